Source: an optimization exercise on an open RTL-to-GDS flow (aim: small area, a short achievable clock period and few clock cycles). Production flows keep margins and buffers that such runs may drop. RTL that was checked went through simulation tests only; none was proved equivalent to the original. Runs are listed by start time; runs that overlapped did not see each other's results, and the first one shown may already differ from the original design. Not every run is shown, and edits may drop behaviour that the tests do not exercise. Function not checked in run 1: the RTL went through the layout flow alone.

==> flow/design.v <==
module ia_alu (
    input  wire [2:0] op,      
    input  wire [7:0] a,       
    input  wire [7:0] b,       
    output reg  [7:0] r,
    output reg        c,
    output reg        v,
    output wire       z,
    output wire       n
);
    localparam ALU_ADD  = 3'd0;
    localparam ALU_TWOS = 3'd1;
    localparam ALU_AND  = 3'd2;
    localparam ALU_OR   = 3'd3;
    localparam ALU_XOR  = 3'd4;
    localparam ALU_NOT  = 3'd5;
    reg [7:0] x, y;
    reg [8:0] s;
    always @(*) begin
        x = (op == ALU_TWOS) ? ~a : a;
        y = (op == ALU_TWOS) ? 8'h01 : b;
        s = {1'b0, x} + {1'b0, y};
        c = s[8];
        v = (x[7] == y[7]) && (s[7] != x[7]);
        case (op)
            ALU_ADD, ALU_TWOS: r = s[7:0];
            ALU_AND:           r = a & b;
            ALU_OR:            r = a | b;
            ALU_XOR:           r = a ^ b;
            default:           r = ~a;
        endcase
    end
    assign z = (r == 8'h00);
    assign n = r[7];
endmodule
module ia_mem (
    input  wire       clk,
    input  wire       we,
    input  wire [7:0] waddr,
    input  wire [7:0] wdata,
    input  wire [7:0] raddr_a,
    output wire [7:0] rdata_a,
    input  wire [7:0] raddr_b,
    output wire [7:0] rdata_b
);
    reg [7:0] mem [0:255];
    always @(posedge clk)
        if (we) mem[waddr] <= wdata;
    assign rdata_a = mem[raddr_a];
    assign rdata_b = mem[raddr_b];
endmodule
module ia_cpu (
    input  wire       clk,
    input  wire       rst,           
    input  wire       load_we,       
    input  wire [7:0] load_addr,     
    input  wire [7:0] load_data,
    output wire [7:0] mem_rdata,     
    input  wire       start,         
    output wire       halted,
    output wire       fault,
    output wire [7:0] acc,
    output wire [7:0] pc,
    output wire [3:0] status,        
    output wire       out_valid,
    output wire [7:0] out_data,
    input  wire       out_ready,
    input  wire       in_valid,
    input  wire [7:0] in_data,
    output wire       in_ready
);
    localparam [5:0]
        U_FETCH    = 6'd0,  U_DECODE   = 6'd1,  U_EXECUTE  = 6'd2,  U_BRANCH  = 6'd3,
        U_END      = 6'd4,  U_BUSREQ   = 6'd5,  U_BUSGRANT = 6'd6,  U_BUSREL  = 6'd7,
        U_READON   = 6'd8,  U_READOFF  = 6'd9,  U_WRITEON  = 6'd10, U_WRITEOFF = 6'd11,
        U_MAR_PC   = 6'd12, U_MAR_MDR  = 6'd13, U_ABUS_MAR = 6'd14, U_ABUS_MDR = 6'd15,
        U_MEMOUT   = 6'd16, U_MEMIN    = 6'd17, U_LOAD_MDR = 6'd18, U_LOAD_ACC = 6'd19,
        U_LOAD_PC  = 6'd20, U_CIR1     = 6'd21, U_CIR2     = 6'd22, U_INC_MAR = 6'd23,
        U_INC_PC   = 6'd24, U_DBUS_ACC = 6'd25, U_DBUS_MDR = 6'd26, U_DBUS_OPND = 6'd27,
        U_DBUS_RES = 6'd28, U_GETVAL1  = 6'd29, U_GETVAL2  = 6'd30, U_ALU_ADD = 6'd31,
        U_ALU_TWOS = 6'd32, U_ALU_LOGIC = 6'd33, U_ALU_NOT = 6'd34, U_IO_OPEN = 6'd35,
        U_IO_PUT   = 6'd36, U_IO_CB    = 6'd37, U_IO_CLOSE = 6'd38, U_IN_LOAD = 6'd39,
        U_IO_REL   = 6'd40;
    localparam [1:0] N_SEQ = 2'd0, N_FETCH = 2'd1, N_EXEC = 2'd2, N_DISP = 2'd3;
    localparam [6:0]
        A_FETCH = 7'd0,   A_OPND0 = 7'd18, A_OPND1 = 7'd23,
        A_EXEC  = 7'd34,  A_ADD    = 7'd35, A_SUB   = 7'd45, A_LOGIC = 7'd56,
        A_NOT   = 7'd66,  A_READ   = 7'd74, A_WRITE = 7'd82, A_GOTO  = 7'd90,
        A_BRANCH = 7'd95, A_OUTPUT = 7'd96, A_INPUT = 7'd100, A_END  = 7'd102;
    localparam [1:0] S_IDLE = 2'd0, S_RUN = 2'd1, S_HALT = 2'd2;
    reg [1:0]  run;
    reg        fault_r;
    reg [6:0]  upc;
    reg [7:0]  pc_r, mar, mdr, acc_r;
    reg [13:0] cir;
    reg [3:0]  st;           
    reg [7:0]  abus, dbus, iobus;
    reg [7:0]  val1, val2, res;
    reg        req, gnt, rd, wr, iognt, submark;
    wire [3:0] opcode = cir[13:10];
    wire [1:0] amode  = cir[9:8];
    wire [7:0] opnd   = cir[7:0];
    reg [5:0] uop;
    reg [1:0] unext;
    always @(*) begin
        unext = N_SEQ;
        case (upc)
            7'd0:   uop = U_FETCH;
            7'd1:   uop = U_BUSREQ;
            7'd2:   uop = U_BUSGRANT;
            7'd3:   uop = U_MAR_PC;
            7'd4:   uop = U_READON;
            7'd5:   uop = U_ABUS_MAR;
            7'd6:   uop = U_MEMOUT;
            7'd7:   uop = U_LOAD_MDR;
            7'd8:   uop = U_CIR1;
            7'd9:   uop = U_INC_MAR;
            7'd10:  uop = U_ABUS_MAR;
            7'd11:  uop = U_MEMOUT;
            7'd12:  uop = U_LOAD_MDR;
            7'd13:  uop = U_CIR2;
            7'd14:  uop = U_READOFF;
            7'd15:  uop = U_INC_PC;
            7'd16:  uop = U_BUSREL;
            7'd17:  begin uop = U_DECODE; unext = N_DISP; end
            7'd18:  uop = U_BUSREQ;
            7'd19:  uop = U_BUSGRANT;
            7'd20:  uop = U_DBUS_OPND;
            7'd21:  uop = U_LOAD_MDR;
            7'd22:  begin uop = U_BUSREL; unext = N_EXEC; end
            7'd23:  uop = U_BUSREQ;
            7'd24:  uop = U_BUSGRANT;
            7'd25:  uop = U_DBUS_OPND;
            7'd26:  uop = U_LOAD_MDR;
            7'd27:  uop = U_MAR_MDR;
            7'd28:  uop = U_READON;
            7'd29:  uop = U_ABUS_MAR;
            7'd30:  uop = U_MEMOUT;
            7'd31:  uop = U_LOAD_MDR;
            7'd32:  uop = U_READOFF;
            7'd33:  begin uop = U_BUSREL; unext = N_EXEC; end
            7'd34:  begin uop = U_EXECUTE; unext = N_DISP; end
            7'd35:  uop = U_BUSREQ;
            7'd36:  uop = U_BUSGRANT;
            7'd37:  uop = U_DBUS_ACC;
            7'd38:  uop = U_GETVAL1;
            7'd39:  uop = U_DBUS_MDR;
            7'd40:  uop = U_GETVAL2;
            7'd41:  uop = U_ALU_ADD;
            7'd42:  uop = U_DBUS_RES;
            7'd43:  uop = U_LOAD_ACC;
            7'd44:  begin uop = U_BUSREL; unext = N_FETCH; end
            7'd45:  uop = U_BUSREQ;
            7'd46:  uop = U_BUSGRANT;
            7'd47:  uop = U_DBUS_MDR;
            7'd48:  uop = U_GETVAL1;
            7'd49:  uop = U_ALU_TWOS;
            7'd50:  uop = U_DBUS_ACC;
            7'd51:  uop = U_GETVAL2;
            7'd52:  uop = U_ALU_ADD;
            7'd53:  uop = U_DBUS_RES;
            7'd54:  uop = U_LOAD_ACC;
            7'd55:  begin uop = U_BUSREL; unext = N_FETCH; end
            7'd56:  uop = U_BUSREQ;
            7'd57:  uop = U_BUSGRANT;
            7'd58:  uop = U_DBUS_MDR;
            7'd59:  uop = U_GETVAL1;
            7'd60:  uop = U_DBUS_ACC;
            7'd61:  uop = U_GETVAL2;
            7'd62:  uop = U_ALU_LOGIC;
            7'd63:  uop = U_DBUS_RES;
            7'd64:  uop = U_LOAD_ACC;
            7'd65:  begin uop = U_BUSREL; unext = N_FETCH; end
            7'd66:  uop = U_BUSREQ;
            7'd67:  uop = U_BUSGRANT;
            7'd68:  uop = U_DBUS_ACC;
            7'd69:  uop = U_GETVAL1;
            7'd70:  uop = U_ALU_NOT;
            7'd71:  uop = U_DBUS_RES;
            7'd72:  uop = U_LOAD_ACC;
            7'd73:  begin uop = U_BUSREL; unext = N_FETCH; end
            7'd74:  uop = U_BUSREQ;
            7'd75:  uop = U_BUSGRANT;
            7'd76:  uop = U_READON;
            7'd77:  uop = U_ABUS_MDR;
            7'd78:  uop = U_MEMOUT;
            7'd79:  uop = U_LOAD_ACC;
            7'd80:  uop = U_READOFF;
            7'd81:  begin uop = U_BUSREL; unext = N_FETCH; end
            7'd82:  uop = U_BUSREQ;
            7'd83:  uop = U_BUSGRANT;
            7'd84:  uop = U_WRITEON;
            7'd85:  uop = U_ABUS_MDR;
            7'd86:  uop = U_DBUS_ACC;
            7'd87:  uop = U_MEMIN;
            7'd88:  uop = U_WRITEOFF;
            7'd89:  begin uop = U_BUSREL; unext = N_FETCH; end
            7'd90:  uop = U_BUSREQ;
            7'd91:  uop = U_BUSGRANT;
            7'd92:  uop = U_DBUS_MDR;
            7'd93:  uop = U_LOAD_PC;
            7'd94:  begin uop = U_BUSREL; unext = N_FETCH; end
            7'd95:  begin uop = U_BRANCH; unext = N_DISP; end
            7'd96:  uop = U_IO_OPEN;
            7'd97:  uop = U_IO_PUT;
            7'd98:  uop = U_IO_CB;
            7'd99:  begin uop = U_IO_CLOSE; unext = N_FETCH; end
            7'd100: uop = U_IN_LOAD;
            7'd101: begin uop = U_IO_REL; unext = N_FETCH; end
            default: uop = U_END;
        endcase
    end
    wire class_none = (opcode == 4'd5) || (opcode >= 4'd13);
    reg [6:0] exec_target;
    always @(*) begin
        case (opcode)
            4'd0:                  exec_target = A_ADD;
            4'd1:                  exec_target = A_SUB;
            4'd2, 4'd3, 4'd4:      exec_target = A_LOGIC;
            4'd5:                  exec_target = A_NOT;
            4'd6:                  exec_target = A_READ;
            4'd7:                  exec_target = A_WRITE;
            4'd8:                  exec_target = A_GOTO;
            4'd9, 4'd10, 4'd11, 4'd12: exec_target = A_BRANCH;
            4'd13:                 exec_target = A_OUTPUT;
            4'd14:                 exec_target = A_INPUT;
            default:               exec_target = A_END;
        endcase
    end
    wire [1:0] br_sel   = opcode[1:0] - 2'd1;
    wire       br_taken = st[br_sel];
    wire io_wait = (uop == U_IO_CB && !out_ready) || (uop == U_IN_LOAD && !in_valid);
    reg  [2:0] alu_op;
    wire [7:0] alu_r;
    wire       alu_c, alu_v, alu_z, alu_n;
    always @(*) begin
        case (uop)
            U_ALU_TWOS:  alu_op = 3'd1;
            U_ALU_NOT:   alu_op = 3'd5;
            U_ALU_LOGIC: alu_op = (opcode == 4'd2) ? 3'd2 : (opcode == 4'd3) ? 3'd3 : 3'd4;
            default:     alu_op = 3'd0;
        endcase
    end
    ia_alu u_alu (
        .op(alu_op), .a(val1), .b(val2),
        .r(alu_r), .c(alu_c), .v(alu_v), .z(alu_z), .n(alu_n)
    );
    wire       running = (run == S_RUN);
    wire       cpu_we  = running && (uop == U_MEMIN);
    wire       host_we = (run == S_IDLE) && load_we;
    wire [7:0] mem_q;
    ia_mem u_mem (
        .clk(clk),
        .we(cpu_we || host_we),
        .waddr(cpu_we ? abus : load_addr),
        .wdata(cpu_we ? dbus : load_data),
        .raddr_a(abus),
        .rdata_a(mem_q),
        .raddr_b(load_addr),
        .rdata_b(mem_rdata)
    );
    always @(posedge clk) begin
        if (rst) begin
            run     <= S_IDLE;
            fault_r <= 1'b0;
            upc     <= A_FETCH;
            pc_r    <= 8'd0;
            mar     <= 8'd0;
            mdr     <= 8'd0;
            acc_r   <= 8'd0;
            cir     <= 14'd0;
            st      <= 4'd0;
            abus    <= 8'd0;
            dbus    <= 8'd0;
            iobus   <= 8'd0;
            val1    <= 8'd0;
            val2    <= 8'd0;
            res     <= 8'd0;
            req     <= 1'b0;
            gnt     <= 1'b0;
            rd      <= 1'b0;
            wr      <= 1'b0;
            iognt   <= 1'b0;
            submark <= 1'b0;
        end else if (run == S_IDLE) begin
            if (start) begin
                run <= S_RUN;
                upc <= A_FETCH;
            end
        end else if (running) begin
            if (!io_wait) begin
                case (unext)
                    N_SEQ:   upc <= upc + 7'd1;
                    N_FETCH: upc <= A_FETCH;
                    N_EXEC:  upc <= A_EXEC;
                    default: begin
                        if (uop == U_DECODE)
                            upc <= class_none ? A_EXEC : (amode[0] ? A_OPND1 : A_OPND0);
                        else if (uop == U_EXECUTE)
                            upc <= exec_target;
                        else  
                            upc <= br_taken ? A_GOTO : A_FETCH;
                    end
                endcase
            end
            case (uop)
                U_DECODE:    if (amode[1]) begin run <= S_HALT; fault_r <= 1'b1; end
                U_END:       run <= S_HALT;
                U_BUSREQ:    req <= 1'b1;
                U_BUSGRANT:  gnt <= 1'b1;
                U_BUSREL:    begin req <= 1'b0; gnt <= 1'b0; end
                U_READON:    rd <= 1'b1;
                U_READOFF:   rd <= 1'b0;
                U_WRITEON:   wr <= 1'b1;
                U_WRITEOFF:  wr <= 1'b0;
                U_MAR_PC:    mar <= pc_r;
                U_MAR_MDR:   mar <= mdr;
                U_ABUS_MAR:  abus <= mar;
                U_ABUS_MDR:  abus <= mdr;
                U_MEMOUT:    dbus <= mem_q;
                U_LOAD_MDR:  mdr <= dbus;
                U_LOAD_ACC:  acc_r <= dbus;
                U_LOAD_PC:   pc_r <= dbus;
                U_CIR1:      cir[13:6] <= mdr;
                U_CIR2:      cir[5:0] <= mdr[5:0];
                U_INC_MAR:   mar <= mar + 8'd1;
                U_INC_PC:    pc_r <= pc_r + 8'd2;
                U_DBUS_ACC:  dbus <= acc_r;
                U_DBUS_MDR:  dbus <= mdr;
                U_DBUS_OPND: dbus <= opnd;
                U_DBUS_RES:  dbus <= res;
                U_GETVAL1:   val1 <= dbus;
                U_GETVAL2:   val2 <= dbus;
                U_ALU_ADD:   begin res <= alu_r; st <= {alu_c, alu_v, alu_n, alu_z}; submark <= (upc == 7'd52); end
                U_ALU_TWOS:  begin res <= alu_r; val1 <= alu_r; st <= {alu_c, alu_v, alu_n, alu_z}; end
                U_ALU_LOGIC,
                U_ALU_NOT:   begin res <= alu_r; st[1:0] <= {alu_n, alu_z}; end
                U_IO_OPEN:   iognt <= 1'b1;
                U_IO_PUT:    iobus <= acc_r;
                U_IO_CLOSE:  iognt <= 1'b0;
                U_IN_LOAD:   if (in_valid) acc_r <= in_data;
                U_IO_REL:    iognt <= 1'b0;
                default:     ;
            endcase
        end
    end
    assign halted    = (run == S_HALT);
    assign fault     = fault_r;
    assign acc       = acc_r;
    assign pc        = pc_r;
    assign status    = st;
    assign out_valid = running && (uop == U_IO_CB);
    assign out_data  = iobus;
    assign in_ready  = running && (uop == U_IN_LOAD);
endmodule
==> flow/run.sh <==
#!/bin/bash
# synth_recipe.tcl (not shown) runs the flow's synth.tcl, then flattens the netlist and writes it again
# the make line also repeats each setting of config.mk as NAME=value (left out here)
make -C /OpenROAD-flow-scripts/flow DESIGN_CONFIG=/design/flow/config.mk WORK_HOME=/design/flow/orfs CLKGATE_MAP_FILE= SYNTH_SCRIPT=/design/flow/synth_recipe.tcl finish
==> flow/config.mk <==
export PLATFORM = sky130hd
export DESIGN_NAME = ia_cpu
export DESIGN_NICKNAME = ia_cpu
export VERILOG_FILES = /design/flow/design.v
export SDC_FILE = /design/flow/constraint.sdc
export NUM_CORES = 4
export LEC_CHECK = 0
export CAP_MARGIN = 20
export CORE_MARGIN = 2
export CORE_UTILIZATION = 40
export PLACE_DENSITY = 0.6
export SLEW_MARGIN = 20
==> flow/constraint.sdc <==
create_clock -name core_clock -period 8.0 [get_ports {clk}]
set_input_delay 1.6000 -clock core_clock [delete_from_list [all_inputs] [get_ports {clk}]]
set_output_delay 1.6000 -clock core_clock [all_outputs]
set_load 0.01 [all_outputs]
==> reports/qor.yml, run 1 <==
path_clk_slew_ns: 0.06
setup-violations-final: 0
drc: 0
cp_top_family: "multiplexers"
grt_pass1_wl_mm: 435
fin_setup_tns_ns: 0
crit_type: "in -> out"
cts_made_buffers: 225
final_nets: 5399
grt_max_degree: 225
synth_seq_cells: 2178
rows: 186
worst_slack_ns: 0.836
finalCriticalPeriod_ns: 7.16
final_util: 0.454
track_usage: 0.233
relSlewSlack: 0.166
ant_nets: 0
syn_area_um2: 103000
cap_viol_max_count: 0
antenna_found_initial: 14
cts_tree: "done"
synth_nets: 5283
required_ns: 6.40
cts.sinks: 2178
synth-edff-count: 2048
crit_slowest_cell: "mux4_2"
cts_hold_buf: 0
pre_cts_ws_ns: 0.812
status: "no timing/DRC/antenna violations"
gp_congestion: 0.881
die_area_um2: 263000
fin_crit_sh: 0.896
coreArea_um2: 257000
port_buffers: 69
cpMostUsedCell: "mux4_2"
drt_wl_total_mm: 309
postSynthAreaPerCell_um2: 19.9
grt_pass1_vias: 57100
globalRoute.totalOverflow: 0
ios: 70
wl_per_cell_um: 34.7
viasPerCell: 6.43
skew_ns: 0.0493
root_buffer: "clkbuf_16"
vias: 57300
initial_core_util: 0.402
htree_levels: 4
synth_flop_cell: "edfxtp_1"
synth_cell_types: 83
ys_seq_area_frac: 0.620
cp.buffers_inverters: 3
insertion_delay_ns: 0.89
drv_slew: 0
rsz0062_at_grt: "false"
yosysWarnings: 3
async_flop_share: 0
worstMarginPinSlew_ns: 1.25
cts_buffer_depth: 3
crit_arrival_ns: 5.56
die_h_um: 512
area.growth.synth_to_final_pct: 12.8
cts-resized-gates: 0
crit_fanout: 37
max_freq_mhz: 140
synth_cells: 5206
hold_viol: 0
placed_area_um2: 109000
firstDrtPassIters: 6
crit_path_max_incr_delay_ns: 0.60
die_x_um: 512
drive_gt1_frac: 0.365
dr.first_iter.drc_count: 8378
dp_hpwl_mm: 194
post_cts_buffers: 0
min_path_type: "reg -> reg"
worstSetupStartpointType: "primary input"
critPathCaptureType: "output pin"
stdcell_area_um2: 117000
crit_chain: "buf_8 -> buf_4 -> mux4_2 -> mux4_2 -> mux4_2 -> mux4_2 -> clkdlybuf4s50_1"
path summary, 6_finish.rpt:
kind                                   start                 to  slack (ns)  cells after the start
worst max register to register        run[1]  u_mem.mem[208][4]        2.36                      6
worst min register to register        cir[6]             cir[6]        0.46                      2
worst max-delay path            load_addr[0]       mem_rdata[4]        0.84                      7
worst min-delay path                  cir[6]             cir[6]        0.46                      2
synth_stat cells (7+ instances only):
library cell,instances,share of area
edfxtp_1,2048,0.59
mux4_2,1344,0.29
nor2_1,421,0.015
clkbuf_1,255,0.0093
nand2_1,152,0.0055
dfxtp_1,130,0.025
buf_2,97,0.0047
a21oi_1,81,0.0039
mux2i_1,80,0.0077
o21ai_0,58,0.0028
nand3_1,48,0.0023
ha_1,46,0.0056
buf_1,42,0.0015
inv_1,42,0.0015
a211oi_1,40,0.0029
a22oi_1,25,0.0018
nor3_1,23,0.0011
xnor2_1,16,0.0014
a31oi_1,15,0.00091
buf_4,15,0.0011
nand2b_1,15,0.00091
o211ai_1,12,0.00087
a221oi_1,10,0.00085
nor2b_1,10,0.00061
o31ai_1,9,0.00065
or3_1,9,0.00054
and2_1,8,0.00048
and3_1,8,0.00048
nor3b_1,8,0.00058
nor4_1,8,0.00048
a2111oi_0,7,0.00059
a21o_1,7,0.00051
nand3b_1,7,0.00051
cells in the final DEF (no fill, tap or decap), drive strengths merged, types with 7 or more instances in the layout:
cell / n
nor2: 422
clkdlybuf4s50: 62
a211oi: 40
a2111oi: 7
diode: 9
edfxtp: 2048
nand2b: 15
dfxtp: 130
nor3b: 8
buf: 244
mux4: 1344
o21ai: 59
a21o: 7
clkinvlp: 13
nand3b: 7
clkinv: 99
a221oi: 10
clkbuf: 277
inv: 45
mux2i: 80
nor4: 8
and3: 8
nor2b: 10
and2: 8
o31ai: 10
or3: 9
a31oi: 15
a311oi: 7
nand2: 152
xnor2: 16
o211ai: 12
nor3: 23
a22oi: 25
bufinv: 26
ha: 46
a21oi: 81
nand3: 48
tightest hold or removal path: cells and delay by family, from the launching register on:
kind               cells  cell delay, ns
DFF                    1            0.31
AOI/OAI and AO/OA      1            0.06
and+or+nand+nor        1            0.05
layout make-up:
type                            instances  area (µm²)
Fill cell                           21600      140000
Sequential cell                      2178       64100
Multi-Input combinational cell       2567       37600
Clock buffer                          277        5980
Tap cell                             3384        4230
Timing Repair Buffer                  306        3040
Clock inverter                        139        1510
Inverter                               44         165
Antenna cell                            9        22.5
through the flow:
step           cells  hold WS [ns]
5_1_grt         8898         0.468
6_report        8904         0.462
3_5_place_dp    8476         0.450
2_1_floorplan   5206         0.436
4_1_cts         8892         0.459
3_3_place_gp    8467         0.455
registers in the layout, indices dropped and copies added (netlist names), 8 cells and up, named ones only:
| name | cells |
|---|---|
| u_mem.mem | 2048 |
| cir | 14 |
| abus | 8 |
| acc_r | 8 |
| dbus | 8 |
| iobus | 8 |
| mar | 8 |
| mdr | 8 |
| pc_r | 8 |
| val1 | 8 |
| val2 | 8 |
logic make-up after synthesis:
| kind of cell | synth area share |
|---|---|
| muxes | 0.301 |
| AOI/OAI and AO/OA | 0.0219 |
| adders and majority gates | 0.00576 |
| buffers and inverters | 0.0189 |
| DFF | 0.620 |
| and+or+nand+nor | 0.0307 |
| xor gates and xnor gates | 0.00169 |
per-layer routing:
layer  GRT usage  vias up  wire length (µm)
met3      0.0418      493             27500
met1       0.322    31000            121000
met2       0.373     3076            150000
met4      0.0772        4             10500
li1            -    22700                 -
met5           0        -                32
Power of run 1 is not shown: the default activity estimate is doubtful for this run.
==> run 2: changes to the inputs <==
==> flow/design.v (replaced) <==
module ia_alu (
    input  wire [2:0] op,
    input  wire [7:0] a,       
    input  wire [7:0] x,       
    output reg  [7:0] r,
    output wire       c,
    output wire       v,
    output wire       z,
    output wire       n
);
    wire       sub = op[0];
    wire [7:0] y   = sub ? ~x : x;
    wire [8:0] s   = {1'b0, a} + {1'b0, y} + {8'd0, sub};
    wire       x0  = (x == 8'h00);
    wire       x80 = (x == 8'h80);
    assign c = s[8] & ~(sub & x0);
    assign v = (sub & x80) ? a[7] : ((a[7] == y[7]) && (s[7] != a[7]));
    always @(*) begin
        case (op)
            3'd0, 3'd1: r = s[7:0];
            3'd2:       r = a & x;
            3'd3:       r = a | x;
            3'd4:       r = a ^ x;
            default:    r = ~a;
        endcase
    end
    assign z = (r == 8'h00);
    assign n = r[7];
endmodule
module ia_mem (
    input  wire       clk,
    input  wire       we,
    input  wire [6:0] waddr,
    input  wire [7:0] wdata,
    input  wire [6:0] raddr,
    output wire [7:0] rdata
);
    reg [7:0] mem [0:127];
    always @(posedge clk)
        if (we) mem[waddr] <= wdata;
    assign rdata = mem[raddr];
endmodule
module ia_cpu (
    input  wire       clk,
    input  wire       rst,           
    input  wire       load_we,       
    input  wire [7:0] load_addr,     
    input  wire [7:0] load_data,
    output wire [7:0] mem_rdata,     
    input  wire       start,         
    output wire       halted,
    output wire       fault,
    output wire [7:0] acc,
    output wire [7:0] pc,
    output wire [3:0] status,        
    output wire       out_valid,
    output wire [7:0] out_data,
    input  wire       out_ready,
    input  wire       in_valid,
    input  wire [7:0] in_data,
    output wire       in_ready
);
    localparam [1:0] S_IDLE = 2'd0, S_RUN = 2'd1, S_HALT = 2'd2;
    localparam [1:0] P_FETCH = 2'd0, P_OPND = 2'd1, P_READ = 2'd2;
    reg [1:0] run;
    reg       fault_r;
    reg [1:0] phase;
    reg [7:0] pc_r, acc_r;
    reg [3:0] st;            
    reg [3:0] ir_op;         
    reg [6:0] ra_e, ra_o;    
    reg       ra_sel;        
    wire running = (run == S_RUN);
    wire [6:0] rd_e = running ? ra_e : load_addr[7:1];
    wire [6:0] rd_o = running ? ra_o : load_addr[7:1];
    wire       sel  = running ? ra_sel : load_addr[0];
    wire [7:0] q_e, q_o;
    wire       cpu_we;
    wire [7:0] cpu_wa;
    wire       we    = running ? cpu_we : ((run == S_IDLE) && load_we);
    wire [7:0] wa    = running ? cpu_wa : load_addr;
    wire [7:0] wd    = running ? acc_r : load_data;
    ia_mem u_even (.clk(clk), .we(we && !wa[0]), .waddr(wa[7:1]), .wdata(wd),
                   .raddr(rd_e), .rdata(q_e));
    ia_mem u_odd  (.clk(clk), .we(we &&  wa[0]), .waddr(wa[7:1]), .wdata(wd),
                   .raddr(rd_o), .rdata(q_o));
    wire [7:0] b0 = sel ? q_o : q_e;      
    wire [7:0] b1 = sel ? q_e : q_o;      
    assign mem_rdata = b0;
    wire       fetch = (phase == P_FETCH);
    wire [3:0] op    = fetch ? b0[7:4] : ir_op;
    wire [1:0] md    = fetch ? b0[3:2] : 2'b00;
    wire [7:0] x     = fetch ? {b0[1:0], b1[5:0]} : b0;
    wire       bad      = md[1];
    wire       no_opnd  = (op == 4'd5) || (op >= 4'd13);
    wire       indirect = md[0] && !no_opnd;
    wire       is_alu   = (op <= 4'd5);
    wire       is_read  = (op == 4'd6);
    wire       is_write = (op == 4'd7);
    wire       is_goto  = (op == 4'd8);
    wire       is_br    = (op >= 4'd9) && (op <= 4'd12);
    wire       is_out   = (op == 4'd13);
    wire       is_in    = (op == 4'd14);
    wire       is_end   = (op == 4'd15);
    wire [1:0] br_sel   = op[1:0] - 2'd1;    
    wire       br_taken = st[br_sel];
    wire exec    = running && (phase != P_READ) && !bad && !indirect;
    wire stall   = (is_out && !out_ready) || (is_in && !in_valid);
    assign cpu_we = exec && is_write;
    assign cpu_wa = x;
    wire [7:0] alu_r;
    wire       alu_c, alu_v, alu_z, alu_n;
    ia_alu u_alu (.op(op[2:0]), .a(acc_r), .x(x),
                  .r(alu_r), .c(alu_c), .v(alu_v), .z(alu_z), .n(alu_n));
    wire [7:0] pc_inc  = pc_r + 8'd2;
    wire       jump    = exec && (is_goto || (is_br && br_taken));
    wire [7:0] pc_next = jump ? x : (fetch ? pc_inc : pc_r);
    always @(posedge clk) begin
        if (rst) begin
            run     <= S_IDLE;
            fault_r <= 1'b0;
            phase   <= P_FETCH;
            pc_r    <= 8'd0;
            acc_r   <= 8'd0;
            st      <= 4'd0;
            ra_e    <= 7'd0;
            ra_o    <= 7'd0;
            ra_sel  <= 1'b0;
        end else if (run == S_IDLE) begin
            if (start) begin
                run    <= S_RUN;
                phase  <= P_FETCH;
                ra_e   <= 7'd0;
                ra_o   <= 7'd0;
                ra_sel <= 1'b0;
            end
        end else if (running) begin
            if (phase == P_READ) begin
                acc_r <= b0;
                phase <= P_FETCH;
                ra_e  <= pc_r[7:1] + {6'd0, pc_r[0]};
                ra_o  <= pc_r[7:1];
                ra_sel <= pc_r[0];
            end else if (bad) begin
                run     <= S_HALT;
                fault_r <= 1'b1;
                pc_r    <= pc_inc;
            end else if (indirect || (is_read && exec)) begin
                if (fetch) pc_r <= pc_inc;
                phase  <= indirect ? P_OPND : P_READ;
                ir_op  <= op;
                ra_e   <= x[7:1];
                ra_o   <= x[7:1];
                ra_sel <= x[0];
            end else if (!stall) begin
                if (is_end) run <= S_HALT;
                if (is_alu) begin
                    acc_r <= alu_r;
                    if (op[2:1] == 2'b00) st <= {alu_c, alu_v, alu_n, alu_z};
                    else                  st[1:0] <= {alu_n, alu_z};
                end
                if (is_in) acc_r <= in_data;
                pc_r   <= pc_next;
                phase  <= P_FETCH;
                ra_e   <= pc_next[7:1] + {6'd0, pc_next[0]};
                ra_o   <= pc_next[7:1];
                ra_sel <= pc_next[0];
            end
        end
    end
    assign halted    = (run == S_HALT);
    assign fault     = fault_r;
    assign acc       = acc_r;
    assign pc        = pc_r;
    assign status    = st;
    assign out_valid = exec && is_out;
    assign out_data  = acc_r;
    assign in_ready  = exec && is_in;
endmodule
--- a/flow/config.mk
+++ b/flow/config.mk
@@ -10,3 +10,4 @@
 export CORE_UTILIZATION = 40
 export PLACE_DENSITY = 0.6
 export SLEW_MARGIN = 20
+export SYNTH_HIERARCHICAL = 1
==> run 2 against run 1 <==
Utilization grew 2.5 points. Sequential share of layout area grew 7.4 points. Maximum frequency shrank 9.8%. Global-route usage shrank 4.2 points. Synthesized cell count shrank 25%.
==> reports/qor.yml, run 2 <==
yosysMostFrequentCell: "edfxtp_1"
synth-edff-count: 2052  # +0.20%
die_area_um2: 213000  # -19%
regArea_um2: 62400  # -2.6%
antenna_found_initial: 15  # +1
nFillCells: 17100  # -21%
synth_nets: 3971  # -25%
cts_made_buffers: 203  # -9.8%
die_h_um: 462  # -9.9%
synth_flop_cell: "edfxtp_1"
final_nets: 4694  # -13%
die_x_um: 462  # -9.9%
area.growth.synth_to_final_pct: 19.4
worstMarginPinSlew_ns: 1.09  # -0.157 ns
viasPerCell: 5.52  # -14%
ys_seq_area_frac: 0.745  # +0.125
vias: 42100  # -27%
ys_top_cells_by_area: "edfxtp_1, mux4_2, nor2_1"
cts.sinks: 2092  # -3.9%
skew_ns: 0.0402  # -0.00906 ns
async_flop_share: 0  # unchanged
crit_path_max_incr_delay_ns: 0.54  # -0.06 ns
syn_area_um2: 83800  # -19%
drv_slew: 0  # unchanged
dp_hpwl_mm: 130  # -33%
firstDrtPassIters: 5  # -1
ios: 70  # unchanged
final_cell_mix: "edfxtp_1, mux4_2, buf_4"
cp.buffers_inverters: 6  # +3
drc: 0  # unchanged
hold_viol: 0  # unchanged
insertion_delay_ns: 0.85  # -0.04 ns
wl_per_cell_um: 26.7  # -23%
drt_wl_total_mm: 204  # -34%
gr-usage-met1: 0.278  # -0.0445
worst_slack_ns: 0.0559  # -0.780 ns
crit_fanout: 5  # -86%
relSlewSlack: 0.270  # +0.105
worstSetupStartpointType: "primary input"
cap_viol_max_count: 0  # unchanged
fin_crit_sh: 0.993  # +0.0975
globalRoute.totalOverflow: 0  # unchanged
critPathCaptureType: "output pin"
crit_chain: "clkdlybuf4s50_1 -> buf_4 -> nand2_1 -> buf_4 -> nand2_8 -> bufbuf_16 -> buf_12 -> mux4_2 -> mux4_2 -> mux4_2 -> mux2_2 -> nand2b_1 -> a2111o_1 -> o211ai_1 -> a211o_1 -> nand2_4 -> nor3_2 -> clkdlybuf4s15_2"
cts_buffer_depth: 3  # unchanged
coreArea_um2: 209000  # -19%
rows: 168  # -9.7%
crit_type: "in -> out"
gp_congestion: 0.857  # -2.7%
cts_tree: "done"
status: "no timing/DRC/antenna violations"
busiest_layer: "met2"
drive_gt1_frac: 0.357  # -0.00745
track_usage: 0.191  # -0.0419
initial_core_util: 0.401  # -0.00118
root_buffer: "clkbuf_16"
cp_top_family: "multiplexers"
synth_cells: 3912  # -25%
finalCriticalPeriod_ns: 7.94  # +0.780 ns
synth_commonest_cells: "edfxtp_1, mux4_2, nor2_1"
synth_top_area_frac: 0.735  # +0.140
min_path_type: "reg -> reg"
crit_arrival_ns: 6.34  # +0.78 ns
htree_levels: 4  # unchanged
grt_pass1_vias: 42100  # -26%
synth_largest_area_cell: "edfxtp_1"
multi_input_area_um2: 20400  # -46%
path_clk_slew_ns: 0.06  # about the same
use_met3: 0.0314  # -0.0104
synth_seq_cells: 2092  # -3.9%
synth_cell_types: 73  # -12%
dr.first_iter.drc_count: 4819  # -42%
port_buffers: 69  # unchanged
cpMostUsedCell: "mux4_2"
yosysWarnings: 9  # +6
final_common_cell: "edfxtp_1"
required_ns: 6.40  # about the same
crit_slowest_cell: "mux4_2"
ant_nets: 0  # unchanged
pre_cts_ws_ns: -0.530  # -1.34 ns
largestRegisters: "u_even.mem (1024), u_odd.mem (1024)"
grt_pass1_wl_mm: 297  # -32%
grt_max_degree: 205  # -8.9%
met2_usage: 0.300  # -0.0730
setup-violations-final: 0  # unchanged
max_freq_mhz: 126  # -9.8%
postSynthAreaPerCell_um2: 21.4  # +7.9%
## run 2: final timing paths
| kind | start | end | slack [ns] | depth (start not counted) |
|---|---|---|---|---|
| worst max-delay path | load_addr[1] | in_ready | 0.06 | 18 |
| worst min-delay path | ra_o[1] | ra_o[1] | 0.46 | 2 |
| worst max register to register | run[1] | u_odd.mem[68][4] | 0.65 | 27 |
| worst min register to register | ra_o[1] | ra_o[1] | 0.46 | 2 |
## run 2: modules after synthesis, one instance, submodules excluded
module	cells	cell area, µm²	times used
ia_mem	1627	39500	2
ia_cpu	505	3710	1
ia_alu	153	1100	1
## run 2: kinds of logic (layout without fill, tap and decap cells)
kind of cell | Yosys count | count (layout) | synth area share
xor+xnor | 30 | 30 | 0.00313
fa+ha+maj | 29 | 29 | 0.00442
flops | 2092 | 2092 | 0.745
compound gates | 161 | 161 | 0.0132
buf+inv | 262 | 1159 | 0.0144
simple gates | 591 | 591 | 0.0302
mux | 747 | 747 | 0.190
other cells | 0 | 5 | 0
## run 2: stage by stage
stage	setup TNS (ns)	util	hold WS [ns]	cell area [µm²]	instances
after floorplan	0	-	0.425	83800	3912
after CTS	0	0.478	0.459	99900	7609
after global placement	-432.28	0.446	0.441	93100	7226
after detailed placement	-411.51	0.446	0.443	93100	7226
after global routing	-0.00725	0.479	0.483	100000	7615
final	0	0.479	0.460	100000	7619
## run 2: per-layer routing
metal | part of all wire | vias up | wire, µm
li1 | - | 17800 | -
met1 | 0.43 | 22500 | 88100
met2 | 0.48 | 1537 | 97100
met3 | 0.068 | 230 | 13800
met4 | 0.023 | 2 | 4690
met5 | 0.000064 | - | 13
## run 2: timing repair
| item | in CTS | in global routing |
|---|---|---|
| setup buffers | 0 | 3 |
| cloned | 4 | 0 |
| gates resized for setup | 13 | 11 |
| hold buffers | 0 | 0 |
| endpoints found under the setup margin | 2 | 4 |
| pin swaps | 1 | 2 |
## run 2: final cells by class
cell class / instances / area share
diodes: 5 / 0.000125
clock buffers: 233 / 0.0519
clock inverters: 146 / 0.0146
inverters: 39 / 0.00146
multi-input cells: 1558 / 0.204
flip-flops and latches: 2092 / 0.624
well taps: 2805 / 0.0351
repair buffers: 741 / 0.0691
## run 2: worst reg2reg max path: stages, from the launching register on
cell and delay (ns):
dfxtp_1 0.48, nand2b_4 0.42, nand2_1 0.13, buf_4 0.21, nand2_8 0.14, bufbuf_16 0.31, buf_12 0.11, mux4_2 0.48
mux4_2 0.54, mux4_2 0.54, mux2_2 0.33, nand2b_1 0.16, a2111o_1 0.35, o211ai_1 0.14, a211o_1 0.26, nand2_4 0.11
buf_4 0.15, nor2_1 0.12, a22oi_1 0.09, buf_4 0.17, nor3_1 0.51, buf_4 0.25, nor2b_1 0.18, buf_4 0.15
nand2_1 0.11, buf_4 0.21, nor2_1 0.21, buf_4 0.20
Testbench counts for the RTL of run 2, summed over its fixed seeds: cycles 54,249.
Power of run 2 is not shown: the default activity estimate is doubtful for this run.
==> run 3: changes to the inputs <==
==> flow/design.v (replaced) <==
module ia_alu (
    input  wire [2:0] op,
    input  wire [7:0] a,       
    input  wire [7:0] x,       
    output reg  [7:0] r,
    output wire       c,
    output wire       v,
    output reg        z,
    output wire       n
);
    wire       sub = op[0];
    wire [7:0] y   = sub ? ~x : x;
    wire [8:0] s   = {1'b0, a} + {1'b0, y} + {8'd0, sub};
    wire       x0  = (x == 8'h00);
    wire       x80 = (x == 8'h80);
    assign c = s[8] & ~(sub & x0);
    assign v = (sub & x80) ? a[7] : ((a[7] == y[7]) && (s[7] != a[7]));
    wire [7:0] ax   = a ^ x;
    wire [7:0] aox  = a | x;
    wire       zadd = ~ax[0] && (ax[7:1] == aox[6:0]);
    always @(*) begin
        case (op)
            3'd0: begin r = s[7:0]; z = zadd; end
            3'd1: begin r = s[7:0]; z = (a == x); end
            3'd2: begin r = a & x;  z = ((a & x) == 8'h00); end
            3'd3: begin r = a | x;  z = (aox == 8'h00); end
            3'd4: begin r = a ^ x;  z = (ax == 8'h00); end
            default: begin r = ~a;  z = (a == 8'hff); end
        endcase
    end
    assign n = r[7];
endmodule
module ia_mem (
    input  wire       clk,
    input  wire       we,
    input  wire [5:0] waddr,
    input  wire [7:0] wdata,
    input  wire [5:0] raddr,
    output wire [7:0] rdata
);
    reg [7:0] mem [0:63];
    always @(posedge clk)
        if (we) mem[waddr] <= wdata;
    assign rdata = mem[raddr];
endmodule
module ia_cpu (
    input  wire       clk,
    input  wire       rst,           
    input  wire       load_we,       
    input  wire [7:0] load_addr,     
    input  wire [7:0] load_data,
    output wire [7:0] mem_rdata,     
    input  wire       start,         
    output wire       halted,
    output wire       fault,
    output wire [7:0] acc,
    output wire [7:0] pc,
    output wire [3:0] status,        
    output wire       out_valid,
    output wire [7:0] out_data,
    input  wire       out_ready,
    input  wire       in_valid,
    input  wire [7:0] in_data,
    output wire       in_ready
);
    localparam [1:0] S_IDLE = 2'd0, S_RUN = 2'd1, S_HALT = 2'd2;
    localparam [1:0] C_M = 2'd0, C_I = 2'd1, C_O = 2'd2;
    reg [1:0]  run;
    reg        fault_r;
    reg [1:0]  cyc;          
    reg [7:0]  pc_r;         
    reg [7:0]  acc_r;
    reg [3:0]  st;           
    reg [13:0] ir;           
    reg        irv;          
    reg [3:0]  oop;          
    reg        oload;        
    reg [5:0]  ra0, ra1, ra2, ra3;   
    reg [1:0]  wsel;         
    reg [1:0]  osel;         
    reg        pfj;          
    wire running = (run == S_RUN);
    wire cm = (cyc == C_M);
    wire ci = (cyc == C_I);
    wire co = (cyc == C_O);
    wire [5:0] rd0 = running ? ra0 : load_addr[7:2];
    wire [5:0] rd1 = running ? ra1 : load_addr[7:2];
    wire [5:0] rd2 = running ? ra2 : load_addr[7:2];
    wire [5:0] rd3 = running ? ra3 : load_addr[7:2];
    wire [7:0] q0, q1, q2, q3;
    wire       cpu_we;
    wire [7:0] cpu_wa;
    wire       we = running ? cpu_we : ((run == S_IDLE) && load_we);
    wire [7:0] wa = running ? cpu_wa : load_addr;
    wire [7:0] wd = running ? acc_r : load_data;
    ia_mem u_b0 (.clk(clk), .we(we && wa[1:0] == 2'd0), .waddr(wa[7:2]), .wdata(wd), .raddr(rd0), .rdata(q0));
    ia_mem u_b1 (.clk(clk), .we(we && wa[1:0] == 2'd1), .waddr(wa[7:2]), .wdata(wd), .raddr(rd1), .rdata(q1));
    ia_mem u_b2 (.clk(clk), .we(we && wa[1:0] == 2'd2), .waddr(wa[7:2]), .wdata(wd), .raddr(rd2), .rdata(q2));
    ia_mem u_b3 (.clk(clk), .we(we && wa[1:0] == 2'd3), .waddr(wa[7:2]), .wdata(wd), .raddr(rd3), .rdata(q3));
    function [7:0] pick(input [1:0] s, input [7:0] a0, input [7:0] a1, input [7:0] a2, input [7:0] a3);
        case (s)
            2'd0: pick = a0;
            2'd1: pick = a1;
            2'd2: pick = a2;
            default: pick = a3;
        endcase
    endfunction
    wire [7:0] wb0 = pick(wsel,        q0, q1, q2, q3);
    wire [7:0] wb1 = pick(wsel + 2'd1, q0, q1, q2, q3);
    wire [7:0] wb2 = pick(wsel + 2'd2, q0, q1, q2, q3);
    wire [7:0] wb3 = pick(wsel + 2'd3, q0, q1, q2, q3);
    wire [7:0] ob  = pick(running ? osel : load_addr[1:0], q0, q1, q2, q3);
    assign mem_rdata = ob;
    wire [13:0] mi   = {wb0, wb1[5:0]};
    wire [3:0]  op   = cm ? mi[13:10] : (ci ? ir[13:10] : oop);
    wire [1:0]  md   = cm ? mi[9:8]   : (ci ? ir[9:8]   : 2'b00);
    wire [7:0]  opnd = cm ? mi[7:0]   : ir[7:0];
    wire no_opnd  = (op == 4'd5) || (op >= 4'd13);
    wire bad      = !co && md[1];
    wire ind      = !co && md[0] && !no_opnd;    
    wire is_alu   = (op <= 4'd5);
    wire is_read  = (op == 4'd6);
    wire is_write = (op == 4'd7);
    wire is_goto  = (op == 4'd8);
    wire is_br    = (op >= 4'd9) && (op <= 4'd12);
    wire is_out   = (op == 4'd13);
    wire is_in    = (op == 4'd14);
    wire is_end   = (op == 4'd15);
    wire [1:0] br_sel   = op[1:0] - 2'd1;    
    wire       br_taken = st[br_sel];
    wire to_o = !bad && ((cm && (ind || is_read)) ||
                         (ci && ind && is_read) ||
                         (co && is_read && !oload));
    wire [7:0] x = (cm || (ci && !ind)) ? opnd : ob;
    wire ld   = !bad && !to_o && is_read;      
    wire done = running && !bad && !to_o;      
    wire stall = (is_out && !out_ready) || (is_in && !in_valid);
    assign cpu_we = done && is_write;
    assign cpu_wa = x;
    wire [7:0] alu_r;
    wire       alu_c, alu_v, alu_z, alu_n;
    ia_alu u_alu (.op(op[2:0]), .a(acc_r), .x(x),
                  .r(alu_r), .c(alu_c), .v(alu_v), .z(alu_z), .n(alu_n));
    wire [7:0] seq  = co ? pc_r : pc_r + 8'd2;      
    wire       jump = done && (is_goto || (is_br && br_taken));
    wire [1:0]  obank   = osel;
    wire        usesop  = ci && (ind || is_read);
    wire        pf_hit  = usesop && (obank == wsel || obank == wsel + 2'd1);
    wire [13:0] ir_new  = cm ? {wb2, wb3[5:0]} : (ci ? {wb0, wb1[5:0]} : ir);
    wire        ir_ok0  = cm ? !jump : (ci ? (!pf_hit && (pfj == jump)) : (irv && !jump));
    wire        wr_hit  = cpu_we && (x == seq || x == seq + 8'd1);
    wire        ir_ok   = ir_ok0 && !wr_hit;
    wire [3:0] nop      = ir_new[13:10];
    wire       n_noop   = (nop == 4'd5) || (nop >= 4'd13);
    wire       n_useop  = !ir_new[9] && ((ir_new[8] && !n_noop) || nop == 4'd6);
    wire [7:0] na       = ir_new[7:0];
    function [23:0] win(input [7:0] t);
        reg [5:0] i0, i1;
        begin
            i0 = t[7:2];
            i1 = t[7:2] + 6'd1;
            win = {(t[1:0] > 2'd3) ? i1 : i0,        
                   (t[1:0] > 2'd2) ? i1 : i0,        
                   (t[1:0] > 2'd1) ? i1 : i0,        
                   (t[1:0] > 2'd0) ? i1 : i0};       
        end
    endfunction
    wire [7:0]  t_m   = jump ? x : seq;            
    wire        fw    = done && is_alu;
    wire [3:0]  st_n  = fw ? ((op[2:1] == 2'b00) ? {alu_c, alu_v, alu_n, alu_z}
                                                 : {st[3:2], alu_n, alu_z}) : st;
    wire [1:0]  nbsel = nop[1:0] - 2'd1;
    wire        n_pfj = (ir_new[9:8] == 2'b00) &&
                        ((nop == 4'd8) || ((nop >= 4'd9) && (nop <= 4'd12) && st_n[nbsel]));
    wire [7:0]  t_i   = n_pfj ? na : t_m + 8'd2;
    wire [23:0] win_m = win(t_m);
    wire [23:0] win_i = win(t_i);
    wire [7:0] oa = (cm && ind) ? opnd : (cm ? opnd : ob);   
    always @(posedge clk) begin
        if (rst) begin
            run     <= S_IDLE;
            fault_r <= 1'b0;
            cyc     <= C_M;
            pc_r    <= 8'd0;
            acc_r   <= 8'd0;
            st      <= 4'd0;
            ra0 <= 6'd0; ra1 <= 6'd0; ra2 <= 6'd0; ra3 <= 6'd0;
            wsel    <= 2'd0;
            osel    <= 2'd0;
        end else if (run == S_IDLE) begin
            if (start) begin
                run  <= S_RUN;
                cyc  <= C_M;
                ra0 <= 6'd0; ra1 <= 6'd0; ra2 <= 6'd0; ra3 <= 6'd0;
                wsel <= 2'd0;
            end
        end else if (running && !stall) begin
            if (bad) begin
                run     <= S_HALT;
                fault_r <= 1'b1;
                pc_r    <= seq;
            end else if (done && is_end) begin
                run     <= S_HALT;
                pc_r    <= seq;
            end else begin
                if (done && is_alu) begin
                    acc_r <= alu_r;
                    if (op[2:1] == 2'b00) st <= {alu_c, alu_v, alu_n, alu_z};
                    else                  st[1:0] <= {alu_n, alu_z};
                end
                if (done && is_in) acc_r <= in_data;
                if (ld) acc_r <= ob;
                ir  <= ir_new;
                irv <= ir_ok;
                if (to_o) begin
                    cyc   <= C_O;
                    pc_r  <= seq;
                    oop   <= op;
                    oload <= cm ? !ind : 1'b1;
                    osel  <= oa[1:0];
                    ra0 <= oa[7:2]; ra1 <= oa[7:2]; ra2 <= oa[7:2]; ra3 <= oa[7:2];
                end else if (!ir_ok) begin
                    cyc   <= C_M;
                    pc_r  <= t_m;
                    wsel  <= t_m[1:0];
                    {ra3, ra2, ra1, ra0} <= win_m;
                end else begin
                    cyc   <= C_I;
                    pc_r  <= t_m;
                    pfj   <= n_pfj;
                    wsel  <= t_i[1:0];
                    osel  <= na[1:0];
                    ra0 <= (n_useop && na[1:0] == 2'd0) ? na[7:2] : win_i[5:0];
                    ra1 <= (n_useop && na[1:0] == 2'd1) ? na[7:2] : win_i[11:6];
                    ra2 <= (n_useop && na[1:0] == 2'd2) ? na[7:2] : win_i[17:12];
                    ra3 <= (n_useop && na[1:0] == 2'd3) ? na[7:2] : win_i[23:18];
                end
            end
        end
    end
    assign halted    = (run == S_HALT);
    assign fault     = fault_r;
    assign acc       = acc_r;
    assign pc        = pc_r;
    assign status    = st;
    assign out_valid = running && ((cm && mi[13:9] == 5'b11010) || (ci && ir[13:9] == 5'b11010));
    assign out_data  = acc_r;
    assign in_ready  = running && ((cm && mi[13:9] == 5'b11100) || (ci && ir[13:9] == 5'b11100));
endmodule
--- a/flow/config.mk
+++ b/flow/config.mk
@@ -7,7 +7,11 @@
 export LEC_CHECK = 0
 export CAP_MARGIN = 20
 export CORE_MARGIN = 2
-export CORE_UTILIZATION = 40
-export PLACE_DENSITY = 0.6
+export CORE_UTILIZATION = 55
+export CTS_BUF_LIST = sky130_fd_sc_hd__clkbuf_8
+export CTS_CLUSTER_SIZE = 30
+export PLACE_DENSITY = 0.65
+export SETUP_SLACK_MARGIN = 2.0
 export SLEW_MARGIN = 20
 export SYNTH_HIERARCHICAL = 1
+export TNS_END_PERCENT = 5
==> run 3 against run 2 <==
Sequential cell count rose by 30. Utilization is 21 points higher. Clock skew up 0.048 ns. Design area up 11%. Clock-buffer cell count is 129 higher. First-iteration DRC count is 33% higher. Wire length increased by 18%. Global-route usage up 10 points. Critical path type is now in -> reg. Critical endpoint is now ra2[1].
==> reports/qor.yml, run 3 <==
status: "no timing/DRC/antenna violations"
globalRoute.totalOverflow: 0  # unchanged
skew_ns: 0.0880  # +0.0478 ns
grt_pass1_vias: 54100  # +29%
ys_seq_area_frac: 0.705  # -0.0397
wl_per_cell_um: 27.7  # +3.5%
synth_cell_types: 114  # +56%
synth_top_area_frac: 0.693  # -0.0420
cts_hold_buf: 0  # unchanged
die_area_um2: 166000  # -22%
grt_max_degree: 145  # -29%
required_ns: 8.90  # +2.50 ns
stdcell_area_um2: 111000  # +11%
worstHoldPathCells: 2  # unchanged
worstMarginPinSlew_ns: 1.07  # -0.0265 ns
grt_pass1_wl_mm: 356  # +20%
rows: 148  # -12%
insertion_delay_ns: 1.09  # +0.24 ns
drt_wl_total_mm: 241  # +18%
synth_commonest_cells: "edfxtp_1, mux4_2, nor2_1"
drv_slew: 0  # unchanged
crit_arrival_ns: 8.59  # +2.25 ns
postSynthAreaPerCell_um2: 18.3  # -15%
ios: 70  # unchanged
vias: 53200  # +27%
die_h_um: 408  # -12%
relSlewSlack: 0.287  # +0.0169
placed_area_um2: 102000  # +9.3%
antenna_found_initial: 5  # -10
cts.sinks: 2122  # +1.4%
min_path_type: "reg -> reg"
synth_nets: 4972  # +25%
firstDrtPassIters: 8  # +3
synth_cells: 4901  # +25%
yosysWarnings: 9  # unchanged
dr.first_iter.drc_count: 6426  # +33%
crit_type: "in -> reg"
synth_flop_cell: "edfxtp_1"
critPathCaptureType: "flip-flop"
syn_area_um2: 89600  # +6.9%
drc: 0  # unchanged
worstSetupStartpointType: "primary input"
gp_congestion: 0.971  # +13%
reg2reg_depth: 38  # +41%
fin_setup_tns_ns: 0  # unchanged
finalCriticalPeriod_ns: 7.69  # -0.258 ns
initial_core_util: 0.553  # +0.151
crit_slowest_cell: "mux4_2"
final_cell_mix: "edfxtp_1, buf_4, mux4_2"
cts_buffer_depth: 4  # +1
cpMostUsedCell: "buf_12"
rsz0062_at_grt: "true"
final_util: 0.685  # +0.206
cts_made_buffers: 349  # +72%
async_flop_share: 0  # unchanged
track_usage: 0.291  # +0.100
htree_levels: 5  # +1
fin_crit_sh: 0.961  # -0.0323
final_nets: 6349  # +35%
max_freq_mhz: 130  # +3.4%
cts_tree: "done"
viasPerCell: 6.13  # +11%
synth-edff-count: 2069  # +0.83%
crit_fanout: 7  # +2
ys_top_cells_by_area: "edfxtp_1, mux4_2, mux2i_1"
root_buffer: "clkbuf_8"
hold_viol: 0  # unchanged
synth_seq_cells: 2122  # +1.4%
synth_largest_area_cell: "edfxtp_1"
cap_viol_max_count: 0  # unchanged
drive_gt1_frac: 0.405  # +0.0480
crit_path_max_incr_delay_ns: 0.54  # about the same
port_buffers: 69  # unchanged
final_common_cell: "edfxtp_1"
ant_nets: 0  # unchanged
coreArea_um2: 162000  # -22%
yosysMostFrequentCell: "edfxtp_1"
path_clk_slew_ns: 0.07  # about the same
area.growth.synth_to_final_pct: 23.9
setup-violations-final: 0  # unchanged
die_x_um: 408  # -12%
dp_hpwl_mm: 158  # +21%
## run 3: cell count changes after synthesis, moves of 45 or more
cell / previous run / this run
nand2_1: 157 / 236
a21oi_1: 35 / 107
nand3b_1: 4 / 49
mux4_2: 672 / 540
mux2i_1: 47 / 153
nor2_1: 292 / 373
o22ai_1: 1 / 72
## run 3: modules after synthesis (local to each module, per instance)
module	cells inside	area (µm²)
ia_mem	902	20000
ia_alu	203	1480
ia_cpu	1090	8280
## run 3: stage by stage
stage                     worst slack [ns]  cells  hold WS, ns
after floorplan                    -0.0563   4901        0.425
after global placement               -1.78   7988        0.438
after detailed placement             -1.71   7988        0.438
after CTS                            0.493   8674        0.448
after global routing                0.0930   8688        0.475
final                                0.314   8688        0.444
## run 3: worst max-delay path, delay by kind of cell
kind / cells / cell delay (ns)
compound gates: 11 / 2.11
buf+inv: 13 / 1.65
simple gates: 10 / 1.63
mux: 3 / 1.35
fa+ha+maj: 1 / 0.22
## run 3: path summary, 6_finish.rpt
kind	startpoint	endpoint	slack (ns)
setup reg to reg	run[0]	ra2[1]	0.40
setup / recovery	load_addr[2]	ra2[1]	0.31
hold / removal	ra2[3]	ra2[3]	0.44
hold reg to reg	ra2[3]	ra2[3]	0.44
## run 3: logic make-up after synthesis
kind of cell,after synthesis,share of synthesized area
muxes,750,0.160
and+or+nand+nor,979,0.0531
buffers and inverters,354,0.0211
DFF,2122,0.705
adders and majority gates,41,0.00581
xor gates and xnor gates,64,0.00625
AOI/OAI and AO/OA,591,0.0487
## run 3: repair_timing
action,in CTS,in global routing
gates resized for setup,392,104
endpoints found under the setup margin,2125,2106
gates cloned,9,0
setup buffers,92,13
pin swaps,134,65
## run 3: layer usage
layer | track usage | part of all wire | vias up
li1 | - | - | 22900
met3 | 0.0575 | 0.082 | 430
met5 | 0 | 0.000071 | -
met1 | 0.424 | 0.42 | 27500
met4 | 0.101 | 0.033 | 2
met2 | 0.444 | 0.47 | 2403
## run 3: layout make-up
type	count	area [µm²]
Antenna cell	1	2.50
Clock buffer	362	4980
Clock inverter	223	1180
Fill cell	10700	51200
Inverter	69	275
Multi-Input combinational cell	2425	26600
Sequential cell	2122	63200
Tap cell	2175	2720
Timing Repair Buffer	1311	12100
Testbench counts for the RTL of run 3, summed over its fixed seeds: cycles 42,980.
Power of run 3 is not shown: the default activity estimate is doubtful for this run.
==> run 4: changes to the inputs <==
==> flow/design.v (replaced) <==
module ia_alu (
    input  wire [2:0] op,
    input  wire [7:0] a,       
    input  wire [7:0] x,       
    output reg  [7:0] r,
    output wire       c,
    output wire       v,
    output reg        z,
    output wire       n
);
    wire       sub = op[0];
    wire [7:0] y   = sub ? ~x : x;
    wire [8:0] s   = {1'b0, a} + {1'b0, y} + {8'd0, sub};
    wire       x0  = (x == 8'h00);
    wire       x80 = (x == 8'h80);
    assign c = s[8] & ~(sub & x0);
    assign v = (sub & x80) ? a[7] : ((a[7] == y[7]) && (s[7] != a[7]));
    wire [7:0] ax   = a ^ x;
    wire [7:0] aox  = a | x;
    wire       zadd = ~ax[0] && (ax[7:1] == aox[6:0]);
    always @(*) begin
        case (op)
            3'd0: begin r = s[7:0]; z = zadd; end
            3'd1: begin r = s[7:0]; z = (a == x); end
            3'd2: begin r = a & x;  z = ((a & x) == 8'h00); end
            3'd3: begin r = a | x;  z = (aox == 8'h00); end
            3'd4: begin r = a ^ x;  z = (ax == 8'h00); end
            default: begin r = ~a;  z = (a == 8'hff); end
        endcase
    end
    assign n = r[7];
endmodule
module ia_mem (
    input  wire       clk,
    input  wire       we,
    input  wire [5:0] waddr,
    input  wire [7:0] wdata,
    input  wire [5:0] raddr,
    output wire [7:0] rdata
);
    reg [7:0] mem [0:63];
    always @(posedge clk)
        if (we) mem[waddr] <= wdata;
    assign rdata = mem[raddr];
endmodule
module ia_cpu (
    input  wire       clk,
    input  wire       rst,           
    input  wire       load_we,       
    input  wire [7:0] load_addr,     
    input  wire [7:0] load_data,
    output wire [7:0] mem_rdata,     
    input  wire       start,         
    output wire       halted,
    output wire       fault,
    output wire [7:0] acc,
    output wire [7:0] pc,
    output wire [3:0] status,        
    output wire       out_valid,
    output wire [7:0] out_data,
    input  wire       out_ready,
    input  wire       in_valid,
    input  wire [7:0] in_data,
    output wire       in_ready
);
    localparam [1:0] S_IDLE = 2'd0, S_RUN = 2'd1, S_HALT = 2'd2;
    localparam [1:0] C_M = 2'd0, C_I = 2'd1, C_O = 2'd2;
    reg [1:0]  run;
    reg        fault_r;
    reg [1:0]  cyc;          
    reg [7:0]  pc_r;         
    reg [7:0]  acc_r;
    reg [3:0]  st;           
    reg [13:0] ir;           
    reg        irv;          
    reg [3:0]  oop;          
    reg        oload;        
    reg [5:0]  ra0, ra1, ra2, ra3;   
    reg [1:0]  wsel;         
    reg [1:0]  osel;         
    reg        pfj;          
    reg        pw_v;         
    reg [7:0]  pw_a, pw_d;
    wire running = (run == S_RUN);
    wire cm = (cyc == C_M);
    wire ci = (cyc == C_I);
    wire co = (cyc == C_O);
    wire [5:0] rd0 = running ? ra0 : load_addr[7:2];
    wire [5:0] rd1 = running ? ra1 : load_addr[7:2];
    wire [5:0] rd2 = running ? ra2 : load_addr[7:2];
    wire [5:0] rd3 = running ? ra3 : load_addr[7:2];
    wire [7:0] q0, q1, q2, q3;
    ia_mem u_b0 (.clk(clk), .we(pw_v && pw_a[1:0] == 2'd0), .waddr(pw_a[7:2]), .wdata(pw_d), .raddr(rd0), .rdata(q0));
    ia_mem u_b1 (.clk(clk), .we(pw_v && pw_a[1:0] == 2'd1), .waddr(pw_a[7:2]), .wdata(pw_d), .raddr(rd1), .rdata(q1));
    ia_mem u_b2 (.clk(clk), .we(pw_v && pw_a[1:0] == 2'd2), .waddr(pw_a[7:2]), .wdata(pw_d), .raddr(rd2), .rdata(q2));
    ia_mem u_b3 (.clk(clk), .we(pw_v && pw_a[1:0] == 2'd3), .waddr(pw_a[7:2]), .wdata(pw_d), .raddr(rd3), .rdata(q3));
    function [7:0] pick(input [1:0] s, input [7:0] a0, input [7:0] a1, input [7:0] a2, input [7:0] a3);
        case (s)
            2'd0: pick = a0;
            2'd1: pick = a1;
            2'd2: pick = a2;
            default: pick = a3;
        endcase
    endfunction
    wire [7:0] wb0 = pick(wsel,        q0, q1, q2, q3);
    wire [7:0] wb1 = pick(wsel + 2'd1, q0, q1, q2, q3);
    wire [7:0] wb2 = pick(wsel + 2'd2, q0, q1, q2, q3);
    wire [7:0] wb3 = pick(wsel + 2'd3, q0, q1, q2, q3);
    wire [7:0] ob  = pick(running ? osel : load_addr[1:0], q0, q1, q2, q3);
    assign mem_rdata = ob;
    reg [5:0] ra_w;
    always @(*) begin
        case (pw_a[1:0])
            2'd0: ra_w = ra0;
            2'd1: ra_w = ra1;
            2'd2: ra_w = ra2;
            default: ra_w = ra3;
        endcase
    end
    wire [7:0] pc_r1  = pc_r + 8'd1;
    wire rd_haz = pw_v && (ra_w == pw_a[7:2]);                     
    wire ir_haz = pw_v && ci && (pw_a == pc_r || pw_a == pc_r1);   
    wire hold   = rd_haz || ir_haz;                                
    wire [13:0] mi   = {wb0, wb1[5:0]};
    wire [3:0]  op   = cm ? mi[13:10] : (ci ? ir[13:10] : oop);
    wire [1:0]  md   = cm ? mi[9:8]   : (ci ? ir[9:8]   : 2'b00);
    wire [7:0]  opnd = cm ? mi[7:0]   : ir[7:0];
    wire no_opnd  = (op == 4'd5) || (op >= 4'd13);
    wire bad      = !co && md[1];
    wire ind      = !co && md[0] && !no_opnd;    
    wire is_alu   = (op <= 4'd5);
    wire is_read  = (op == 4'd6);
    wire is_write = (op == 4'd7);
    wire is_goto  = (op == 4'd8);
    wire is_br    = (op >= 4'd9) && (op <= 4'd12);
    wire is_out   = (op == 4'd13);
    wire is_in    = (op == 4'd14);
    wire is_end   = (op == 4'd15);
    wire [1:0] br_sel   = op[1:0] - 2'd1;    
    wire       br_taken = st[br_sel];
    wire to_o = !bad && ((cm && (ind || is_read)) ||
                         (ci && ind && is_read) ||
                         (co && is_read && !oload));
    wire [7:0] x = (cm || (ci && !ind)) ? opnd : ob;
    wire ld   = !bad && !to_o && is_read;      
    wire done = !bad && !to_o;                 
    wire stall = (is_out && !out_ready) || (is_in && !in_valid);
    wire [7:0] alu_r;
    wire       alu_c, alu_v, alu_z, alu_n;
    ia_alu u_alu (.op(op[2:0]), .a(acc_r), .x(x),
                  .r(alu_r), .c(alu_c), .v(alu_v), .z(alu_z), .n(alu_n));
    wire [7:0] seq  = co ? pc_r : pc_r + 8'd2;      
    wire       jump = done && (is_goto || (is_br && br_taken));
    wire        usesop  = ci && (ind || is_read);
    wire        pf_hit  = usesop && (osel == wsel || osel == wsel + 2'd1);
    wire [13:0] ir_new  = cm ? {wb2, wb3[5:0]} : (ci ? {wb0, wb1[5:0]} : ir);
    wire        ir_ok   = cm ? !jump : (ci ? (!pf_hit && (pfj == jump)) : (irv && !jump));
    wire [3:0] nop      = ir_new[13:10];
    wire       n_noop   = (nop == 4'd5) || (nop >= 4'd13);
    wire       n_useop  = !ir_new[9] && ((ir_new[8] && !n_noop) || nop == 4'd6);
    wire [7:0] na       = ir_new[7:0];
    wire [1:0] nbsel    = nop[1:0] - 2'd1;
    wire       n_pfj    = (ir_new[9:8] == 2'b00) &&
                          ((nop == 4'd8) || ((nop >= 4'd9) && (nop <= 4'd12) && st[nbsel]));
    function [23:0] win(input [7:0] t);
        reg [5:0] i0, i1;
        begin
            i0 = t[7:2];
            i1 = t[7:2] + 6'd1;
            win = {(t[1:0] > 2'd3) ? i1 : i0,        
                   (t[1:0] > 2'd2) ? i1 : i0,        
                   (t[1:0] > 2'd1) ? i1 : i0,        
                   (t[1:0] > 2'd0) ? i1 : i0};       
        end
    endfunction
    wire [7:0]  t_m   = jump ? x : seq;
    wire [7:0]  t_f   = ((ci && pfj) ? ir[7:0] : seq) + 8'd2;
    wire [7:0]  t_i   = n_pfj ? na : t_f;
    wire [23:0] win_m = win(t_m);
    wire [23:0] win_i = win(t_i);
    wire [7:0] oa = cm ? opnd : ob;
    wire cpu_we = running && !hold && !stall && done && is_write;
    always @(posedge clk) begin
        if (rst) begin
            run     <= S_IDLE;
            fault_r <= 1'b0;
            cyc     <= C_M;
            pc_r    <= 8'd0;
            acc_r   <= 8'd0;
            st      <= 4'd0;
            ra0 <= 6'd0; ra1 <= 6'd0; ra2 <= 6'd0; ra3 <= 6'd0;
            wsel    <= 2'd0;
            osel    <= 2'd0;
            pw_v    <= 1'b0;
        end else begin
            pw_v <= cpu_we || ((run == S_IDLE) && load_we);
            pw_a <= running ? x : load_addr;
            pw_d <= running ? acc_r : load_data;
            if (run == S_IDLE) begin
                if (start) begin
                    run  <= S_RUN;
                    cyc  <= C_M;
                    ra0 <= 6'd0; ra1 <= 6'd0; ra2 <= 6'd0; ra3 <= 6'd0;
                    wsel <= 2'd0;
                end
            end else if (running && ir_haz) begin
                cyc  <= C_M;
                wsel <= pc_r[1:0];
                {ra3, ra2, ra1, ra0} <= win(pc_r);
            end else if (running && !rd_haz && !stall) begin
                if (bad) begin
                    run     <= S_HALT;
                    fault_r <= 1'b1;
                    pc_r    <= seq;
                end else if (done && is_end) begin
                    run     <= S_HALT;
                    pc_r    <= seq;
                end else begin
                    if (done && is_alu) begin
                        acc_r <= alu_r;
                        if (op[2:1] == 2'b00) st <= {alu_c, alu_v, alu_n, alu_z};
                        else                  st[1:0] <= {alu_n, alu_z};
                    end
                    if (done && is_in) acc_r <= in_data;
                    if (ld) acc_r <= ob;
                    ir  <= ir_new;
                    irv <= ir_ok;
                    if (to_o) begin
                        cyc   <= C_O;
                        pc_r  <= seq;
                        oop   <= op;
                        oload <= cm ? !ind : 1'b1;
                        osel  <= oa[1:0];
                        ra0 <= oa[7:2]; ra1 <= oa[7:2]; ra2 <= oa[7:2]; ra3 <= oa[7:2];
                    end else if (!ir_ok) begin
                        cyc   <= C_M;
                        pc_r  <= t_m;
                        wsel  <= t_m[1:0];
                        {ra3, ra2, ra1, ra0} <= win_m;
                    end else begin
                        cyc   <= C_I;
                        pc_r  <= t_m;
                        pfj   <= n_pfj;
                        wsel  <= t_i[1:0];
                        osel  <= na[1:0];
                        ra0 <= (n_useop && na[1:0] == 2'd0) ? na[7:2] : win_i[5:0];
                        ra1 <= (n_useop && na[1:0] == 2'd1) ? na[7:2] : win_i[11:6];
                        ra2 <= (n_useop && na[1:0] == 2'd2) ? na[7:2] : win_i[17:12];
                        ra3 <= (n_useop && na[1:0] == 2'd3) ? na[7:2] : win_i[23:18];
                    end
                end
            end
        end
    end
    wire go = running && !hold;
    assign halted    = (run == S_HALT);
    assign fault     = fault_r;
    assign acc       = acc_r;
    assign pc        = pc_r;
    assign status    = st;
    assign out_valid = go && ((cm && mi[13:9] == 5'b11010) || (ci && ir[13:9] == 5'b11010));
    assign out_data  = acc_r;
    assign in_ready  = go && ((cm && mi[13:9] == 5'b11100) || (ci && ir[13:9] == 5'b11100));
endmodule
--- a/flow/config.mk
+++ b/flow/config.mk
@@ -8,8 +8,6 @@
 export CAP_MARGIN = 20
 export CORE_MARGIN = 2
 export CORE_UTILIZATION = 55
-export CTS_BUF_LIST = sky130_fd_sc_hd__clkbuf_8
-export CTS_CLUSTER_SIZE = 30
 export PLACE_DENSITY = 0.65
 export SETUP_SLACK_MARGIN = 2.0
 export SLEW_MARGIN = 20
==> run 4 against run 3 <==
Register-to-register slack gained 0.86 ns. Global-route usage grew 0.51 points. Non-clock buffer count decreased by 645. Sequential share of layout area rose by 2.9 points. Clock skew fell by 0.053 ns. Utilization is 3.7 points lower. Synthesized area grew 1.3%. Die area is 1.3% higher. Critical path type unchanged. Largest cell class unchanged.
==> reports/qor.yml, run 4 <==
status: "no timing/DRC/antenna violations"
ys_seq_area_frac: 0.701  # -0.00377
track_usage: 0.296  # +0.00515
cpMostUsedCell: "buf_4"
path_clk_slew_ns: 0.06  # about the same
crit_path_max_incr_delay_ns: 0.47  # -0.07 ns
dp_hpwl_mm: 161  # +1.9%
port_buffers: 69  # unchanged
grt_pass1_wl_mm: 362  # +1.4%
crit_arrival_ns: 7.64  # -0.95 ns
grt_pass1_vias: 52100  # -3.7%
synth_top_area_frac: 0.689  # -0.00384
synth-edff-count: 2085  # +0.77%
setup-violations-final: 0  # unchanged
nFillCells: 11400  # +6.2%
skew_ns: 0.0349  # -0.0532 ns
async_flop_share: 0  # unchanged
final_common_cell: "edfxtp_1"
cap_viol_max_count: 0  # unchanged
coreArea_um2: 164000  # +1.4%
critPathCaptureType: "flip-flop"
area.growth.synth_to_final_pct: 17.2
synth_largest_area_cell: "edfxtp_1"
synth_flop_cell: "edfxtp_1"
min_path_type: "reg -> reg"
hold_viol: 0  # unchanged
drt_wl_total_mm: 250  # +3.7%
firstDrtPassIters: 8  # unchanged
final_nets: 5869  # -7.6%
relSlewSlack: 0.215  # -0.0726
cts_made_buffers: 208  # -40%
viasPerCell: 6.47  # +5.7%
die_h_um: 410  # +0.66%
regToRegSetupSlack_ns: 1.26  # +0.86 ns
die_x_um: 410  # +0.66%
max_freq_mhz: 146  # +12%
ys_top_cells_by_area: "edfxtp_1, mux4_2, nor2_1"
cts_buffer_depth: 3  # -1
cts_hold_buf: 0  # unchanged
synth_commonest_cells: "edfxtp_1, mux4_2, nor2_1"
gp_congestion: 0.978  # +0.66%
ios: 70  # unchanged
crit_type: "in -> reg"
pre_cts_ws_ns: -0.122  # +1.59 ns
grt_max_degree: 177  # +22%
synth_seq_cells: 2139  # +0.80%
initial_core_util: 0.552  # about the same
yosysWarnings: 9  # unchanged
worstSetupStartpointType: "primary input"
rows: 149  # +0.68%
required_ns: 8.78  # -0.12 ns
synth_cells: 5230  # +6.7%
htree_levels: 4  # -1
worstMarginPinSlew_ns: 1.18  # +0.110 ns
final_cell_mix: "edfxtp_1, mux4_2, nor2_1"
drc: 0  # unchanged
antenna_found_initial: 4  # -1
crit_fanout: 12  # +5
cts_tree: "done"
postSynthAreaPerCell_um2: 17.4  # -5.0%
fin_crit_sh: 0.858  # -0.103
die_area_um2: 168000  # +1.3%
crit_slowest_cell: "a221oi_1"
rsz0062_at_grt: "true"
cts.sinks: 2139  # +0.80%
worst_slack_ns: 1.14  # +0.825 ns
syn_area_um2: 90800  # +1.3%
yosysMostFrequentCell: "edfxtp_1"
finalCriticalPeriod_ns: 6.86  # -0.825 ns
vias: 52800  # -0.76%
synth_nets: 5304  # +6.7%
insertion_delay_ns: 0.85  # -0.24 ns
drive_gt1_frac: 0.282  # -0.123
dr.first_iter.drc_count: 7179  # +12%
drv_slew: 0  # unchanged
ant_nets: 0  # unchanged
globalRoute.totalOverflow: 0  # unchanged
root_buffer: "clkbuf_16"
wl_per_cell_um: 30.6  # +10%
synth_cell_types: 110  # -3.5%
run 4: changes by cell type in the layout (fill, tap and decap cells not counted), moves of 54 or more:
cell	previous run	this run
buf_6	93	37
clkbuf_16	0	212
clkbuf_8	362	6
inv_1	149	58
buf_4	1010	464
nor2_1	327	472
nand3_1	40	94
run 4: critical path, delay by kind of cell:
family,cells,cell delay [ns]
multiplexers,4,0.57
buffers and inverters,10,1.52
AO/OA/AOI/OAI,14,2.95
adder cells (fa/ha/maj),1,0.39
AND/OR/NAND/NOR,4,0.57
run 4: area by class of cell:
class,count,area [µm²],share of cell area
timing repair buffer,666,6760,0.0634
clock inverter,121,1160,0.0109
inverter,77,302,0.00283
antenna,1,2.50,0.0000235
multi-input combinational,2703,26300,0.247
clock buffer,263,5560,0.0522
sequential,2139,63700,0.598
tap,2189,2740,0.0257
run 4: modules after synthesis, one instance, submodules excluded:
module	flops+latches	cells inside
ia_alu	0	203
ia_mem	512	964
ia_cpu	91	1171
run 4: cell families (layout without fill, tap and decap cells):
group | Yosys count | after routing | share of synthesized area
flip-flops | 2139 | 2139 | 0.701
AND/OR/NAND/NOR | 1207 | 1209 | 0.0628
AO/OA/AOI/OAI | 709 | 709 | 0.0562
multiplexers | 645 | 645 | 0.142
buffers and inverters | 390 | 1127 | 0.0223
XOR/XNOR | 95 | 95 | 0.00916
adder cells (fa/ha/maj) | 45 | 45 | 0.00625
other | 0 | 1 | 0
run 4: routing by layer:
metal	part of all wire	global-route usage
met1	0.40	0.418
met2	0.48	0.463
met3	0.087	0.0538
met4	0.040	0.114
met5	0	0.000862
run 4: what timing repair did:
action | 4_1_cts | 5_1_grt
pin swaps | 61 | 14
resized for setup | 276 | 45
setup buffers | 130 | 14
setup endpoints to repair | 84 | 81
cloned | 18 | 0
run 4: path summary, 6_finish.rpt:
path / start / endpoint / depth (start not counted)
max: load_addr[2] / acc_r[6] / 33
min: ra3[4] / ra3[4] / 2
max reg2reg: run[0] / acc_r[6] / 33
min reg2reg: ra3[4] / ra3[4] / 2
run 4: per-stage QoR:
stage / area (µm²) / utilization / TNS, ns / cells / hold WS, ns
global placement: 96700 / 0.588 / -0.291 / 7611 / 0.457
floorplan: 91100 / - / 0 / 5230 / 0.437
finish: 106000 / 0.648 / 0 / 8159 / 0.469
CTS: 106000 / 0.646 / 0 / 8144 / 0.467
global route: 106000 / 0.648 / 0 / 8158 / 0.494
detailed placement: 96700 / 0.588 / -0.442 / 7612 / 0.458
Testbench counts for the RTL of run 4, summed over its fixed seeds: cycles 43,003.
Power of run 4 is not shown: the default activity estimate is doubtful for this run.
==> run 5: changes to the inputs <==
--- a/flow/config.mk
+++ b/flow/config.mk
@@ -9,7 +9,7 @@
 export CORE_MARGIN = 2
 export CORE_UTILIZATION = 55
 export PLACE_DENSITY = 0.65
-export SETUP_SLACK_MARGIN = 2.0
+export SETUP_SLACK_MARGIN = 1.0
 export SLEW_MARGIN = 20
 export SYNTH_HIERARCHICAL = 1
 export TNS_END_PERCENT = 5
==> run 5 against run 4 <==
Maximum frequency shrank 0.92%. First-iteration DRC count grew 12%. Sequential cell count is the same. Clock skew grew 0.019 ns. Hold slack gained 0.010 ns. Final cell count grew 2.3%. Die area is the same. Critical endpoint is now out_valid.
==> reports/qor.yml, run 5 <==
yosysMostFrequentCell: "edfxtp_1"
dp_hpwl_mm: 165  # +2.3%
drive_gt1_frac: 0.307  # +0.0241
initial_core_util: 0.552  # unchanged
worstHoldPathCells: 2  # unchanged
die_x_um: 410  # unchanged
final_cells: 8347  # +2.3%
insertion_delay_ns: 0.87  # +0.02 ns
gp_congestion: 0.966  # -1.2%
synth_flop_cell: "edfxtp_1"
min_path_type: "reg -> reg"
nFillCells: 11200  # -1.2%
rows: 149  # unchanged
final_common_cell: "edfxtp_1"
hold_viol: 0  # unchanged
synth_cells: 5230  # unchanged
grt_pass1_wl_mm: 363  # +0.33%
crit_type: "in -> out"
final_cell_mix: "edfxtp_1, buf_4, mux4_2"
fin_crit_sh: 0.866  # +0.00797
hold_end: "ra3[3]"
synth_largest_area_cell: "edfxtp_1"
ys_top_cells_by_area: "edfxtp_1, mux4_2, nor2_1"
drt_wl_total_mm: 250  # +0.35%
worstMarginPinSlew_ns: 1.41  # +0.236 ns
required_ns: 6.40  # -2.38 ns
antenna_found_initial: 6  # +2
drc: 0  # unchanged
skew_ns: 0.0537  # +0.0188 ns
path_clk_slew_ns: 0.06  # about the same
crit_chain: "clkdlybuf4s50_1 -> nand2_1 -> buf_12 -> nand2_1 -> buf_12 -> buf_4 -> nor2b_1 -> nand2_1 -> o221ai_1 -> a31oi_1 -> a22o_4 -> buf_4 -> nor2b_1 -> a211o_1 -> buf_4 -> nor2_4 -> a31oi_4 -> nor2b_1 -> buf_2"
yosysWarnings: 9  # unchanged
die_area_um2: 168000  # unchanged
synth_nets: 5304  # unchanged
regToRegSetupSlack_ns: 1.22  # -0.04 ns
status: "no timing/DRC/antenna violations"
globalRoute.totalOverflow: 0  # unchanged
cts_buffer_depth: 3  # unchanged
dp.cells: 7861  # +3.3%
firstDrtPassIters: 10  # +2
track_usage: 0.295  # -0.000584
crit_path_max_incr_delay_ns: 0.46  # about the same
final_nets: 6054  # +3.2%
cts_tree: "done"
wl_per_cell_um: 30.0  # -1.9%
die_h_um: 410  # unchanged
grt_pass1_vias: 52900  # +1.4%
crit_slowest_cell: "clkdlybuf4s50_1"
synth_seq_cells: 2139  # unchanged
reg2reg_to: "acc_r[6]"
dr.first_iter.drc_count: 8037  # +12%
crit_arrival_ns: 5.32  # -2.32 ns
worstHoldStart: "ra3[3]"
htree_levels: 4  # unchanged
coreArea_um2: 164000  # unchanged
area.growth.synth_to_final_pct: 18.9
regArea_um2: 63700  # about the same
finalCriticalPeriod_ns: 6.92  # +0.0638 ns
async_flop_share: 0  # unchanged
cts.sinks: 2139  # unchanged
synth-edff-count: 2085  # unchanged
max_freq_mhz: 144  # -0.92%
synth_cell_types: 110  # unchanged
setup-violations-final: 0  # unchanged
ant_nets: 0  # unchanged
drv_slew: 0  # unchanged
cap_viol_max_count: 0  # unchanged
synth_commonest_cells: "edfxtp_1, mux4_2, nor2_1"
root_buffer: "clkbuf_16"
ios: 70  # unchanged
synth_top_area_frac: 0.689  # unchanged
reg2reg_depth: 30  # -9.1%
port_buffers: 69  # unchanged
worstSetupStartpointType: "primary input"
multi_input_area_um2: 26100  # -0.69%
viasPerCell: 6.46  # -0.24%
reg2reg_from: "run[0]"
syn_area_um2: 90800  # unchanged
cts_made_buffers: 209  # +0.48%
vias: 53900  # +2.1%
final_util: 0.657  # +0.00941
cts_hold_buf: 0  # unchanged
postSynthAreaPerCell_um2: 17.4  # unchanged
critPathCaptureType: "output pin"
grt_max_degree: 201  # +14%
ys_seq_area_frac: 0.701  # unchanged
relSlewSlack: 0.0576  # -0.157
rsz0062_at_grt: "true"
crit_fanout: 18  # +6
run 5: worst max-delay path: cells and delay by family:
kind	cells	cell delay (ns)
AOI/OAI and AO/OA	5	1.16
buffers and inverters	7	1.51
and+or+nand+nor	7	1.02
run 5: kinds of logic (layout without fill, tap and decap cells):
kind of cell             after synthesis  count (layout)  share of synthesized area
buffers and inverters                390            1316                     0.0223
flip-flops                          2139            2139                      0.701
other                                  0               2                          0
adder cells (fa/ha/maj)               45              45                    0.00625
multiplexers                         645             645                      0.142
AO/OA/AOI/OAI                        709             709                     0.0562
AND/OR/NAND/NOR                     1207            1207                     0.0628
XOR/XNOR                              95              95                    0.00916
run 5: worst max path at each step:
| stage | to | start | slack (ns) | depth (start not counted) |
|---|---|---|---|---|
| after global placement | acc_r[6] | load_addr[5] | -0.47 | 27 |
| after CTS | out_valid | load_addr[4] | 1.0 | 22 |
| after detailed placement | ra1[0] | load_addr[2] | -0.32 | 30 |
| after global routing | acc_r[6] | run[0] | 0.94 | 30 |
| final | out_valid | load_addr[6] | 1.08 | 19 |
| after floorplan | acc_r[6] | load_addr[2] | 0.96 | 28 |
run 5: cell type report:
class / instances / share of cell area
antenna: 2 / 0.0000463
clock buffer: 237 / 0.0494
clock inverter: 150 / 0.0180
inverter: 77 / 0.00270
multi-input combinational: 2701 / 0.241
sequential: 2139 / 0.590
tap: 2189 / 0.0254
timing repair buffer: 852 / 0.0734
run 5: Yosys stat by module, one instance, submodules excluded:
module  times used  cells inside  cell area (µm²)
ia_mem           4           964            20000
ia_cpu           1          1171             9230
ia_alu           1           203             1480
run 5: timing repair:
item / CTS / global route
cloned: 7 / 4
endpoints found under the setup margin: 41 / 41
setup buffers: 58 / 28
gates resized for setup: 175 / 108
pin swaps: 41 / 44
run 5: per-layer routing:
layer / global-route usage / routed length, µm / up-vias
met1: 0.428 / 102000 / 28000
met3: 0.0454 / 20800 / 468
met5: 0 / 13 / -
met4: 0.102 / 9080 / 2
met2: 0.463 / 118000 / 2785
li1: - / - / 22700
run 5: metrics by stage:
stage	setup slack (ns)	cell area [µm²]	TNS [ns]	hold WS [ns]
global placement	-0.467	98600	-5.49	0.451
detailed placement	-0.321	98600	-3.97	0.465
CTS	0.998	107000	0	0.476
global route	0.944	108000	0	0.508
floorplan	0.962	90800	0	0.437
finish	1.08	108000	0	0.479
Power of run 5 is not shown: the default activity estimate is doubtful for this run.
==> run 6: changes to the inputs <==
==> flow/flow/run.sh (new file) <==
#!/bin/bash
# The standard layout, step by step; timing repair after clock-tree synthesis
# and after global routing aims for 2 ns of setup slack on every violating
# endpoint (the floorplan and placement steps run with the default margin).
set -euo pipefail
bash standard.sh synth > synth.log 2>&1
bash standard.sh floorplan > floorplan.log 2>&1
bash standard.sh place > place.log 2>&1
export SETUP_SLACK_MARGIN=2.0
export TNS_END_PERCENT=100
bash standard.sh cts > cts.log 2>&1
bash standard.sh finish > finish.log 2>&1
==> flow/standard.sh (new file) <==
#!/bin/bash
# synth_recipe.tcl (not shown) runs the flow's synth.tcl, then flattens the netlist and writes it again
# the make line also repeats each setting of config.mk as NAME=value (left out here)
make -C /OpenROAD-flow-scripts/flow DESIGN_CONFIG=/design/flow/config.mk WORK_HOME=/design/flow/orfs CLKGATE_MAP_FILE= SYNTH_SCRIPT=/design/flow/synth_recipe.tcl "${@:-finish}"
--- a/flow/config.mk
+++ b/flow/config.mk
@@ -9,7 +9,5 @@
 export CORE_MARGIN = 2
 export CORE_UTILIZATION = 55
 export PLACE_DENSITY = 0.65
-export SETUP_SLACK_MARGIN = 1.0
 export SLEW_MARGIN = 20
 export SYNTH_HIERARCHICAL = 1
-export TNS_END_PERCENT = 5
removed: flow/run.sh
==> run 6 against run 5 <==
Via count increased by 0.86%. Final cell count increased by 0.74%. First-iteration DRC count decreased by 6.5%. Still clean. Design area increased by 2.4%. Sequential cell count unchanged. Clock-buffer cell count increased by 21. Die area unchanged. Wire length increased by 0.69%. Synthesized area unchanged. Worst setup slack improved by 0.26 ns.
==> reports/qor.yml, run 6 <==
viasPerCell: 6.47  # +0.11%
status: "no timing/DRC/antenna violations"
fin_setup_tns_ns: 0  # unchanged
ys_top_cells_by_area: "edfxtp_1, mux4_2, nor2_1"
syn_area_um2: 90800  # unchanged
drive_gt1_frac: 0.346  # +0.0392
crit_fanout: 6  # -12
grt_pass1_wl_mm: 365  # +0.60%
cts_hold_buf: 0  # unchanged
crit_type: "in -> reg"
synth_cell_types: 110  # unchanged
insertion_delay_ns: 0.87  # about the same
final_util: 0.673  # +0.0156
synth-edff-count: 2085  # unchanged
area.growth.synth_to_final_pct: 21.7
multi_input_area_um2: 27700  # +6.3%
drt_wl_total_mm: 252  # +0.69%
vias: 54400  # +0.86%
dp.cells: 7775  # -1.1%
cpMostUsedCell: "buf_6"
rows: 149  # unchanged
synth_commonest_cells: "edfxtp_1, mux4_2, nor2_1"
skew_ns: 0.0635  # +0.00976 ns
firstDrtPassIters: 7  # -3
crit_path_max_incr_delay_ns: 0.49  # +0.03 ns
dp_hpwl_mm: 160  # -2.9%
drc: 0  # unchanged
stdcell_area_um2: 111000  # +2.4%
rsz0062_at_grt: "true"
use_met3: 0.0627  # +0.0173
drv_slew: 0  # unchanged
regArea_um2: 63700  # about the same
fin_crit_sh: 0.833  # -0.0327
initial_core_util: 0.552  # unchanged
synth_seq_cells: 2139  # unchanged
htree_levels: 4  # unchanged
ios: 70  # unchanged
ant_nets: 0  # unchanged
worstMarginPinSlew_ns: 1.15  # -0.263 ns
met2_usage: 0.451  # -0.0122
die_area_um2: 168000  # unchanged
async_flop_share: 0  # unchanged
finalCriticalPeriod_ns: 6.66  # -0.262 ns
coreArea_um2: 164000  # unchanged
final_cells: 8409  # +0.74%
grt_max_degree: 221  # +10%
cts_tree: "done"
root_buffer: "clkbuf_16"
synth_top_area_frac: 0.689  # unchanged
setup-violations-final: 0  # unchanged
dr.first_iter.drc_count: 7511  # -6.5%
busiest_layer: "met2"
hold_viol: 0  # unchanged
port_buffers: 69  # unchanged
required_ns: 8.79  # +2.39 ns
max_freq_mhz: 150  # +3.9%
synth_cells: 5230  # unchanged
min_path_type: "reg -> reg"
crit_arrival_ns: 7.45  # +2.13 ns
antenna_found_initial: 3  # -3
final_common_cell: "edfxtp_1"
yosysWarnings: 9  # unchanged
worstSetupStartpointType: "primary input"
yosysMostFrequentCell: "edfxtp_1"
die_x_um: 410  # unchanged
globalRoute.totalOverflow: 0  # unchanged
die_h_um: 410  # unchanged
ys_seq_area_frac: 0.701  # unchanged
final_cell_mix: "edfxtp_1, buf_4, mux4_2"
nFillCells: 11000  # -2.3%
path_clk_slew_ns: 0.06  # about the same
gr-usage-met1: 0.430  # +0.00179
cap_viol_max_count: 0  # unchanged
gp_congestion: 0.959  # -0.73%
cts_buffer_depth: 3  # unchanged
grt_pass1_vias: 53300  # +0.83%
cts_made_buffers: 211  # +0.96%
final_nets: 6118  # +1.1%
crit_slowest_cell: "mux4_2"
postSynthAreaPerCell_um2: 17.4  # unchanged
synth_largest_area_cell: "edfxtp_1"
wl_per_cell_um: 30.0  # about the same
synth_flop_cell: "edfxtp_1"
synth_nets: 5304  # unchanged
relSlewSlack: 0.233  # +0.176
track_usage: 0.298  # +0.00211
placed_area_um2: 98000  # -0.60%
critPathCaptureType: "flip-flop"
cts.sinks: 2139  # unchanged
-- run 6: final cells by class --
type,count,area share
inverters,77,0.00273
diodes,1,0.0000226
multi-input cells,2701,0.251
well taps,2189,0.0248
repair buffers,914,0.0839
clock inverters,130,0.0119
flip-flops and latches,2139,0.576
clock buffers,258,0.0499
-- run 6: timing repair --
item,CTS,global route
endpoints found under the setup margin,85,72
gates cloned,20,1
gates resized for setup,481,308
setup buffers,160,63
pin swaps,151,142
-- run 6: metrics by stage --
stage,hold WS [ns],setup slack [ns]
2_1_floorplan,0.437,0.758
6_report,0.493,1.34
3_5_place_dp,0.479,-0.662
5_1_grt,0.506,1.19
4_1_cts,0.489,1.43
3_3_place_gp,0.471,-0.724
-- run 6: logic make-up (layout without fill, tap and decap cells) --
family / Yosys count / after routing / share of synthesized area
flip-flops: 2139 / 2139 / 0.701
AND/OR/NAND/NOR: 1207 / 1207 / 0.0628
AO/OA/AOI/OAI: 709 / 709 / 0.0562
multiplexers: 645 / 645 / 0.142
buffers and inverters: 390 / 1379 / 0.0223
XOR/XNOR: 95 / 95 / 0.00916
adder cells (fa/ha/maj): 45 / 45 / 0.00625
other: 0 / 1 / 0
-- run 6: modules after synthesis, one instance, submodules excluded --
module | cells inside | copies in the design
ia_alu | 203 | 1
ia_mem | 964 | 4
ia_cpu | 1171 | 1
-- run 6: final timing paths --
check,startpoint,slack (ns),depth (start not counted),end
worst min register to register,ra3[1],0.49,2,ra3[1]
worst max register to register,run[0],1.50,33,acc_r[6]
worst min-delay path,ra3[1],0.49,2,ra3[1]
worst max-delay path,load_addr[2],1.34,33,acc_r[6]
-- run 6: worst max-delay path: cells and delay by family --
family,cells,cell delay (ns)
buf+inv,11,1.50
simple gates,3,0.30
compound gates,13,2.29
mux,5,1.34
fa+ha+maj,1,0.38
-- run 6: per-layer routing --
metal / wire [µm] / share of wire
met1: 101000 / 0.40
met2: 117000 / 0.46
met3: 23800 / 0.094
met4: 10100 / 0.040
met5: 13 / 0.000052
Power of run 6 is not shown: the default activity estimate is doubtful for this run.
==> run 7: changes to the inputs <==
--- a/flow/design.v
+++ b/flow/design.v
@@ -73,6 +73,8 @@
     reg [3:0]  st;           
     reg [13:0] ir;           
     reg        irv;          
+    reg [13:0] ib;           
+    reg        ibv;          
     reg [3:0]  oop;          
     reg        oload;        
     reg [5:0]  ra0, ra1, ra2, ra3;   
@@ -119,7 +121,10 @@
     end
     wire [7:0] pc_r1  = pc_r + 8'd1;
     wire rd_haz = pw_v && (ra_w == pw_a[7:2]);                     
-    wire ir_haz = pw_v && ci && (pw_a == pc_r || pw_a == pc_r1);   
+    wire [7:0] pc_r2  = pc_r + 8'd2;
+    wire [7:0] pc_r3  = pc_r + 8'd3;
+    wire ir_haz = pw_v && ci && (pw_a == pc_r || pw_a == pc_r1 ||   
+                                 (ibv && !pfj && (pw_a == pc_r2 || pw_a == pc_r3)));
     wire hold   = rd_haz || ir_haz;                                
     wire [13:0] mi   = {wb0, wb1[5:0]};
     wire [3:0]  op   = cm ? mi[13:10] : (ci ? ir[13:10] : oop);
@@ -152,9 +157,16 @@
     wire [7:0] seq  = co ? pc_r : pc_r + 8'd2;      
     wire       jump = done && (is_goto || (is_br && br_taken));
     wire        usesop  = ci && (ind || is_read);
-    wire        pf_hit  = usesop && (osel == wsel || osel == wsel + 2'd1);
-    wire [13:0] ir_new  = cm ? {wb2, wb3[5:0]} : (ci ? {wb0, wb1[5:0]} : ir);
-    wire        ir_ok   = cm ? !jump : (ci ? (!pf_hit && (pfj == jump)) : (irv && !jump));
+    wire        h0_ok   = !usesop || !(osel == wsel || osel == wsel + 2'd1);
+    wire        h1_ok   = !usesop ||  (osel == wsel || osel == wsel + 2'd1);
+    wire [13:0] h0      = {wb0, wb1[5:0]};
+    wire [13:0] h1      = {wb2, wb3[5:0]};
+    wire        from_ib = ci && !pfj && ibv;
+    wire [13:0] ir_new  = cm ? h1 : (ci ? (from_ib ? ib : h0) : ir);
+    wire        ir_ok   = cm ? !jump :
+                          (ci ? ((pfj == jump) && (from_ib || h0_ok)) : (irv && !jump));
+    wire [13:0] ib_new  = ci ? (from_ib ? h0 : h1) : ib;
+    wire        ib_ok   = ci ? (from_ib ? h0_ok : h1_ok) : (co && ibv);
     wire [3:0] nop      = ir_new[13:10];
     wire       n_noop   = (nop == 4'd5) || (nop >= 4'd13);
     wire       n_useop  = !ir_new[9] && ((ir_new[8] && !n_noop) || nop == 4'd6);
@@ -174,7 +186,8 @@
         end
     endfunction
     wire [7:0]  t_m   = jump ? x : seq;
-    wire [7:0]  t_f   = ((ci && pfj) ? ir[7:0] : seq) + 8'd2;
+    wire [7:0]  t_b   = (ci && pfj) ? ir[7:0] : seq;
+    wire [7:0]  t_f   = ib_ok ? t_b + 8'd4 : t_b + 8'd2;
     wire [7:0]  t_i   = n_pfj ? na : t_f;
     wire [23:0] win_m = win(t_m);
     wire [23:0] win_i = win(t_i);
@@ -225,6 +238,8 @@
                     if (ld) acc_r <= ob;
                     ir  <= ir_new;
                     irv <= ir_ok;
+                    ib  <= ib_new;
+                    ibv <= ib_ok;
                     if (to_o) begin
                         cyc   <= C_O;
                         pc_r  <= seq;
==> flow/run.sh (new file) <==
#!/bin/bash
# synth_recipe.tcl (not shown) runs the flow's synth.tcl, then flattens the netlist and writes it again
# the make line also repeats each setting of config.mk as NAME=value (left out here)
make -C /OpenROAD-flow-scripts/flow DESIGN_CONFIG=/design/flow/config.mk WORK_HOME=/design/flow/orfs CLKGATE_MAP_FILE= SYNTH_SCRIPT=/design/flow/synth_recipe.tcl finish
--- a/flow/config.mk
+++ b/flow/config.mk
@@ -9,5 +9,7 @@
 export CORE_MARGIN = 2
 export CORE_UTILIZATION = 55
 export PLACE_DENSITY = 0.65
+export SETUP_SLACK_MARGIN = 2.0
 export SLEW_MARGIN = 20
 export SYNTH_HIERARCHICAL = 1
+export TNS_END_PERCENT = 5
removed: flow/flow/run.sh
removed: flow/standard.sh
==> run 7 against run 6 <==
Die area increased by 1.6%. Non-clock buffer count decreased by 137. Utilization decreased by 2.2 points. Final cell count decreased by 0.71%. Register-to-register slack got worse by 0.23 ns. Design area decreased by 1.7%. Critical path type is now in -> out.
==> reports/qor.yml, run 7 <==
status: "no timing/DRC/antenna violations"
coreArea_um2: 167000  # +1.6%
fin_crit_sh: 0.858  # +0.0248
cts_tree: "done"
hold_viol: 0  # unchanged
crit_arrival_ns: 5.26  # -2.19 ns
finalCriticalPeriod_ns: 6.86  # +0.198 ns
port_buffers: 69  # unchanged
crit_type: "in -> out"
viasPerCell: 6.42  # -0.78%
die_x_um: 414  # +0.82%
gp_congestion: 0.968  # +0.91%
yosysMostFrequentCell: "edfxtp_1"
synth_seq_cells: 2154  # +0.70%
max_freq_mhz: 146  # -2.9%
drv_slew: 0  # unchanged
wl_per_cell_um: 30.3  # +0.91%
nFillCells: 11600  # +5.9%
rows: 150  # +0.67%
drt_wl_total_mm: 253  # +0.19%
worstMarginPinSlew_ns: 1.08  # -0.0657 ns
die_area_um2: 171000  # +1.6%
grt_pass1_vias: 52700  # -1.1%
globalRoute.totalOverflow: 0  # unchanged
final_cell_mix: "edfxtp_1, buf_4, mux4_2"
ys_top_cells_by_area: "edfxtp_1, mux4_2, nor2_1"
drc: 0  # unchanged
worstSetupStartpointType: "primary input"
cp_top_family: "multiplexers"
yosysWarnings: 9  # unchanged
root_buffer: "clkbuf_16"
die_h_um: 414  # +0.82%
final_common_cell: "edfxtp_1"
cts_buffer_depth: 3  # unchanged
synth_top_area_frac: 0.683  # -0.00635
pre_cts_ws_ns: -0.372  # +0.289 ns
synth_largest_area_cell: "edfxtp_1"
grt_pass1_wl_mm: 366  # +0.34%
cp.buffers_inverters: 6  # -5
firstDrtPassIters: 14  # +7
worst_slack_ns: 1.14  # -0.198 ns
ys_seq_area_frac: 0.695  # -0.00654
cap_viol_max_count: 0  # unchanged
met3WireLength_mm: 22.8  # -4.0%
synth_cells: 5263  # +0.63%
htree_levels: 4  # unchanged
drive_gt1_frac: 0.300  # -0.0462
setup-violations-final: 0  # unchanged
crit_chain: "buf_6 -> buf_6 -> nand2_8 -> nand2_8 -> buf_4 -> buf_12 -> mux4_2 -> mux4_2 -> nor2_2 -> buf_4 -> o22ai_2 -> a222oi_1 -> nand2_1 -> o21ai_2 -> nand3_2 -> nor3_2 -> o21a_2 -> buf_6"
track_usage: 0.297  # -0.00100
required_ns: 6.40  # -2.39 ns
final_nets: 6038  # -1.3%
crit_fanout: 8  # +2
ant_nets: 0  # unchanged
dr.first_iter.drc_count: 6537  # -13%
synth_commonest_cells: "edfxtp_1, mux4_2, nor2_1"
crit_slowest_cell: "mux4_2"
syn_area_um2: 92300  # +1.7%
critPathCaptureType: "output pin"
insertion_delay_ns: 0.87  # about the same
cts_hold_buf: 0  # unchanged
synth_flop_cell: "edfxtp_1"
rsz0062_at_grt: "true"
area.growth.synth_to_final_pct: 17.7
initial_core_util: 0.553  # about the same
ios: 70  # unchanged
grt_max_degree: 183  # -17%
cts_made_buffers: 213  # +0.95%
highest_layer: "met5"
min_path_type: "reg -> reg"
antenna_found_initial: 6  # +3
vias: 53600  # -1.5%
crit_path_max_incr_delay_ns: 0.54  # +0.05 ns
dp_hpwl_mm: 166  # +3.5%
synth_nets: 5339  # +0.66%
relSlewSlack: 0.277  # +0.0438
synth-edff-count: 2100  # +0.72%
wl_met1_mm: 104  # +2.6%
cts.sinks: 2154  # +0.70%
wl_met2_mm: 118  # +0.83%
synth_cell_types: 119  # +8.2%
path_clk_slew_ns: 0.06  # about the same
async_flop_share: 0  # unchanged
postSynthAreaPerCell_um2: 17.5  # +1.0%
skew_ns: 0.0347  # -0.0288 ns
cpMostUsedCell: "buf_6"
==> run 7: cell types whose count changed after synthesis, moves of 18 or more <==
cell      change
nor2b_1      +19
a31oi_1      -18
buf_4        +24
a221oi_1     -26
a21oi_1      +23
clkbuf_1     -37
mux4_1       +38
mux2_2       +61
mux4_2       -18
or2_2        -27
nand2_1      +29
o22ai_1      -24
nand3_1      -26
==> run 7: worst paths after layout <==
kind / from / endpoint / slack, ns / cells after the start
worst max-delay path: load_addr[2] / out_valid / 1.14 / 18
worst min-delay path: ra2[0] / ra2[0] / 0.52 / 2
worst max register to register: run[0] / acc_r[7] / 1.27 / 32
worst min register to register: ra2[0] / ra2[0] / 0.52 / 2
==> run 7: layout make-up <==
type | instances | area, µm² | area share
diodes | 2 | 5.00 | 0.0000461
repair buffers | 777 | 7270 | 0.0669
well taps | 2204 | 2760 | 0.0254
clock inverters | 135 | 1390 | 0.0128
clock buffers | 261 | 5570 | 0.0513
flip-flops and latches | 2154 | 64100 | 0.590
multi-input cells | 2748 | 27200 | 0.251
inverters | 68 | 285 | 0.00263
==> run 7: cell families (layout without fill, tap and decap cells) <==
family	count (synthesis)	count (layout)	synth area share
buf+inv	363	1241	0.0230
mux	719	719	0.153
other cells	0	2	0
flops	2154	2154	0.695
xor+xnor	102	102	0.00967
simple gates	1203	1205	0.0607
compound gates	676	676	0.0529
fa+ha+maj	46	46	0.00631
==> run 7: per-module statistics from Yosys (local to each module, per instance) <==
module	cells	flops+latches	area, µm²
ia_cpu	1284	106	10500
ia_alu	203	0	1480
ia_mem	944	512	20100
==> run 7: worst register-to-register path, delay by kind of cell, from the launching register on <==
family / cells / cell delay, ns
adder cells (fa/ha/maj): 1 / 0.37
multiplexers: 4 / 1.29
AND/OR/NAND/NOR: 7 / 1.12
XOR/XNOR: 1 / 0.17
buffers and inverters: 7 / 0.95
AO/OA/AOI/OAI: 12 / 2.29
flip-flops: 1 / 0.43
==> run 7: per-layer routing <==
layer | global-route usage | up-vias
li1 | - | 22700
met3 | 0.0619 | 434
met2 | 0.454 | 2617
met4 | 0.0940 | 2
met1 | 0.431 | 27800
met5 | 0.00848 | -
==> run 7: stage by stage <==
step                cells  setup TNS [ns]  hold WS, ns  utilization  cell area, µm²
floorplan            5263               0        0.440            -           92500
finish               8349               0        0.516        0.650          109000
global route         8347               0        0.540        0.650          109000
CTS                  8328               0        0.512        0.648          108000
detailed placement   7862           -3.83        0.495        0.596           99500
global placement     7862           -2.90        0.486        0.596           99500
==> run 7: what timing repair did <==
action,4_1_cts,5_1_grt
cloned,8,0
resized for setup,259,60
pin swaps,34,40
setup buffers,62,18
endpoints found under the setup margin,105,75
Testbench counts for the RTL of run 7, summed over its fixed seeds: cycles 42,656.
Power of run 7 is not shown: the default activity estimate is doubtful for this run.
==> run 8: changes to the inputs <==
==> flow/flow/run.sh (new file) <==
#!/bin/bash
# The standard layout, step by step; timing repair after clock-tree synthesis
# and after global routing aims for 2 ns of setup slack on every violating
# endpoint (the floorplan and placement steps run with the default margin).
set -euo pipefail
bash standard.sh synth > synth.log 2>&1
bash standard.sh floorplan > floorplan.log 2>&1
bash standard.sh place > place.log 2>&1
export SETUP_SLACK_MARGIN=2.0
export TNS_END_PERCENT=100
bash standard.sh cts > cts.log 2>&1
bash standard.sh finish > finish.log 2>&1
==> flow/standard.sh (new file) <==
#!/bin/bash
# synth_recipe.tcl (not shown) runs the flow's synth.tcl, then flattens the netlist and writes it again
# the make line also repeats each setting of config.mk as NAME=value (left out here)
make -C /OpenROAD-flow-scripts/flow DESIGN_CONFIG=/design/flow/config.mk WORK_HOME=/design/flow/orfs CLKGATE_MAP_FILE= SYNTH_SCRIPT=/design/flow/synth_recipe.tcl "${@:-finish}"
--- a/flow/config.mk
+++ b/flow/config.mk
@@ -9,7 +9,5 @@
 export CORE_MARGIN = 2
 export CORE_UTILIZATION = 55
 export PLACE_DENSITY = 0.65
-export SETUP_SLACK_MARGIN = 2.0
 export SLEW_MARGIN = 20
 export SYNTH_HIERARCHICAL = 1
-export TNS_END_PERCENT = 5
removed: flow/run.sh
==> run 8 against run 7 <==
Worst setup slack improved by 0.15 ns. Synthesized area did not move. Sequential cell count did not move. Critical path type unchanged.
==> reports/qor.yml, run 8 <==
hold_viol: 0  # unchanged
max_freq_mhz: 149  # +2.3%
crit_arrival_ns: 5.11  # -0.15 ns
drc: 0  # unchanged
synth_top_area_frac: 0.683  # unchanged
yosysWarnings: 9  # unchanged
globalRoute.totalOverflow: 0  # unchanged
ys_top_cells_by_area: "edfxtp_1, mux4_2, nor2_1"
antenna_found_initial: 5  # -1
postSynthAreaPerCell_um2: 17.5  # unchanged
drv_slew: 0  # unchanged
crit_path_max_incr_delay_ns: 0.54  # about the same
dp_hpwl_mm: 166  # about the same
grt_pass1_wl_mm: 371  # +1.3%
rows: 150  # unchanged
drt_wl_total_mm: 257  # +1.6%
port_buffers: 69  # unchanged
synth_cell_types: 119  # unchanged
cts_buffer_depth: 3  # unchanged
die_h_um: 414  # unchanged
rsz0062_at_grt: "true"
synth_cells: 5263  # unchanged
critPathCaptureType: "output pin"
worstSetupStartpointType: "primary input"
status: "no timing/DRC/antenna violations"
coreArea_um2: 167000  # unchanged
stdcell_area_um2: 111000  # +2.4%
path_clk_slew_ns: 0.06  # about the same
synth_seq_cells: 2154  # unchanged
viasPerCell: 6.39  # -0.43%
yosysMostFrequentCell: "edfxtp_1"
final_cell_mix: "edfxtp_1, buf_4, mux4_2"
async_flop_share: 0  # unchanged
worstMarginPinSlew_ns: 1.12  # +0.0335 ns
wl_per_cell_um: 30.3  # about the same
cpMostUsedCell: "buf_6"
crit_chain: "buf_8 -> nand2_4 -> buf_12 -> nand2_8 -> buf_12 -> buf_6 -> mux4_1 -> mux4_2 -> a21oi_4 -> o22ai_4 -> buf_6 -> a222oi_1 -> a21o_1 -> buf_6 -> buf_6 -> nand2_2 -> o32ai_2 -> and2_4 -> buf_6"
ant_nets: 0  # unchanged
finalCriticalPeriod_ns: 6.71  # -0.154 ns
firstDrtPassIters: 10  # -4
ios: 70  # unchanged
cap_viol_max_count: 0  # unchanged
grt_pass1_vias: 53600  # +1.7%
vias: 54200  # +1.2%
cts_made_buffers: 213  # unchanged
grt_max_degree: 209  # +14%
cts_tree: "done"
placed_area_um2: 99800  # +0.30%
htree_levels: 4  # unchanged
cts.sinks: 2154  # unchanged
skew_ns: 0.0345  # -0.000184 ns
synth_flop_cell: "edfxtp_1"
root_buffer: "clkbuf_16"
synth_nets: 5339  # unchanged
die_area_um2: 171000  # unchanged
fin_crit_sh: 0.838  # -0.0193
syn_area_um2: 92300  # unchanged
crit_type: "in -> out"
final_common_cell: "edfxtp_1"
dr.first_iter.drc_count: 6587  # +0.76%
crit_fanout: 7  # -1
track_usage: 0.301  # +0.00435
initial_core_util: 0.553  # unchanged
setup-violations-final: 0  # unchanged
required_ns: 6.40  # about the same
area.growth.synth_to_final_pct: 20.5
gp_congestion: 0.990  # +2.3%
relSlewSlack: 0.255  # -0.0223
synth-edff-count: 2100  # unchanged
min_path_type: "reg -> reg"
ys_seq_area_frac: 0.695  # unchanged
cts_hold_buf: 0  # unchanged
synth_commonest_cells: "edfxtp_1, mux4_2, nor2_1"
final_nets: 6180  # +2.4%
crit_slowest_cell: "mux4_1"
drive_gt1_frac: 0.334  # +0.0347
final_cells: 8483  # +1.6%
synth_largest_area_cell: "edfxtp_1"
die_x_um: 414  # unchanged
dp.cells: 7898  # +0.46%
insertion_delay_ns: 0.87  # about the same
==> run 8: cell counts after synthesis <==
Identical to the previous run, type by type.
==> run 8: area by class of cell <==
cell class,instances,area [µm²]
Antenna cell,2,5.00
Clock buffer,273,5710
Clock inverter,115,1260
Fill cell,11300,55800
Inverter,68,290
Multi-Input combinational cell,2748,28000
Sequential cell,2154,64100
Tap cell,2204,2760
Timing Repair Buffer,919,9080
==> run 8: per-stage QoR <==
step                      utilization  hold slack (ns)  setup TNS (ns)  setup WS, ns
final                           0.666            0.529               0          1.29
after global placement          0.598            0.514           -3.56        -0.349
after floorplan                     -            0.440               0         0.856
after global routing            0.666            0.568               0          1.20
after CTS                       0.659            0.529               0          1.47
after detailed placement        0.598            0.514           -4.91        -0.402
==> run 8: critical path: cells and delay by family <==
kind / cells / cell delay [ns]
multiplexers: 2 / 1.06
AND/OR/NAND/NOR: 4 / 0.41
AO/OA/AOI/OAI: 5 / 1.08
buffers and inverters: 8 / 0.93
==> run 8: final timing paths <==
kind | start | slack (ns) | cells after the start | endpoint
worst max-delay path | load_addr[2] | 1.29 | 19 | in_ready
worst max register to register | run[0] | 1.41 | 30 | ra0[2]
worst min-delay path | ra1[1] | 0.53 | 2 | ra1[1]
worst min register to register | ra1[1] | 0.53 | 2 | ra1[1]
==> run 8: cell families after synthesis <==
group | synth area share
compound gates | 0.0529
xor+xnor | 0.00967
fa+ha+maj | 0.00631
buf+inv | 0.0230
flops | 0.695
mux | 0.153
simple gates | 0.0607
==> run 8: timing repair <==
| item | 4_1_cts | 5_1_grt |
|---|---|---|
| setup buffers | 131 | 48 |
| endpoints found under the setup margin | 101 | 72 |
| cloned | 14 | 2 |
| resized for setup | 478 | 162 |
| pin swaps | 102 | 116 |
==> run 8: modules after synthesis, one instance, submodules excluded <==
module	flops+latches	cells
ia_alu	0	203
ia_cpu	106	1284
ia_mem	512	944
==> run 8: metal layers <==
layer	GRT usage	part of all wire	vias to the layer above
li1	-	-	23000
met1	0.419	0.40	28000
met2	0.468	0.47	2622
met3	0.0565	0.085	564
met4	0.133	0.048	6
met5	0	0.00016	-
Power of run 8 is not shown: the default activity estimate is doubtful for this run.
==> run 9: changes to the inputs <==
==> flow/run.sh (new file) <==
#!/bin/bash
# synth_recipe.tcl (not shown) runs the flow's synth.tcl, then flattens the netlist and writes it again
# the make line also repeats each setting of config.mk as NAME=value (left out here)
make -C /OpenROAD-flow-scripts/flow DESIGN_CONFIG=/design/flow/config.mk WORK_HOME=/design/flow/orfs CLKGATE_MAP_FILE= SYNTH_SCRIPT=/design/flow/synth_recipe.tcl finish
--- a/flow/config.mk
+++ b/flow/config.mk
@@ -7,7 +7,9 @@
 export LEC_CHECK = 0
 export CAP_MARGIN = 20
 export CORE_MARGIN = 2
-export CORE_UTILIZATION = 55
-export PLACE_DENSITY = 0.65
+export CORE_UTILIZATION = 65
+export PLACE_DENSITY = 0.72
+export SETUP_SLACK_MARGIN = 2.0
 export SLEW_MARGIN = 20
 export SYNTH_HIERARCHICAL = 1
+export TNS_END_PERCENT = 5
removed: flow/flow/run.sh
removed: flow/standard.sh
==> run 9 against run 8 <==
Synthesized cell count stayed put. Still clean on timing, DRC and antenna. Maximum frequency is 3.1% lower. Worst setup slack worse by 0.22 ns. Non-clock buffer count is 167 lower. Hold slack better by 0.027 ns. Highest routed layer unchanged. Register-to-register slack worse by 0.17 ns.
==> reports/qor.yml, run 9 <==
fin_crit_sh: 0.865  # +0.0271
cts_hold_buf: 0  # unchanged
crit_type: "in -> out"
ant_nets: 0  # unchanged
yosysWarnings: 9  # unchanged
worst_slack_ns: 1.08  # -0.217 ns
postSynthAreaPerCell_um2: 17.5  # unchanged
critPathCaptureType: "output pin"
pre_cts_ws_ns: -0.0349  # +0.367 ns
drv_slew: 0  # unchanged
grt_pass1_wl_mm: 377  # +1.8%
relSlewSlack: 0.230  # -0.0245
worstSetupStartpointType: "primary input"
worstMarginPinSlew_ns: 1.14  # +0.0247 ns
die_area_um2: 145000  # -15%
rows: 138  # -8.0%
crit_arrival_ns: 5.32  # +0.21 ns
drive_gt1_frac: 0.296  # -0.0386
final_cell_mix: "edfxtp_1, buf_4, mux4_2"
drt_wl_total_mm: 260  # +1.4%
final_common_cell: "edfxtp_1"
grt_pass1_vias: 54100  # +0.95%
crit_fanout: 28  # +21
gp_congestion: 1.03  # +3.6%
synth_top_area_frac: 0.683  # unchanged
required_ns: 6.40  # about the same
crit_slowest_cell: "a2111oi_1"
cts_made_buffers: 205  # -3.8%
status: "no timing/DRC/antenna violations"
ys_seq_area_frac: 0.695  # unchanged
synth_seq_cells: 2154  # unchanged
area.growth.synth_to_final_pct: 16.5
synth_nets: 5339  # unchanged
cts.sinks: 2154  # unchanged
synth_cells: 5263  # unchanged
firstDrtPassIters: 10  # unchanged
htree_levels: 4  # unchanged
cap_viol_max_count: 0  # unchanged
drc: 0  # unchanged
final_util: 0.762  # +0.0956
placed_area_um2: 98700  # -1.1%
track_usage: 0.361  # +0.0597
cts_tree: "done"
die_x_um: 381  # -7.9%
die_h_um: 381  # -7.9%
yosysMostFrequentCell: "edfxtp_1"
finalCriticalPeriod_ns: 6.92  # +0.217 ns
grt_max_degree: 201  # -3.8%
port_buffers: 69  # unchanged
antenna_found_initial: 6  # +1
async_flop_share: 0  # unchanged
synth_cell_types: 119  # unchanged
skew_ns: 0.0433  # +0.00877 ns
wl_per_cell_um: 32.6  # +7.7%
globalRoute.totalOverflow: 0  # unchanged
final_cells: 7987  # -5.8%
syn_area_um2: 92300  # unchanged
rsz0062_at_grt: "true"
dr.first_iter.drc_count: 8573  # +30%
final_nets: 6006  # -2.8%
synth_largest_area_cell: "edfxtp_1"
dp.cells: 7491  # -5.2%
ios: 70  # unchanged
synth_flop_cell: "edfxtp_1"
cpMostUsedCell: "buf_4"
synth_commonest_cells: "edfxtp_1, mux4_2, nor2_1"
crit_chain: "clkdlybuf4s50_1 -> nand2_2 -> nand2_1 -> buf_4 -> nand2_1 -> a2111oi_1 -> nor4_1 -> o221ai_1 -> o21ai_1 -> buf_4 -> buf_4 -> mux4_2 -> dlygate4sd2_1"
viasPerCell: 6.94  # +8.6%
crit_path_max_incr_delay_ns: 0.65  # +0.11 ns
hold_viol: 0  # unchanged
ys_top_cells_by_area: "edfxtp_1, mux4_2, nor2_1"
vias: 55400  # +2.2%
coreArea_um2: 141000  # -15%
initial_core_util: 0.654  # +0.101
insertion_delay_ns: 0.86  # about the same
stdcell_area_um2: 108000  # -3.3%
worstHoldPathCells: 2  # unchanged
min_path_type: "reg -> reg"
setup-violations-final: 0  # unchanged
reg2reg_depth: 32  # +6.7%
dp_hpwl_mm: 164  # -0.91%
max_freq_mhz: 144  # -3.1%
root_buffer: "clkbuf_16"
cts_buffer_depth: 3  # unchanged
path_clk_slew_ns: 0.06  # about the same
synth-edff-count: 2100  # unchanged
==> run 9: cell counts after synthesis <==
No cell type changed its count.
==> run 9: cells by family (layout without fill, tap and decap cells) <==
| family | after synthesis | in the layout | share of synthesized area |
|---|---|---|---|
| simple gates | 1203 | 1206 | 0.0607 |
| fa+ha+maj | 46 | 46 | 0.00631 |
| xor+xnor | 102 | 102 | 0.00967 |
| compound gates | 676 | 676 | 0.0529 |
| other cells | 0 | 1 | 0 |
| mux | 719 | 719 | 0.153 |
| flops | 2154 | 2154 | 0.695 |
| buf+inv | 363 | 1193 | 0.0230 |
==> run 9: per-layer routing <==
metal | up-vias | wire (µm) | track usage | share of wire
met1 | 28400 | 99400 | 0.530 | 0.38
li1 | 22600 | - | - | -
met2 | 3833 | 121000 | 0.549 | 0.47
met5 | - | 18 | 0 | 0.000069
met4 | 2 | 9430 | 0.125 | 0.036
met3 | 535 | 29900 | 0.0745 | 0.11
==> run 9: timing repair <==
action / 4_1_cts / 5_1_grt
endpoints found under the setup margin: 99 / 98
setup buffers: 86 / 27
resized for setup: 240 / 66
pin swaps: 32 / 39
gates cloned: 8 / 0
==> run 9: per-stage QoR <==
step                hold WS, ns  setup TNS [ns]
global placement          0.508               0
finish                    0.556               0
detailed placement        0.510          -0.113
global route              0.559               0
CTS                       0.537               0
floorplan                 0.440               0
==> run 9: worst paths after layout <==
path | start | end | slack (ns)
max reg2reg | run[0] | acc_r[6] | 1.24
max | load_addr[5] | mem_rdata[6] | 1.08
min reg2reg | ra2[3] | ra2[3] | 0.56
min | ra2[3] | ra2[3] | 0.56
==> run 9: per-module statistics from Yosys (local to each module, per instance) <==
module  cell area (µm²)  flops+latches
ia_alu             1480              0
ia_cpu            10500            106
ia_mem            20100            512
==> run 9: area by class of cell <==
type | instances | area, µm²
fillers | 8026 | 33700
flip-flops and latches | 2154 | 64100
well taps | 1890 | 2360
repair buffers | 752 | 7100
diodes | 1 | 2.50
multi-input cells | 2749 | 27200
inverters | 68 | 292
clock buffers | 245 | 5340
clock inverters | 128 | 1140
==> run 9: worst max-delay path, delay by kind of cell <==
| family | cells | cell delay, ns |
|---|---|---|
| multiplexers | 1 | 0.59 |
| buffers and inverters | 5 | 1.56 |
| AO/OA/AOI/OAI | 3 | 0.84 |
| AND/OR/NAND/NOR | 4 | 0.69 |
Power of run 9 is not shown: the default activity estimate is doubtful for this run.
==> run 10: changes to the inputs <==
--- a/flow/config.mk
+++ b/flow/config.mk
@@ -7,8 +7,9 @@
 export LEC_CHECK = 0
 export CAP_MARGIN = 20
 export CORE_MARGIN = 2
-export CORE_UTILIZATION = 65
-export PLACE_DENSITY = 0.72
+export CORE_UTILIZATION = 55
+export CTS_CLUSTER_SIZE = 20
+export PLACE_DENSITY = 0.65
 export SETUP_SLACK_MARGIN = 2.0
 export SLEW_MARGIN = 20
 export SYNTH_HIERARCHICAL = 1
==> run 10 against run 9 <==
Critical path depth grew 5. Wire length down 2.9%. First-iteration DRC count decreased by 24%. Register-to-register slack improved by 0.03 ns. Largest cell class unchanged. Clock skew down 0.0086 ns. Die area up 18%. Critical endpoint is now out_valid. Maximum frequency is 0.91% higher. Sequential cell count did not move.
==> reports/qor.yml, run 10 <==
status: "no timing/DRC/antenna violations"
crit_fanout: 8  # -71%
final_cell_mix: "edfxtp_1, buf_4, mux4_2"
die_area_um2: 171000  # +18%
cts_hold_buf: 0  # unchanged
grt_pass1_wl_mm: 366  # -2.9%
critPathLaunch: "load_addr[2]"
synth-edff-count: 2100  # unchanged
min_path_type: "reg -> reg"
max_freq_mhz: 146  # +0.91%
die_x_um: 414  # +8.6%
synth_cell_types: 119  # unchanged
crit_type: "in -> out"
syn_area_um2: 92300  # unchanged
wl_per_cell_um: 30.3  # -7.1%
drt_wl_total_mm: 253  # -2.9%
cts.sinks: 2154  # unchanged
track_usage: 0.297  # -0.0640
setup-violations-final: 0  # unchanged
die_h_um: 414  # +8.6%
hold_end: "ra2[0]"
placed_area_um2: 99500  # +0.86%
path_clk_slew_ns: 0.06  # about the same
synth_top_area_frac: 0.683  # unchanged
skew_ns: 0.0347  # -0.00859 ns
cts_made_buffers: 213  # +3.9%
drive_gt1_frac: 0.300  # +0.00392
worstMarginPinSlew_ns: 1.08  # -0.0582 ns
synth_commonest_cells: "edfxtp_1, mux4_2, nor2_1"
ys_seq_area_frac: 0.695  # unchanged
synth_nets: 5339  # unchanged
grt_max_degree: 183  # -9.0%
globalRoute.totalOverflow: 0  # unchanged
reg2reg_to: "acc_r[7]"
finalCriticalPeriod_ns: 6.86  # -0.0627 ns
gp_congestion: 0.968  # -5.6%
worstSetupStartpointType: "primary input"
final_nets: 6038  # +0.53%
vias: 53600  # -3.3%
ant_nets: 0  # unchanged
cts_buffer_depth: 3  # unchanged
drc: 0  # unchanged
hold_viol: 0  # unchanged
grt_pass1_vias: 52700  # -2.6%
regToRegSetupSlack_ns: 1.27  # +0.03 ns
critPathCaptureType: "output pin"
whs_ns: 0.516  # -0.0401 ns
reg2reg_from: "run[0]"
rsz0062_at_grt: "true"
coreArea_um2: 167000  # +18%
yosysWarnings: 9  # unchanged
ios: 70  # unchanged
firstDrtPassIters: 14  # +4
crit_arrival_ns: 5.26  # -0.06 ns
required_ns: 6.40  # about the same
cap_viol_max_count: 0  # unchanged
postSynthAreaPerCell_um2: 17.5  # unchanged
dr.first_iter.drc_count: 6537  # -24%
worstHoldPathCells: 2  # unchanged
viasPerCell: 6.42  # -7.5%
htree_levels: 4  # unchanged
area.growth.synth_to_final_pct: 17.7
async_flop_share: 0  # unchanged
root_buffer: "clkbuf_16"
rows: 150  # +8.7%
drv_slew: 0  # unchanged
relSlewSlack: 0.277  # +0.0469
antenna_found_initial: 6  # unchanged
stdcell_area_um2: 109000  # +1.0%
fin_crit_sh: 0.858  # -0.00784
initial_core_util: 0.553  # -0.101
worstHoldStart: "ra2[0]"
synth_seq_cells: 2154  # unchanged
synth_cells: 5263  # unchanged
synth_largest_area_cell: "edfxtp_1"
fin_setup_tns_ns: 0  # unchanged
ys_top_cells_by_area: "edfxtp_1, mux4_2, nor2_1"
yosysMostFrequentCell: "edfxtp_1"
synth_flop_cell: "edfxtp_1"
cts_tree: "done"
port_buffers: 69  # unchanged
insertion_delay_ns: 0.87  # about the same
dp_hpwl_mm: 166  # +0.88%
reg2reg_depth: 32  # unchanged
final_common_cell: "edfxtp_1"
nFillCells: 11600  # +45%
[run 10: stage by stage]
stage,utilization,setup WS [ns],instances
floorplan,-,1.17,5263
global placement,0.596,-0.307,7862
detailed placement,0.596,-0.372,7862
CTS,0.648,1.21,8328
global route,0.650,1.07,8347
finish,0.650,1.14,8349
[run 10: final cells by class]
class	count	area [µm²]	share of cell area
repair buffers	777	7270	0.0669
flip-flops and latches	2154	64100	0.590
well taps	2204	2760	0.0254
diodes	2	5.00	0.0000461
inverters	68	285	0.00263
clock buffers	261	5570	0.0513
clock inverters	135	1390	0.0128
multi-input cells	2748	27200	0.251
[run 10: timing repair]
item                       4_1_cts  5_1_grt
setup buffers                   62       18
pin swaps                       34       40
gates resized for setup        259       60
setup endpoints to repair      105       75
gates cloned                     8        0
[run 10: critical path, cell delays in order]
cell,delay (ns)
buf_6,0.07
buf_6,0.11
nand2_8,0.13
nand2_8,0.14
buf_4,0.20
buf_12,0.16
mux4_2,0.54
mux4_2,0.51
nor2_2,0.14
buf_4,0.17
o22ai_2,0.15
a222oi_1,0.40
nand2_1,0.13
o21ai_2,0.11
nand3_2,0.14
nor3_2,0.19
o21a_2,0.21
buf_6,0.12
[run 10: how the worst max path moves through the flow]
stage | to | slack (ns) | cells past startpoint
global route | acc_r[7] | 1.07 | 33
global placement | acc_r[7] | -0.31 | 28
CTS | out_valid | 1.21 | 19
floorplan | acc_r[7] | 1.17 | 29
finish | out_valid | 1.14 | 18
detailed placement | acc_r[7] | -0.37 | 28
[run 10: cells by family after synthesis]
logic type	count (synthesis)	share of synthesized area
DFF	2154	0.695
adders and majority gates	46	0.00631
and+or+nand+nor	1203	0.0607
muxes	719	0.153
buffers and inverters	363	0.0230
AOI/OAI and AO/OA	676	0.0529
xor gates and xnor gates	102	0.00967
[run 10: modules after synthesis (local to each module, per instance)]
module  flops+latches  cells inside
ia_cpu            106          1284
ia_mem            512           944
ia_alu              0           203
[run 10: metal layers]
| metal | global-route usage | wire length (µm) |
|---|---|---|
| met1 | 0.431 | 104000 |
| met2 | 0.454 | 118000 |
| met3 | 0.0619 | 22800 |
| met4 | 0.0940 | 7710 |
| met5 | 0.00848 | 207 |
Power of run 10 is not shown: the default activity estimate is doubtful for this run.
==> run 11: changes to the inputs <==
--- a/flow/design.v
+++ b/flow/design.v
@@ -84,13 +84,15 @@
     reg        pw_v;         
     reg [7:0]  pw_a, pw_d;
     wire running = (run == S_RUN);
+    wire halt_now = running && (cyc == C_I) && !pw_v && (ir[9] || ir[13:10] == 4'd15);
+    wire cpu_rd   = running && !halt_now;
     wire cm = (cyc == C_M);
     wire ci = (cyc == C_I);
     wire co = (cyc == C_O);
-    wire [5:0] rd0 = running ? ra0 : load_addr[7:2];
-    wire [5:0] rd1 = running ? ra1 : load_addr[7:2];
-    wire [5:0] rd2 = running ? ra2 : load_addr[7:2];
-    wire [5:0] rd3 = running ? ra3 : load_addr[7:2];
+    wire [5:0] rd0 = cpu_rd ? ra0 : load_addr[7:2];
+    wire [5:0] rd1 = cpu_rd ? ra1 : load_addr[7:2];
+    wire [5:0] rd2 = cpu_rd ? ra2 : load_addr[7:2];
+    wire [5:0] rd3 = cpu_rd ? ra3 : load_addr[7:2];
     wire [7:0] q0, q1, q2, q3;
     ia_mem u_b0 (.clk(clk), .we(pw_v && pw_a[1:0] == 2'd0), .waddr(pw_a[7:2]), .wdata(pw_d), .raddr(rd0), .rdata(q0));
     ia_mem u_b1 (.clk(clk), .we(pw_v && pw_a[1:0] == 2'd1), .waddr(pw_a[7:2]), .wdata(pw_d), .raddr(rd1), .rdata(q1));
@@ -108,7 +110,7 @@
     wire [7:0] wb1 = pick(wsel + 2'd1, q0, q1, q2, q3);
     wire [7:0] wb2 = pick(wsel + 2'd2, q0, q1, q2, q3);
     wire [7:0] wb3 = pick(wsel + 2'd3, q0, q1, q2, q3);
-    wire [7:0] ob  = pick(running ? osel : load_addr[1:0], q0, q1, q2, q3);
+    wire [7:0] ob  = pick(cpu_rd ? osel : load_addr[1:0], q0, q1, q2, q3);
     assign mem_rdata = ob;
     reg [5:0] ra_w;
     always @(*) begin
@@ -268,10 +270,10 @@
         end
     end
     wire go = running && !hold;
-    assign halted    = (run == S_HALT);
-    assign fault     = fault_r;
+    assign halted    = (run == S_HALT) || halt_now;
+    assign fault     = fault_r || (halt_now && ir[9]);
     assign acc       = acc_r;
-    assign pc        = pc_r;
+    assign pc        = halt_now ? pc_r + 8'd2 : pc_r;
     assign status    = st;
     assign out_valid = go && ((cm && mi[13:9] == 5'b11010) || (ci && ir[13:9] == 5'b11010));
     assign out_data  = acc_r;
--- a/flow/config.mk
+++ b/flow/config.mk
@@ -8,7 +8,6 @@
 export CAP_MARGIN = 20
 export CORE_MARGIN = 2
 export CORE_UTILIZATION = 55
-export CTS_CLUSTER_SIZE = 20
 export PLACE_DENSITY = 0.65
 export SETUP_SLACK_MARGIN = 2.0
 export SLEW_MARGIN = 20
==> run 11 against run 10 <==
Critical endpoint is now ra0[3]. Via count is 1.5% higher. Synthesized area about the same. Hold slack got worse by 0.026 ns. Highest routed layer is now met4. Die area barely moved. Global-route usage up 0.31 points.
==> reports/qor.yml, run 11 <==
final_cell_mix: "edfxtp_1, buf_4, mux4_2"
status: "no timing/DRC/antenna violations"
drt_wl_total_mm: 255  # +0.99%
synth_compound_area_frac: 0.0549  # +0.00206
ios: 70  # unchanged
yosysWarnings: 9  # unchanged
critPathCaptureType: "flip-flop"
nFillCells: 11400  # -1.7%
crit_path_max_incr_delay_ns: 0.52  # -0.02 ns
crit_type: "reg -> reg"
postSynthAreaPerCell_um2: 17.4  # -1.1%
vias: 54400  # +1.5%
port_buffers: 69  # unchanged
synth_commonest_cells: "edfxtp_1, mux4_2, nor2_1"
synth_cell_types: 110  # -7.6%
drive_gt1_frac: 0.314  # +0.0145
viasPerCell: 6.36  # -0.83%
htree_levels: 4  # unchanged
fin_setup_tns_ns: 0  # unchanged
grt_max_degree: 179  # -2.2%
synth_top_area_frac: 0.683  # about the same
synth_flop_cell: "edfxtp_1"
crit_slowest_cell: "mux4_2"
rows: 150  # unchanged
worstSetupStartpointType: "flip-flop"
initial_core_util: 0.553  # about the same
synth_cells: 5320  # +1.1%
cts.sinks: 2154  # unchanged
gp_congestion: 0.981  # +1.4%
drv_slew: 0  # unchanged
drc: 0  # unchanged
final_nets: 6234  # +3.2%
finalCriticalPeriod_ns: 7.46  # +0.604 ns
track_usage: 0.300  # +0.00313
synth_seq_cells: 2154  # unchanged
cts_buffer_depth: 3  # unchanged
die_x_um: 414  # about the same
hold_viol: 0  # unchanged
cts_hold_buf: 0  # unchanged
grt_pass1_vias: 53900  # +2.2%
path_clk_slew_ns: 0.07  # about the same
crit_arrival_ns: 8.23  # +2.97 ns
worstMarginPinSlew_ns: 1.15  # +0.0660 ns
firstDrtPassIters: 8  # -6
area.growth.synth_to_final_pct: 18.6
post_synth_fa_ha_maj_area_fraction: 0.00632  # about the same
insertion_delay_ns: 0.88  # about the same
setup-violations-final: 0  # unchanged
cts_made_buffers: 213  # unchanged
grt_pass1_wl_mm: 370  # +1.2%
synth-edff-count: 2100  # unchanged
yosys.area_share.simple: 0.0591  # -0.00154
rsz0062_at_grt: "true"
required_ns: 8.76  # +2.36 ns
synth_comb_area_leader: "multiplexers"
async_flop_share: 0  # unchanged
wl_per_cell_um: 29.9  # -1.3%
ys_seq_area_frac: 0.695  # about the same
syn_area_um2: 92300  # about the same
ys_top_cells_by_area: "edfxtp_1, mux4_2, nor2_1"
antenna_found_initial: 0  # -6
cap_viol_max_count: 0  # unchanged
relSlewSlack: 0.231  # -0.0457
synth-xor-area-share: 0.00901  # -0.000662
fin_crit_sh: 0.933  # +0.0755
yosysMostFrequentCell: "edfxtp_1"
die_area_um2: 171000  # about the same
globalRoute.totalOverflow: 0  # unchanged
die_h_um: 414  # about the same
final_common_cell: "edfxtp_1"
dr.first_iter.drc_count: 6664  # +1.9%
ant_nets: 0  # unchanged
max_freq_mhz: 134  # -8.1%
coreArea_um2: 167000  # -0.11%
synth_largest_area_cell: "edfxtp_1"
synth_nets: 5396  # +1.1%
root_buffer: "clkbuf_16"
placed_area_um2: 101000  # +1.2%
synth.area.mux_share: 0.153  # +0.000496
stdcell_area_um2: 109000  # +0.74%
min_path_type: "reg -> reg"
cts_tree: "done"
worst_slack_ns: 0.535  # -0.604 ns
skew_ns: 0.0404  # +0.00569 ns
crit_fanout: 8  # unchanged
pre_cts_ws_ns: -0.854  # -0.482 ns
dp_hpwl_mm: 169  # +1.8%
-- run 11: through the flow --
stage	std cells	hold slack, ns	util
floorplan	5320	0.438	-
global placement	8043	0.454	0.604
detailed placement	8043	0.471	0.604
CTS	8530	0.486	0.655
global route	8541	0.525	0.656
finish	8543	0.490	0.656
-- run 11: critical path: cells and delay by family, from the launching register on --
kind	cells	cell delay, ns
AO/OA/AOI/OAI	11	3.15
multiplexers	3	1.33
buffers and inverters	8	1.14
AND/OR/NAND/NOR	5	0.77
flip-flops	1	0.45
adder cells (fa/ha/maj)	1	0.31
XOR/XNOR	1	0.16
-- run 11: repair_timing --
item / in CTS / in global routing
resized for setup: 215 / 26
cloned: 5 / 1
pin swaps: 60 / 15
setup endpoints to repair: 106 / 106
setup buffers: 88 / 10
-- run 11: path summary, 6_finish.rpt --
path           start       to  slack, ns  cells past startpoint
min reg2reg  fault_r  fault_r       0.49                      2
max           ir[13]   ra0[3]       0.54                     29
max reg2reg   ir[13]   ra0[3]       0.54                     29
min          fault_r  fault_r       0.49                      2
-- run 11: per-layer routing --
metal / share of wire / vias up / GRT usage
li1: - / 23300 / -
met5: 0 / - / 0
met3: 0.080 / 444 / 0.0550
met2: 0.46 / 2459 / 0.459
met4: 0.038 / 0 / 0.113
met1: 0.42 / 28100 / 0.434
-- run 11: per-module statistics from Yosys (local to each module, per instance) --
module | cells | cell area, µm² | times used
ia_alu | 203 | 1480 | 1
ia_cpu | 1389 | 10900 | 1
ia_mem | 932 | 20000 | 4
-- run 11: final cells by class --
class                      instances  area [µm²]  area share
sequential                      2154       64100       0.586
multi-input combinational       2762       27200       0.249
timing repair buffer             944        8280      0.0757
clock buffer                     254        5550      0.0507
tap                             2204        2760      0.0252
clock inverter                   140        1170      0.0107
inverter                          83         312     0.00285
antenna                            2        5.00   0.0000457
-- run 11: logic make-up after synthesis --
family                   Yosys count
buffers and inverters            405
AO/OA/AOI/OAI                    692
AND/OR/NAND/NOR                 1171
multiplexers                     757
XOR/XNOR                          95
adder cells (fa/ha/maj)           46
flip-flops                      2154
Testbench counts for the RTL of run 11, summed over its fixed seeds: cycles 42,487.
Power of run 11 is not shown: the default activity estimate is doubtful for this run.
==> run 12: changes to the inputs <==
==> flow/flow/run.sh (new file) <==
#!/bin/bash
# The standard layout, step by step; timing repair after clock-tree synthesis
# and after global routing aims for 2.5 ns of setup slack on every violating
# endpoint (the floorplan and placement steps run with the default margin).
set -euo pipefail
bash standard.sh synth > synth.log 2>&1
bash standard.sh floorplan > floorplan.log 2>&1
bash standard.sh place > place.log 2>&1
export SETUP_SLACK_MARGIN=2.5
export TNS_END_PERCENT=100
bash standard.sh cts > cts.log 2>&1
bash standard.sh finish > finish.log 2>&1
==> flow/standard.sh (new file) <==
#!/bin/bash
# synth_recipe.tcl (not shown) runs the flow's synth.tcl, then flattens the netlist and writes it again
# the make line also repeats each setting of config.mk as NAME=value (left out here)
make -C /OpenROAD-flow-scripts/flow DESIGN_CONFIG=/design/flow/config.mk WORK_HOME=/design/flow/orfs CLKGATE_MAP_FILE= SYNTH_SCRIPT=/design/flow/synth_recipe.tcl "${@:-finish}"
--- a/flow/config.mk
+++ b/flow/config.mk
@@ -9,7 +9,5 @@
 export CORE_MARGIN = 2
 export CORE_UTILIZATION = 55
 export PLACE_DENSITY = 0.65
-export SETUP_SLACK_MARGIN = 2.0
 export SLEW_MARGIN = 20
 export SYNTH_HIERARCHICAL = 1
-export TNS_END_PERCENT = 5
removed: flow/run.sh
==> run 12 against run 11 <==
Still clean. Maximum frequency increased by 0.43%. First-iteration DRC count grew 10%. Wire length up 5.1%.
==> reports/qor.yml, run 12 <==
worstSetupStartpointType: "flip-flop"
cts.sinks: 2154  # unchanged
vias: 56200  # +3.4%
async_flop_share: 0  # unchanged
synth_cell_types: 110  # unchanged
crit_path_max_incr_delay_ns: 0.54  # +0.02 ns
ant_nets: 0  # unchanged
ys_top_cells_by_area: "edfxtp_1, mux4_2, nor2_1"
antenna_found_initial: 6  # +6
yosysMostFrequentCell: "edfxtp_1"
finalCriticalPeriod_ns: 7.43  # -0.0320 ns
htree_levels: 4  # unchanged
nFillCells: 10900  # -4.7%
required_ns: 8.69  # -0.07 ns
synth_largest_area_cell: "edfxtp_1"
final_util: 0.682  # +0.0262
drt_wl_total_mm: 268  # +5.1%
synth-edff-count: 2100  # unchanged
die_h_um: 414  # unchanged
die_area_um2: 171000  # unchanged
coreArea_um2: 167000  # unchanged
cap_viol_max_count: 0  # unchanged
fin_crit_sh: 0.929  # -0.00400
max_freq_mhz: 135  # +0.43%
drive_gt1_frac: 0.367  # +0.0534
final_nets: 6466  # +3.7%
status: "no timing/DRC/antenna violations"
cpMostUsedCell: "buf_4"
synth_seq_cells: 2154  # unchanged
multi_input_area_um2: 28600  # +4.9%
skew_ns: 0.0376  # -0.00275 ns
stdcell_area_um2: 114000  # +4.0%
rows: 150  # unchanged
setup-violations-final: 0  # unchanged
dp_hpwl_mm: 175  # +3.6%
synth_top_area_frac: 0.683  # unchanged
syn_area_um2: 92300  # unchanged
synth_commonest_cells: "edfxtp_1, mux4_2, nor2_1"
fin_setup_tns_ns: 0  # unchanged
path_clk_slew_ns: 0.06  # about the same
ys_seq_area_frac: 0.695  # unchanged
cts_made_buffers: 211  # -0.94%
regArea_um2: 64200  # about the same
synth_flop_cell: "edfxtp_1"
yosysWarnings: 9  # unchanged
hold_viol: 0  # unchanged
cts_buffer_depth: 3  # unchanged
synth_nets: 5396  # unchanged
grt_pass1_wl_mm: 382  # +3.0%
worstMarginPinSlew_ns: 1.09  # -0.0641 ns
firstDrtPassIters: 8  # unchanged
drv_slew: 0  # unchanged
critPathCaptureType: "flip-flop"
port_buffers: 69  # unchanged
viasPerCell: 6.41  # +0.72%
postSynthAreaPerCell_um2: 17.4  # unchanged
final_cell_mix: "edfxtp_1, buf_4, mux4_2"
crit_slowest_cell: "mux4_2"
ios: 70  # unchanged
area.growth.synth_to_final_pct: 23.3
rsz0062_at_grt: "true"
min_path_type: "reg -> reg"
track_usage: 0.310  # +0.0102
initial_core_util: 0.553  # unchanged
placed_area_um2: 101000  # +0.23%
globalRoute.totalOverflow: 0  # unchanged
crit_arrival_ns: 8.12  # -0.11 ns
drc: 0  # unchanged
grt_max_degree: 185  # +3.4%
root_buffer: "clkbuf_16"
crit_fanout: 6  # -2
synth_cells: 5320  # unchanged
wl_per_cell_um: 30.6  # +2.3%
die_x_um: 414  # unchanged
insertion_delay_ns: 0.87  # about the same
crit_type: "reg -> reg"
final_common_cell: "edfxtp_1"
relSlewSlack: 0.273  # +0.0417
dr.first_iter.drc_count: 7328  # +10%
cts_tree: "done"
grt_pass1_vias: 55200  # +2.6%
cts_hold_buf: 0  # unchanged
gp_congestion: 0.987  # +0.58%
==> run 12: worst max-delay path, delay by kind of cell (launching register included) <==
family / cells / cell delay (ns)
compound gates: 11 / 2.46
mux: 5 / 1.55
buf+inv: 9 / 1.49
simple gates: 6 / 0.88
fa+ha+maj: 2 / 0.51
flops: 1 / 0.35
==> run 12: logic make-up after synthesis <==
| kind of cell | count (synthesis) | share of synthesized area |
|---|---|---|
| buffers and inverters | 405 | 0.0225 |
| flip-flops | 2154 | 0.695 |
| XOR/XNOR | 95 | 0.00901 |
| adder cells (fa/ha/maj) | 46 | 0.00632 |
| multiplexers | 757 | 0.153 |
| AO/OA/AOI/OAI | 692 | 0.0549 |
| AND/OR/NAND/NOR | 1171 | 0.0591 |
==> run 12: stage by stage <==
| stage | hold slack, ns | cells | worst slack (ns) |
|---|---|---|---|
| after floorplan | 0.438 | 5320 | 0.325 |
| after global placement | 0.452 | 8084 | -1.21 |
| after detailed placement | 0.465 | 8084 | -1.30 |
| after CTS | 0.479 | 8598 | 0.673 |
| after global routing | 0.532 | 8772 | 0.412 |
| final | 0.483 | 8774 | 0.567 |
==> run 12: layout make-up <==
cell class | count | share of cell area
timing repair buffer | 1179 | 0.0976
multi-input combinational | 2761 | 0.251
sequential | 2154 | 0.564
tap | 2204 | 0.0242
antenna | 3 | 0.0000660
inverter | 83 | 0.00301
clock buffer | 255 | 0.0492
clock inverter | 135 | 0.0112
==> run 12: what timing repair did <==
action | CTS | global route
resized for setup | 346 | 402
setup endpoints to repair | 122 | 117
gates cloned | 12 | 10
pin swaps | 76 | 151
setup buffers | 112 | 161
==> run 12: Yosys stat by module, one instance, submodules excluded <==
module / cells inside / flops+latches
ia_cpu: 1389 / 106
ia_alu: 203 / 0
ia_mem: 932 / 512
==> run 12: routing by layer <==
metal | vias to the layer above | global-route usage | wire (µm)
li1 | 23700 | - | -
met1 | 29000 | 0.446 | 108000
met2 | 2988 | 0.476 | 125000
met3 | 545 | 0.0599 | 24700
met4 | 2 | 0.116 | 10800
met5 | - | 0 | 14
==> run 12: worst paths after layout <==
kind / startpoint / slack [ns] / to / cells past startpoint
worst max-delay path: cyc[1] / 0.57 / ra0[1] / 33
worst min-delay path: fault_r / 0.48 / fault_r / 2
worst max register to register: cyc[1] / 0.57 / ra0[1] / 33
worst min register to register: fault_r / 0.48 / fault_r / 2
Power of run 12 is not shown: the default activity estimate is doubtful for this run.
==> run 13: changes to the inputs <==
--- a/flow/design.v
+++ b/flow/design.v
@@ -84,15 +84,13 @@
     reg        pw_v;         
     reg [7:0]  pw_a, pw_d;
     wire running = (run == S_RUN);
-    wire halt_now = running && (cyc == C_I) && !pw_v && (ir[9] || ir[13:10] == 4'd15);
-    wire cpu_rd   = running && !halt_now;
     wire cm = (cyc == C_M);
     wire ci = (cyc == C_I);
     wire co = (cyc == C_O);
-    wire [5:0] rd0 = cpu_rd ? ra0 : load_addr[7:2];
-    wire [5:0] rd1 = cpu_rd ? ra1 : load_addr[7:2];
-    wire [5:0] rd2 = cpu_rd ? ra2 : load_addr[7:2];
-    wire [5:0] rd3 = cpu_rd ? ra3 : load_addr[7:2];
+    wire [5:0] rd0 = running ? ra0 : load_addr[7:2];
+    wire [5:0] rd1 = running ? ra1 : load_addr[7:2];
+    wire [5:0] rd2 = running ? ra2 : load_addr[7:2];
+    wire [5:0] rd3 = running ? ra3 : load_addr[7:2];
     wire [7:0] q0, q1, q2, q3;
     ia_mem u_b0 (.clk(clk), .we(pw_v && pw_a[1:0] == 2'd0), .waddr(pw_a[7:2]), .wdata(pw_d), .raddr(rd0), .rdata(q0));
     ia_mem u_b1 (.clk(clk), .we(pw_v && pw_a[1:0] == 2'd1), .waddr(pw_a[7:2]), .wdata(pw_d), .raddr(rd1), .rdata(q1));
@@ -110,7 +108,7 @@
     wire [7:0] wb1 = pick(wsel + 2'd1, q0, q1, q2, q3);
     wire [7:0] wb2 = pick(wsel + 2'd2, q0, q1, q2, q3);
     wire [7:0] wb3 = pick(wsel + 2'd3, q0, q1, q2, q3);
-    wire [7:0] ob  = pick(cpu_rd ? osel : load_addr[1:0], q0, q1, q2, q3);
+    wire [7:0] ob  = pick(running ? osel : load_addr[1:0], q0, q1, q2, q3);
     assign mem_rdata = ob;
     reg [5:0] ra_w;
     always @(*) begin
@@ -270,10 +268,10 @@
         end
     end
     wire go = running && !hold;
-    assign halted    = (run == S_HALT) || halt_now;
-    assign fault     = fault_r || (halt_now && ir[9]);
+    assign halted    = (run == S_HALT);
+    assign fault     = fault_r;
     assign acc       = acc_r;
-    assign pc        = halt_now ? pc_r + 8'd2 : pc_r;
+    assign pc        = pc_r;
     assign status    = st;
     assign out_valid = go && ((cm && mi[13:9] == 5'b11010) || (ci && ir[13:9] == 5'b11010));
     assign out_data  = acc_r;
==> flow/flow/run.sh (replaced) <==
#!/bin/bash
# The standard layout, with the port buffers made from sky130 buf_4 cells
# (which timing repair may then resize) instead of the flow's default pick.
set -euo pipefail
export BUFFER_PORTS_ARGS="-buffer_cell sky130_fd_sc_hd__buf_4"
bash standard.sh synth > synth.log 2>&1
bash standard.sh floorplan > floorplan.log 2>&1
bash standard.sh place > place.log 2>&1
bash standard.sh cts > cts.log 2>&1
bash standard.sh finish > finish.log 2>&1
--- a/flow/config.mk
+++ b/flow/config.mk
@@ -9,5 +9,7 @@
 export CORE_MARGIN = 2
 export CORE_UTILIZATION = 55
 export PLACE_DENSITY = 0.65
+export SETUP_SLACK_MARGIN = 2.0
 export SLEW_MARGIN = 20
 export SYNTH_HIERARCHICAL = 1
+export TNS_END_PERCENT = 5
==> run 13 against run 12 <==
Worst setup slack better by 0.61 ns. Design area down 6.6%. Via count down 6.4%. Critical endpoint is now ra2[4]. Critical path depth decreased by 2. Utilization down 4.5 points. Wire length shrank 6.0%. Register-to-register slack improved by 0.73 ns. Hold slack improved by 0.052 ns. Largest cell class unchanged. Sequential cell count unchanged. Non-clock buffer count down 638. Clock skew increased by 0.0049 ns.
==> reports/qor.yml, run 13 <==
rsz0062_at_grt: "true"
die_x_um: 414  # about the same
cap_viol_max_count: 0  # unchanged
synth_seq_cells: 2154  # unchanged
coreArea_um2: 167000  # +0.11%
drive_gt1_frac: 0.276  # -0.0917
vias: 52600  # -6.4%
skew_ns: 0.0426  # +0.00495 ns
yosysWarnings: 9  # unchanged
reg2reg_depth: 28  # -15%
hold_viol: 0  # unchanged
worstHoldStart: "ra2[0]"
synth_largest_area_cell: "edfxtp_1"
syn_area_um2: 92300  # about the same
dp.cells: 7602  # -6.0%
dp_hpwl_mm: 162  # -7.3%
cpMostUsedCell: "buf_4"
grt_pass1_wl_mm: 362  # -5.2%
critPathLaunch: "load_addr[2]"
port_buffers: 69  # unchanged
cp_top_family: "compound AO/OA/AOI/OAI gates"
ios: 70  # unchanged
fin_setup_tns_ns: 0  # unchanged
crit_cells: 31  # -6.1%
synth_cells: 5263  # -1.1%
async_flop_share: 0  # unchanged
firstDrtPassIters: 10  # +2
track_usage: 0.294  # -0.0155
crit_end: "ra2[4]"
worstMarginPinSlew_ns: 1.03  # -0.0536 ns
diodes: 0  # -3
finalCriticalPeriod_ns: 6.82  # -0.611 ns
synth_commonest_cells: "edfxtp_1, mux4_2, nor2_1"
postSynthAreaPerCell_um2: 17.5  # +1.1%
crit_fanout: 15  # +9
dr.first_iter.drc_count: 6996  # -4.5%
cts_tree: "done"
rows: 150  # unchanged
drc: 0  # unchanged
setup-violations-final: 0  # unchanged
final_cell_mix: "edfxtp_1, mux4_2, nor2_1"
ys_seq_area_frac: 0.695  # about the same
worstSetupStartpointType: "primary input"
synth_top_area_frac: 0.683  # about the same
crit_slowest_cell: "mux2i_2"
reg2reg_from: "run[1]"
path_clk_slew_ns: 0.06  # about the same
viasPerCell: 6.50  # +1.4%
max_freq_mhz: 147  # +9.0%
crit_path_max_incr_delay_ns: 0.39  # -0.15 ns
cts.sinks: 2154  # unchanged
cts_buffer_depth: 3  # unchanged
synth_flop_cell: "edfxtp_1"
fin_crit_sh: 0.853  # -0.0764
critPathCaptureType: "flip-flop"
final_common_cell: "edfxtp_1"
grt_max_degree: 209  # +13%
drv_slew: 0  # unchanged
drt_wl_total_mm: 252  # -6.0%
min_path_type: "reg -> reg"
die_area_um2: 171000  # about the same
htree_levels: 4  # unchanged
yosysMostFrequentCell: "edfxtp_1"
grt_pass1_vias: 51100  # -7.5%
reg2reg_to: "ra2[4]"
crit_type: "in -> reg"
synth-edff-count: 2100  # unchanged
final_nets: 5801  # -10%
status: "no timing/DRC/antenna violations"
cts_hold_buf: 0  # unchanged
final_cells: 8104  # -7.6%
cts_made_buffers: 211  # unchanged
insertion_delay_ns: 0.88  # about the same
antenna_found_initial: 2  # -4
area.growth.synth_to_final_pct: 15.2
ys_top_cells_by_area: "edfxtp_1, mux4_2, nor2_1"
gp_congestion: 0.980  # -0.65%
crit_arrival_ns: 7.52  # -0.60 ns
relSlewSlack: 0.311  # +0.0384
wl_per_cell_um: 31.1  # +1.8%
die_h_um: 414  # about the same
root_buffer: "clkbuf_16"
required_ns: 8.70  # about the same
regToRegSetupSlack_ns: 1.30  # +0.73 ns
initial_core_util: 0.553  # about the same
globalRoute.totalOverflow: 0  # unchanged
cp.buffers_inverters: 11  # +2
synth_nets: 5339  # -1.1%
synth_cell_types: 119  # +8.2%
ant_nets: 0  # unchanged
-- run 13: cell type report --
type / instances / area (µm²)
clock buffer: 279 / 5710
clock inverter: 109 / 1070
fill: 11800 / 60700
inverter: 68 / 289
multi-input combinational: 2749 / 27200
sequential: 2154 / 64100
tap: 2204 / 2760
timing repair buffer: 541 / 5210
-- run 13: logic make-up after synthesis --
kind of cell | Yosys count | share of synthesized area
xor+xnor | 102 | 0.00967
simple gates | 1203 | 0.0607
fa+ha+maj | 46 | 0.00631
compound gates | 676 | 0.0529
mux | 719 | 0.153
buf+inv | 363 | 0.0230
flops | 2154 | 0.695
-- run 13: repair_timing --
item                                    CTS  global route
setup buffers                            56            43
pin swaps                                35            55
endpoints found under the setup margin  102            98
endpoints found under the hold margin     0             0
gates cloned                             10             3
gates resized for setup                 168            80
-- run 13: worst min-delay path by stage --
stage	end	slack, ns	cells after the start
2_1_floorplan	ra2[0]	0.44	2
3_3_place_gp	ra2[0]	0.50	2
3_5_place_dp	ra2[0]	0.50	2
4_1_cts	ra2[0]	0.50	2
5_1_grt	ra2[0]	0.54	2
6_report	ra2[0]	0.54	2
-- run 13: stage by stage --
stage | worst slack, ns | hold WS (ns) | instance area (µm²) | util
2_1_floorplan | 1.17 | 0.440 | 92500 | -
3_3_place_gp | 0.00941 | 0.499 | 97200 | 0.582
3_5_place_dp | 0.0255 | 0.496 | 97200 | 0.582
4_1_cts | 1.36 | 0.504 | 106000 | 0.632
5_1_grt | 0.997 | 0.538 | 106000 | 0.637
6_report | 1.18 | 0.535 | 106000 | 0.637
-- run 13: tightest hold or removal path, stage by stage (launching register included) --
cell and delay [ns]:
dfxtp_1 0.36, nand2_1 0.07, o21ai_1 0.05
-- run 13: per-module statistics from Yosys, one instance, submodules excluded --
module  area [µm²]  copies in the design
ia_alu        1480                     1
ia_cpu       10500                     1
ia_mem       20100                     4
-- run 13: routing by layer --
layer  part of all wire  vias to the layer above  global-route usage
met3              0.093                      437              0.0622
met2               0.46                     2584               0.447
met4              0.035                        2               0.101
met1               0.41                    27400               0.428
met5           0.000052                        -                   0
li1                   -                    22300                   -
Testbench counts for the RTL of run 13, summed over its fixed seeds: cycles 42,656.
Power of run 13 is not shown: the default activity estimate is doubtful for this run.
==> run 14: changes to the inputs <==
==> flow/flow/run.sh (replaced) <==
#!/bin/bash
# The standard layout, with the port buffers made from sky130 buf_4 cells
# (which timing repair may then resize) instead of the flow's default pick,
# and timing repair after clock-tree synthesis and global routing aiming for
# 2.5 ns of setup slack on every violating endpoint.
set -euo pipefail
export BUFFER_PORTS_ARGS="-buffer_cell sky130_fd_sc_hd__buf_4"
bash standard.sh synth > synth.log 2>&1
bash standard.sh floorplan > floorplan.log 2>&1
bash standard.sh place > place.log 2>&1
export SETUP_SLACK_MARGIN=2.5
export TNS_END_PERCENT=100
bash standard.sh cts > cts.log 2>&1
bash standard.sh finish > finish.log 2>&1
--- a/flow/config.mk
+++ b/flow/config.mk
@@ -9,7 +9,5 @@
 export CORE_MARGIN = 2
 export CORE_UTILIZATION = 55
 export PLACE_DENSITY = 0.65
-export SETUP_SLACK_MARGIN = 2.0
 export SLEW_MARGIN = 20
 export SYNTH_HIERARCHICAL = 1
-export TNS_END_PERCENT = 5
==> run 14 against run 13 <==
Still clean on timing, DRC and antenna. Sequential share of layout area fell by 1.7 points. Worst setup slack improved by 0.083 ns. Die area did not move. Register-to-register slack improved by 0.04 ns. Utilization rose by 1.8 points. Wire length rose by 1.5%. Hold slack got worse by 0.013 ns. Sequential cell count did not move. Global-route usage rose by 0.44 points. Highest routed layer unchanged.
==> reports/qor.yml, run 14 <==
status: "no timing/DRC/antenna violations"
yosysWarnings: 9  # unchanged
die_x_um: 414  # unchanged
crit_slowest_cell: "mux4_2"
cts_made_buffers: 211  # unchanged
vias: 53600  # +1.9%
cts_hold_buf: 0  # unchanged
postSynthAreaPerCell_um2: 17.5  # unchanged
synth_commonest_cells: "edfxtp_1, mux4_2, nor2_1"
coreArea_um2: 167000  # unchanged
insertion_delay_ns: 0.86  # -0.02 ns
skew_ns: 0.0235  # -0.0191 ns
crit_arrival_ns: 7.49  # -0.03 ns
synth_seq_cells: 2154  # unchanged
grt_max_degree: 208  # -0.48%
nFillCells: 11500  # -2.8%
wl_per_cell_um: 30.9  # -0.65%
ios: 70  # unchanged
relSlewSlack: 0.221  # -0.0905
dp_hpwl_mm: 163  # +0.45%
cap_viol_max_count: 0  # unchanged
min_path_type: "reg -> reg"
ys_top_cells_by_area: "edfxtp_1, mux4_2, nor2_1"
globalRoute.totalOverflow: 0  # unchanged
dr.first_iter.drc_count: 7040  # +0.63%
cp_top_family: "compound AO/OA/AOI/OAI gates"
final_nets: 5982  # +3.1%
multi_input_area_um2: 28300  # +4.3%
regArea_um2: 64100  # unchanged
finalCriticalPeriod_ns: 6.74  # -0.0832 ns
drive_gt1_frac: 0.327  # +0.0515
fin_crit_sh: 0.842  # -0.0104
viasPerCell: 6.48  # -0.31%
yosysMostFrequentCell: "edfxtp_1"
cts.sinks: 2154  # unchanged
grt_pass1_wl_mm: 368  # +1.6%
initial_core_util: 0.553  # unchanged
die_h_um: 414  # unchanged
async_flop_share: 0  # unchanged
track_usage: 0.299  # +0.00435
gp_congestion: 0.978  # -0.23%
path_clk_slew_ns: 0.06  # about the same
required_ns: 8.75  # +0.05 ns
area.growth.synth_to_final_pct: 18.5
htree_levels: 4  # unchanged
drt_wl_total_mm: 256  # +1.5%
synth-edff-count: 2100  # unchanged
synth_flop_cell: "edfxtp_1"
firstDrtPassIters: 12  # +2
synth_nets: 5339  # unchanged
worstSetupStartpointType: "primary input"
drc: 0  # unchanged
synth_top_area_frac: 0.683  # unchanged
cp.buffers_inverters: 9  # -2
antenna_found_initial: 2  # unchanged
max_freq_mhz: 148  # +1.2%
hold_viol: 0  # unchanged
cpMostUsedCell: "buf_6"
grt_pass1_vias: 52100  # +2.0%
synth_largest_area_cell: "edfxtp_1"
root_buffer: "clkbuf_16"
crit_type: "in -> reg"
syn_area_um2: 92300  # unchanged
synth_cells: 5263  # unchanged
crit_fanout: 8  # -7
cts_tree: "done"
rsz0062_at_grt: "true"
setup-violations-final: 0  # unchanged
pre_cts_ws_ns: -0.228  # -0.254 ns
ys_seq_area_frac: 0.695  # unchanged
port_buffers: 69  # unchanged
cts_buffer_depth: 3  # unchanged
critPathCaptureType: "flip-flop"
final_common_cell: "edfxtp_1"
final_cell_mix: "edfxtp_1, buf_4, mux4_2"
crit_path_max_incr_delay_ns: 0.52  # +0.13 ns
synth_cell_types: 119  # unchanged
die_area_um2: 171000  # unchanged
ant_nets: 0  # unchanged
worst_slack_ns: 1.26  # +0.0832 ns
drv_slew: 0  # unchanged
rows: 150  # unchanged
worstMarginPinSlew_ns: 1.17  # +0.133 ns
==> run 14: cell types whose count changed in the layout (fill, tap and decap cells not counted), moves of 16 or more <==
cell | before | now
clkinv_2 | 24 | 40
buf_6 | 27 | 99
o21ai_0 | 91 | 70
buf_4 | 441 | 521
a21oi_2 | 14 | 30
nor2_1 | 465 | 443
a21oi_1 | 103 | 81
==> run 14: cell families after synthesis <==
group / after synthesis / synth area share
AND/OR/NAND/NOR: 1203 / 0.0607
buffers and inverters: 363 / 0.0230
AO/OA/AOI/OAI: 676 / 0.0529
adder cells (fa/ha/maj): 46 / 0.00631
flip-flops: 2154 / 0.695
XOR/XNOR: 102 / 0.00967
multiplexers: 719 / 0.153
==> run 14: worst paths after layout <==
kind	startpoint	endpoint	slack, ns	cells past startpoint
setup / recovery	load_addr[2]	ra1[5]	1.26	29
hold / removal	ra1[5]	ra1[5]	0.52	1
setup reg to reg	run[1]	ra1[5]	1.34	30
hold reg to reg	ra1[5]	ra1[5]	0.52	1
==> run 14: final cells by class <==
| cell class | count | area share |
|---|---|---|
| Sequential cell | 2154 | 0.586 |
| Multi-Input combinational cell | 2749 | 0.259 |
| Timing Repair Buffer | 722 | 0.0655 |
| Clock buffer | 264 | 0.0511 |
| Tap cell | 2204 | 0.0252 |
| Clock inverter | 121 | 0.0104 |
| Inverter | 68 | 0.00277 |
| Antenna cell | 1 | 0.0000229 |
==> run 14: what timing repair did <==
| action | 4_1_cts | 5_1_grt |
|---|---|---|
| setup buffers | 148 | 94 |
| endpoints found under the setup margin | 115 | 103 |
| resized for setup | 487 | 182 |
| pin swaps | 162 | 116 |
| gates cloned | 16 | 2 |
==> run 14: through the flow <==
| step | std cells | TNS (ns) | hold WS [ns] | utilization | cell area, µm² |
|---|---|---|---|---|---|
| after floorplan | 5263 | 0 | 0.440 | - | 92300 |
| after global placement | 7635 | -0.276 | 0.499 | 0.583 | 97300 |
| after detailed placement | 7635 | -0.451 | 0.500 | 0.583 | 97300 |
| after CTS | 8184 | 0 | 0.516 | 0.646 | 108000 |
| after global routing | 8283 | 0 | 0.531 | 0.655 | 109000 |
| final | 8283 | 0 | 0.522 | 0.655 | 109000 |
==> run 14: metal layers <==
metal  vias to the layer above  GRT usage  wire length (µm)
met5                         -          0                12
met4                         2      0.125             11900
met3                       543     0.0573             22400
met2                      2728      0.456            118000
met1                     27800      0.426            103000
li1                      22600          -                 -
==> run 14: per-module statistics from Yosys (local to each module, per instance) <==
module	cells inside	cell area (µm²)	flip-flops and latches	copies in the design
ia_cpu	1284	10500	106	1
ia_mem	944	20100	512	4
ia_alu	203	1480	0	1
Power of run 14 is not shown: the default activity estimate is doubtful for this run.
==> run 15: changes to the inputs <==
==> flow/flow/run.sh (replaced) <==
#!/bin/bash
# The standard layout, with the port buffers made from sky130 buf_4 cells
# (which timing repair may then resize) instead of the flow's default pick.
set -euo pipefail
export BUFFER_PORTS_ARGS="-buffer_cell sky130_fd_sc_hd__buf_4"
bash standard.sh synth > synth.log 2>&1
bash standard.sh floorplan > floorplan.log 2>&1
bash standard.sh place > place.log 2>&1
bash standard.sh cts > cts.log 2>&1
bash standard.sh finish > finish.log 2>&1
--- a/flow/config.mk
+++ b/flow/config.mk
@@ -7,7 +7,9 @@
 export LEC_CHECK = 0
 export CAP_MARGIN = 20
 export CORE_MARGIN = 2
-export CORE_UTILIZATION = 55
-export PLACE_DENSITY = 0.65
+export CORE_UTILIZATION = 65
+export PLACE_DENSITY = 0.72
+export SETUP_SLACK_MARGIN = 2.0
 export SLEW_MARGIN = 20
 export SYNTH_HIERARCHICAL = 1
+export TNS_END_PERCENT = 5
==> run 15 against run 14 <==
Critical path type is now in -> out. Worst setup slack got worse by 0.10 ns. Wire length hardly changed. Still clean on timing, DRC and antenna. Clock skew increased by 0.031 ns. First-iteration DRC count increased by 16%. Synthesized cell count unchanged. Sequential cell count unchanged.
==> reports/qor.yml, run 15 <==
dp_hpwl_mm: 162  # -0.20%
ys_top_cells_by_area: "edfxtp_1, mux4_2, nor2_1"
synth_largest_area_cell: "edfxtp_1"
skew_ns: 0.0544  # +0.0309 ns
area.growth.synth_to_final_pct: 14.6
fin_crit_sh: 0.855  # +0.0126
port_buffers: 69  # unchanged
relSlewSlack: 0.229  # +0.00823
cts_tree: "done"
rsz0062_at_grt: "true"
synth-edff-count: 2100  # unchanged
status: "no timing/DRC/antenna violations"
yosysMostFrequentCell: "edfxtp_1"
crit_path_max_incr_delay_ns: 0.58  # +0.06 ns
worstMarginPinSlew_ns: 1.15  # -0.0141 ns
rows: 138  # -8.0%
vias: 54200  # +1.1%
firstDrtPassIters: 11  # -1
crit_slowest_cell: "mux4_2"
ys_seq_area_frac: 0.695  # unchanged
grt_pass1_vias: 52900  # +1.6%
drv_slew: 0  # unchanged
viasPerCell: 6.96  # +7.5%
coreArea_um2: 141000  # -15%
crit_type: "in -> out"
wl_per_cell_um: 32.9  # +6.4%
cts_buffer_depth: 3  # unchanged
globalRoute.totalOverflow: 0  # unchanged
synth_flop_cell: "edfxtp_1"
max_freq_mhz: 146  # -1.5%
finalCriticalPeriod_ns: 6.84  # +0.101 ns
cts_made_buffers: 207  # -1.9%
die_area_um2: 145000  # -15%
insertion_delay_ns: 0.86  # about the same
yosysWarnings: 9  # unchanged
crit_arrival_ns: 5.24  # -2.25 ns
final_common_cell: "edfxtp_1"
drc: 0  # unchanged
crit_fanout: 7  # -1
final_cell_mix: "edfxtp_1, mux4_2, nor2_1"
cts.sinks: 2154  # unchanged
antenna_found_initial: 4  # +2
ios: 70  # unchanged
drive_gt1_frac: 0.280  # -0.0476
initial_core_util: 0.654  # +0.101
hold_viol: 0  # unchanged
synth_cells: 5263  # unchanged
async_flop_share: 0  # unchanged
root_buffer: "clkbuf_16"
min_path_type: "reg -> reg"
ant_nets: 0  # unchanged
die_h_um: 381  # -7.9%
track_usage: 0.353  # +0.0547
synth_cell_types: 119  # unchanged
synth_top_area_frac: 0.683  # unchanged
cap_viol_max_count: 0  # unchanged
grt_max_degree: 193  # -7.2%
synth_nets: 5339  # unchanged
setup-violations-final: 0  # unchanged
required_ns: 6.40  # -2.35 ns
drt_wl_total_mm: 256  # about the same
crit_chain: "buf_12 -> nand2_8 -> nand2_8 -> buf_12 -> buf_4 -> clkbuf_16 -> buf_4 -> buf_4 -> mux4_2 -> mux4_2 -> o22ai_4 -> nand3_1 -> buf_4 -> mux4_2 -> buf_4 -> buf_4"
cpMostUsedCell: "buf_4"
postSynthAreaPerCell_um2: 17.5  # unchanged
final_nets: 5810  # -2.9%
syn_area_um2: 92300  # unchanged
die_x_um: 381  # -7.9%
critPathCaptureType: "output pin"
synth_seq_cells: 2154  # unchanged
gp_congestion: 1.01  # +3.3%
pre_cts_ws_ns: -0.115  # +0.113 ns
synth_commonest_cells: "edfxtp_1, mux4_2, nor2_1"
htree_levels: 4  # unchanged
grt_pass1_wl_mm: 370  # +0.53%
dr.first_iter.drc_count: 8195  # +16%
path_clk_slew_ns: 0.06  # about the same
worst_slack_ns: 1.16  # -0.101 ns
worstSetupStartpointType: "primary input"
==> run 15: cell types whose count changed in the layout (fill, tap and decap cells not counted), moves of 20 or more <==
cell	before	now
a21oi_1	81	101
buf_12	58	35
nor2_1	443	466
buf_4	521	461
buf_6	99	37
==> run 15: cell type report <==
class | count | area, µm²
Clock buffer | 246 | 5390
Multi-Input combinational cell | 2748 | 27200
Antenna cell | 1 | 2.50
Timing Repair Buffer | 555 | 5100
Sequential cell | 2154 | 64100
Inverter | 68 | 292
Tap cell | 1890 | 2360
Fill cell | 8327 | 35500
Clock inverter | 126 | 1270
==> run 15: worst max-delay path, delay by kind of cell <==
family / cells / cell delay (ns)
buffers and inverters: 9 / 1.39
AOI/OAI and AO/OA: 1 / 0.22
and+or+nand+nor: 3 / 0.39
muxes: 3 / 1.61
==> run 15: per-module statistics from Yosys (local to each module, per instance) <==
module	cells	flops+latches
ia_alu	203	0
ia_mem	944	512
ia_cpu	1284	106
==> run 15: stage by stage <==
step	cell area (µm²)	TNS [ns]	cells	util	hold slack (ns)
final	106000	0	7788	0.749	0.508
after global routing	106000	0	7788	0.749	0.515
after CTS	105000	0	7736	0.742	0.503
after detailed placement	96800	-0.461	7295	0.685	0.495
after global placement	96800	0	7294	0.685	0.483
after floorplan	92500	0	5263	-	0.440
==> run 15: metal layers <==
layer	global-route usage	wire length [µm]	vias to the layer above
li1	-	-	22200
met1	0.532	100000	27900
met2	0.534	119000	3590
met3	0.0615	27200	538
met4	0.120	9870	4
met5	0.00595	138	-
==> run 15: kinds of logic (layout without fill, tap and decap cells) <==
logic type                 after synthesis  in the layout  share of synthesized area
other                                    0              1                          0
buffers and inverters                  363            995                     0.0230
AOI/OAI and AO/OA                      676            676                     0.0529
adders and majority gates               46             46                    0.00631
and+or+nand+nor                       1203           1205                     0.0607
xor gates and xnor gates               102            102                    0.00967
muxes                                  719            719                      0.153
DFF                                   2154           2154                      0.695
==> run 15: path summary, 6_finish.rpt <==
kind | from | end | slack, ns | cells after the start
min | ra2[0] | ra2[0] | 0.51 | 2
max reg2reg | run[0] | ra2[2] | 1.33 | 30
min reg2reg | ra2[0] | ra2[0] | 0.51 | 2
max | load_addr[2] | mem_rdata[1] | 1.16 | 16
==> run 15: repair_timing <==
action                                  CTS  global route
resized for setup                       142           110
pin swaps                                40            58
endpoints found under the setup margin  102            96
setup buffers                            60            49
hold buffers                              0             0
gates cloned                              9             1
hold endpoints to repair                  0             0
Power of run 15 is not shown: the default activity estimate is doubtful for this run.
==> run 16: changes to the inputs <==
--- a/flow/design.v
+++ b/flow/design.v
@@ -3,29 +3,33 @@
     input  wire [7:0] a,       
     input  wire [7:0] x,       
     output reg  [7:0] r,
-    output wire       c,
-    output wire       v,
+    output reg        c,
+    output reg        v,
     output reg        z,
     output wire       n
 );
-    wire       sub = op[0];
-    wire [7:0] y   = sub ? ~x : x;
-    wire [8:0] s   = {1'b0, a} + {1'b0, y} + {8'd0, sub};
+    wire [8:0] sa  = {1'b0, a} + {1'b0, x};
+    wire [8:0] ss  = {1'b0, a} + {1'b0, ~x} + 9'd1;
     wire       x0  = (x == 8'h00);
     wire       x80 = (x == 8'h80);
-    assign c = s[8] & ~(sub & x0);
-    assign v = (sub & x80) ? a[7] : ((a[7] == y[7]) && (s[7] != a[7]));
+    wire       c_add = sa[8];
+    wire       v_add = (a[7] == x[7]) && (sa[7] != a[7]);
+    wire       c_sub = ss[8] & ~x0;
+    wire       v_sub = x80 ? a[7] : ((a[7] != x[7]) && (ss[7] != a[7]));
     wire [7:0] ax   = a ^ x;
     wire [7:0] aox  = a | x;
+    wire [7:0] aax  = a & x;
     wire       zadd = ~ax[0] && (ax[7:1] == aox[6:0]);
     always @(*) begin
+        c = c_add;
+        v = v_add;
         case (op)
-            3'd0: begin r = s[7:0]; z = zadd; end
-            3'd1: begin r = s[7:0]; z = (a == x); end
-            3'd2: begin r = a & x;  z = ((a & x) == 8'h00); end
-            3'd3: begin r = a | x;  z = (aox == 8'h00); end
-            3'd4: begin r = a ^ x;  z = (ax == 8'h00); end
-            default: begin r = ~a;  z = (a == 8'hff); end
+            3'd0: begin r = sa[7:0]; z = zadd;              c = c_add; v = v_add; end
+            3'd1: begin r = ss[7:0]; z = (ax == 8'h00);     c = c_sub; v = v_sub; end
+            3'd2: begin r = aax;     z = (aax == 8'h00); end
+            3'd3: begin r = aox;     z = (aox == 8'h00); end
+            3'd4: begin r = ax;      z = (ax == 8'h00); end
+            default: begin r = ~a;   z = (a == 8'hff); end
         endcase
     end
     assign n = r[7];
@@ -187,10 +191,16 @@
     endfunction
     wire [7:0]  t_m   = jump ? x : seq;
     wire [7:0]  t_b   = (ci && pfj) ? ir[7:0] : seq;
-    wire [7:0]  t_f   = ib_ok ? t_b + 8'd4 : t_b + 8'd2;
-    wire [7:0]  t_i   = n_pfj ? na : t_f;
-    wire [23:0] win_m = win(t_m);
-    wire [23:0] win_i = win(t_i);
+    wire [7:0]  t_f2  = t_b + 8'd2;
+    wire [7:0]  t_f4  = t_b + 8'd4;
+    wire [1:0]  t_f1  = ib_ok ? t_f4[1:0] : t_f2[1:0];
+    wire [1:0]  t_i1  = n_pfj ? na[1:0] : t_f1;
+    wire [23:0] win_x = win(x);
+    wire [23:0] win_s = win(seq);
+    wire [23:0] win_f = ib_ok ? win(t_f4) : win(t_f2);
+    wire [23:0] win_n = win(na);
+    wire [23:0] win_m = jump ? win_x : win_s;
+    wire [23:0] win_i = n_pfj ? win_n : win_f;
     wire [7:0] oa = cm ? opnd : ob;
     wire cpu_we = running && !hold && !stall && done && is_write;
     always @(posedge clk) begin
@@ -256,7 +266,7 @@
                         cyc   <= C_I;
                         pc_r  <= t_m;
                         pfj   <= n_pfj;
-                        wsel  <= t_i[1:0];
+                        wsel  <= t_i1;
                         osel  <= na[1:0];
                         ra0 <= (n_useop && na[1:0] == 2'd0) ? na[7:2] : win_i[5:0];
                         ra1 <= (n_useop && na[1:0] == 2'd1) ? na[7:2] : win_i[11:6];
==> run 16 against run 15 <==
Die area rose by 1.5%. Register-to-register slack improved by 0.03 ns. Maximum frequency fell by 0.45%. Hold slack got worse by 0.0089 ns. Global-route usage rose by 2.0 points. Non-clock buffer count rose by 99. Clock skew rose by 0.015 ns. Synthesized area rose by 1.5%. Clock-buffer cell count rose by 4. Still clean. Worst setup slack got worse by 0.031 ns. Synthesized cell count rose by 5.0%.
==> reports/qor.yml, run 16 <==
synth_nets: 5611  # +5.1%
synth_top_area_frac: 0.673  # -0.0101
die_x_um: 384  # +0.74%
skew_ns: 0.0692  # +0.0148 ns
worstSetupStartpointType: "primary input"
area.growth.synth_to_final_pct: 15.8
rows: 139  # +0.72%
dr.first_iter.drc_count: 8559  # +4.4%
drt_wl_total_mm: 276  # +7.6%
drv_slew: 0  # unchanged
ant_nets: 0  # unchanged
async_flop_share: 0  # unchanged
fin_setup_tns_ns: 0  # unchanged
rsz0062_at_grt: "true"
grt_pass1_wl_mm: 395  # +7.0%
cts_made_buffers: 206  # -0.48%
relSlewSlack: 0.198  # -0.0313
hold_viol: 0  # unchanged
max_freq_mhz: 146  # -0.45%
antenna_found_initial: 3  # -1
crit_type: "in -> out"
initial_core_util: 0.654  # about the same
track_usage: 0.374  # +0.0201
synth_commonest_cells: "edfxtp_1, mux4_2, nor2_1"
vias: 58000  # +7.0%
htree_levels: 4  # unchanged
crit_fanout: 6  # -1
synth_flop_cell: "edfxtp_1"
dp_hpwl_mm: 170  # +4.4%
required_ns: 6.40  # about the same
synth_largest_area_cell: "edfxtp_1"
die_h_um: 384  # +0.74%
synth-edff-count: 2100  # unchanged
gp_congestion: 1.07  # +5.5%
globalRoute.totalOverflow: 0  # unchanged
grt_max_degree: 189  # -2.1%
final_common_cell: "edfxtp_1"
syn_area_um2: 93700  # +1.5%
worstMarginPinSlew_ns: 1.20  # +0.0512 ns
path_clk_slew_ns: 0.06  # about the same
port_buffers: 69  # unchanged
final_cell_mix: "edfxtp_1, buf_4, mux4_2"
ios: 70  # unchanged
cts_buffer_depth: 3  # unchanged
drive_gt1_frac: 0.283  # +0.00354
final_nets: 6143  # +5.7%
synth_cell_types: 106  # -11%
min_path_type: "reg -> reg"
wl_per_cell_um: 33.8  # +3.0%
crit_arrival_ns: 5.27  # +0.03 ns
status: "no timing/DRC/antenna violations"
ys_top_cells_by_area: "edfxtp_1, mux4_2, nor2_1"
nFillCells: 8058  # -3.2%
yosysMostFrequentCell: "edfxtp_1"
cts.sinks: 2154  # unchanged
die_area_um2: 147000  # +1.5%
grt_pass1_vias: 56800  # +7.3%
setup-violations-final: 0  # unchanged
yosysWarnings: 9  # unchanged
coreArea_um2: 143000  # +1.5%
cts_tree: "done"
critPathCaptureType: "output pin"
viasPerCell: 7.12  # +2.3%
firstDrtPassIters: 10  # -1
postSynthAreaPerCell_um2: 17.0  # -3.4%
insertion_delay_ns: 0.86  # about the same
root_buffer: "clkbuf_16"
drc: 0  # unchanged
synth_cells: 5528  # +5.0%
ys_seq_area_frac: 0.684  # -0.0103
synth_seq_cells: 2154  # unchanged
cap_viol_max_count: 0  # unchanged
fin_crit_sh: 0.859  # +0.00384
finalCriticalPeriod_ns: 6.87  # +0.0307 ns
run 16: changes by cell type in the layout (fill, tap and decap cells not counted), sizes merged, moves of 11 or more:
| cell | delta |
|---|---|
| a21oi | +14 |
| a211o | +11 |
| xnor2 | +18 |
| o21ai | +24 |
| a211oi | +11 |
| inv | +15 |
| nand2 | +17 |
| buf | +96 |
run 16: cells by family after synthesis:
| logic type | count (synthesis) | synth area share |
|---|---|---|
| compound gates | 794 | 0.0600 |
| xor+xnor | 115 | 0.0109 |
| fa+ha+maj | 53 | 0.00724 |
| buf+inv | 414 | 0.0237 |
| flops | 2154 | 0.684 |
| mux | 713 | 0.149 |
| simple gates | 1285 | 0.0645 |
run 16: area by class of cell:
class	count	area [µm²]	share of cell area
Antenna cell	5	12.5	0.000115
Clock buffer	250	5430	0.0500
Clock inverter	131	1370	0.0126
Inverter	82	308	0.00283
Multi-Input combinational cell	2962	28800	0.265
Sequential cell	2154	64100	0.591
Tap cell	1903	2380	0.0219
Timing Repair Buffer	654	6140	0.0566
run 16: worst max-delay path, cell delays in order:
cell and delay [ns]:
buf_8 0.09, nand2_8 0.13, nand2_8 0.19, buf_4 0.17, buf_12 0.11, mux4_2 0.54, mux4_2 0.56, nor2_4 0.20
o22ai_4 0.14, a222oi_1 0.40, buf_4 0.19, a21oi_1 0.12, nor3_4 0.27, a32oi_1 0.10, nor2_2 0.27, buf_6 0.15
run 16: repair_timing:
item                                    in CTS  in global routing
gates resized for setup                    192                122
gates cloned                                 8                  6
endpoints found under the setup margin     102                 98
setup buffers                               59                 43
pin swaps                                   37                 41
hold buffers                                 0                  0
run 16: layer usage:
layer | vias to the layer above | GRT usage | wire [µm]
met4 | 2 | 0.133 | 10900
li1 | 23400 | - | -
met3 | 693 | 0.0806 | 32600
met2 | 4393 | 0.570 | 129000
met5 | - | 0 | 13
met1 | 29500 | 0.543 | 103000
run 16: final timing paths:
path / from / to / slack [ns] / depth (start not counted)
min: ra3[2] / ra3[2] / 0.50 / 2
max reg2reg: run[0] / ra0[3] / 1.36 / 26
max: load_addr[2] / out_valid / 1.13 / 16
min reg2reg: ra3[2] / ra3[2] / 0.50 / 2
run 16: stage by stage:
step | hold WS (ns) | util | setup WS [ns] | cells | area (µm²)
2_1_floorplan | 0.437 | - | 0.871 | 5528 | 94000
3_3_place_gp | 0.484 | 0.691 | 0.101 | 7636 | 99000
3_5_place_dp | 0.487 | 0.691 | 0.0682 | 7637 | 99100
4_1_cts | 0.497 | 0.750 | 1.40 | 8085 | 107000
5_1_grt | 0.528 | 0.758 | 1.07 | 8136 | 109000
6_report | 0.499 | 0.758 | 1.13 | 8141 | 109000
run 16: modules after synthesis (local to each module, per instance):
module | area [µm²] | copies in the design
ia_cpu | 11800 | 1
ia_alu | 1500 | 1
ia_mem | 20100 | 4
Testbench counts for the RTL of run 16, summed over its fixed seeds: cycles 42,656.
Power of run 16 is not shown: the default activity estimate is doubtful for this run.
==> run 17: changes to the inputs <==
==> flow/design.v: back to that of run 7 <==
--- a/flow/config.mk
+++ b/flow/config.mk
@@ -5,6 +5,7 @@
 export SDC_FILE = /design/flow/constraint.sdc
 export NUM_CORES = 4
 export LEC_CHECK = 0
+export ABC_CLOCK_PERIOD_IN_PS = 5000
 export CAP_MARGIN = 20
 export CORE_MARGIN = 2
 export CORE_UTILIZATION = 65
==> run 17 against run 16 <==
Synthesized cell count shrank 4.8%. Sequential cell count is the same. Hold slack better by 0.0089 ns. Via count fell by 6.5%. Final cell count shrank 4.3%. Critical path depth unchanged. Clock skew shrank 0.015 ns. Critical path type unchanged. Clock-buffer cell count down 4. Largest cell class unchanged. Maximum frequency rose by 0.45%. Highest routed layer unchanged. Critical endpoint is now mem_rdata[1].
==> reports/qor.yml, run 17 <==
cts_made_buffers: 207  # +0.49%
drv_slew: 0  # unchanged
viasPerCell: 6.96  # -2.3%
cts_buffer_depth: 3  # unchanged
firstDrtPassIters: 11  # +1
nFillCells: 8327  # +3.3%
antenna_found_initial: 4  # +1
fin_crit_sh: 0.855  # -0.00384
placed_area_um2: 96800  # -2.3%
yosysWarnings: 9  # unchanged
rsz0062_at_grt: "true"
ios: 70  # unchanged
cts.sinks: 2154  # unchanged
yosysMostFrequentCell: "edfxtp_1"
synth_flop_cell: "edfxtp_1"
skew_ns: 0.0544  # -0.0148 ns
vias: 54200  # -6.5%
coreArea_um2: 141000  # -1.4%
postSynthAreaPerCell_um2: 17.5  # +3.5%
root_buffer: "clkbuf_16"
ys_seq_area_frac: 0.695  # +0.0103
async_flop_share: 0  # unchanged
synth_cell_types: 119  # +12%
final_common_cell: "edfxtp_1"
synth_commonest_cells: "edfxtp_1, mux4_2, nor2_1"
rows: 138  # -0.72%
crit_fanout: 7  # +1
gr-usage-met1: 0.532  # -0.0106
htree_levels: 4  # unchanged
globalRoute.totalOverflow: 0  # unchanged
port_buffers: 69  # unchanged
syn_area_um2: 92300  # -1.5%
drt_wl_total_mm: 256  # -7.1%
dp_hpwl_mm: 162  # -4.2%
drc: 0  # unchanged
worstHoldPathCells: 2  # unchanged
status: "no timing/DRC/antenna violations"
final_nets: 5810  # -5.4%
die_area_um2: 145000  # -1.5%
die_x_um: 381  # -0.74%
synth-edff-count: 2100  # unchanged
min_path_type: "reg -> reg"
ys_top_cells_by_area: "edfxtp_1, mux4_2, nor2_1"
stdcell_area_um2: 106000  # -2.6%
insertion_delay_ns: 0.86  # about the same
synth_largest_area_cell: "edfxtp_1"
synth_top_area_frac: 0.683  # +0.0101
die_h_um: 381  # -0.74%
reg2reg_depth: 30  # +15%
cts_tree: "done"
critPathCaptureType: "output pin"
required_ns: 6.40  # about the same
drive_gt1_frac: 0.280  # -0.00354
crit_arrival_ns: 5.24  # -0.03 ns
relSlewSlack: 0.229  # +0.0313
gp_congestion: 1.01  # -5.2%
final_cell_mix: "edfxtp_1, mux4_2, nor2_1"
grt_max_degree: 193  # +2.1%
dr.first_iter.drc_count: 8195  # -4.3%
max_freq_mhz: 146  # +0.45%
worstMarginPinSlew_ns: 1.15  # -0.0512 ns
hold_viol: 0  # unchanged
busiest_layer: "met2"
area.growth.synth_to_final_pct: 14.6
cap_viol_max_count: 0  # unchanged
setup-violations-final: 0  # unchanged
crit_type: "in -> out"
synth_cells: 5263  # -4.8%
synth_nets: 5339  # -4.8%
initial_core_util: 0.654  # about the same
wl_per_cell_um: 32.9  # -2.9%
path_clk_slew_ns: 0.06  # about the same
met2_usage: 0.534  # -0.0363
finalCriticalPeriod_ns: 6.84  # -0.0307 ns
grt_pass1_wl_mm: 370  # -6.5%
grt_pass1_vias: 52900  # -6.8%
worstSetupStartpointType: "primary input"
use_met3: 0.0615  # -0.0192
track_usage: 0.353  # -0.0201
synth_seq_cells: 2154  # unchanged
ant_nets: 0  # unchanged
cts_hold_buf: 0  # unchanged
run 17: cell count changes after synthesis, moves of 10 or more:
cell      previous run  this run
o211ai_1            36        23
a211o_1             20        10
inv_1               76        59
o31ai_1             25        13
xnor2_1             76        58
a21oi_1            133       113
clkbuf_1           147        94
o21ai_0            128       102
nand3_1             90        80
buf_4               62        74
nand2_1            324       304
a211oi_1            55        44
run 17: modules after synthesis (local to each module, per instance):
module  cells inside  area [µm²]  copies in the design  flops+latches
ia_mem           944       20100                     4            512
ia_cpu          1284       10500                     1            106
ia_alu           203        1480                     1              0
run 17: cell type report:
cell class | count | area, µm² | share of cell area
clock inverters | 126 | 1270 | 0.0120
repair buffers | 555 | 5100 | 0.0482
flip-flops and latches | 2154 | 64100 | 0.606
clock buffers | 246 | 5390 | 0.0510
multi-input cells | 2748 | 27200 | 0.257
well taps | 1890 | 2360 | 0.0224
inverters | 68 | 292 | 0.00276
diodes | 1 | 2.50 | 0.0000237
run 17: per-layer routing:
layer,vias to the layer above,share of wire
li1,22200,-
met1,27900,0.39
met2,3590,0.46
met3,538,0.11
met4,4,0.039
met5,-,0.00054
run 17: per-stage QoR:
step / instances / util / setup slack, ns / TNS (ns) / hold WS (ns)
finish: 7788 / 0.749 / 1.16 / 0 / 0.508
global route: 7788 / 0.749 / 1.07 / 0 / 0.515
CTS: 7736 / 0.742 / 1.38 / 0 / 0.503
detailed placement: 7295 / 0.685 / -0.115 / -0.461 / 0.495
global placement: 7294 / 0.685 / 0.0878 / 0 / 0.483
floorplan: 5263 / - / 1.17 / 0 / 0.440
run 17: worst max-delay path, stage by stage:
cell       delay [ns]
buf_12           0.11
nand2_8          0.17
nand2_8          0.12
buf_12           0.17
buf_4            0.14
clkbuf_16        0.15
buf_4            0.13
buf_4            0.12
mux4_2           0.46
mux4_2           0.57
o22ai_4          0.22
nand3_1          0.10
buf_4            0.20
mux4_2           0.58
buf_4            0.22
buf_4            0.15
run 17: path summary, 6_finish.rpt:
kind	start	to	slack [ns]
worst max-delay path	load_addr[2]	mem_rdata[1]	1.16
worst min-delay path	ra2[0]	ra2[0]	0.51
worst max register to register	run[0]	ra2[2]	1.33
worst min register to register	ra2[0]	ra2[0]	0.51
run 17: cell families (layout without fill, tap and decap cells):
| logic type | count (synthesis) | count (layout) | synth area share |
|---|---|---|---|
| buffers and inverters | 363 | 995 | 0.0230 |
| other | 0 | 1 | 0 |
| xor gates and xnor gates | 102 | 102 | 0.00967 |
| and+or+nand+nor | 1203 | 1205 | 0.0607 |
| AOI/OAI and AO/OA | 676 | 676 | 0.0529 |
| DFF | 2154 | 2154 | 0.695 |
| muxes | 719 | 719 | 0.153 |
| adders and majority gates | 46 | 46 | 0.00631 |
run 17: timing repair:
action	CTS	global route
setup endpoints to repair	102	96
gates cloned	9	1
gates resized for setup	142	110
pin swaps	40	58
setup buffers	60	49
Testbench counts for the RTL of run 17, summed over its fixed seeds: cycles 42,656.
Power of run 17 is not shown: the default activity estimate is doubtful for this run.
==> run 18: changes to the inputs <==
==> flow/config.mk (replaced) <==
export PLATFORM = sky130hd
export DESIGN_NAME = ia_cpu
export DESIGN_NICKNAME = ia_cpu
export VERILOG_FILES = /design/flow/design.v
export SDC_FILE = /design/flow/constraint.sdc
export NUM_CORES = 4
export LEC_CHECK = 0
export CAP_MARGIN = 20
export CORE_MARGIN = 2
export CORE_UTILIZATION = 65
export PLACE_DENSITY = 0.72
export SETUP_SLACK_MARGIN = 3.0
export SLEW_MARGIN = 20
export SYNTH_HIERARCHICAL = 1
export TNS_END_PERCENT = 5
==> run 18 against run 17 <==
Still clean. Hold slack improved by 0.024 ns. Utilization fell by 0.074 points. Global-route usage is essentially flat. Clock-buffer cell count increased by 1. Highest routed layer unchanged.
==> reports/qor.yml, run 18 <==
status: "no timing/DRC/antenna violations"
rows: 138  # unchanged
cts_tree: "done"
drv_slew: 0  # unchanged
critPathCaptureType: "output pin"
wl_per_cell_um: 32.9  # +0.17%
cap_viol_max_count: 0  # unchanged
gp_congestion: 1.02  # +1.2%
hold_viol: 0  # unchanged
synth_seq_cells: 2154  # unchanged
syn_area_um2: 92300  # unchanged
yosysMostFrequentCell: "edfxtp_1"
cts_made_buffers: 205  # -0.97%
port_buffers: 69  # unchanged
skew_ns: 0.0475  # -0.00694 ns
synth_nets: 5339  # unchanged
fin_crit_sh: 0.847  # -0.00816
synth_largest_area_cell: "edfxtp_1"
ios: 70  # unchanged
cts.sinks: 2154  # unchanged
grt_max_degree: 184  # -4.7%
synth-edff-count: 2100  # unchanged
postSynthAreaPerCell_um2: 17.5  # unchanged
synth_top_area_frac: 0.683  # unchanged
cts_hold_buf: 0  # unchanged
initial_core_util: 0.654  # unchanged
root_buffer: "clkbuf_16"
min_path_type: "reg -> reg"
ant_nets: 0  # unchanged
required_ns: 6.40  # about the same
synth_commonest_cells: "edfxtp_1, mux4_2, nor2_1"
worstMarginPinSlew_ns: 1.17  # +0.0212 ns
viasPerCell: 6.94  # -0.23%
htree_levels: 4  # unchanged
ys_top_cells_by_area: "edfxtp_1, mux4_2, nor2_1"
firstDrtPassIters: 8  # -3
antenna_found_initial: 3  # -1
area.growth.synth_to_final_pct: 14.5  # about the same
track_usage: 0.353  # about the same
crit_arrival_ns: 5.17  # -0.07 ns
crit_fanout: 8  # +1
dp_hpwl_mm: 160  # -1.8%
crit_type: "in -> out"
fin_setup_tns_ns: 0  # unchanged
synth_cells: 5263  # unchanged
path_clk_slew_ns: 0.06  # about the same
rsz0062_at_grt: "true"
final_cell_mix: "edfxtp_1, mux4_2, nor2_1"
drive_gt1_frac: 0.278  # -0.00175
vias: 53800  # -0.78%
grt_pass1_vias: 52900  # -0.028%
async_flop_share: 0  # unchanged
synth_flop_cell: "edfxtp_1"
drt_wl_total_mm: 255  # -0.38%
insertion_delay_ns: 0.86  # about the same
cts_buffer_depth: 3  # unchanged
max_freq_mhz: 148  # +0.96%
final_nets: 5757  # -0.91%
drc: 0  # unchanged
relSlewSlack: 0.209  # -0.0195
globalRoute.totalOverflow: 0  # unchanged
die_h_um: 381  # unchanged
dr.first_iter.drc_count: 8199  # +0.049%
die_area_um2: 145000  # unchanged
die_x_um: 381  # unchanged
yosysWarnings: 9  # unchanged
diodes: 0  # -1
ys_seq_area_frac: 0.695  # unchanged
synth_cell_types: 119  # unchanged
coreArea_um2: 141000  # unchanged
grt_pass1_wl_mm: 369  # about the same
worstSetupStartpointType: "primary input"
final_common_cell: "edfxtp_1"
setup-violations-final: 0  # unchanged
finalCriticalPeriod_ns: 6.77  # -0.0653 ns
-- run 18: layout make-up --
| type | instances | area, µm² |
|---|---|---|
| Timing Repair Buffer | 500 | 4770 |
| Clock inverter | 134 | 1380 |
| Sequential cell | 2154 | 64100 |
| Multi-Input combinational cell | 2752 | 27400 |
| Tap cell | 1890 | 2360 |
| Fill cell | 8271 | 35600 |
| Clock buffer | 247 | 5320 |
| Inverter | 68 | 292 |
-- run 18: final timing paths --
kind / end / slack (ns) / depth (start not counted) / from
worst max register to register: acc_r[4] / 1.40 / 30 / run[0]
worst min-delay path: ra2[2] / 0.53 / 2 / ra2[2]
worst max-delay path: mem_rdata[1] / 1.23 / 14 / load_addr[2]
worst min register to register: ra2[2] / 0.53 / 2 / ra2[2]
-- run 18: timing repair --
item                                   4_1_cts  5_1_grt
pin swaps                                   41       49
resized for setup                          206       95
endpoints found under the hold margin        0        0
setup endpoints to repair                  125      113
cloned                                      14        1
setup buffers                               53       25
-- run 18: routing by layer --
metal  GRT usage  wire, µm  vias to the layer above
li1            -         -                    22200
met1       0.515     98600                    27600
met2       0.533    118000                     3468
met3      0.0794     27800                      543
met4       0.131     10200                        8
met5           0        54                        -
-- run 18: critical path, stage by stage --
cell	delay, ns
buf_12	0.09
nand2_8	0.14
nand2_8	0.22
buf_4	0.15
buf_12	0.09
buf_4	0.16
buf_4	0.14
mux4_2	0.52
mux4_2	0.50
o22ai_1	0.25
nand3_1	0.30
mux4_2	0.60
buf_4	0.21
buf_4	0.15
-- run 18: stage by stage --
step	util	hold slack (ns)	area, µm²	setup slack, ns	instances
2_1_floorplan	-	0.440	92500	1.17	5263
3_3_place_gp	0.683	0.510	96500	0.0197	7269
3_5_place_dp	0.684	0.509	96600	-0.00377	7270
4_1_cts	0.743	0.519	105000	1.44	7718
5_1_grt	0.748	0.549	106000	1.15	7745
6_report	0.748	0.532	106000	1.23	7745
-- run 18: Yosys stat by module, one instance, submodules excluded --
module,cells,area (µm²)
ia_mem,944,20100
ia_alu,203,1480
ia_cpu,1284,10500
-- run 18: cells by family after synthesis --
family	synth area share
flops	0.695
xor+xnor	0.00967
mux	0.153
simple gates	0.0607
fa+ha+maj	0.00631
buf+inv	0.0230
compound gates	0.0529
Power of run 18 is not shown: the default activity estimate is doubtful for this run.
==> run 19: changes to the inputs <==
--- a/flow/config.mk
+++ b/flow/config.mk
@@ -8,8 +8,9 @@
 export CAP_MARGIN = 20
 export CORE_MARGIN = 2
 export CORE_UTILIZATION = 65
+export GPL_TIMING_DRIVEN = 0
 export PLACE_DENSITY = 0.72
-export SETUP_SLACK_MARGIN = 3.0
+export SETUP_SLACK_MARGIN = 2.0
 export SLEW_MARGIN = 20
 export SYNTH_HIERARCHICAL = 1
 export TNS_END_PERCENT = 5
==> run 19 against run 18 <==
Synthesized cell count unchanged. Critical path depth increased by 15. Register-to-register slack worse by 0.43 ns. Clock skew down 0.014 ns. Highest routed layer unchanged. Critical endpoint is now ra2[2]. Critical path type is now in -> reg. Synthesized area did not move. Still clean. Hold slack got worse by 0.055 ns.
==> reports/qor.yml, run 19 <==
status: "no timing/DRC/antenna violations"
post_synth_fa_ha_maj_area_fraction: 0.00631  # unchanged
die_h_um: 381  # unchanged
grt_pass1_wl_mm: 373  # +1.1%
skew_ns: 0.0332  # -0.0143 ns
area.growth.synth_to_final_pct: 15.7
drt_wl_total_mm: 261  # +2.5%
htree_levels: 4  # unchanged
final_common_cell: "edfxtp_1"
regArea_um2: 64100  # about the same
drive_gt1_frac: 0.276  # -0.00219
max_freq_mhz: 140  # -5.2%
gp_congestion: 1.02  # -0.65%
synth-xor-area-share: 0.00967  # unchanged
hold_end: "ra2[0]"
synth_comb_area_leader: "multiplexers"
synth.area.mux_share: 0.153  # unchanged
coreArea_um2: 141000  # unchanged
fin_crit_sh: 0.893  # +0.0460
regToRegSetupSlack_ns: 0.97  # -0.43 ns
vias: 54800  # +2.0%
synth_compound_area_frac: 0.0529  # unchanged
final_cell_mix: "edfxtp_1, mux4_2, nor2_1"
worstHoldStart: "ra2[0]"
insertion_delay_ns: 0.85  # about the same
crit_slowest_cell: "nand2b_1"
wl_per_cell_um: 33.4  # +1.5%
cap_viol_max_count: 0  # unchanged
final_nets: 5822  # +1.1%
grt_max_degree: 29  # -84%
antenna_found_initial: 6  # +3
cts_made_buffers: 206  # +0.49%
ant_nets: 0  # unchanged
initial_core_util: 0.654  # unchanged
die_x_um: 381  # unchanged
drc: 0  # unchanged
dr.first_iter.drc_count: 8852  # +8.0%
rows: 138  # unchanged
path_clk_slew_ns: 0.06  # about the same
globalRoute.totalOverflow: 0  # unchanged
finalCriticalPeriod_ns: 7.14  # +0.368 ns
worstHoldPathCells: 2  # unchanged
async_flop_share: 0  # unchanged
synth_cells: 5263  # unchanged
crit_path_max_incr_delay_ns: 0.45  # -0.15 ns
synth_top_area_frac: 0.683  # unchanged
critPathLaunch: "load_addr[6]"
min_path_type: "reg -> reg"
synth_cell_types: 119  # unchanged
yosysMostFrequentCell: "edfxtp_1"
critPathCaptureType: "flip-flop"
firstDrtPassIters: 10  # +2
dp_hpwl_mm: 177  # +11%
cts_tree: "done"
setup-violations-final: 0  # unchanged
crit_type: "in -> reg"
worstSetupStartpointType: "primary input"
synth_nets: 5339  # unchanged
yosys.area_share.simple: 0.0607  # unchanged
cts.sinks: 2154  # unchanged
synth_flop_cell: "edfxtp_1"
postSynthAreaPerCell_um2: 17.5  # unchanged
die_area_um2: 145000  # unchanged
crit_arrival_ns: 7.87  # +2.70 ns
hold_viol: 0  # unchanged
port_buffers: 69  # unchanged
final_util: 0.756  # +0.00796
nFillCells: 8158  # -1.4%
synth_commonest_cells: "edfxtp_1, mux4_2, nor2_1"
track_usage: 0.360  # +0.00673
synth-edff-count: 2100  # unchanged
synth_largest_area_cell: "edfxtp_1"
required_ns: 8.73  # +2.33 ns
grt_pass1_vias: 53300  # +0.76%
ys_seq_area_frac: 0.695  # unchanged
ys_top_cells_by_area: "edfxtp_1, mux4_2, nor2_1"
synth_seq_cells: 2154  # unchanged
ios: 70  # unchanged
diodes: 0  # unchanged
relSlewSlack: 0.157  # -0.0523
reg2reg_to: "ra2[2]"
root_buffer: "clkbuf_16"
cts_buffer_depth: 3  # unchanged
viasPerCell: 7.02  # +1.0%
yosysWarnings: 9  # unchanged
reg2reg_from: "run[1]"
multi_input_area_um2: 27300  # -0.45%
drv_slew: 0  # unchanged
crit_fanout: 10  # +2
worstMarginPinSlew_ns: 1.26  # +0.0909 ns
syn_area_um2: 92300  # unchanged
rsz0062_at_grt: "true"
reg2reg_depth: 30  # unchanged
==> run 19: worst max-delay path, delay by kind of cell <==
kind            cells  cell delay [ns]
compound gates     15             3.20
simple gates        6             1.24
buf+inv             4             0.85
fa+ha+maj           2             0.51
mux                 1             0.33
xor+xnor            1             0.10
==> run 19: worst max-delay path by stage <==
stage          endpoint  cells past startpoint
3_5_place_dp     ra2[2]                     28
6_report         ra2[2]                     29
4_1_cts        acc_r[6]                     33
3_3_place_gp     ra2[2]                     28
5_1_grt        acc_r[6]                     34
2_1_floorplan  acc_r[7]                     29
==> run 19: routing by layer <==
metal	up-vias	global-route usage	part of all wire
li1	22300	-	-
met1	28000	0.535	0.38
met2	3936	0.523	0.44
met3	675	0.0889	0.13
met4	6	0.140	0.047
met5	-	0	0.00014
==> run 19: layout make-up <==
cell class | count | share of cell area
buffer | 295 | 0.0257
clock buffer | 252 | 0.0507
clock inverter | 137 | 0.0123
inverter | 68 | 0.00291
multi-input combinational | 2746 | 0.256
sequential | 2154 | 0.601
tap | 1890 | 0.0221
timing repair buffer | 275 | 0.0301
==> run 19: cells by family (layout without fill, tap and decap cells) <==
logic type	count (synthesis)	count (layout)
flip-flops	2154	2154
multiplexers	719	719
adder cells (fa/ha/maj)	46	46
AO/OA/AOI/OAI	676	676
AND/OR/NAND/NOR	1203	1203
buffers and inverters	363	1027
XOR/XNOR	102	102
==> run 19: stage by stage <==
step                      setup slack, ns  TNS, ns  instance area (µm²)  instances  hold slack [ns]
final                               0.858        0               107000       7817            0.478
after global routing                0.813        0               107000       7817            0.516
after CTS                            1.18        0               106000       7793            0.479
after detailed placement            -2.05   -66.68                97300       7322            0.468
after global placement              -2.24   -87.82                95400       7222            0.460
after floorplan                      1.17        0                92500       5263            0.440
==> run 19: modules after synthesis, one instance, submodules excluded <==
module  copies in the design  cell area (µm²)  flops+latches
ia_alu                     1             1480              0
ia_cpu                     1            10500            106
ia_mem                     4            20100            512
==> run 19: timing repair <==
action                     in CTS  in global routing
hold buffers                    0                  0
resized for setup             427                 42
gates cloned                    0                  0
setup buffers                  82                 24
pin swaps                      78                 25
setup endpoints to repair     138                 97
Power of run 19 is not shown: the default activity estimate is doubtful for this run.
==> run 20: changes to the inputs <==
--- a/flow/config.mk
+++ b/flow/config.mk
@@ -7,10 +7,9 @@
 export LEC_CHECK = 0
 export CAP_MARGIN = 20
 export CORE_MARGIN = 2
-export CORE_UTILIZATION = 65
-export GPL_TIMING_DRIVEN = 0
-export PLACE_DENSITY = 0.72
-export SETUP_SLACK_MARGIN = 2.0
+export CORE_UTILIZATION = 70
+export PLACE_DENSITY = 0.75
+export SETUP_SLACK_MARGIN = 3.0
 export SLEW_MARGIN = 20
 export SYNTH_HIERARCHICAL = 1
 export TNS_END_PERCENT = 5
==> run 20 against run 19 <==
Utilization up 5.2 points. Critical path depth down 14. Worst setup slack worse by 0.58 ns. Synthesized area stayed put. The layout now fails its checks (max-capacitance violations). Maximum frequency is 7.5% lower. Critical path type is now in -> out. Die area shrank 7.1%. Highest routed layer unchanged.
==> reports/qor.yml, run 20 <==
synth_cells: 5263  # unchanged
globalRoute.totalOverflow: 0  # unchanged
yosysMostFrequentCell: "edfxtp_1"
dr.first_iter.drc_count: 10800  # +22%
cts_hold_buf: 0  # unchanged
coreArea_um2: 131000  # -7.2%
finalCriticalPeriod_ns: 7.72  # +0.582 ns
final_cells: 7693  # -1.6%
synth_compound_area_frac: 0.0529  # unchanged
drt_wl_total_mm: 291  # +12%
skew_ns: 0.0507  # +0.0175 ns
synth_nets: 5339  # unchanged
relSlewSlack: -0.00122  # -0.158
cts_buffer_depth: 3  # unchanged
ys_seq_area_frac: 0.695  # unchanged
critPathLaunch: "load_addr[5]"
grt_max_degree: 194  # +570%
die_h_um: 367  # -3.6%
die_x_um: 367  # -3.6%
synth-edff-count: 2100  # unchanged
synth_commonest_cells: "edfxtp_1, mux4_2, nor2_1"
rsz0062_at_grt: "true"
crit_fanout: 8  # -2
crit_type: "in -> out"
synth.area.mux_share: 0.153  # unchanged
synth_cell_types: 119  # unchanged
worstSetupStartpointType: "primary input"
so.violations: "max-capacitance violations"
gp_congestion: 1.03  # +1.1%
worstMarginPinSlew_ns: 1.49  # +0.224 ns
synth_comb_area_leader: "multiplexers"
final_cell_mix: "edfxtp_1, mux4_2, buf_4"
multi_input_area_um2: 27300  # about the same
crit_end: "out_valid"
final_common_cell: "edfxtp_1"
viasPerCell: 7.62  # +8.5%
rows: 133  # -3.6%
nFillCells: 6241  # -23%
yosysWarnings: 9  # unchanged
yosys.area_share.simple: 0.0607  # unchanged
ys_top_cells_by_area: "edfxtp_1, mux4_2, nor2_1"
gr-usage-met1: 0.566  # +0.0303
postSynthAreaPerCell_um2: 17.5  # unchanged
drc: 0  # unchanged
htree_levels: 4  # unchanged
max_freq_mhz: 129  # -7.5%
root_buffer: "clkbuf_16"
status: "finished with violations"
hold_viol: 0  # unchanged
use_met3: 0.127  # +0.0377
worst_slack_ns: 0.276  # -0.582 ns
wl_per_cell_um: 37.9  # +13%
drv_slew: 1  # +1
area.growth.synth_to_final_pct: 14.8
ios: 70  # unchanged
insertion_delay_ns: 0.88  # +0.03 ns
track_usage: 0.421  # +0.0606
synth-xor-area-share: 0.00967  # unchanged
drive_gt1_frac: 0.282  # +0.00608
reg2reg_to: "acc_r[6]"
cts_tree: "done"
critPathCaptureType: "output pin"
cts.sinks: 2154  # unchanged
die_area_um2: 135000  # -7.1%
ant_nets: 0  # unchanged
dp.cells: 7179  # -2.0%
initial_core_util: 0.704  # +0.0504
grt_pass1_wl_mm: 404  # +8.1%
async_flop_share: 0  # unchanged
required_ns: 6.40  # -2.33 ns
final_util: 0.808  # +0.0520
antenna_found_initial: 3  # -3
cap_viol_max_count: 1  # +1
regArea_um2: 64100  # about the same
port_buffers: 69  # unchanged
regToRegSetupSlack_ns: 0.41  # -0.56 ns
busiest_layer: "met2"
post_synth_fa_ha_maj_area_fraction: 0.00631  # unchanged
vias: 58600  # +6.8%
path_clk_slew_ns: 0.07  # about the same
worstHoldPathCells: 2  # unchanged
cts_made_buffers: 202  # -1.9%
reg2reg_depth: 31  # +3.3%
setup-violations-final: 0  # unchanged
grt_pass1_vias: 56400  # +5.9%
synth_flop_cell: "edfxtp_1"
synth_seq_cells: 2154  # unchanged
dp_hpwl_mm: 162  # -8.1%
synth_top_area_frac: 0.683  # unchanged
pre_cts_ws_ns: -0.235  # +1.82 ns
firstDrtPassIters: 10  # unchanged
syn_area_um2: 92300  # unchanged
met2_usage: 0.648  # +0.125
crit_arrival_ns: 6.12  # -1.75 ns
fin_crit_sh: 0.966  # +0.0728
reg2reg_from: "run[0]"
synth_largest_area_cell: "edfxtp_1"
min_path_type: "reg -> reg"
final_nets: 5831  # +0.15%
==> run 20: layer usage <==
metal | vias up | wire, µm
met4 | 4 | 18000
met2 | 6014 | 135000
li1 | 22300 | -
met3 | 1273 | 41400
met1 | 29000 | 96500
met5 | - | 28
==> run 20: critical path: stages <==
cell and delay (ns):
buf_4 0.13, nand2_2 0.23, nand2_2 0.31, buf_4 0.29, nand2_1 0.35, a2111oi_0 0.20
nor4_1 1.15, o221ai_2 0.40, o21ai_4 0.43, nor2b_1 0.15, a21oi_2 0.22, nand3_4 0.12
nor3_2 0.18, o21a_2 0.21, buf_6 0.12
==> run 20: what timing repair did <==
action / 4_1_cts / 5_1_grt
gates cloned: 14 / 3
gates resized for setup: 179 / 68
setup buffers: 66 / 42
pin swaps: 38 / 47
endpoints found under the setup margin: 131 / 113
==> run 20: through the flow <==
| step | hold slack (ns) | cell area, µm² | setup TNS, ns |
|---|---|---|---|
| global route | 0.553 | 106000 | 0 |
| global placement | 0.508 | 96800 | -0.255 |
| detailed placement | 0.516 | 96800 | -0.719 |
| CTS | 0.525 | 105000 | 0 |
| finish | 0.540 | 106000 | 0 |
| floorplan | 0.440 | 92500 | 0 |
==> run 20: worst min-delay path by stage <==
stage	end	startpoint	slack (ns)
global placement	ra0[1]	ra0[1]	0.51
finish	ra2[3]	ra2[3]	0.54
detailed placement	ra2[2]	ra2[2]	0.52
floorplan	ra2[0]	ra2[0]	0.44
global route	ra2[0]	ra2[0]	0.55
CTS	ra2[2]	ra2[2]	0.53
==> run 20: cell families after synthesis <==
group                      count (synthesis)
AOI/OAI and AO/OA                        676
buffers and inverters                    363
and+or+nand+nor                         1203
xor gates and xnor gates                 102
muxes                                    719
DFF                                     2154
adders and majority gates                 46
==> run 20: layout make-up <==
| cell class | count | share of cell area |
|---|---|---|
| well taps | 1755 | 0.0207 |
| clock buffers | 246 | 0.0499 |
| inverters | 68 | 0.00266 |
| repair buffers | 576 | 0.0509 |
| multi-input cells | 2753 | 0.258 |
| flip-flops and latches | 2154 | 0.605 |
| diodes | 4 | 0.0000944 |
| clock inverters | 137 | 0.0129 |
==> run 20: modules after synthesis (local to each module, per instance) <==
module | area, µm² | times used
ia_mem | 20100 | 4
ia_cpu | 10500 | 1
ia_alu | 1480 | 1
Power of run 20 is not shown: the default activity estimate is doubtful for this run.
==> run 21: changes to the inputs <==
--- a/flow/config.mk
+++ b/flow/config.mk
@@ -7,9 +7,9 @@
 export LEC_CHECK = 0
 export CAP_MARGIN = 20
 export CORE_MARGIN = 2
-export CORE_UTILIZATION = 70
-export PLACE_DENSITY = 0.75
+export CORE_UTILIZATION = 65
+export PLACE_DENSITY = 0.72
 export SETUP_SLACK_MARGIN = 3.0
 export SLEW_MARGIN = 20
 export SYNTH_HIERARCHICAL = 1
-export TNS_END_PERCENT = 5
+export TNS_END_PERCENT = 10
==> run 21 against run 20 <==
The run now finishes clean. Critical path depth grew 6. Sequential cell count is the same. Via count shrank 7.6%. Register-to-register slack gained 0.92 ns. Sequential share of layout area is essentially flat.
==> reports/qor.yml, run 21 <==
status: "no timing/DRC/antenna violations"
crit_path_max_incr_delay_ns: 0.55  # -0.60 ns
syn_area_um2: 92300  # unchanged
cts.sinks: 2154  # unchanged
cpMostUsedCell: "buf_6"
relSlewSlack: 0.234  # +0.236
root_buffer: "clkbuf_16"
hold_viol: 0  # unchanged
synth_commonest_cells: "edfxtp_1, mux4_2, nor2_1"
skew_ns: 0.0520  # +0.00132 ns
final_common_cell: "edfxtp_1"
globalRoute.totalOverflow: 0  # unchanged
worstSetupStartpointType: "primary input"
cap_viol_max_count: 0  # -1
path_clk_slew_ns: 0.06  # about the same
dp_hpwl_mm: 160  # -1.7%
synth_comb_area_leader: "multiplexers"
rows: 138  # +3.8%
vias: 54100  # -7.6%
min_path_type: "reg -> reg"
postSynthAreaPerCell_um2: 17.5  # unchanged
cp_top_family: "buffers and inverters"
multi_input_area_um2: 27300  # -0.19%
stdcell_area_um2: 106000  # about the same
placed_area_um2: 96700  # -0.13%
max_freq_mhz: 149  # +15%
cp.buffers_inverters: 8  # +5
initial_core_util: 0.654  # -0.0504
nFillCells: 8191  # +31%
setup-violations-final: 0  # unchanged
regArea_um2: 64100  # about the same
synth_cell_types: 119  # unchanged
synth_top_area_frac: 0.683  # unchanged
die_x_um: 381  # +3.7%
crit_slowest_cell: "mux4_2"
cts_hold_buf: 0  # unchanged
grt_pass1_wl_mm: 367  # -9.2%
htree_levels: 4  # unchanged
gp_congestion: 1.00  # -2.6%
synth_cells: 5263  # unchanged
drc: 0  # unchanged
drive_gt1_frac: 0.280  # -0.00154
die_h_um: 381  # +3.7%
whs_ns: 0.532  # -0.00732 ns
synth_compound_area_frac: 0.0529  # unchanged
insertion_delay_ns: 0.85  # -0.03 ns
wl_per_cell_um: 32.3  # -15%
synth_largest_area_cell: "edfxtp_1"
final_cell_mix: "edfxtp_1, mux4_2, buf_4"
synth-xor-area-share: 0.00967  # unchanged
ys_seq_area_frac: 0.695  # unchanged
drv_slew: 0  # -1
cts_buffer_depth: 3  # unchanged
synth.area.mux_share: 0.153  # unchanged
area.growth.synth_to_final_pct: 14.8  # about the same
yosysMostFrequentCell: "edfxtp_1"
finalCriticalPeriod_ns: 6.72  # -1.00 ns
yosys.area_share.simple: 0.0607  # unchanged
drt_wl_total_mm: 252  # -13%
ant_nets: 0  # unchanged
ys_top_cells_by_area: "edfxtp_1, mux4_2, nor2_1"
fin_setup_tns_ns: 0  # unchanged
synth_nets: 5339  # unchanged
coreArea_um2: 141000  # +7.7%
synth_seq_cells: 2154  # unchanged
crit_chain: "buf_12 -> nand2_8 -> nand2_8 -> buf_4 -> buf_12 -> buf_16 -> buf_6 -> mux4_2 -> o22ai_1 -> o21ai_2 -> nand2_1 -> o22ai_1 -> buf_4 -> a222oi_1 -> nand2_1 -> o21ai_2 -> buf_6 -> nand3_4 -> nor3_2 -> o21a_1 -> buf_6"
crit_type: "in -> out"
post_synth_fa_ha_maj_area_fraction: 0.00631  # unchanged
die_area_um2: 145000  # +7.6%
required_ns: 6.40  # about the same
cts_tree: "done"
port_buffers: 69  # unchanged
grt_max_degree: 201  # +3.6%
firstDrtPassIters: 9  # -1
worstMarginPinSlew_ns: 1.15  # -0.340 ns
grt_pass1_vias: 53000  # -6.1%
ios: 70  # unchanged
cts_made_buffers: 208  # +3.0%
rsz0062_at_grt: "true"
final_nets: 5815  # -0.27%
crit_arrival_ns: 5.12  # -1.00 ns
crit_fanout: 13  # +5
yosysWarnings: 9  # unchanged
viasPerCell: 6.94  # -8.9%
dr.first_iter.drc_count: 8251  # -24%
track_usage: 0.349  # -0.0715
fin_crit_sh: 0.840  # -0.126
synth-edff-count: 2100  # unchanged
critPathCaptureType: "output pin"
antenna_found_initial: 10  # +7
async_flop_share: 0  # unchanged
synth_flop_cell: "edfxtp_1"
run 21: logic make-up (layout without fill, tap and decap cells):
kind of cell	Yosys count	in the layout
flops	2154	2154
simple gates	1203	1208
mux	719	719
compound gates	676	676
buf+inv	363	1008
xor+xnor	102	102
fa+ha+maj	46	46
other cells	0	2
run 21: path summary, 6_finish.rpt:
check / start / to / slack (ns) / depth (start not counted)
worst min-delay path: ra1[5] / ra1[5] / 0.53 / 1
worst min register to register: ra1[5] / ra1[5] / 0.53 / 1
worst max-delay path: load_addr[2] / out_valid / 1.28 / 21
worst max register to register: run[1] / ra2[2] / 1.33 / 29
run 21: worst register-to-register path, delay by kind of cell, from the launching register on:
kind / cells / cell delay (ns)
flops: 1 / 0.45
fa+ha+maj: 2 / 0.51
xor+xnor: 1 / 0.11
buf+inv: 5 / 1.05
mux: 1 / 0.32
simple gates: 6 / 1.16
compound gates: 14 / 3.00
run 21: repair_timing:
item	in CTS	in global routing
endpoints found under the setup margin	132	115
resized for setup	220	31
pin swaps	68	45
gates cloned	13	0
setup buffers	94	19
run 21: layer usage:
| layer | track usage | share of wire | vias to the layer above |
|---|---|---|---|
| met5 | 0 | 0.00036 | - |
| met4 | 0.134 | 0.042 | 14 |
| met3 | 0.0834 | 0.11 | 603 |
| met2 | 0.515 | 0.46 | 3477 |
| met1 | 0.515 | 0.39 | 27800 |
| li1 | - | - | 22300 |
run 21: per-module statistics from Yosys, one instance, submodules excluded:
module / cells inside / times used
ia_mem: 944 / 4
ia_alu: 203 / 1
ia_cpu: 1284 / 1
run 21: area by class of cell:
type / count / share of cell area
clock buffer: 261 / 0.0523
tap: 1890 / 0.0223
sequential: 2154 / 0.605
multi-input combinational: 2751 / 0.257
clock inverter: 123 / 0.0118
timing repair buffer: 554 / 0.0477
timing repair inverter: 2 / 0.000307
antenna: 2 / 0.0000472
inverter: 68 / 0.00290
run 21: metrics by stage:
step | cells | setup slack [ns] | utilization
finish | 7805 | 1.28 | 0.750
global route | 7803 | 0.979 | 0.750
CTS | 7783 | 1.41 | 0.748
detailed placement | 7292 | -0.158 | 0.684
global placement | 7292 | -0.0735 | 0.684
floorplan | 5263 | 1.17 | -
Power of run 21 is not shown: the default activity estimate is doubtful for this run.
==> run 22: changes to the inputs <==
--- a/flow/config.mk
+++ b/flow/config.mk
@@ -7,9 +7,9 @@
 export LEC_CHECK = 0
 export CAP_MARGIN = 20
 export CORE_MARGIN = 2
-export CORE_UTILIZATION = 65
-export PLACE_DENSITY = 0.72
+export CORE_UTILIZATION = 60
+export PLACE_DENSITY = 0.68
 export SETUP_SLACK_MARGIN = 3.0
 export SLEW_MARGIN = 20
 export SYNTH_HIERARCHICAL = 1
-export TNS_END_PERCENT = 10
+export TNS_END_PERCENT = 5
==> run 22 against run 21 <==
Hold slack got worse by 0.013 ns. Largest cell class unchanged. Maximum frequency up 0.51%. Register-to-register slack improved by 0.05 ns. Global-route usage fell by 2.9 points. Still clean on timing, DRC and antenna. Via count fell by 1.7%. Die area rose by 8.2%. Worst setup slack better by 0.034 ns. Critical endpoint is now acc_r[7]. Sequential cell count unchanged. Synthesized cell count is the same. Final cell count is 1.2% higher. Design area up 0.16%.
==> reports/qor.yml, run 22 <==
setup-violations-final: 0  # unchanged
vias: 53200  # -1.7%
status: "no timing/DRC/antenna violations"
synth_largest_area_cell: "edfxtp_1"
final_cell_mix: "edfxtp_1, mux4_2, nor2_1"
cts_tree: "done"
max_freq_mhz: 150  # +0.51%
worstMarginPinSlew_ns: 1.29  # +0.137 ns
drt_wl_total_mm: 250  # -0.79%
fin_crit_sh: 0.836  # -0.00424
port_buffers: 69  # unchanged
crit_fanout: 15  # +2
drv_slew: 0  # unchanged
htree_levels: 4  # unchanged
dp_hpwl_mm: 160  # +0.28%
critPathCaptureType: "flip-flop"
yosysWarnings: 9  # unchanged
coreArea_um2: 152000  # +7.9%
synth_top_area_frac: 0.683  # unchanged
root_buffer: "clkbuf_16"
final_common_cell: "edfxtp_1"
whs_ns: 0.520  # -0.0128 ns
cts_hold_buf: 0  # unchanged
die_h_um: 396  # +4.0%
grt_max_degree: 178  # -11%
hold_viol: 0  # unchanged
area.growth.synth_to_final_pct: 14.9
initial_core_util: 0.606  # -0.0480
firstDrtPassIters: 10  # +1
rows: 143  # +3.6%
cts_made_buffers: 212  # +1.9%
crit_arrival_ns: 7.40  # +2.28 ns
min_path_type: "reg -> reg"
relSlewSlack: 0.143  # -0.0915
grt_pass1_wl_mm: 363  # -0.89%
die_area_um2: 157000  # +8.2%
cts.sinks: 2154  # unchanged
yosysMostFrequentCell: "edfxtp_1"
worstSetupStartpointType: "primary input"
finalCriticalPeriod_ns: 6.69  # -0.0339 ns
placed_area_um2: 96500  # -0.14%
nFillCells: 9820  # +20%
synth_cells: 5263  # unchanged
antenna_found_initial: 4  # -6
die_x_um: 396  # +4.0%
drc: 0  # unchanged
ios: 70  # unchanged
synth_flop_cell: "edfxtp_1"
crit_type: "in -> reg"
viasPerCell: 6.73  # -2.9%
synth_seq_cells: 2154  # unchanged
ys_top_cells_by_area: "edfxtp_1, mux4_2, nor2_1"
rsz0062_at_grt: "true"
synth_cell_types: 119  # unchanged
ant_nets: 0  # unchanged
path_clk_slew_ns: 0.06  # about the same
gp_congestion: 1.01  # +0.56%
ys_seq_area_frac: 0.695  # unchanged
drive_gt1_frac: 0.277  # -0.00323
synth_commonest_cells: "edfxtp_1, mux4_2, nor2_1"
crit_slowest_cell: "nor4_1"
cap_viol_max_count: 0  # unchanged
required_ns: 8.71  # +2.31 ns
synth-edff-count: 2100  # unchanged
skew_ns: 0.0496  # -0.00241 ns
stdcell_area_um2: 106000  # +0.16%
crit_path_max_incr_delay_ns: 0.48  # -0.07 ns
cts_buffer_depth: 3  # unchanged
final_nets: 5770  # -0.77%
track_usage: 0.320  # -0.0287
postSynthAreaPerCell_um2: 17.5  # unchanged
dr.first_iter.drc_count: 6887  # -17%
wl_per_cell_um: 31.7  # -2.0%
globalRoute.totalOverflow: 0  # unchanged
diodes: 0  # -2
grt_pass1_vias: 52000  # -1.8%
async_flop_share: 0  # unchanged
insertion_delay_ns: 0.86  # about the same
syn_area_um2: 92300  # unchanged
synth_nets: 5339  # unchanged
[run 22: cell types whose count changed in the layout (fill, tap and decap cells not counted), moves of 4 or more]
cell        previous run  this run
nand2_8               13        20
clkinv_2              33        42
o21ai_4                1         5
ha_4                   1         5
buf_4                466       411
or4_1                 11        15
clkbuf_16            211       217
ha_1                  44        40
nor3_1                43        38
or4_4                  4         0
nor3_2                 7        11
clkinvlp_4            11         3
[run 22: cell families after synthesis]
logic type      share of synthesized area
compound gates                     0.0529
xor+xnor                          0.00967
fa+ha+maj                         0.00631
buf+inv                            0.0230
flops                               0.695
mux                                 0.153
simple gates                       0.0607
[run 22: timing repair]
item	in CTS	in global routing
endpoints found under the setup margin	128	113
setup buffers	77	20
gates cloned	21	0
pin swaps	65	40
resized for setup	231	60
[run 22: routing by layer]
layer,wire length [µm],global-route usage,share of wire,vias up
met4,7730,0.0956,0.031,4
met1,100000,0.474,0.40,27400
met3,27700,0.0788,0.11,479
li1,-,-,-,22200
met2,114000,0.479,0.46,3112
met5,27,0,0.00011,-
[run 22: layout make-up]
| class | count | area, µm² | share of cell area |
|---|---|---|---|
| tap | 2030 | 2540 | 0.0239 |
| clock inverter | 125 | 1250 | 0.0118 |
| clock buffer | 265 | 5670 | 0.0534 |
| multi-input combinational | 2756 | 27500 | 0.259 |
| sequential | 2154 | 64100 | 0.604 |
| inverter | 68 | 288 | 0.00271 |
| timing repair buffer | 502 | 4750 | 0.0447 |
[run 22: critical path: cells and delay by family]
kind / cells / cell delay (ns)
XOR/XNOR: 1 / 0.15
AND/OR/NAND/NOR: 6 / 1.32
adder cells (fa/ha/maj): 1 / 0.35
AO/OA/AOI/OAI: 12 / 2.76
multiplexers: 3 / 0.38
buffers and inverters: 5 / 0.82
[run 22: final timing paths]
path	from	to	slack [ns]	cells after the start
hold reg to reg	ra2[3]	ra2[3]	0.52	2
hold / removal	ra2[3]	ra2[3]	0.52	2
setup reg to reg	run[1]	acc_r[7]	1.38	30
setup / recovery	load_addr[5]	acc_r[7]	1.31	28
[run 22: stage by stage]
stage | instances | TNS, ns | setup slack (ns) | util
2_1_floorplan | 5263 | 0 | 1.17 | -
3_3_place_gp | 7390 | -0.0184 | -0.0184 | 0.633
3_5_place_dp | 7391 | -0.236 | -0.124 | 0.633
4_1_cts | 7879 | 0 | 1.49 | 0.693
5_1_grt | 7900 | 0 | 1.14 | 0.696
6_report | 7900 | 0 | 1.31 | 0.696
[run 22: modules after synthesis (local to each module, per instance)]
module	times used	cells inside
ia_cpu	1	1284
ia_alu	1	203
ia_mem	4	944
Power of run 22 is not shown: the default activity estimate is doubtful for this run.

[port drivers added, routing unchanged]
No port has a modelled driver above. Below, the same layouts with a new extraction and two added sets of constraints. Step 1: set_driving_cell puts a clkbuf_16 on clk and a buf_2 on each other input, an assumption about the parent block. Step 2 also shifts input and output timing later by t, the mid clock arrival at the registers, as if the neighbouring blocks saw the same clock. Slacks: ideal ports / drivers / drivers and shift; pairs: ideal ports / drivers.
run | t, ns | setup slack, ns | worst register clock-pin slew, ns | worst data-port slew with drivers (ns)
run 1 | 0.963 | 0.836 / 0.787 / 0.787 | 0.07 / 0.07 | 0.21
run 2 | 0.916 | 0.056 / 0.034 / -0.576 | 0.07 / 0.07 | 0.17
run 3 | 1.119 | 0.314 / 0.333 / -0.785 | 0.07 / 0.07 | 0.05
run 4 | 0.925 | 1.139 / 1.151 / 0.264 | 0.07 / 0.07 | 0.05
run 5 | 0.933 | 1.076 / 1.049 / 0.266 | 0.07 / 0.07 | 0.10
run 6 | 0.927 | 1.338 / 1.336 / 0.455 | 0.07 / 0.07 | 0.06
run 7 | 0.933 | 1.139 / 1.088 / 0.317 | 0.07 / 0.07 | 0.05
run 8 | 0.943 | 1.294 / 1.237 / 0.422 | 0.07 / 0.07 | 0.12
run 9 | 0.915 | 1.077 / 0.969 / 0.221 | 0.08 / 0.08 | 0.10
run 10 | 0.933 | 1.139 / 1.088 / 0.317 | 0.07 / 0.07 | 0.05
run 11 | 0.942 | 0.535 / 0.535 / -0.272 | 0.07 / 0.07 | 0.04
run 12 | 0.936 | 0.567 / 0.568 / -0.271 | 0.07 / 0.07 | 0.07
run 13 | 0.942 | 1.179 / 1.149 / 0.271 | 0.07 / 0.07 | 0.13
run 14 | 0.944 | 1.262 / 1.312 / 0.368 | 0.07 / 0.07 | 0.13
run 15 | 0.922 | 1.161 / 1.106 / 0.337 | 0.07 / 0.07 | 0.10
run 16 | 0.918 | 1.130 / 1.025 / 0.343 | 0.07 / 0.07 | 0.12
run 17 | 0.922 | 1.161 / 1.106 / 0.337 | 0.07 / 0.07 | 0.10
run 18 | 0.922 | 1.226 / 1.157 / 0.400 | 0.07 / 0.07 | 0.13
run 19 | 0.910 | 0.858 / 0.910 / 0.000 | 0.08 / 0.08 | 0.14
run 20 | 0.928 | 0.276 / 0.246 / -0.563 | 0.08 / 0.08 | 0.14
run 21 | 0.909 | 1.280 / 1.219 / 0.381 | 0.07 / 0.07 | 0.13
run 22 | 0.921 | 1.314 / 1.265 / 0.444 | 0.07 / 0.07 | 0.15
The setup slack of run 3, which loses most, moves by +0.019 ns with the drivers and by -1.099 ns with both steps.
